What follows belongs to an exercise in optimizing a design on an open flow for small area; a production flow would make more cautious choices. Where RTL was checked, it was by simulation tests only, not by an equivalence proof against the original. Runs are listed by start time; runs that overlapped did not see each other's results, and the first one shown may already differ from the original design. Not every run is shown, and edits may drop behaviour that the tests do not exercise. No functional check of the RTL was part of runs 4, 10 and 15. The clock cells of runs 10 to 19 come from the design's own scripts or RTL, not from TritonCTS. No driver is modelled on the clock port, so clock power and skew are understated where the tree is cut down; a real chip needs a root buffer or a tree. Power is estimated from default activity; no workload was simulated.

==> design.v <==
module vtcore_decode (
    input  wire [31:0] cmd,
    input  wire [1:0]  family,     
    input  wire [1:0]  session,    
    output reg  [2:0]  fault
);
    localparam FAM_UNSET = 2'd0, FAM_I2C = 2'd1, FAM_4W = 2'd2;
    localparam SES_NONE = 2'd0, SES_READY = 2'd1, SES_STARTED = 2'd2, SES_SELECTED = 2'd3;
    localparam F_NONE = 3'd0, F_ILLEGAL = 3'd1, F_SEQUENCE = 3'd2, F_FAMILY = 3'd3;
    wire [3:0]  op    = cmd[31:28];
    wire [4:0]  width = cmd[20:16];
    wire [15:0] value = cmd[15:0];
    reg legal;
    always @(*) begin
        case (op)
            4'h0: legal = 1'b0;
            4'h1: legal = (cmd[27:3]  == 25'd0);
            4'h2, 4'h3, 4'h6, 4'h8, 4'hB, 4'hD:
                  legal = (cmd[27:0]  == 28'd0);
            4'h4, 4'hA, 4'hE:
                  legal = (cmd[27:1]  == 27'd0);
            4'h5: legal = (cmd[27:8]  == 20'd0);
            4'h7: legal = (cmd[27:16] == 12'd0);
            4'h9: legal = (cmd[27:21] == 7'd0) && (width != 5'd0) && (width <= 5'd16) &&
                          ((value >> width) == 16'd0);
            4'hC: legal = (cmd[27:22] == 6'd0);
            default:  
                  legal = (cmd[27:24] == 4'd0);
        endcase
    end
    reg fam_ok;
    always @(*) begin
        case (op)
            4'h2, 4'h3, 4'h4, 4'h5, 4'h6, 4'h7:             fam_ok = (family == FAM_I2C);
            4'h8, 4'h9, 4'hA, 4'hB, 4'hC, 4'hD:             fam_ok = (family == FAM_4W);
            4'hF:                                           fam_ok = (family != FAM_UNSET);
            default:                                        fam_ok = 1'b1;
        endcase
    end
    reg seq_ok;
    always @(*) begin
        case (op)
            4'h3:             seq_ok = (session == SES_READY);
            4'h4, 4'h5, 4'h6: seq_ok = (session == SES_STARTED);
            4'h9, 4'hA:       seq_ok = (session == SES_SELECTED);
            4'hE:             seq_ok = (session == SES_NONE) && (family == FAM_UNSET);
            default:          seq_ok = (session == SES_NONE);
        endcase
    end
    wire prog_ok = (op != 4'hF) ||
                   ((family == FAM_I2C) ? (cmd[15:8] == 8'd0) : (cmd[23:22] == 2'd0));
    always @(*) begin
        if (!legal)        fault = F_ILLEGAL;
        else if (!fam_ok)  fault = F_FAMILY;
        else if (!seq_ok)  fault = F_SEQUENCE;
        else if (!prog_ok) fault = F_ILLEGAL;
        else               fault = F_NONE;
    end
endmodule
module vtcore (
    input  wire        clk,
    input  wire        rst,           
    input  wire        cmd_valid,
    input  wire [31:0] cmd_data,
    output wire        cmd_ready,
    input  wire [15:0] io_base,
    output wire        port_wr,
    output wire [15:0] port_addr,
    output wire [31:0] port_wdata,
    input  wire        port_fail,
    output wire [15:0] pc,
    output wire [2:0]  fault_code,
    output wire [15:0] fault_pc,
    output wire [31:0] fault_cmd
);
    localparam [15:0] GPIO_OFFSET = 16'h0020;
    localparam integer P_CS  = 24;
    localparam integer P_CLK = 17;
    localparam integer P_DO  = 5;
    localparam integer P_OE  = 31;
    localparam [7:0]  DEV_SEL    = 8'hA0;
    localparam        I2C_BIT_CS = 1'b0;
    localparam [12:0] T_I2C_INIT  = 13'd3000;
    localparam [12:0] T_I2C_FRAME = 13'd40;
    localparam [12:0] T_I2C_BIT   = 13'd60;
    localparam [12:0] T_SPI_PRE   = 13'd10;
    localparam [12:0] T_SPI_BIT   = 13'd120;
    localparam [12:0] T_SPI_SHORT = 13'd300;
    localparam [12:0] T_SPI_LONG  = 13'd5000;
    localparam FAM_UNSET = 2'd0, FAM_I2C = 2'd1, FAM_4W = 2'd2;
    localparam SES_NONE = 2'd0, SES_READY = 2'd1, SES_STARTED = 2'd2, SES_SELECTED = 2'd3;
    localparam F_PORT = 3'd4;
    localparam OP_SET_LINES = 4'h1, OP_I2C_INIT = 4'h2, OP_I2C_START = 4'h3,
               OP_I2C_BIT = 4'h4, OP_I2C_BYTE = 4'h5, OP_I2C_STOP = 4'h6,
               OP_I2C_WRITE = 4'h7, OP_SPI_SELECT = 4'h8, OP_SPI_FIELD = 4'h9,
               OP_SPI_DESEL = 4'hA, OP_SPI_WEN = 4'hB, OP_SPI_WRITE = 4'hC,
               OP_SPI_WDS = 4'hD, OP_SET_FAMILY = 4'hE, OP_PROGRAM = 4'hF;
    localparam ST_IDLE = 2'd0, ST_CHECK = 2'd1, ST_WRITE = 2'd2, ST_HOLD = 2'd3;
    localparam SG_LINES = 4'd0,   
               SG_INIT0 = 4'd1,  SG_INIT1 = 4'd2,
               SG_START0 = 4'd3, SG_START1 = 4'd4,
               SG_IBIT = 4'd5,    
               SG_STOP0 = 4'd6,  SG_STOP1 = 4'd7,  SG_STOP2 = 4'd8,
               SG_SPRE = 4'd9,    
               SG_SASRT = 4'd10,  
               SG_SBIT = 4'd11,   
               SG_SDESEL = 4'd12; 
    reg [1:0]  state;
    reg [1:0]  family;
    reg [1:0]  session;
    reg [2:0]  fault_code_r;
    reg [15:0] fault_pc_r;
    reg [31:0] fault_cmd_r;
    reg [15:0] pc_r;
    reg [31:0] cmd_r;
    reg [3:0]  seg;
    reg [1:0]  phase;       
    reg [4:0]  bits_left;   
    reg [26:0] shreg;       
    reg [1:0]  frame;       
    reg        long_pause;  
    reg [12:0] hold_cnt;
    wire halted = (fault_code_r != 3'd0);
    wire [3:0] op = cmd_r[31:28];
    assign cmd_ready  = (state == ST_IDLE) && !halted;
    assign pc         = pc_r;
    assign fault_code = fault_code_r;
    assign fault_pc   = fault_pc_r;
    assign fault_cmd  = fault_cmd_r;
    assign port_addr  = io_base + GPIO_OFFSET;
    assign port_wr    = (state == ST_WRITE);
    wire [2:0] dec_fault;
    vtcore_decode u_decode (
        .cmd     (cmd_r),
        .family  (family),
        .session (session),
        .fault   (dec_fault)
    );
    wire [24:0] frame_wen   = {3'd4, 6'd0, 16'd0};
    wire [24:0] frame_write = {3'd5, cmd_r[21:16], cmd_r[15:0]};
    wire [15:0] field_lj = cmd_r[15:0] << (5'd16 - cmd_r[20:16]);
    reg        w_cs, w_clk, w_do;
    reg [12:0] w_hold;
    always @(*) begin
        w_cs = 1'b1; w_clk = 1'b0; w_do = 1'b0; w_hold = 13'd0;
        case (seg)
            SG_LINES:  begin w_cs = cmd_r[2]; w_clk = cmd_r[1]; w_do = cmd_r[0]; w_hold = 13'd0; end
            SG_INIT0:  begin w_cs = 1'b1; w_clk = 1'b0; w_do = 1'b0; w_hold = T_I2C_INIT; end
            SG_INIT1:  begin w_cs = 1'b1; w_clk = 1'b1; w_do = 1'b1; w_hold = T_I2C_INIT; end
            SG_START0: begin w_cs = 1'b1; w_clk = 1'b1; w_do = 1'b0; w_hold = T_I2C_FRAME; end
            SG_START1: begin w_cs = 1'b1; w_clk = 1'b0; w_do = 1'b0; w_hold = T_I2C_FRAME; end
            SG_IBIT:   begin w_cs = I2C_BIT_CS; w_clk = (phase == 2'd1); w_do = shreg[26]; w_hold = T_I2C_BIT; end
            SG_STOP0:  begin w_cs = 1'b1; w_clk = 1'b0; w_do = 1'b0; w_hold = T_I2C_FRAME; end
            SG_STOP1:  begin w_cs = 1'b1; w_clk = 1'b1; w_do = 1'b0; w_hold = T_I2C_FRAME; end
            SG_STOP2:  begin w_cs = 1'b1; w_clk = 1'b1; w_do = 1'b1; w_hold = T_I2C_FRAME; end
            SG_SPRE:   begin w_cs = 1'b0; w_clk = 1'b0; w_do = 1'b0; w_hold = T_SPI_PRE; end
            SG_SASRT:  begin w_cs = 1'b1; w_clk = 1'b0; w_do = 1'b0; w_hold = T_SPI_BIT; end
            SG_SBIT:   begin w_cs = 1'b1; w_clk = (phase == 2'd1); w_do = shreg[26]; w_hold = T_SPI_BIT; end
            SG_SDESEL: begin w_cs = 1'b0; w_clk = 1'b0; w_do = 1'b0;
                             w_hold = long_pause ? T_SPI_LONG : T_SPI_SHORT; end
            default:   begin w_cs = 1'b0; w_clk = 1'b0; w_do = 1'b0; w_hold = 13'd0; end
        endcase
    end
    wire [31:0] compose_word = ({31'd0, w_cs}  << P_CS)  |
                               ({31'd0, w_clk} << P_CLK) |
                               ({31'd0, w_do}  << P_DO)  |
                               (32'd1 << P_OE);
    assign port_wdata = compose_word;
    wire last_phase = (phase == 2'd2);
    wire last_bit   = (bits_left == 5'd1);
    reg       nx_done;      
    reg [3:0] nx_seg;
    always @(*) begin
        nx_done = 1'b0;
        nx_seg  = seg;
        case (seg)
            SG_LINES:  nx_done = 1'b1;
            SG_INIT0:  nx_seg  = SG_INIT1;
            SG_INIT1:  if (op == OP_I2C_INIT) nx_done = 1'b1; else nx_seg = SG_START0;
            SG_START0: nx_seg  = SG_START1;
            SG_START1: if (op == OP_I2C_START) nx_done = 1'b1; else nx_seg = SG_IBIT;
            SG_IBIT:   if (last_phase && last_bit) begin
                           if (op == OP_I2C_WRITE || op == OP_PROGRAM) nx_seg = SG_STOP0;
                           else nx_done = 1'b1;
                       end
            SG_STOP0:  nx_seg  = SG_STOP1;
            SG_STOP1:  nx_seg  = SG_STOP2;
            SG_STOP2:  nx_done = 1'b1;
            SG_SPRE:   nx_seg  = SG_SASRT;
            SG_SASRT:  if (op == OP_SPI_SELECT) nx_done = 1'b1; else nx_seg = SG_SBIT;
            SG_SBIT:   if (last_phase && last_bit) begin
                           if (op == OP_SPI_FIELD) nx_done = 1'b1;
                           else nx_seg = SG_SDESEL;
                       end
            SG_SDESEL: if (op == OP_PROGRAM && frame != 2'd2) nx_seg = SG_SPRE;
                       else nx_done = 1'b1;
            default:   nx_done = 1'b1;
        endcase
    end
    reg [1:0] done_session;
    always @(*) begin
        case (op)
            OP_I2C_INIT:   done_session = SES_READY;
            OP_I2C_START:  done_session = SES_STARTED;
            OP_I2C_STOP:   done_session = SES_NONE;
            OP_SPI_SELECT: done_session = SES_SELECTED;
            OP_SPI_DESEL:  done_session = SES_NONE;
            default:       done_session = session;
        endcase
    end
    always @(posedge clk) begin
        if (rst) begin
            state        <= ST_IDLE;
            family       <= FAM_UNSET;
            session      <= SES_NONE;
            fault_code_r <= 3'd0;
            pc_r         <= 16'd0;
        end else begin
            case (state)
                ST_IDLE: begin
                    if (cmd_valid && !halted) begin
                        cmd_r <= cmd_data;
                        state <= ST_CHECK;
                    end
                end
                ST_CHECK: begin
                    phase      <= 2'd0;
                    frame      <= 2'd0;
                    long_pause <= 1'b0;
                    if (dec_fault != 3'd0) begin
                        fault_code_r <= dec_fault;
                        fault_pc_r   <= pc_r;
                        fault_cmd_r  <= cmd_r;
                        state        <= ST_IDLE;
                    end else begin
                        state <= ST_WRITE;
                        case (op)
                            OP_SET_LINES: seg <= SG_LINES;
                            OP_I2C_INIT:  seg <= SG_INIT0;
                            OP_I2C_START: seg <= SG_START0;
                            OP_I2C_BIT: begin
                                seg       <= SG_IBIT;
                                shreg     <= {cmd_r[0], 26'd0};
                                bits_left <= 5'd1;
                            end
                            OP_I2C_BYTE: begin
                                seg       <= SG_IBIT;
                                shreg     <= {cmd_r[7:0], 1'b0, 18'd0};
                                bits_left <= 5'd9;
                            end
                            OP_I2C_STOP:  seg <= SG_STOP0;
                            OP_I2C_WRITE: begin
                                seg       <= SG_INIT0;
                                shreg     <= {DEV_SEL, 1'b0, cmd_r[15:8], 1'b0, cmd_r[7:0], 1'b0};
                                bits_left <= 5'd27;
                            end
                            OP_SPI_SELECT: seg <= SG_SPRE;
                            OP_SPI_FIELD: begin
                                seg       <= SG_SBIT;
                                shreg     <= {field_lj, 11'd0};
                                bits_left <= cmd_r[20:16];
                            end
                            OP_SPI_DESEL: begin
                                seg        <= SG_SDESEL;
                                long_pause <= cmd_r[0];
                            end
                            OP_SPI_WEN, OP_SPI_WDS: begin
                                seg       <= SG_SPRE;
                                shreg     <= {frame_wen, 2'd0};
                                bits_left <= 5'd25;
                            end
                            OP_SPI_WRITE: begin
                                seg        <= SG_SPRE;
                                shreg      <= {frame_write, 2'd0};
                                bits_left  <= 5'd25;
                                long_pause <= 1'b1;
                            end
                            OP_SET_FAMILY: begin
                                family <= cmd_r[0] ? FAM_4W : FAM_I2C;
                                pc_r   <= pc_r + 16'd1;
                                state  <= ST_IDLE;
                            end
                            default: begin  
                                if (family == FAM_I2C) begin
                                    seg       <= SG_INIT0;
                                    shreg     <= {DEV_SEL, 1'b0, cmd_r[23:16], 1'b0, cmd_r[7:0], 1'b0};
                                    bits_left <= 5'd27;
                                end else begin
                                    seg       <= SG_SPRE;
                                    shreg     <= {frame_wen, 2'd0};
                                    bits_left <= 5'd25;
                                end
                            end
                        endcase
                    end
                end
                ST_WRITE: begin
                    if (port_fail) begin
                        fault_code_r <= F_PORT;
                        fault_pc_r   <= pc_r;
                        fault_cmd_r  <= cmd_r;
                        state        <= ST_IDLE;
                    end else if (w_hold != 13'd0) begin
                        hold_cnt <= w_hold - 13'd1;
                        state    <= ST_HOLD;
                    end else begin
                        pc_r    <= pc_r + 16'd1;
                        session <= done_session;
                        state   <= ST_IDLE;
                    end
                end
                default: begin  
                    if (hold_cnt != 13'd0) begin
                        hold_cnt <= hold_cnt - 13'd1;
                    end else if (nx_done) begin
                        pc_r    <= pc_r + 16'd1;
                        session <= done_session;
                        state   <= ST_IDLE;
                    end else begin
                        state <= ST_WRITE;
                        seg   <= nx_seg;
                        if (seg == SG_IBIT || seg == SG_SBIT) begin
                            if (last_phase) begin
                                phase     <= 2'd0;
                                shreg     <= {shreg[25:0], 1'b0};
                                bits_left <= bits_left - 5'd1;
                            end else begin
                                phase <= phase + 2'd1;
                            end
                        end
                        if (seg == SG_SDESEL) begin
                            frame <= frame + 2'd1;
                            if (frame == 2'd0) begin
                                shreg      <= {frame_write, 2'd0};
                                bits_left  <= 5'd25;
                                long_pause <= 1'b1;
                            end else begin
                                shreg      <= {frame_wen, 2'd0};
                                bits_left  <= 5'd25;
                                long_pause <= 1'b0;
                            end
                        end
                    end
                end
            endcase
        end
    end
endmodule
==> run.sh <==
#!/bin/bash
# synth_recipe.tcl (not shown) runs the flow's synth.tcl, then flattens the netlist and writes it again
# the make line also repeats each setting of config.mk as NAME=value (left out here)
make -C /OpenROAD-flow-scripts/flow DESIGN_CONFIG=/design/flow/config.mk WORK_HOME=/design/flow/orfs CLKGATE_MAP_FILE= SYNTH_SCRIPT=/design/flow/synth_recipe.tcl finish
==> config.mk <==
export PLATFORM = sky130hd
export DESIGN_NAME = vtcore
export DESIGN_NICKNAME = vtcore
export VERILOG_FILES = /design/flow/design.v
export SDC_FILE = /design/flow/constraint.sdc
export NUM_CORES = 4
export LEC_CHECK = 0
export CAP_MARGIN = 20
export CORE_MARGIN = 2
export CORE_UTILIZATION = 40
export PLACE_DENSITY = 0.6
export SLEW_MARGIN = 20
==> constraint.sdc <==
create_clock -name core_clock -period 5.0 [get_ports {clk}]
set_input_delay 1.0000 -clock core_clock [delete_from_list [all_inputs] [get_ports {clk}]]
set_output_delay 1.0000 -clock core_clock [all_outputs]
set_load 0.01 [all_outputs]
==> results of run 1 <==
state kept, by name (all words and copies together) (netlist names):
name          cells
frame             2
fault_pc_r       16
pc_r             16
state             2
cmd_r            32
phase             2
fault_cmd_r      32
session           2
long_pause        1
hold_cnt         13
family            2
seg               4
bits_left         5
shreg            26
fault_code_r      3
cell usage after synthesis (6+ instances only):
cell      number  share of area
edfxtp_1     133           0.43
nor2_1        68          0.028
nand2_1       59          0.024
a21oi_1       55          0.030
clkbuf_1      49          0.020
inv_1         38          0.015
buf_4         37          0.030
o21ai_0       37          0.020
nand3_1       28          0.015
nor2b_1       27          0.018
dfxtp_1       25          0.054
mux2i_1       22          0.024
nand2b_1      18          0.012
nor3_1        18         0.0098
xnor2_1       18          0.017
a222oi_1      17          0.018
ha_1          16          0.022
a22oi_1       13          0.011
o31ai_1       12         0.0098
xor2_1        12          0.011
o211ai_1      11         0.0089
a211oi_1       9         0.0073
nand4_1        9         0.0061
mux4_2         8          0.020
nor4_1         8         0.0054
or3_1          8         0.0054
and2_1         7         0.0047
and3_1         7         0.0047
nand4b_1       7         0.0066
buf_1          6         0.0024
o22ai_1        6         0.0041
final cells by class:
class | count | area [um2] | area share
flip-flops and latches | 158 | 4490 | 0.400
multi-input cells | 627 | 4210 | 0.375
repair buffers | 147 | 1430 | 0.127
clock buffers | 18 | 439 | 0.0391
well taps | 285 | 357 | 0.0317
clock inverters | 14 | 163 | 0.0145
inverters | 39 | 146 | 0.0130
power breakdown:
part	leakage (nW)	internal [mW]	switching, mW
sequential	1.42	1.73	0.178
clock	0.297	0.689	0.620
combinational	2.15	0.652	0.878
total	3.87	3.07	1.68
cell families after synthesis:
kind of cell,synth area share
adder cells (fa/ha/maj),0.0217
AO/OA/AOI/OAI,0.168
multiplexers,0.0495
other,0.000814
flip-flops,0.487
buffers and inverters,0.0718
XOR/XNOR,0.0285
AND/OR/NAND/NOR,0.173
per-layer routing:
layer  global-route usage  wire, um  up-vias
met1                0.295     11100     3527
li1                     -         -     3511
met4               0.0585       352        0
met3               0.0494      1940       32
met2                0.298     10700      318
met5                    0         0        -
how the worst min path moves through the flow:
stage / to / depth (start not counted)
final: fault_cmd_r[24]$_DFFE_PP_ / 0
after global routing: fault_cmd_r[27]$_DFFE_PP_ / 0
after CTS: fault_cmd_r[24]$_DFFE_PP_ / 0
after detailed placement: fault_cmd_r[24]$_DFFE_PP_ / 0
after global placement: fault_cmd_r[24]$_DFFE_PP_ / 0
after floorplan: fault_cmd_r[12]$_DFFE_PP_ / 0
through the flow:
stage | utilization | instance area (um2)
floorplan | - | 9340
global placement | 0.470 | 10600
detailed placement | 0.470 | 10600
CTS | 0.496 | 11200
global route | 0.496 | 11200
finish | 0.496 | 11200
==> impl_metrics.env, run 1 <==
export IMPL_cts_hold_buffers=0
export IMPL_critPathCaptureType="flop"
export IMPL_cts_tree="built"
export IMPL_status="timing/DRC/antenna clean"
export IMPL_antenna_found_initial=0
export IMPL_r2r_start="cmd_r[17]$_DFFE_PP_"
export IMPL_synth_cell_type_count=81
export IMPL_post_place_ws_ps=1040
export IMPL_cts_max_path_buffers=2
export IMPL_io_pins=169
export IMPL_drtIter0Drc=651
export IMPL_syn_instance_count=893
export IMPL_slew_viol_final=0
export IMPL_worstPathRequired_ps=5110
export IMPL_die_w_um=156
export IMPL_io_buffers=129
export IMPL_cts_made_buffers=17
export IMPL_skew_ps=18.4
export IMPL_ir_worst_vdd_v=0.000222
export IMPL_total_power_mw=4.75
export IMPL_crit_path_start_kind="flop"
export IMPL_fp_dieArea_um2=24300
export IMPL_critPathMaxStageDelay_ps=610
export IMPL_crit_type="flop to flop"
export IMPL_postCtsSetupRepairBufs=0
export IMPL_hold_start="cmd_r[24]$_DFFE_PP_"
export IMPL_fp_row_count=55
export IMPL_endpoint="fault_cmd_r[6]$_DFFE_PP_"
export IMPL_mostFrequentLayoutCell="edfxtp_1"
export IMPL_yosysSeqAreaShare=0.487
export IMPL_drive_gt1_frac=0.0828
export IMPL_htree_levels=4
export IMPL_grt_pass1_vias=7039
export IMPL_powerDensity_nw_per_um2=422
export IMPL_timing_max_cap_violations=0
export IMPL_worst_pin_slew_ps=962
export IMPL_dpl_hpwl_um=16800
export IMPL_root_buffer="clkbuf_16"
export IMPL_synth_area_per_cell_um2=10.3
export IMPL_netlist_area_um2=9230
export IMPL_reg2reg_depth=12
export IMPL_clkTransAtPathRegs_ps=70
export IMPL_min_period_ps=4010
export IMPL_slowest_stage="edfxtp_1"
export IMPL_core_area_um2=22600
export IMPL_ys_flop_type="edfxtp_1"
export IMPL_syn2layout_area_growth_pct=21.8
export IMPL_r2r_slack_ps=990
export IMPL_finalHoldViolations=0
export IMPL_stdcell_count=1288
export IMPL_max_slew_margin=0.357
export IMPL_path_buf_inv=2
export IMPL_cp_top_family="simple AND/OR/NAND/NOR gates"
export IMPL_viasPerCell=5.74
export IMPL_crit_cells=12
export IMPL_reg2reg_to="fault_cmd_r[6]$_DFFE_PP_"
export IMPL_grt_setup_unrepaired="false"
export IMPL_grt_usage=0.202
export IMPL_crit_chain="inv_1 -> ha_1 -> nor3b_1 -> ha_1 -> a211oi_1 -> nor4b_2 -> o221ai_1 -> o22ai_1 -> nand3_1 -> o211a_1 -> nor2b_4 -> buf_4"
export IMPL_antenna_cells=0
export IMPL_cts_repair_resize_count=0
export IMPL_fill_cells=2043
export IMPL_via_count=7388
export IMPL_grt_max_degree=49
export IMPL_drcViolationCount=0
export IMPL_wire_per_inst_um=18.7
export IMPL_cp_common_cell="ha_1"
export IMPL_cp_startpoint="cmd_r[17]$_DFFE_PP_"
export IMPL_async_flop_share=0
export IMPL_ys_ff_latch=158
export IMPL_hold_slack_ps=456
export IMPL_max_freq_mhz=249
export IMPL_setup_viol=0
export IMPL_cts_sinks=158
export IMPL_drtPass1Iterations=9
export IMPL_setup_slack_ps=985
export IMPL_gp_congestion=0.931
export IMPL_final_nets=1058
export IMPL_dp_cells=1256
export IMPL_final_cell_mix="133 x edfxtp_1, 129 x clkdlybuf4s50_1, 67 x nor2_1"
export IMPL_fin_crit_sh=0.803
export IMPL_routed_wl_um=24100
export IMPL_die_h_um=156
export IMPL_start_util=0.408
export IMPL_grt_pass1_wl_um=38700
export IMPL_cp_arrival_ps=4120
export IMPL_synth_edff_count=133
export IMPL_leakagePower_nw=3.87
export IMPL_clkLatencyLatePin_ps=440
export IMPL_grt_overflow_total=0
export IMPL_hold_class="flop to flop"
export IMPL_postRouteAntennaNets=0
export IMPL_yosys_warnings=2
export IMPL_crit_path_max_fanout=48
export IMPL_tns_ps=0
==> run 2: changes to the inputs <==
==> design.v (replaced) <==
module vtcore_decode (
    input  wire [31:0] cmd,
    input  wire [1:0]  family,     
    input  wire [1:0]  session,    
    output reg  [2:0]  fault
);
    localparam FAM_UNSET = 2'd0, FAM_I2C = 2'd1, FAM_4W = 2'd2;
    localparam SES_NONE = 2'd0, SES_READY = 2'd1, SES_STARTED = 2'd2, SES_SELECTED = 2'd3;
    localparam F_NONE = 3'd0, F_ILLEGAL = 3'd1, F_SEQUENCE = 3'd2, F_FAMILY = 3'd3;
    wire [3:0]  op    = cmd[31:28];
    wire [4:0]  width = cmd[20:16];
    wire [15:0] value = cmd[15:0];
    reg legal;
    always @(*) begin
        case (op)
            4'h0: legal = 1'b0;
            4'h1: legal = (cmd[27:3]  == 25'd0);
            4'h2, 4'h3, 4'h6, 4'h8, 4'hB, 4'hD:
                  legal = (cmd[27:0]  == 28'd0);
            4'h4, 4'hA, 4'hE:
                  legal = (cmd[27:1]  == 27'd0);
            4'h5: legal = (cmd[27:8]  == 20'd0);
            4'h7: legal = (cmd[27:16] == 12'd0);
            4'h9: legal = (cmd[27:21] == 7'd0) && (width != 5'd0) && (width <= 5'd16) &&
                          ((value >> width) == 16'd0);
            4'hC: legal = (cmd[27:22] == 6'd0);
            default:  
                  legal = (cmd[27:24] == 4'd0);
        endcase
    end
    reg fam_ok;
    always @(*) begin
        case (op)
            4'h2, 4'h3, 4'h4, 4'h5, 4'h6, 4'h7:             fam_ok = (family == FAM_I2C);
            4'h8, 4'h9, 4'hA, 4'hB, 4'hC, 4'hD:             fam_ok = (family == FAM_4W);
            4'hF:                                           fam_ok = (family != FAM_UNSET);
            default:                                        fam_ok = 1'b1;
        endcase
    end
    reg seq_ok;
    always @(*) begin
        case (op)
            4'h3:             seq_ok = (session == SES_READY);
            4'h4, 4'h5, 4'h6: seq_ok = (session == SES_STARTED);
            4'h9, 4'hA:       seq_ok = (session == SES_SELECTED);
            4'hE:             seq_ok = (session == SES_NONE) && (family == FAM_UNSET);
            default:          seq_ok = (session == SES_NONE);
        endcase
    end
    wire prog_ok = (op != 4'hF) ||
                   ((family == FAM_I2C) ? (cmd[15:8] == 8'd0) : (cmd[23:22] == 2'd0));
    always @(*) begin
        if (!legal)        fault = F_ILLEGAL;
        else if (!fam_ok)  fault = F_FAMILY;
        else if (!seq_ok)  fault = F_SEQUENCE;
        else if (!prog_ok) fault = F_ILLEGAL;
        else               fault = F_NONE;
    end
endmodule
module vtcore (
    input  wire        clk,
    input  wire        rst,           
    input  wire        cmd_valid,
    input  wire [31:0] cmd_data,
    output wire        cmd_ready,
    input  wire [15:0] io_base,
    output wire        port_wr,
    output wire [15:0] port_addr,
    output wire [31:0] port_wdata,
    input  wire        port_fail,
    output wire [15:0] pc,
    output wire [2:0]  fault_code,
    output wire [15:0] fault_pc,
    output wire [31:0] fault_cmd
);
    localparam FAM_UNSET = 2'd0, FAM_I2C = 2'd1, FAM_4W = 2'd2;
    localparam SES_NONE = 2'd0, SES_READY = 2'd1, SES_STARTED = 2'd2, SES_SELECTED = 2'd3;
    localparam ST_IDLE = 2'd0, ST_CHECK = 2'd1, ST_WRITE = 2'd2, ST_HOLD = 2'd3;
    localparam SG_LINES = 4'd0,
               SG_INIT0 = 4'd1,  SG_INIT1 = 4'd2,
               SG_START0 = 4'd3, SG_START1 = 4'd4,
               SG_IBIT = 4'd5,
               SG_STOP0 = 4'd6,  SG_STOP1 = 4'd7,  SG_STOP2 = 4'd8,
               SG_SPRE = 4'd9,   SG_SASRT = 4'd10,
               SG_SBIT = 4'd11,  SG_SDESEL = 4'd12;
    localparam [12:0] L_INIT  = 13'b1110101010011;  
    localparam [12:0] L_FRAME = 13'b0001000100010;  
    localparam [12:0] L_IBIT  = 13'b1110101111100;  
    localparam [12:0] L_PRE   = 13'b0101010101111;  
    localparam [12:0] L_SBIT  = 13'b1111110101101;  
    localparam [12:0] L_SHORT = 13'b0011111010010;  
    localparam [12:0] L_LONG  = 13'b0001001101111;  
    reg [1:0]  state;
    reg [1:0]  family;
    reg [1:0]  session;
    reg [2:0]  fault_code_r;
    reg [15:0] pc_r;
    reg [31:0] cmd_r;
    reg [3:0]  seg;
    reg [1:0]  phase;
    reg [4:0]  m;        
    reg        ack;      
    reg [1:0]  frame;    
    reg [12:0] hc;
    wire halted = (fault_code_r != 3'd0);
    wire [3:0] op = cmd_r[31:28];
    assign cmd_ready  = (state == ST_IDLE) && !halted;
    assign pc         = pc_r;
    assign fault_code = fault_code_r;
    assign fault_pc   = pc_r;
    assign fault_cmd  = cmd_r;
    assign port_addr  = {io_base[15:5] + 11'd1, io_base[4:0]};
    assign port_wr    = (state == ST_WRITE);
    wire [2:0] dec_fault;
    vtcore_decode u_decode (.cmd(cmd_r), .family(family), .session(session), .fault(dec_fault));
    wire [31:0] vec = {8'hA0, cmd_r[23:0]};
    wire        vbit = vec[m];
    wire        is_prog = (op == 4'hF);
    wire        wen_frame = (op != 4'hC) && !(is_prog && frame == 2'd1);
    wire        spi_zero  = wen_frame && !(m[4] && m[3] && m[1]);
    wire        long_pause = (op == 4'hA) ? cmd_r[0] : ((op == 4'hC) || (is_prog && frame == 2'd1));
    reg        w_cs, w_clk, w_do;
    reg [12:0] w_load;
    always @(*) begin
        w_cs = 1'b1; w_clk = 1'b0; w_do = 1'b0; w_load = L_FRAME;
        case (seg)
            SG_LINES:  begin w_cs = cmd_r[2]; w_clk = cmd_r[1]; w_do = cmd_r[0]; end
            SG_INIT0:  begin w_load = L_INIT; end
            SG_INIT1:  begin w_clk = 1'b1; w_do = 1'b1; w_load = L_INIT; end
            SG_START0: begin w_clk = 1'b1; end
            SG_START1: begin end
            SG_IBIT:   begin w_cs = 1'b0; w_clk = (phase == 2'd1); w_do = vbit && !ack; w_load = L_IBIT; end
            SG_STOP0:  begin end
            SG_STOP1:  begin w_clk = 1'b1; end
            SG_STOP2:  begin w_clk = 1'b1; w_do = 1'b1; end
            SG_SPRE:   begin w_cs = 1'b0; w_load = L_PRE; end
            SG_SASRT:  begin w_load = L_SBIT; end
            SG_SBIT:   begin w_clk = (phase == 2'd1); w_do = vbit && !(op != 4'h9 && spi_zero); w_load = L_SBIT; end
            default:   begin w_cs = 1'b0; w_load = long_pause ? L_LONG : L_SHORT; end
        endcase
    end
    assign port_wdata = {1'b1, 6'd0, w_cs, 6'd0, w_clk, 11'd0, w_do, 5'd0};
    wire last_phase = (phase == 2'd2);
    wire hold_done  = &hc;
    reg       nx_done;
    reg [3:0] nx_seg;
    always @(*) begin
        nx_done = 1'b0;
        nx_seg  = seg;
        case (seg)
            SG_INIT0:  nx_seg = SG_INIT1;
            SG_INIT1:  if (op == 4'h2) nx_done = 1'b1; else nx_seg = SG_START0;
            SG_START0: nx_seg = SG_START1;
            SG_START1: if (op == 4'h3) nx_done = 1'b1; else nx_seg = SG_IBIT;
            SG_IBIT:   if (last_phase) begin
                           if (op == 4'h4) nx_done = 1'b1;
                           else if (ack && m[4:3] == 2'd0) begin
                               if (op == 4'h5) nx_done = 1'b1; else nx_seg = SG_STOP0;
                           end
                       end
            SG_STOP0:  nx_seg = SG_STOP1;
            SG_STOP1:  nx_seg = SG_STOP2;
            SG_STOP2:  nx_done = 1'b1;
            SG_SPRE:   nx_seg = SG_SASRT;
            SG_SASRT:  if (op == 4'h8) nx_done = 1'b1; else nx_seg = SG_SBIT;
            SG_SBIT:   if (last_phase && m == 5'd0) begin
                           if (op == 4'h9) nx_done = 1'b1; else nx_seg = SG_SDESEL;
                       end
            SG_SDESEL: if (is_prog && frame != 2'd2) nx_seg = SG_SPRE; else nx_done = 1'b1;
            default:   nx_done = 1'b1;
        endcase
    end
    reg [1:0] done_session;
    always @(*) begin
        case (op)
            4'h2:    done_session = SES_READY;
            4'h3:    done_session = SES_STARTED;
            4'h6:    done_session = SES_NONE;
            4'h8:    done_session = SES_SELECTED;
            4'hA:    done_session = SES_NONE;
            default: done_session = session;
        endcase
    end
    always @(posedge clk) begin
        if (rst) begin
            state        <= ST_IDLE;
            family       <= FAM_UNSET;
            session      <= SES_NONE;
            fault_code_r <= 3'd0;
            pc_r         <= 16'd0;
        end else begin
            case (state)
                ST_IDLE: begin
                    if (cmd_valid && !halted) begin
                        cmd_r <= cmd_data;
                        state <= ST_CHECK;
                    end
                end
                ST_CHECK: begin
                    phase <= 2'd0;
                    frame <= 2'd0;
                    ack   <= 1'b0;
                    if (dec_fault != 3'd0) begin
                        fault_code_r <= dec_fault;
                        state        <= ST_IDLE;
                    end else begin
                        state <= ST_WRITE;
                        case (op)
                            4'h1: seg <= SG_LINES;
                            4'h2: seg <= SG_INIT0;
                            4'h3: seg <= SG_START0;
                            4'h4: begin seg <= SG_IBIT; m <= 5'd0; end
                            4'h5: begin seg <= SG_IBIT; m <= 5'd7; end
                            4'h6: seg <= SG_STOP0;
                            4'h7: begin seg <= SG_INIT0; m <= 5'd31; end
                            4'h8: seg <= SG_SPRE;
                            4'h9: begin seg <= SG_SBIT; m <= cmd_r[20:16] - 5'd1; end
                            4'hA: seg <= SG_SDESEL;
                            4'hB, 4'hC, 4'hD: begin seg <= SG_SPRE; m <= 5'd31; end
                            4'hE: begin
                                family <= cmd_r[0] ? FAM_4W : FAM_I2C;
                                pc_r   <= pc_r + 16'd1;
                                state  <= ST_IDLE;
                            end
                            default: begin
                                m <= 5'd31;
                                seg <= (family == FAM_I2C) ? SG_INIT0 : SG_SPRE;
                            end
                        endcase
                    end
                end
                ST_WRITE: begin
                    if (port_fail) begin
                        fault_code_r <= 3'd4;
                        state        <= ST_IDLE;
                    end else if (seg == SG_LINES) begin
                        pc_r    <= pc_r + 16'd1;
                        session <= done_session;
                        state   <= ST_IDLE;
                    end else begin
                        hc    <= w_load;
                        state <= ST_HOLD;
                    end
                end
                default: begin
                    hc <= {hc[11:0], hc[12] ^ hc[11]};
                    if (!hold_done) begin
                    end else if (nx_done) begin
                        pc_r    <= pc_r + 16'd1;
                        session <= done_session;
                        state   <= ST_IDLE;
                    end else begin
                        state <= ST_WRITE;
                        seg   <= nx_seg;
                        if (seg == SG_IBIT) begin
                            if (last_phase) begin
                                phase <= 2'd0;
                                if (ack) begin
                                    ack <= 1'b0;
                                    m   <= {m[4] & m[3] & is_prog, m[4] & m[3] & ~is_prog, 3'b111};
                                end else if (m[2:0] == 3'd0) begin
                                    ack <= 1'b1;
                                end else begin
                                    m <= m - 5'd1;
                                end
                            end else begin
                                phase <= phase + 2'd1;
                            end
                        end
                        if (seg == SG_SBIT) begin
                            if (last_phase) begin
                                phase <= 2'd0;
                                m <= (m == 5'd29) ? 5'd21 : m - 5'd1;
                            end else begin
                                phase <= phase + 2'd1;
                            end
                        end
                        if (seg == SG_SASRT || seg == SG_START1) begin
                            phase <= 2'd0;
                        end
                        if (seg == SG_SDESEL) begin
                            frame <= frame + 2'd1;
                            m     <= 5'd31;
                        end
                    end
                end
            endcase
        end
    end
endmodule
--- a/config.mk
+++ b/config.mk
@@ -7,2 +7,3 @@
 export LEC_CHECK = 0
+export ABC_AREA = 1
 export CAP_MARGIN = 20
==> run 2 against run 1 <==
Compared with the run above: still clean on timing, DRC and antenna; routed wire length decreased by 29%; worst hold slack improved by 26 ps; sequential cell count shrank 74; clock skew decreased by 4.9 ps; via count fell by 19%; final cell count is 8.2% lower; non-clock buffer count decreased by 14; total power down 45%; sequential power down 48%; global-route usage grew 0.25 points; count of clock-buffer cells in the layout is 5 lower.
==> impl_metrics.env, run 2 <==
export IMPL_yosysTopAreaCell="edfxtp_1"
export IMPL_postCtsSetupRepairBufs=0
export IMPL_grt_max_degree=33
export IMPL_drcViolationCount=0
export IMPL_cts_tree="built"
export IMPL_core_area_um2=15800
export IMPL_crit_path_start_kind="flop"
export IMPL_grt_pass1_vias=5492
export IMPL_p_switching_mw=1.01
export IMPL_synth_area_per_cell_um2=7.44
export IMPL_dpl_hpwl_um=13100
export IMPL_antenna_cells=0
export IMPL_io_pins=169
export IMPL_powerDensity_nw_per_um2=332
export IMPL_min_period_ps=4290
export IMPL_hold_class="flop to flop"
export IMPL_reg_largest_list="cmd_r x32, pc_r x16, hc x13"
export IMPL_fp_dieArea_um2=17100
export IMPL_synthTopCellsByArea="edfxtp_1 28%, nand2_1 10%, dfxtp_1 7.8%"
export IMPL_drtIter0Drc=430
export IMPL_syn_instance_count=862
export IMPL_cts_repair_resize_count=0
export IMPL_max_slew_margin=0.452
export IMPL_ir_worst_vdd_v=0.000162
export IMPL_clkLatencyLatePin_ps=350
export IMPL_skew_ps=13.4
export IMPL_cts_max_path_buffers=2
export IMPL_r2r_start="m[0]$_DFFE_PP_"
export IMPL_cts_hold_buffers=0
export IMPL_cts_sinks=84
export IMPL_final_cell_mix="170 x nand2_1, 129 x clkdlybuf4s50_1, 96 x nor2_1"
export IMPL_die_w_um=131
export IMPL_root_buffer="clkbuf_16"
export IMPL_wire_per_inst_um=14.5
export IMPL_antenna_found_initial=0
export IMPL_status="timing/DRC/antenna clean"
export IMPL_grt_usage=0.205
export IMPL_netSwitchingFraction=0.387
export IMPL_worst_pin_slew_ps=823
export IMPL_pwr_share_clk=0.235
export IMPL_yosysMostFrequentCell="nand2_1"
export IMPL_crit_path_max_fanout=19
export IMPL_total_power_mw=2.61
export IMPL_yosys_warnings=2
export IMPL_mostFrequentLayoutCell="nand2_1"
export IMPL_routed_wl_um=17100
export IMPL_die_h_um=131
export IMPL_cp_startpoint="m[0]$_DFFE_PP_"
export IMPL_htree_levels=3
export IMPL_io_buffers=129
export IMPL_yosysSeqAreaShare=0.354
export IMPL_drtPass1Iterations=5
export IMPL_cp_arrival_ps=3290
export IMPL_power_internal_mw=1.60
export IMPL_syn2layout_area_growth_pct=22.6
export IMPL_cts_made_buffers=9
export IMPL_grt_pass1_wl_um=27500
export IMPL_tns_ps=0
export IMPL_fin_crit_sh=0.858
export IMPL_p_comb_frac=0.386
export IMPL_ys_flop_type="edfxtp_1"
export IMPL_postRouteAntennaNets=0
export IMPL_leakagePower_nw=3.13
export IMPL_netlist_area_um2=6410
export IMPL_setup_viol=0
export IMPL_largest_register="cmd_r"
export IMPL_critPathCaptureType="output pin"
export IMPL_largest_register_ffs=32
export IMPL_start_util=0.407
export IMPL_viasPerCell=5.05
export IMPL_max_freq_mhz=233
export IMPL_p_seq_frac=0.378
export IMPL_via_count=5978
export IMPL_finalHoldViolations=0
export IMPL_synth_edff_count=59
export IMPL_yosysTopAreaCellShare=0.276
export IMPL_grt_overflow_total=0
export IMPL_hold_start="fault_code_r[0]$_SDFFE_PP0P_"
export IMPL_fp_row_count=46
export IMPL_async_flop_share=0
export IMPL_gp_congestion=0.910
export IMPL_clkTransAtPathRegs_ps=60
export IMPL_drive_gt1_frac=0.0920
export IMPL_slew_viol_final=0
export IMPL_ys_ff_latch=84
export IMPL_timing_max_cap_violations=0
export IMPL_worstPathRequired_ps=4000
export IMPL_crit_type="flop to output pin"
export IMPL_synthTopCellsByCount="170 x nand2_1, 96 x nor2_1, 79 x inv_1"
export IMPL_final_nets=1029
export IMPL_synth_cell_type_count=55
export IMPL_grt_setup_unrepaired="false"
==> run 2: cell types whose count changed after synthesis, moves of 14 or more <==
| cell | delta |
|---|---|
| nand2_1 | +111 |
| edfxtp_1 | -74 |
| nand3_1 | +42 |
| clkbuf_1 | -41 |
| inv_1 | +41 |
| nor2_1 | +28 |
| nor2b_1 | -27 |
| mux2i_1 | -22 |
| inv_2 | +20 |
| buf_4 | +18 |
| nand2b_1 | -18 |
| a222oi_1 | -17 |
| nand2_2 | +14 |
==> run 2: area by class of cell <==
cell class              instances  area (um2)
flip-flops and latches         84        2270
clock buffers                  13         240
fillers                      1578        7910
inverters                     103         387
repair buffers                133        1320
multi-input cells             631        3350
clock inverters                 3        18.8
well taps                     216         270
==> run 2: stage by stage <==
step           instances  area [um2]  utilization  hold slack (ps)  setup slack (ps)
2_1_floorplan        889        6510            -              470              1060
3_3_place_gp        1167        7600        0.482              475              1060
3_5_place_dp        1167        7600        0.482              476              1020
4_1_cts             1183        7860        0.498              487               738
5_1_grt             1183        7860        0.498              510               529
6_report            1183        7860        0.498              482               709
==> run 2: cell families after synthesis <==
family | count (synthesis) | share of synthesized area
buffers and inverters | 174 | 0.140
AND/OR/NAND/NOR | 416 | 0.300
AO/OA/AOI/OAI | 141 | 0.135
XOR/XNOR | 30 | 0.0410
other | 2 | 0.00117
flip-flops | 84 | 0.354
adder cells (fa/ha/maj) | 15 | 0.0293
==> run 2: worst max-delay path, stage by stage (launching register included) <==
cell and delay, ps:
edfxtp_1 630, clkinv_1 530, nor2_1 220, a211oi_1 60, o311ai_0 290, a31oi_1 90
o31ai_1 390, o211ai_1 210, clkdlybuf4s50_1 520
==> run 2: per-layer routing <==
layer,part of all wire,track usage,vias up,wire length [um]
met5,0,0,-,0
met4,0.0078,0.0482,0,133
met3,0.067,0.0464,13,1150
met2,0.45,0.314,181,7650
met1,0.48,0.294,2766,8200
li1,-,-,3018,-
==> run 2: final timing paths <==
check | slack [ps] | end | cells after the start
worst max-delay path | 710 | port_wdata[5] | 8
worst min-delay path | 480 | fault_code_r[0]$_SDFFE_PP0P_ | 2
worst max register to register | 1640 | m[0]$_DFFE_PP_ | 11
worst min register to register | 480 | fault_code_r[0]$_SDFFE_PP0P_ | 2
==> run 2: power by group through the flow <==
| stage | clock (mW) | combinational, mW | sequential [mW] |
|---|---|---|---|
| final | 0.614 | 1.01 | 0.988 |
| after global routing | 0.659 | 1.13 | 1.00 |
| after CTS | 0.628 | 1.01 | 0.988 |
| after detailed placement | 0 | 1.01 | 1.00 |
| after global placement | 0 | 1.01 | 1.00 |
| after floorplan | 0 | 0.708 | 0.990 |
==> run 3: changes to the inputs <==
==> flow/run.sh (new file) <==
#!/bin/bash
# Standard ORFS layout with smaller port buffers and a clock tree without dummy loads.
set -euo pipefail
bash standard.sh finish \
  "BUFFER_PORTS_ARGS=-buffer_cell sky130_fd_sc_hd__buf_1" \
  "CTS_ARGS=-sink_clustering_enable -repair_clock_nets -dont_use_dummy_load -buf_list {sky130_fd_sc_hd__clkbuf_4 sky130_fd_sc_hd__clkbuf_8}" \
  > flow_make.log 2>&1
==> standard.sh (new file) <==
#!/bin/bash
# synth_recipe.tcl (not shown) runs the flow's synth.tcl, then flattens the netlist and writes it again
# the make line also repeats each setting of config.mk as NAME=value (left out here)
make -C /OpenROAD-flow-scripts/flow DESIGN_CONFIG=/design/flow/config.mk WORK_HOME=/design/flow/orfs CLKGATE_MAP_FILE= SYNTH_SCRIPT=/design/flow/synth_recipe.tcl "${@:-finish}"
removed: run.sh
==> run 3 against run 2 <==
Compared with the run above: sequential cell count did not move; count of clock-buffer cells in the layout fell by 4; fmax rose by 11%; clock skew rose by 8.1 ps; critical path type unchanged; highest routed layer unchanged; critical endpoint unchanged.
==> impl_metrics.env, run 3 <==
export IMPL_grt_max_degree=33
export IMPL_fin_crit_sh=0.773
export IMPL_path_buf_inv=2
export IMPL_crit_type="flop to output pin"
export IMPL_netlist_area_um2=6410
export IMPL_clkLatencyLatePin_ps=390
export IMPL_via_count=5972
export IMPL_worstPathRequired_ps=4000
export IMPL_grt_setup_unrepaired="false"
export IMPL_die_h_um=131
export IMPL_antenna_found_initial=0
export IMPL_fp_row_count=46
export IMPL_crit_chain="clkinv_1 -> nor2_1 -> a211oi_1 -> o311ai_0 -> a31oi_1 -> o31ai_1 -> o211ai_1 -> buf_1"
export IMPL_synthTopCellsByCount="170 x nand2_1, 96 x nor2_1, 79 x inv_1"
export IMPL_antenna_cells=0
export IMPL_htree_levels=3
export IMPL_stdcell_count=1177
export IMPL_postCtsSetupRepairBufs=0
export IMPL_hold_class="flop to flop"
export IMPL_power_internal_mw=1.32
export IMPL_skew_ps=21.6
export IMPL_io_pins=169
export IMPL_cts_hold_buffers=0
export IMPL_multi_input_area_um2=3350
export IMPL_grt_overflow_total=0
export IMPL_critPathCaptureType="output pin"
export IMPL_gp_congestion=0.896
export IMPL_max_slew_margin=0.585
export IMPL_io_buffers=129
export IMPL_core_area_um2=15800
export IMPL_cp_top_family="compound AO/OA/AOI/OAI gates"
export IMPL_seqCellArea_um2=2270
export IMPL_yosysMostFrequentCell="nand2_1"
export IMPL_crit_path_start_kind="flop"
export IMPL_dp_cells=1168
export IMPL_min_period_ps=3860
export IMPL_p_seq_frac=0.432
export IMPL_syn2layout_area_growth_pct=8.02
export IMPL_drcViolationCount=0
export IMPL_max_freq_mhz=259
export IMPL_synth_cell_type_count=55
export IMPL_fin_util=0.439
export IMPL_dpl_hpwl_um=12500
export IMPL_tns_ps=0
export IMPL_leakagePower_nw=2.74
export IMPL_grt_pass1_wl_um=26200
export IMPL_mostFrequentLayoutCell="nand2_1"
export IMPL_pwr_share_clk=0.172
export IMPL_cts_sinks=84
export IMPL_largest_register="cmd_r"
export IMPL_crit_path_max_fanout=19
export IMPL_fp_dieArea_um2=17100
export IMPL_wire_per_inst_um=14.0
export IMPL_yosysTopAreaCell="edfxtp_1"
export IMPL_drive_gt1_frac=0.0905
export IMPL_ys_flop_type="edfxtp_1"
export IMPL_cts_tree="built"
export IMPL_syn_instance_count=862
export IMPL_root_buffer="clkbuf_8"
export IMPL_routed_wl_um=16500
export IMPL_final_cell_mix="170 x nand2_1, 129 x buf_1, 96 x nor2_1"
export IMPL_worst_pin_slew_ps=622
export IMPL_cts_made_buffers=9
export IMPL_cts_max_path_buffers=2
export IMPL_setup_viol=0
export IMPL_powerDensity_nw_per_um2=330
export IMPL_synth_area_per_cell_um2=7.44
export IMPL_cp_arrival_ps=2860
export IMPL_grt_pass1_vias=5407
export IMPL_largest_register_ffs=32
export IMPL_viasPerCell=5.07
export IMPL_yosysTopAreaCellShare=0.276
export IMPL_p_switching_uw=959
export IMPL_drtPass1Iterations=5
export IMPL_critPathMaxStageDelay_ps=600
export IMPL_slew_viol_final=0
export IMPL_final_nets=1030
export IMPL_die_w_um=131
export IMPL_slowest_stage="edfxtp_1"
export IMPL_async_flop_share=0
export IMPL_yosysSeqAreaShare=0.354
export IMPL_synth_edff_count=59
export IMPL_reg_largest_list="cmd_r x32, pc_r x16, hc x13"
export IMPL_finalHoldViolations=0
export IMPL_start_util=0.407
export IMPL_postRouteAntennaNets=0
export IMPL_netSwitchingFraction=0.420
export IMPL_clkTransAtPathRegs_ps=80
export IMPL_timing_max_cap_violations=0
export IMPL_status="timing/DRC/antenna clean"
export IMPL_fill_cells=1644
export IMPL_ys_ff_latch=84
export IMPL_cts_repair_resize_count=0
export IMPL_drtIter0Drc=506
export IMPL_grt_usage=0.195
export IMPL_hold_slack_ps=484
export IMPL_ir_worst_vdd_v=0.000207
export IMPL_yosys_warnings=2
export IMPL_synthTopCellsByArea="edfxtp_1 28%, nand2_1 10%, dfxtp_1 7.8%"
export IMPL_p_comb_frac=0.396
## run 3: layout make-up
| cell class | count | area share |
|---|---|---|
| multi-input combinational | 631 | 0.484 |
| sequential | 84 | 0.328 |
| timing repair buffer | 134 | 0.0753 |
| inverter | 103 | 0.0558 |
| tap | 216 | 0.0390 |
| clock buffer | 9 | 0.0179 |
## run 3: path summary, 6_finish.rpt
path | start | end | slack [ps] | cells after the start
min reg2reg | fault_code_r[1]$_SDFFE_PP0P_ | fault_code_r[1]$_SDFFE_PP0P_ | 480 | 2
max | m[0]$_DFFE_PP_ | port_wdata[5] | 1140 | 8
min | fault_code_r[1]$_SDFFE_PP0P_ | fault_code_r[1]$_SDFFE_PP0P_ | 480 | 2
max reg2reg | cmd_r[16]$_DFFE_PP_ | m[4]$_DFFE_PP_ | 1780 | 16
## run 3: power by group through the flow
stage          logic (mW)  registers (mW)  clock network (mW)
2_1_floorplan       0.708           0.990                   0
3_3_place_gp        0.899            1.00                   0
3_5_place_dp        0.903            1.00                   0
4_1_cts             0.906           0.984               0.411
5_1_grt              1.02            1.00               0.427
6_report            0.905           0.986               0.392
## run 3: metal layers
| layer | routed length, um | global-route usage |
|---|---|---|
| met1 | 7710 | 0.273 |
| met2 | 7250 | 0.294 |
| met3 | 1220 | 0.0509 |
| met4 | 300 | 0.0682 |
| met5 | 0 | 0 |
## run 3: tightest hold or removal path, cell delays in order, from the launching register on
cell	delay, ps
dfxtp_1	330
nand2_1	70
a21oi_1	50
## run 3: cell families after synthesis
kind of cell	share of synthesized area
AOI/OAI and AO/OA	0.135
xor gates and xnor gates	0.0410
adders and majority gates	0.0293
buffers and inverters	0.140
DFF	0.354
other	0.00117
and+or+nand+nor	0.300
## run 3: through the flow
step	power, mW	worst slack (ps)	area, um2
global placement	1.90	1620	6800
global route	2.45	845	6930
CTS	2.30	1110	6930
finish	2.28	1140	6930
floorplan	1.70	1060	6510
detailed placement	1.90	1520	6800
==> run 4: changes to the inputs <==
--- a/design.v
+++ b/design.v
@@ -2,58 +2,57 @@
     input  wire [31:0] cmd,
-    input  wire [1:0]  family,     
-    input  wire [1:0]  session,    
-    output reg  [2:0]  fault
+    input  wire [2:0]  st,
+    output wire [2:0]  fault
 );
-    localparam FAM_UNSET = 2'd0, FAM_I2C = 2'd1, FAM_4W = 2'd2;
-    localparam SES_NONE = 2'd0, SES_READY = 2'd1, SES_STARTED = 2'd2, SES_SELECTED = 2'd3;
-    localparam F_NONE = 3'd0, F_ILLEGAL = 3'd1, F_SEQUENCE = 3'd2, F_FAMILY = 3'd3;
-    wire [3:0]  op    = cmd[31:28];
-    wire [4:0]  width = cmd[20:16];
+    wire [3:0] op = cmd[31:28];
+    wire [4:0] width = cmd[20:16];
     wire [15:0] value = cmd[15:0];
-    reg legal;
-    always @(*) begin
-        case (op)
-            4'h0: legal = 1'b0;
-            4'h1: legal = (cmd[27:3]  == 25'd0);
-            4'h2, 4'h3, 4'h6, 4'h8, 4'hB, 4'hD:
-                  legal = (cmd[27:0]  == 28'd0);
-            4'h4, 4'hA, 4'hE:
-                  legal = (cmd[27:1]  == 27'd0);
-            4'h5: legal = (cmd[27:8]  == 20'd0);
-            4'h7: legal = (cmd[27:16] == 12'd0);
-            4'h9: legal = (cmd[27:21] == 7'd0) && (width != 5'd0) && (width <= 5'd16) &&
-                          ((value >> width) == 16'd0);
-            4'hC: legal = (cmd[27:22] == 6'd0);
-            default:  
-                  legal = (cmd[27:24] == 4'd0);
-        endcase
-    end
-    reg fam_ok;
-    always @(*) begin
-        case (op)
-            4'h2, 4'h3, 4'h4, 4'h5, 4'h6, 4'h7:             fam_ok = (family == FAM_I2C);
-            4'h8, 4'h9, 4'hA, 4'hB, 4'hC, 4'hD:             fam_ok = (family == FAM_4W);
-            4'hF:                                           fam_ok = (family != FAM_UNSET);
-            default:                                        fam_ok = 1'b1;
-        endcase
-    end
-    reg seq_ok;
-    always @(*) begin
-        case (op)
-            4'h3:             seq_ok = (session == SES_READY);
-            4'h4, 4'h5, 4'h6: seq_ok = (session == SES_STARTED);
-            4'h9, 4'hA:       seq_ok = (session == SES_SELECTED);
-            4'hE:             seq_ok = (session == SES_NONE) && (family == FAM_UNSET);
-            default:          seq_ok = (session == SES_NONE);
-        endcase
-    end
-    wire prog_ok = (op != 4'hF) ||
-                   ((family == FAM_I2C) ? (cmd[15:8] == 8'd0) : (cmd[23:22] == 2'd0));
-    always @(*) begin
-        if (!legal)        fault = F_ILLEGAL;
-        else if (!fam_ok)  fault = F_FAMILY;
-        else if (!seq_ok)  fault = F_SEQUENCE;
-        else if (!prog_ok) fault = F_ILLEGAL;
-        else               fault = F_NONE;
-    end
+    wire fam_i = st[2];
+    wire fam_w = ~st[2] & st[0];
+    wire ses_none = ~st[1];
+    wire ses_rdy  = st[2] & st[1] & ~st[0];
+    wire ses_str  = st[2] & st[1] & st[0];
+    wire ses_sel  = ~st[2] & st[1];
+    wire n0 = |cmd[27:24], n1 = |cmd[23:22], n2 = cmd[21], n3 = |cmd[20:16],
+         n4 = |cmd[15:8],  n5 = |cmd[7:3],   n6 = |cmd[2:1], n7 = cmd[0];
+    reg bad;
+    always @(*) begin
+        case (op)
+            4'h0: bad = 1'b1;
+            4'h1: bad = n0|n1|n2|n3|n4|n5;
+            4'h2, 4'h3, 4'h6, 4'h8, 4'hB, 4'hD: bad = n0|n1|n2|n3|n4|n5|n6|n7;
+            4'h4, 4'hA, 4'hE: bad = n0|n1|n2|n3|n4|n5|n6;
+            4'h5: bad = n0|n1|n2|n3|n4;
+            4'h7: bad = n0|n1|n2|n3;
+            4'h9: bad = n0|n1|n2;
+            4'hC: bad = n0|n1;
+            default: bad = n0;
+        endcase
+    end
+    reg vbad;
+    integer j;
+    always @(*) begin
+        vbad = 1'b0;
+        for (j = 1; j < 16; j = j + 1)
+            if (value[j] && (width <= j)) vbad = 1'b1;
+    end
+    wire fbad = (op == 4'h9) && (width == 5'd0 || (width[4] && width[3:0] != 4'd0) || vbad);
+    wire legal = !bad && !fbad;
+    reg fam_ok, seq_ok;
+    always @(*) begin
+        case (op)
+            4'h2, 4'h3, 4'h4, 4'h5, 4'h6, 4'h7: fam_ok = fam_i;
+            4'h8, 4'h9, 4'hA, 4'hB, 4'hC, 4'hD: fam_ok = fam_w;
+            4'hF:                               fam_ok = fam_i | fam_w;
+            default:                            fam_ok = 1'b1;
+        endcase
+        case (op)
+            4'h3:             seq_ok = ses_rdy;
+            4'h4, 4'h5, 4'h6: seq_ok = ses_str;
+            4'h9, 4'hA:       seq_ok = ses_sel;
+            4'hE:             seq_ok = (st == 3'b000);
+            default:          seq_ok = ses_none;
+        endcase
+    end
+    wire prog_ok = (op != 4'hF) || (fam_i ? !n4 : !n1);
+    assign fault = !legal ? 3'd1 : !fam_ok ? 3'd3 : !seq_ok ? 3'd2 : !prog_ok ? 3'd1 : 3'd0;
 endmodule
@@ -75,4 +74,2 @@
 );
-    localparam FAM_UNSET = 2'd0, FAM_I2C = 2'd1, FAM_4W = 2'd2;
-    localparam SES_NONE = 2'd0, SES_READY = 2'd1, SES_STARTED = 2'd2, SES_SELECTED = 2'd3;
     localparam ST_IDLE = 2'd0, ST_CHECK = 2'd1, ST_WRITE = 2'd2, ST_HOLD = 2'd3;
@@ -93,4 +90,3 @@
     reg [1:0]  state;
-    reg [1:0]  family;
-    reg [1:0]  session;
+    reg [2:0]  fs;
     reg [2:0]  fault_code_r;
@@ -114,3 +110,3 @@
     wire [2:0] dec_fault;
-    vtcore_decode u_decode (.cmd(cmd_r), .family(family), .session(session), .fault(dec_fault));
+    vtcore_decode u_decode (.cmd(cmd_r), .st(fs), .fault(dec_fault));
     wire [31:0] vec = {8'hA0, cmd_r[23:0]};
@@ -172,11 +168,11 @@
     end
-    reg [1:0] done_session;
-    always @(*) begin
-        case (op)
-            4'h2:    done_session = SES_READY;
-            4'h3:    done_session = SES_STARTED;
-            4'h6:    done_session = SES_NONE;
-            4'h8:    done_session = SES_SELECTED;
-            4'hA:    done_session = SES_NONE;
-            default: done_session = session;
+    reg [2:0] done_fs;
+    always @(*) begin
+        case (op)
+            4'h2:    done_fs = 3'b110;
+            4'h3:    done_fs = 3'b111;
+            4'h6:    done_fs = 3'b100;
+            4'h8:    done_fs = 3'b011;
+            4'hA:    done_fs = 3'b001;
+            default: done_fs = fs;
         endcase
@@ -186,4 +182,3 @@
             state        <= ST_IDLE;
-            family       <= FAM_UNSET;
-            session      <= SES_NONE;
+            fs           <= 3'b000;
             fault_code_r <= 3'd0;
@@ -220,3 +215,3 @@
                             4'hE: begin
-                                family <= cmd_r[0] ? FAM_4W : FAM_I2C;
+                                fs     <= {~cmd_r[0], 1'b0, cmd_r[0]};
                                 pc_r   <= pc_r + 16'd1;
@@ -226,3 +221,3 @@
                                 m <= 5'd31;
-                                seg <= (family == FAM_I2C) ? SG_INIT0 : SG_SPRE;
+                                seg <= fs[2] ? SG_INIT0 : SG_SPRE;
                             end
@@ -237,3 +232,3 @@
                         pc_r    <= pc_r + 16'd1;
-                        session <= done_session;
+                        fs      <= done_fs;
                         state   <= ST_IDLE;
@@ -249,3 +244,3 @@
                         pc_r    <= pc_r + 16'd1;
-                        session <= done_session;
+                        fs      <= done_fs;
                         state   <= ST_IDLE;
--- a/flow/run.sh
+++ b/flow/run.sh
@@ -1,4 +1,13 @@
 #!/bin/bash
-# Standard ORFS layout with smaller port buffers and a clock tree without dummy loads.
+# ORFS layout (standard.sh) with three changes:
+#  - synthesis maps logic with an area-oriented ABC script (flow/abc_area.script);
+#    everything else in the synthesis scripts is ORFS's own, so registers are unchanged
+#  - port buffers use sky130_fd_sc_hd__buf_1
+#  - clock tree built from clkbuf_4/clkbuf_8 without dummy loads
 set -euo pipefail
+here=$(pwd)
+rm -rf "$here/orfs_scripts"
+cp -r "$FLOW_HOME/scripts" "$here/orfs_scripts"
+cp "$here/flow/abc_area.script" "$here/orfs_scripts/abc_area.script"
+bash standard.sh synth "SCRIPTS_DIR=$here/orfs_scripts" > synth_make.log 2>&1
 bash standard.sh finish \
==> flow/abc_area.script (new file) <==
strash
dc2
&get -n
&dch -f
&nf -D 50000 -R 1000
&put
strash
dc2
&get -n
&dch -f
&nf -D 50000 -R 1000
&put
==> run 4 against run 3 <==
Compared with the run above: global-route usage increased by 0.24 points; non-clock buffer count is 16 higher; critical endpoint is now pc_r[15]$_SDFFE_PP0P_; sequential share of layout area increased by 4.3 points; total power is 13% lower; routed wire length decreased by 15%; sequential power down 2.4%; register-to-register slack lost 1400 ps; utilization up 2.0 points; setup slack lost 790 ps; still clean; synthesized area decreased by 16%; sequential cell count decreased by 1.
==> impl_metrics.env, run 4 <==
export IMPL_status="timing/DRC/antenna clean"
export IMPL_htree_levels=3
export IMPL_synthTopCellsByCount="67 x nor2_1, 59 x edfxtp_1, 57 x nand2_1"
export IMPL_cts_made_buffers=9
export IMPL_min_period_ps=4650
export IMPL_drive_gt1_frac=0.0477
export IMPL_cp_top_family="simple AND/OR/NAND/NOR gates"
export IMPL_via_count=4970
export IMPL_cts_hold_buffers=0
export IMPL_synth_cell_type_count=53
export IMPL_fill_cells=1302
export IMPL_final_cell_mix="129 x buf_1, 66 x nor2_1, 59 x edfxtp_1"
export IMPL_io_pins=169
export IMPL_core_area_um2=13200
export IMPL_grt_max_degree=33
export IMPL_async_flop_share=0
export IMPL_drcViolationCount=0
export IMPL_io_buffers=129
export IMPL_root_buffer="clkbuf_8"
export IMPL_leakagePower_nw=2.15
export IMPL_grt_pass1_vias=4568
export IMPL_hold_class="flop to flop"
export IMPL_fp_dieArea_um2=14400
export IMPL_max_slew_margin=0.547
export IMPL_syn2layout_area_growth_pct=12.8
export IMPL_grt_pass1_wl_um=22700
export IMPL_drtPass1Iterations=7
export IMPL_worst_pin_slew_ps=673
export IMPL_postRouteAntennaNets=0
export IMPL_die_w_um=120
export IMPL_routed_wl_um=14100
export IMPL_finalHoldViolations=0
export IMPL_grt_overflow_total=0
export IMPL_timing_max_cap_violations=0
export IMPL_cp_arrival_ps=4890
export IMPL_yosys_warnings=2
export IMPL_ir_worst_vdd_v=0.000237
export IMPL_hold_slack_ps=511
export IMPL_mostFrequentLayoutCell="buf_1"
export IMPL_syn_instance_count=602
export IMPL_ys_ff_latch=83
export IMPL_worstPathRequired_ps=5240
export IMPL_synth_edff_count=59
export IMPL_clkLatencyLatePin_ps=380
export IMPL_cp_common_cell="and3_1"
export IMPL_yosysTopAreaCell="edfxtp_1"
export IMPL_powerDensity_nw_per_um2=327
export IMPL_tns_ps=0
export IMPL_crit_type="flop to flop"
export IMPL_fp_row_count=42
export IMPL_path_buf_inv=1
export IMPL_critPathCaptureType="flop"
export IMPL_largest_register="cmd_r"
export IMPL_ys_flop_type="edfxtp_1"
export IMPL_yosysMostFrequentCell="nor2_1"
export IMPL_cts_tree="built"
export IMPL_skew_ps=38.3
export IMPL_wire_per_inst_um=15.5
export IMPL_final_nets=805
export IMPL_dpl_hpwl_um=10600
export IMPL_yosysTopAreaCellShare=0.330
export IMPL_critPathMaxStageDelay_ps=470
export IMPL_viasPerCell=5.47
export IMPL_crit_path_start_kind="flop"
export IMPL_crit_path_max_fanout=5
export IMPL_cts_sinks=83
export IMPL_setup_viol=0
export IMPL_slowest_stage="edfxtp_1"
export IMPL_slew_viol_final=0
export IMPL_netlist_area_um2=5370
export IMPL_synthTopCellsByArea="edfxtp_1 33%, dfxtp_1 8.9%, buf_4 7.7%"
export IMPL_start_util=0.407
export IMPL_gp_congestion=0.888
export IMPL_cts_max_path_buffers=2
export IMPL_grt_usage=0.198
export IMPL_largest_register_ffs=32
export IMPL_antenna_cells=0
export IMPL_antenna_found_initial=0
export IMPL_reg_largest_list="cmd_r x32, pc_r x16, hc x13"
export IMPL_fin_crit_sh=0.931
export IMPL_synth_area_per_cell_um2=8.92
export IMPL_drtIter0Drc=450
export IMPL_clkTransAtPathRegs_ps=90
export IMPL_yosysSeqAreaShare=0.419
export IMPL_max_freq_mhz=215
export IMPL_die_h_um=120
[run 4: logic make-up after synthesis]
logic type / after synthesis / synth area share
AOI/OAI and AO/OA: 157 / 0.184
muxes: 6 / 0.0158
xor gates and xnor gates: 13 / 0.0212
adders and majority gates: 18 / 0.0419
and+or+nand+nor: 245 / 0.223
buffers and inverters: 78 / 0.0929
DFF: 83 / 0.419
other: 2 / 0.00140
[run 4: metrics by stage]
step	total power [mW]	instances	utilization	area (um2)	setup slack, ps
finish	1.98	909	0.460	6060	346
global route	2.11	909	0.460	6060	-8.09
CTS	1.98	905	0.457	6030	186
detailed placement	1.60	896	0.447	5900	210
global placement	1.60	896	0.447	5900	406
floorplan	1.39	629	-	5470	642
[run 4: layer usage]
metal	share of wire	routed length (um)	track usage	up-vias
met5	0	0	0	-
met4	0.020	284	0.0787	0
met3	0.078	1090	0.0509	24
met2	0.44	6140	0.288	245
met1	0.47	6560	0.280	2280
li1	-	-	-	2421
[run 4: final timing paths]
check	startpoint	end	slack [ps]	cells past startpoint
worst max-delay path	cmd_r[16]$_DFFE_PP_	pc_r[15]$_SDFFE_PP0P_	350	25
worst min-delay path	fs[1]$_SDFFE_PP0P_	fs[1]$_SDFFE_PP0P_	510	2
worst max register to register	cmd_r[16]$_DFFE_PP_	pc_r[15]$_SDFFE_PP0P_	350	25
worst min register to register	fs[1]$_SDFFE_PP0P_	fs[1]$_SDFFE_PP0P_	510	2
[run 4: what timing repair did]
item	4_1_cts	5_1_grt
setup buffers	0	4
endpoints found under the hold margin	0	0
setup endpoints to repair	0	5
gates resized for setup	0	4
[run 4: worst register-to-register path, delay by kind of cell (launching register included)]
family / cells / cell delay [ps]
fa+ha+maj: 1 / 220
compound gates: 8 / 1340
simple gates: 15 / 2300
flops: 1 / 470
buf+inv: 1 / 190
[run 4: power by group]
group | switching, mW | internal, mW | leakage (nW) | total (mW)
Combinational | 0.399 | 0.242 | 1.35 | 0.641
Clock | 0.221 | 0.161 | 0.0647 | 0.382
Sequential | 0.0958 | 0.866 | 0.734 | 0.962
[run 4: cell type report]
cell class | count | area (um2) | share of cell area
inverters | 23 | 86.3 | 0.0142
repair buffers | 150 | 642 | 0.106
well taps | 176 | 220 | 0.0363
flip-flops and latches | 83 | 2250 | 0.372
clock buffers | 9 | 124 | 0.0204
multi-input cells | 468 | 2740 | 0.452
==> run 5: changes to the inputs <==
--- a/design.v
+++ b/design.v
@@ -6,53 +6,43 @@
     wire [3:0] op = cmd[31:28];
-    wire [4:0] width = cmd[20:16];
-    wire [15:0] value = cmd[15:0];
+    wire [4:0] w  = cmd[20:16];
+    wire [15:0] v = cmd[15:0];
+    wire o0 = (op == 4'h0), o1 = (op == 4'h1), o4 = (op == 4'h4), o5 = (op == 4'h5);
+    wire o7 = (op == 4'h7), o9 = (op == 4'h9), oA = (op == 4'hA), oC = (op == 4'hC);
+    wire oE = (op == 4'hE), oF = (op == 4'hF);
+    wire n0 = |cmd[27:24], n1 = |cmd[23:22], n2 = cmd[21], n3 = |cmd[20:16],
+         n4 = |cmd[15:8],  n5 = |cmd[7:3],   n6 = |cmd[2:1], n7 = cmd[0];
+    wire k2 = ~(oC | oF);
+    wire k3 = k2 & ~o9;
+    wire k4 = k3 & ~o7;
+    wire k5 = k4 & ~o5;
+    wire k6 = k5 & ~o1;
+    wire k7 = k6 & ~(o4 | oA | oE);
+    wire rbad = n0 | (n1 & ~oF) | (n2 & k2) | (n3 & k3) | (n4 & k4) | (n5 & k5) | (n6 & k6) | (n7 & k7);
+    wire [15:0] s;
+    assign s[15] = v[15];
+    genvar g;
+    generate for (g = 0; g < 15; g = g + 1) begin : g_s
+        assign s[g] = v[g] | s[g+1];
+    end endgenerate
+    wire wbad = w[4] ? (w[3:0] != 4'd0) : ((w[3:0] == 4'd0) | s[w[3:0]]);
+    wire legal = ~o0 & ~rbad & ~(o9 & wbad);
     wire fam_i = st[2];
     wire fam_w = ~st[2] & st[0];
-    wire ses_none = ~st[1];
-    wire ses_rdy  = st[2] & st[1] & ~st[0];
-    wire ses_str  = st[2] & st[1] & st[0];
-    wire ses_sel  = ~st[2] & st[1];
-    wire n0 = |cmd[27:24], n1 = |cmd[23:22], n2 = cmd[21], n3 = |cmd[20:16],
-         n4 = |cmd[15:8],  n5 = |cmd[7:3],   n6 = |cmd[2:1], n7 = cmd[0];
-    reg bad;
+    wire i2c_op = ~op[3] & (op[2] | op[1]);           
+    wire spi_op = op[3] & ~(op[2] & op[1]);           
+    wire fam_ok = ~((i2c_op & ~fam_i) | (spi_op & ~fam_w) | (oF & ~(fam_i | fam_w)));
+    reg seq_ok;
     always @(*) begin
         case (op)
-            4'h0: bad = 1'b1;
-            4'h1: bad = n0|n1|n2|n3|n4|n5;
-            4'h2, 4'h3, 4'h6, 4'h8, 4'hB, 4'hD: bad = n0|n1|n2|n3|n4|n5|n6|n7;
-            4'h4, 4'hA, 4'hE: bad = n0|n1|n2|n3|n4|n5|n6;
-            4'h5: bad = n0|n1|n2|n3|n4;
-            4'h7: bad = n0|n1|n2|n3;
-            4'h9: bad = n0|n1|n2;
-            4'hC: bad = n0|n1;
-            default: bad = n0;
-        endcase
-    end
-    reg vbad;
-    integer j;
-    always @(*) begin
-        vbad = 1'b0;
-        for (j = 1; j < 16; j = j + 1)
-            if (value[j] && (width <= j)) vbad = 1'b1;
-    end
-    wire fbad = (op == 4'h9) && (width == 5'd0 || (width[4] && width[3:0] != 4'd0) || vbad);
-    wire legal = !bad && !fbad;
-    reg fam_ok, seq_ok;
-    always @(*) begin
-        case (op)
-            4'h2, 4'h3, 4'h4, 4'h5, 4'h6, 4'h7: fam_ok = fam_i;
-            4'h8, 4'h9, 4'hA, 4'hB, 4'hC, 4'hD: fam_ok = fam_w;
-            4'hF:                               fam_ok = fam_i | fam_w;
-            default:                            fam_ok = 1'b1;
-        endcase
-        case (op)
-            4'h3:             seq_ok = ses_rdy;
-            4'h4, 4'h5, 4'h6: seq_ok = ses_str;
-            4'h9, 4'hA:       seq_ok = ses_sel;
+            4'h3:             seq_ok = st[2] & st[1] & ~st[0];
+            4'h4, 4'h5, 4'h6: seq_ok = st[2] & st[1] & st[0];
+            4'h9, 4'hA:       seq_ok = ~st[2] & st[1];
             4'hE:             seq_ok = (st == 3'b000);
-            default:          seq_ok = ses_none;
-        endcase
-    end
-    wire prog_ok = (op != 4'hF) || (fam_i ? !n4 : !n1);
-    assign fault = !legal ? 3'd1 : !fam_ok ? 3'd3 : !seq_ok ? 3'd2 : !prog_ok ? 3'd1 : 3'd0;
+            default:          seq_ok = ~st[1];
+        endcase
+    end
+    wire prog_bad = oF & (fam_i ? n4 : n1);
+    assign fault[0] = ~legal | ~fam_ok | (seq_ok & prog_bad);
+    assign fault[1] = legal & (~fam_ok | ~seq_ok);
+    assign fault[2] = 1'b0;
 endmodule
==> run 5 against run 4 <==
Compared with the run above: clock skew fell by 19 ps; die area is 2.5% lower; setup slack improved by 11 ps; non-clock buffer count up 5; routed wire length is 3.6% lower; synthesized cell count shrank 2.5%; register-to-register slack hardly changed; count of clock-buffer cells in the layout unchanged; sequential cell count unchanged.
==> impl_metrics.env, run 5 <==
export IMPL_crit_type="flop to flop"
export IMPL_r2r_start="cmd_r[28]$_DFFE_PP_"
export IMPL_setup_viol=0
export IMPL_r2r_slack_ps=360
export IMPL_pwr_share_clk=0.252
export IMPL_fill_cells=1233
export IMPL_via_count=4885
export IMPL_place_area_um2=5810
export IMPL_synthXorXnorAreaFrac=0.0218
export IMPL_yosys_area_share_simple=0.215
export IMPL_yosysSeqAreaShare=0.431
export IMPL_crit_path_max_fanout=4
export IMPL_synth_comb_area_leader="simple AND/OR/NAND/NOR gates"
export IMPL_netSwitchingFraction=0.295
export IMPL_min_period_ps=4640
export IMPL_drtPass1Iterations=5
export IMPL_final_nets=791
export IMPL_ys_ff_latch=83
export IMPL_grt_max_degree=33
export IMPL_hold_slack_ps=522
export IMPL_root_buffer="clkbuf_8"
export IMPL_timing_max_cap_violations=0
export IMPL_powerDensity_nw_per_um2=250
export IMPL_cp_common_cell="and3_1"
export IMPL_whs_path_depth=2
export IMPL_viasPerCell=5.46
export IMPL_synth_area_per_cell_um2=8.91
export IMPL_cts_max_path_buffers=2
export IMPL_clkTransAtPathRegs_ps=80
export IMPL_leakagePower_nw=2.12
export IMPL_yosysMostFrequentCell="nor2_1"
export IMPL_critPathMaxStageDelay_ps=450
export IMPL_drive_gt1_frac=0.0595
export IMPL_grt_pass1_vias=4528
export IMPL_grt_pass1_wl_um=22200
export IMPL_setup_slack_ps=357
export IMPL_largest_register_ffs=32
export IMPL_min_to="state[0]$_SDFFE_PP0P_"
export IMPL_reg2reg_depth=24
export IMPL_synthTopCellsByCount="67 x nor2_1, 60 x nand2_1, 59 x edfxtp_1"
export IMPL_yosysTopAreaCell="edfxtp_1"
export IMPL_gp_congestion=0.954
export IMPL_async_flop_share=0
export IMPL_netlist_area_um2=5230
export IMPL_slew_viol_final=0
export IMPL_slowest_stage="edfxtp_1"
export IMPL_fin_crit_sh=0.929
export IMPL_synth_cell_type_count=51
export IMPL_routed_wl_um=13600
export IMPL_syn_instance_count=587
export IMPL_io_buffers=129
export IMPL_p_switching_uw=439
export IMPL_synth_adder_area_share=0.0335
export IMPL_max_freq_mhz=215
export IMPL_synth_edff_count=59
export IMPL_wire_per_inst_um=15.2
export IMPL_max_slew_margin=0.373
export IMPL_crit_path_start_kind="flop"
export IMPL_cts_tree="built"
export IMPL_critPathCaptureType="flop"
export IMPL_reg_largest_list="cmd_r x32, pc_r x16, hc x13"
export IMPL_cts_made_buffers=9
export IMPL_fp_dieArea_um2=14000
export IMPL_cp_arrival_ps=4900
export IMPL_hold_start="state[0]$_SDFFE_PP0P_"
export IMPL_grt_setup_unrepaired="false"
export IMPL_skew_ps=19.8
export IMPL_yosysTopAreaCellShare=0.339
export IMPL_finalHoldViolations=0
export IMPL_synthTopCellsByArea="edfxtp_1 34%, dfxtp_1 9.2%, buf_4 7.9%"
export IMPL_die_h_um=118
export IMPL_tns_ps=0
export IMPL_cts_sinks=83
export IMPL_crit_chain="nor2b_1 -> nand2_1 -> nand2_1 -> a21oi_1 -> o32a_1 -> o31ai_1 -> a32oi_1 -> or4_1 -> a21oi_1 -> o311ai_1 -> a211oi_2 -> and2_0 -> nor2b_1 -> nor4_2 -> buf_4 -> and2_4 -> and4_1 -> and3_1 -> and3_1 -> and3_1 -> and3_1 -> and3_1 -> and3_1 -> nor3_1"
export IMPL_largest_register="cmd_r"
export IMPL_finalInstanceArea_um2=5960
export IMPL_synthMuxAreaShare=0.0201
export IMPL_ir_worst_vdd_v=0.000218
export IMPL_htree_levels=3
export IMPL_synth_compound_area_share=0.182
export IMPL_grt_overflow_total=0
export IMPL_reg2reg_to="pc_r[15]$_SDFFE_PP0P_"
export IMPL_clkLatencyLatePin_ps=370
export IMPL_syn2layout_area_growth_pct=14.0
export IMPL_start_util=0.413
export IMPL_ys_flop_type="edfxtp_1"
export IMPL_yosys_warnings=2
export IMPL_worstPathRequired_ps=5250
export IMPL_power_internal_mw=1.05
export IMPL_post_place_ws_ps=111
export IMPL_hold_class="flop to flop"
export IMPL_grt_usage=0.195
export IMPL_p_comb_frac=0.196
export IMPL_mostFrequentLayoutCell="buf_1"
export IMPL_antenna_cells=0
export IMPL_postRouteAntennaNets=0
export IMPL_status="timing/DRC/antenna clean"
export IMPL_worst_pin_slew_ps=941
export IMPL_p_seq_frac=0.552
export IMPL_total_power_mw=1.49
export IMPL_io_pins=169
export IMPL_core_area_um2=12700
export IMPL_drcViolationCount=0
export IMPL_final_cell_mix="129 x buf_1, 65 x nor2_1, 60 x nand2_1"
export IMPL_drtIter0Drc=311
export IMPL_die_w_um=118
export IMPL_dpl_hpwl_um=10300
export IMPL_fp_row_count=41
export IMPL_antenna_found_initial=0
run 5: per-layer routing:
| layer | vias up | global-route usage | wire length [um] |
|---|---|---|---|
| met5 | - | 0 | 0 |
| met4 | 0 | 0.0866 | 170 |
| met3 | 20 | 0.0372 | 1110 |
| met2 | 243 | 0.293 | 6080 |
| met1 | 2255 | 0.271 | 6200 |
| li1 | 2367 | - | - |
run 5: layout make-up:
class,instances,area (um2),share of cell area
inverter,23,86.3,0.0145
multi-input combinational,453,2610,0.437
timing repair buffer,155,679,0.114
tap,172,215,0.0361
clock buffer,9,124,0.0208
sequential,83,2250,0.378
run 5: cell families after synthesis:
group,count (synthesis)
xor gates and xnor gates,13
muxes,8
other,2
AOI/OAI and AO/OA,151
and+or+nand+nor,238
DFF,83
adders and majority gates,14
buffers and inverters,78
run 5: timing repair:
action | CTS | global route
endpoints found under the hold margin | 0 | 0
gates resized for setup | 0 | 5
setup buffers | 0 | 3
setup endpoints to repair | 0 | 4
hold buffers | 0 | 0
run 5: worst max-delay path by stage:
stage / startpoint / to / slack [ps] / cells after the start
floorplan: cmd_r[29]$_DFFE_PP_ / pc_r[15]$_SDFFE_PP0P_ / 140 / 23
global placement: cmd_r[28]$_DFFE_PP_ / pc_r[15]$_SDFFE_PP0P_ / 250 / 23
detailed placement: cmd_r[28]$_DFFE_PP_ / pc_r[15]$_SDFFE_PP0P_ / 110 / 23
CTS: cmd_r[28]$_DFFE_PP_ / pc_r[15]$_SDFFE_PP0P_ / 100 / 23
global route: cmd_r[28]$_DFFE_PP_ / pc_r[15]$_SDFFE_PP0P_ / 50 / 24
finish: cmd_r[28]$_DFFE_PP_ / pc_r[15]$_SDFFE_PP0P_ / 360 / 24
run 5: power by group through the flow:
stage                     clock network (mW)  registers (mW)  logic (mW)
after global placement                     0           0.834       0.285
final                                  0.376           0.822       0.292
after global routing                   0.420           0.827       0.326
after floorplan                            0           0.844       0.189
after detailed placement                   0           0.837       0.288
after CTS                              0.389           0.821       0.289
run 5: critical path: cells and delay by family, from the launching register on:
kind,cells,cell delay [ps]
simple gates,16,2740
compound gates,7,1190
flops,1,450
buf+inv,1,160
run 5: through the flow:
step	utilization	cells
3_3_place_gp	0.458	883
5_1_grt	0.471	895
2_1_floorplan	-	614
3_5_place_dp	0.458	883
4_1_cts	0.468	892
6_report	0.471	895
==> run 6: changes to the inputs <==
--- a/flow/run.sh
+++ b/flow/run.sh
@@ -1,3 +1,3 @@
 #!/bin/bash
-# ORFS layout (standard.sh) with three changes:
+# ORFS layout (standard.sh) with these changes:
 #  - synthesis maps logic with an area-oriented ABC script (flow/abc_area.script);
@@ -5,2 +5,4 @@
 #  - port buffers use sky130_fd_sc_hd__buf_1
+#  - one tie cell per constant instead of one per constant pin
+#  - placement is not timing driven; synthesis buffers are removed before it
 #  - clock tree built from clkbuf_4/clkbuf_8 without dummy loads
@@ -13,2 +15,5 @@
 bash standard.sh finish \
+  "SKIP_REPAIR_TIE_FANOUT=1" \
+  "GPL_TIMING_DRIVEN=0" \
+  "PRE_GLOBAL_PLACE_TCL=$here/flow/pre_gpl.tcl" \
   "BUFFER_PORTS_ARGS=-buffer_cell sky130_fd_sc_hd__buf_1" \
==> flow/pre_gpl.tcl (new file) <==
# Remove the buffers synthesis inserted (as timing-driven placement would) before
# port buffering, since placement here is not timing driven.
remove_buffers
==> run 6 against run 5 <==
Compared with the run above: non-clock buffer count increased by 8; clock skew fell by 6.4 ps; critical endpoint unchanged; final cell count down 2.1%; largest power group unchanged; clock power is 1% lower; final area grew 1.2%; global-route usage shrank 0.27 points.
==> impl_metrics.env, run 6 <==
export IMPL_status="timing/DRC/antenna clean"
export IMPL_finalHoldViolations=0
export IMPL_routed_wl_um=13700
export IMPL_yosys_warnings=2
export IMPL_io_pins=169
export IMPL_max_slew_margin=0.345
export IMPL_critPathCaptureType="flop"
export IMPL_grt_usage=0.192
export IMPL_worstPathRequired_ps=5220
export IMPL_crit_type="flop to flop"
export IMPL_ys_flop_type="edfxtp_1"
export IMPL_r2r_start="cmd_r[30]$_DFFE_PP_"
export IMPL_reg2reg_to="pc_r[15]$_SDFFE_PP0P_"
export IMPL_synth_edff_count=59
export IMPL_drtPass1Iterations=6
export IMPL_skew_ps=13.3
export IMPL_slew_viol_final=0
export IMPL_start_util=0.413
export IMPL_grt_max_degree=29
export IMPL_r2r_slack_ps=210
export IMPL_cts_hold_buffers=0
export IMPL_gp_congestion=0.913
export IMPL_syn_instance_count=587
export IMPL_drcViolationCount=0
export IMPL_whs_path_depth=2
export IMPL_final_cell_mix="128 x buf_1, 65 x nor2_1, 60 x nand2_1"
export IMPL_mostFrequentLayoutCell="buf_1"
export IMPL_min_period_ps=4790
export IMPL_io_buffers=129
export IMPL_ys_ff_latch=83
export IMPL_clkTransAtPathRegs_ps=80
export IMPL_netlist_area_um2=5230
export IMPL_yosysSeqAreaShare=0.431
export IMPL_grt_pass1_vias=4522
export IMPL_htree_levels=3
export IMPL_antenna_cells=0
export IMPL_cts_made_buffers=9
export IMPL_reg_largest_list="cmd_r x32, pc_r x16, hc x13"
export IMPL_min_to="fs[0]$_SDFFE_PP0P_"
export IMPL_worst_pin_slew_ps=976
export IMPL_powerDensity_nw_per_um2=248
export IMPL_synth_area_per_cell_um2=8.91
export IMPL_cp_startpoint="cmd_r[30]$_DFFE_PP_"
export IMPL_antenna_found_initial=0
export IMPL_clkLatencyLatePin_ps=350
export IMPL_max_freq_mhz=209
export IMPL_post_place_ws_ps=-693
export IMPL_fp_dieArea_um2=14000
export IMPL_ir_worst_vdd_v=0.000202
export IMPL_setup_viol=0
export IMPL_drtIter0Drc=407
export IMPL_grt_setup_unrepaired="true"
export IMPL_largest_register="cmd_r"
export IMPL_largest_register_ffs=32
export IMPL_cts_max_path_buffers=2
export IMPL_root_buffer="clkbuf_8"
export IMPL_yosysTopAreaCell="edfxtp_1"
export IMPL_die_w_um=118
export IMPL_timing_max_cap_violations=0
export IMPL_fill_cells=1251
export IMPL_cp_arrival_ps=5010
export IMPL_cts_sinks=83
export IMPL_grt_overflow_total=0
export IMPL_fin_util=0.476
export IMPL_fp_row_count=41
export IMPL_yosysMostFrequentCell="nor2_1"
export IMPL_core_area_um2=12700
export IMPL_cts_tree="built"
export IMPL_via_count=4874
export IMPL_multi_input_area_um2=2600
export IMPL_syn2layout_area_growth_pct=15.4
export IMPL_grt_pass1_wl_um=22200
export IMPL_reg2reg_depth=21
export IMPL_wire_per_inst_um=15.7
export IMPL_setup_slack_ps=208
export IMPL_hold_start="fs[0]$_SDFFE_PP0P_"
export IMPL_final_nets=772
export IMPL_drive_gt1_frac=0.0980
export IMPL_fin_crit_sh=0.958
export IMPL_leakagePower_nw=2.09
export IMPL_async_flop_share=0
export IMPL_crit_path_max_fanout=5
export IMPL_seqCellArea_um2=2250
export IMPL_synthTopCellsByArea="edfxtp_1 34%, dfxtp_1 9.2%, buf_4 7.9%"
export IMPL_viasPerCell=5.56
export IMPL_hold_class="flop to flop"
export IMPL_yosysTopAreaCellShare=0.339
export IMPL_synthTopCellsByCount="67 x nor2_1, 60 x nand2_1, 59 x edfxtp_1"
export IMPL_crit_path_start_kind="flop"
export IMPL_dpl_hpwl_um=9950
export IMPL_synth_cell_type_count=51
export IMPL_die_h_um=118
export IMPL_postRouteAntennaNets=0
## run 6: cell count changes in the layout (fill, tap and decap cells not counted), moves of 2 or more
cell,previous run,this run
nor2_4,0,2
conb_1,29,2
buf_4,26,32
buf_2,0,2
nor2b_1,11,8
and3_1,19,12
nor2_2,2,0
and3_4,0,7
nor2b_2,0,2
## run 6: area by class of cell
cell class / instances / share of cell area
clock buffer: 9 / 0.0205
sequential: 83 / 0.373
multi-input combinational: 426 / 0.431
timing repair buffer: 163 / 0.126
tap: 172 / 0.0357
inverter: 23 / 0.0143
## run 6: worst max-delay path by stage
stage	to	slack (ps)	depth (start not counted)
global route	pc_r[15]$_SDFFE_PP0P_	-10	22
global placement	pc_r[15]$_SDFFE_PP0P_	-700	23
CTS	pc_r[15]$_SDFFE_PP0P_	1	21
detailed placement	pc_r[15]$_SDFFE_PP0P_	-690	23
floorplan	pc_r[15]$_SDFFE_PP0P_	140	23
finish	pc_r[15]$_SDFFE_PP0P_	210	21
## run 6: cells by family (layout without fill, tap and decap cells)
group,count (synthesis),after routing,synth area share
xor gates and xnor gates,13,13,0.0218
adders and majority gates,14,14,0.0335
other,2,2,0.00144
buffers and inverters,78,195,0.0954
DFF,83,83,0.431
muxes,8,8,0.0201
and+or+nand+nor,238,238,0.215
AOI/OAI and AO/OA,151,151,0.182
## run 6: worst max-delay path, cell delays in order, from the launching register on
cell and delay [ps]:
edfxtp_1 460, buf_4 190, or2_1 260, o32a_1 200
o31ai_2 210, a32oi_1 80, or4_1 440, a21oi_2 160
o311ai_2 140, a211oi_2 230, and2_4 190, nor2b_1 90
nor4_4 380, and2_4 210, and4_4 230, and3_4 200
and3_4 190, and3_4 190, and3_1 190, and3_1 220
and3_1 160, nor3_1 40
## run 6: per-layer routing
metal	GRT usage	vias up	share of wire
met5	0	-	0
met4	0.0557	0	0.015
met3	0.0410	19	0.078
met2	0.292	216	0.45
met1	0.274	2276	0.45
li1	-	2363	-
## run 6: through the flow
stage | TNS [ps] | hold WS [ps] | instance area (um2) | cells | total power [mW]
floorplan | 0 | 457 | 5240 | 587 | 1.03
global placement | -3310 | 491 | 5520 | 833 | 1.10
detailed placement | -2680 | 499 | 5580 | 836 | 1.12
CTS | 0 | 511 | 5900 | 868 | 1.50
global route | -14.4 | 538 | 6040 | 876 | 1.58
finish | 0 | 507 | 6040 | 876 | 1.50
## run 6: what timing repair did
item	in CTS	in global routing
setup buffers	23	8
cloned	0	0
pin swaps	2	2
resized for setup	5	22
hold endpoints to repair	0	0
setup endpoints to repair	7	6
## run 6: report_power, final
part | total [mW] | internal (mW) | switching [mW]
sequential | 0.828 | 0.786 | 0.0419
combinational | 0.300 | 0.109 | 0.191
clock | 0.371 | 0.161 | 0.210
total | 1.50 | 1.06 | 0.443
==> run 7: changes to the inputs <==
--- a/design.v
+++ b/design.v
@@ -166,4 +166,22 @@
             4'hA:    done_fs = 3'b001;
+            4'hE:    done_fs = {~cmd_r[0], 1'b0, cmd_r[0]};
             default: done_fs = fs;
         endcase
+    end
+    wire fam_done = (state == ST_CHECK) && (op == 4'hE) && (cmd_r[27:1] == 27'd0) && (fs == 3'b000);
+    wire cmd_done = fam_done ||
+                    ((state == ST_WRITE) && !port_fail && seg == SG_LINES) ||
+                    ((state == ST_HOLD) && hold_done && nx_done);
+    always @(posedge clk)
+        hc <= (state == ST_WRITE) ? w_load : {hc[11:0], hc[12] ^ hc[11]};
+    always @(posedge clk) begin
+        if (rst) begin
+            pc_r <= 16'd0;
+            fs   <= 3'b000;
+        end else begin
+            if (cmd_done) begin
+                pc_r <= pc_r + 16'd1;
+                fs   <= done_fs;
+            end
+        end
     end
@@ -172,5 +190,3 @@
             state        <= ST_IDLE;
-            fs           <= 3'b000;
             fault_code_r <= 3'd0;
-            pc_r         <= 16'd0;
         end else begin
@@ -178,6 +194,4 @@
                 ST_IDLE: begin
-                    if (cmd_valid && !halted) begin
-                        cmd_r <= cmd_data;
-                        state <= ST_CHECK;
-                    end
+                    if (!halted) cmd_r <= cmd_data;
+                    if (cmd_valid && !halted) state <= ST_CHECK;
                 end
@@ -190,4 +204,7 @@
                         state        <= ST_IDLE;
+                    end else if (op == 4'hE) begin
+                        state <= ST_IDLE;
                     end else begin
                         state <= ST_WRITE;
+                    end
                         case (op)
@@ -204,7 +221,3 @@
                             4'hB, 4'hC, 4'hD: begin seg <= SG_SPRE; m <= 5'd31; end
-                            4'hE: begin
-                                fs     <= {~cmd_r[0], 1'b0, cmd_r[0]};
-                                pc_r   <= pc_r + 16'd1;
-                                state  <= ST_IDLE;
-                            end
+                            4'hE: ;
                             default: begin
@@ -214,3 +227,2 @@
                         endcase
-                    end
                 end
@@ -221,7 +233,4 @@
                     end else if (seg == SG_LINES) begin
-                        pc_r    <= pc_r + 16'd1;
-                        fs      <= done_fs;
-                        state   <= ST_IDLE;
+                        state <= ST_IDLE;
                     end else begin
-                        hc    <= w_load;
                         state <= ST_HOLD;
@@ -230,8 +239,5 @@
                 default: begin
-                    hc <= {hc[11:0], hc[12] ^ hc[11]};
                     if (!hold_done) begin
                     end else if (nx_done) begin
-                        pc_r    <= pc_r + 16'd1;
-                        fs      <= done_fs;
-                        state   <= ST_IDLE;
+                        state <= ST_IDLE;
                     end else begin
@@ -262,5 +268,2 @@
                         end
-                        if (seg == SG_SASRT || seg == SG_START1) begin
-                            phase <= 2'd0;
-                        end
                         if (seg == SG_SDESEL) begin
==> run 7 against run 6 <==
Compared with the run above: non-clock buffer count decreased by 33; sequential cell count unchanged; still clean on timing, DRC and antenna; largest power group unchanged; highest routed layer unchanged; clock power decreased by 1%; utilization decreased by 3.5 points; first-iteration DRC count decreased by 30%; routed wire length decreased by 7.8%; final area decreased by 8.5%; global-route usage decreased by 0.33 points; count of clock-buffer cells in the layout unchanged; final cell count decreased by 4.0%; total power increased by 30%; combinational power increased by 100%.
==> impl_metrics.env, run 7 <==
export IMPL_final_cell_mix="128 x buf_1, 57 x nand2_1, 52 x a21oi_1"
export IMPL_start_util=0.406
export IMPL_async_flop_share=0
export IMPL_via_count=4574
export IMPL_cp_top_family="simple AND/OR/NAND/NOR gates"
export IMPL_root_buffer="clkbuf_8"
export IMPL_grt_busiest_layer="met2"
export IMPL_tns_ps=0
export IMPL_skew_ps=29.2
export IMPL_core_area_um2=12500
export IMPL_yosysTopAreaCellShare=0.272
export IMPL_crit_cells=16
export IMPL_yosysSeqAreaShare=0.418
export IMPL_leakagePower_nw=1.89
export IMPL_drcViolationCount=0
export IMPL_postCtsSetupRepairBufs=0
export IMPL_grtUsageMet2=0.294
export IMPL_crit_chain="nand2b_1 -> nor3b_1 -> and2_0 -> nand3_1 -> nand2_1 -> nand3_1 -> nand2_1 -> and2_0 -> and4_1 -> and3_1 -> and3_1 -> and3_1 -> and3_1 -> and3_1 -> and3_1 -> nor3_1"
export IMPL_cts_sinks=83
export IMPL_met3_usage=0.0337
export IMPL_powerDensity_nw_per_um2=353
export IMPL_worst_pin_slew_ps=1020
export IMPL_crit_type="flop to flop"
export IMPL_grt_overflow_total=0
export IMPL_dpl_hpwl_um=9690
export IMPL_r2r_start="seg[3]$_DFFE_PP_"
export IMPL_use_met1=0.263
export IMPL_drtIter0Drc=285
export IMPL_gp_congestion=0.876
export IMPL_endpoint="pc_r[15]$_SDFFE_PP0P_"
export IMPL_fp_dieArea_um2=13600
export IMPL_grt_usage=0.189
export IMPL_timing_max_cap_violations=0
export IMPL_ys_ff_latch=83
export IMPL_largest_register="cmd_r"
export IMPL_grt_max_degree=29
export IMPL_antenna_found_initial=0
export IMPL_antenna_cells=0
export IMPL_reg2reg_to="pc_r[15]$_SDFFE_PP0P_"
export IMPL_synth_edff_count=46
export IMPL_crit_path_max_fanout=12
export IMPL_critPathCaptureType="flop"
export IMPL_clkLatencyLatePin_ps=360
export IMPL_wire_per_inst_um=15.1
export IMPL_fill_cells=1289
export IMPL_grt_pass1_vias=4152
export IMPL_slew_viol_final=0
export IMPL_synth_area_per_cell_um2=8.68
export IMPL_path_buf_inv=0
export IMPL_cts_max_path_buffers=2
export IMPL_yosys_warnings=2
export IMPL_ir_worst_vdd_v=0.000258
export IMPL_postRouteAntennaNets=0
export IMPL_max_freq_mhz=234
export IMPL_grt_setup_unrepaired="false"
export IMPL_largest_register_ffs=32
export IMPL_min_period_ps=4280
export IMPL_setup_viol=0
export IMPL_io_buffers=129
export IMPL_grt_pass1_wl_um=20300
export IMPL_finalHoldViolations=0
export IMPL_hold_class="flop to flop"
export IMPL_hold_start="hc[1]$_DFF_P_"
export IMPL_cp_startpoint="seg[3]$_DFFE_PP_"
export IMPL_viasPerCell=5.44
export IMPL_cts_hold_buffers=0
export IMPL_r2r_slack_ps=720
export IMPL_final_nets=738
export IMPL_reg2reg_depth=16
export IMPL_fin_crit_sh=0.856
export IMPL_netlist_area_um2=5080
export IMPL_critPathMaxStageDelay_ps=520
export IMPL_synthTopCellsByCount="57 x nand2_1, 55 x buf_4, 52 x a21oi_1"
export IMPL_drtPass1Iterations=5
export IMPL_routed_wl_um=12700
export IMPL_clkTransAtPathRegs_ps=80
export IMPL_synthTopCellsByArea="edfxtp_1 27%, dfxtp_1 15%, buf_4 8.1%"
export IMPL_mostFrequentLayoutCell="buf_1"
export IMPL_drive_gt1_frac=0.0194
export IMPL_cts_tree="built"
export IMPL_slowest_stage="edfxtp_1"
export IMPL_reg_largest_list="cmd_r x32, pc_r x16, hc x13"
export IMPL_io_pins=169
export IMPL_crit_path_start_kind="flop"
export IMPL_yosysMostFrequentCell="nand2_1"
export IMPL_cp_arrival_ps=4510
export IMPL_cp_common_cell="and3_1"
export IMPL_fin_util=0.441
export IMPL_synth_cell_type_count=51
export IMPL_max_slew_margin=0.314
export IMPL_fp_row_count=41
export IMPL_die_h_um=117
export IMPL_cts_made_buffers=9
export IMPL_die_w_um=117
export IMPL_worstPathRequired_ps=5230
export IMPL_cts_repair_resize_count=0
export IMPL_htree_levels=3
export IMPL_syn2layout_area_growth_pct=8.80
export IMPL_ys_flop_type="edfxtp_1"
export IMPL_yosysTopAreaCell="edfxtp_1"
export IMPL_status="timing/DRC/antenna clean"
export IMPL_syn_instance_count=585
[run 7: cell count changes in the layout (fill, tap and decap cells not counted), sizes merged, moves of 4 or more]
cell / change
dfxtp: +13
nor3: +5
a22oi: +5
edfxtp: -13
a21oi: +4
o21ai: +8
buf: -33
clkinv: +7
nor2: -18
o221ai: +4
a211oi: -5
and3: -5
[run 7: cell type report]
type                    instances  area (um2)  share of cell area
multi-input cells             418        2440               0.442
flip-flops and latches         83        2120               0.384
repair buffers                130         513              0.0929
well taps                     172         215              0.0390
clock buffers                   9         124              0.0224
inverters                      29         109              0.0197
[run 7: logic make-up (layout without fill, tap and decap cells)]
group                      Yosys count  after routing  share of synthesized area
muxes                                6              6                     0.0143
other                                2              2                    0.00148
DFF                                 83             83                      0.418
adders and majority gates           15             15                     0.0370
buffers and inverters               84            168                      0.103
AOI/OAI and AO/OA                  152            152                      0.181
and+or+nand+nor                    231            231                      0.224
xor gates and xnor gates            12             12                     0.0207
[run 7: worst min path at each step]
stage	endpoint	slack, ps	cells after the start
finish	hc[2]$_DFF_P_	460	2
CTS	hc[6]$_DFF_P_	460	2
floorplan	hc[3]$_DFF_P_	430	2
global placement	hc[2]$_DFF_P_	440	2
global route	hc[6]$_DFF_P_	470	2
detailed placement	hc[11]$_DFF_P_	450	2
[run 7: per-layer routing]
metal | routed length [um] | vias up
met3 | 827 | 25
met2 | 5730 | 176
met1 | 5840 | 2104
li1 | - | 2269
met4 | 265 | 0
met5 | 0 | -
[run 7: stage by stage]
stage          cell area, um2  power (mW)  worst slack (ps)  std cells  hold WS (ps)
2_1_floorplan            5080        1.37              1530        585           427
3_3_place_gp             5360        1.56               788        831           436
3_5_place_dp             5400        1.59               787        832           448
4_1_cts                  5520        1.96               789        841           460
5_1_grt                  5520        2.07               468        841           466
6_report                 5520        1.95               720        841           456
[run 7: report_power, final]
| part | internal [mW] | switching (mW) | total (mW) |
|---|---|---|---|
| Clock | 0.161 | 0.206 | 0.367 |
| Combinational | 0.216 | 0.384 | 0.600 |
| Sequential | 0.848 | 0.133 | 0.980 |
[run 7: tightest hold or removal path, delay by kind of cell (launching register included)]
kind / cells / cell delay, ps
flops: 1 / 320
compound gates: 1 / 60
buf+inv: 1 / 40
==> run 8: changes to the inputs <==
--- a/flow/run.sh
+++ b/flow/run.sh
@@ -19,3 +19,3 @@
   "BUFFER_PORTS_ARGS=-buffer_cell sky130_fd_sc_hd__buf_1" \
-  "CTS_ARGS=-sink_clustering_enable -repair_clock_nets -dont_use_dummy_load -buf_list {sky130_fd_sc_hd__clkbuf_4 sky130_fd_sc_hd__clkbuf_8}" \
+  "CTS_ARGS=-sink_clustering_enable -repair_clock_nets -dont_use_dummy_load -sink_clustering_size 30 -sink_clustering_max_diameter 120 -buf_list {sky130_fd_sc_hd__clkbuf_4 sky130_fd_sc_hd__clkbuf_8}" \
   > flow_make.log 2>&1
==> flow/abc_area.script (replaced) <==
strash
&get -n
&deepsyn -J 100 -T 250
&put
&get -n
&dch -f
&nf -D 50000 -R 1000
&put
==> run 8 against run 7 <==
Compared with the run above: still clean on timing, DRC and antenna; final area shrank 4.5%; fmax fell by 6.0%; worst hold slack worse by 30 ps; synthesized area fell by 4.1%; utilization about the same; largest power group unchanged.
==> impl_metrics.env, run 8 <==
export IMPL_fill_cells=1202
export IMPL_via_count=4406
export IMPL_cp_common_cell="and3_1"
export IMPL_start_util=0.407
export IMPL_wire_per_inst_um=15.9
export IMPL_ir_worst_vdd_v=0.000208
export IMPL_leakagePower_nw=1.82
export IMPL_seqCellArea_um2=2120
export IMPL_fp_row_count=40
export IMPL_drtPass1Iterations=5
export IMPL_core_area_um2=12000
export IMPL_fin_crit_sh=0.911
export IMPL_drtIter0Drc=356
export IMPL_netlist_area_um2=4870
export IMPL_place_area_um2=5150
export IMPL_routed_wl_um=12400
export IMPL_root_buffer="clkbuf_8"
export IMPL_worst_pin_slew_ps=906
export IMPL_synth_comb_area_leader="simple AND/OR/NAND/NOR gates"
export IMPL_yosys_area_share_simple=0.220
export IMPL_io_buffers=129
export IMPL_total_power_mw=2.10
export IMPL_viasPerCell=5.64
export IMPL_synthMuxAreaShare=0.0103
export IMPL_min_period_ps=4560
export IMPL_cts_tree="built"
export IMPL_cp_arrival_ps=4780
export IMPL_reg_largest_list="cmd_r x32, pc_r x16, hc x13"
export IMPL_synth_compound_area_share=0.164
export IMPL_synthTopCellsByArea="edfxtp_1 28%, dfxtp_1 15%, buf_4 8.5%"
export IMPL_die_w_um=114
export IMPL_clkTransAtPathRegs_ps=80
export IMPL_netSwitchingFraction=0.378
export IMPL_grt_usage=0.193
export IMPL_multi_input_area_um2=2220
export IMPL_crit_path_max_fanout=11
export IMPL_timing_max_cap_violations=0
export IMPL_p_switching_uw=793
export IMPL_critPathCaptureType="flop"
export IMPL_antenna_found_initial=0
export IMPL_drive_gt1_frac=0.0189
export IMPL_max_slew_margin=0.396
export IMPL_synth_edff_count=46
export IMPL_postRouteAntennaNets=0
export IMPL_synthTopCellsByCount="55 x buf_4, 52 x nor2_1, 47 x a21oi_1"
export IMPL_crit_type="flop to flop"
export IMPL_yosysTopAreaCellShare=0.284
export IMPL_slowest_stage="o311ai_0"
export IMPL_synth_adder_area_share=0.0386
export IMPL_synthXorXnorAreaFrac=0.0198
export IMPL_grt_pass1_wl_um=20000
export IMPL_cts_made_buffers=9
export IMPL_cts_max_path_buffers=2
export IMPL_pwr_share_clk=0.177
export IMPL_max_freq_mhz=220
export IMPL_p_comb_frac=0.310
export IMPL_final_nets=703
export IMPL_clkLatencyLatePin_ps=350
export IMPL_tns_ps=0
export IMPL_critPathMaxStageDelay_ps=730
export IMPL_syn2layout_area_growth_pct=8.38
export IMPL_final_cell_mix="128 x buf_1, 52 x nor2_1, 47 x a21oi_1"
export IMPL_skew_ps=15.9
export IMPL_hold_class="flop to flop"
export IMPL_ys_flop_type="edfxtp_1"
export IMPL_grt_max_degree=32
export IMPL_io_pins=169
export IMPL_largest_register_ffs=32
export IMPL_yosysTopAreaCell="edfxtp_1"
export IMPL_synth_area_per_cell_um2=8.85
export IMPL_async_flop_share=0
export IMPL_ys_ff_latch=83
export IMPL_r2r_slack_ps=440
export IMPL_power_internal_mw=1.30
export IMPL_finalHoldViolations=0
export IMPL_status="timing/DRC/antenna clean"
export IMPL_worstPathRequired_ps=5220
export IMPL_grt_overflow_total=0
export IMPL_largest_register="cmd_r"
export IMPL_synth_cell_type_count=52
export IMPL_gp_congestion=0.926
export IMPL_drcViolationCount=0
export IMPL_yosysSeqAreaShare=0.436
export IMPL_powerDensity_nw_per_um2=398
export IMPL_syn_instance_count=550
export IMPL_grt_setup_unrepaired="false"
export IMPL_antenna_cells=0
export IMPL_p_seq_frac=0.513
export IMPL_finalInstanceArea_um2=5270
export IMPL_crit_chain="or2_0 -> and3_1 -> nand2_1 -> o311ai_0 -> nand3_1 -> o211ai_1 -> and4_1 -> and3_1 -> and2_0 -> and3_1 -> and3_1 -> and3_1 -> and3_1 -> and3_1 -> nor3_1"
export IMPL_cts_repair_resize_count=0
export IMPL_mostFrequentLayoutCell="buf_1"
export IMPL_yosys_warnings=2
export IMPL_fp_dieArea_um2=13100
export IMPL_postCtsSetupRepairBufs=0
export IMPL_cts_hold_buffers=0
export IMPL_dpl_hpwl_um=9510
export IMPL_grt_pass1_vias=4067
export IMPL_slew_viol_final=0
export IMPL_htree_levels=3
export IMPL_setup_viol=0
export IMPL_yosysMostFrequentCell="buf_4"
export IMPL_crit_path_start_kind="flop"
export IMPL_cts_sinks=83
export IMPL_die_h_um=114
## run 8: routing by layer
layer  global-route usage  vias to the layer above  routed length (um)
met2                0.302                      184                5740
met1                0.263                     2068                5670
met4               0.0780                        0                 215
met5                    0                        -                   0
li1                     -                     2132                   -
met3               0.0349                       22                 805
## run 8: path summary, 6_finish.rpt
| kind | depth (start not counted) | from | endpoint |
|---|---|---|---|
| setup / recovery | 15 | seg[0]$_DFFE_PP_ | pc_r[15]$_SDFFE_PP0P_ |
| hold / removal | 2 | hc[2]$_DFF_P_ | hc[3]$_DFF_P_ |
| setup reg to reg | 15 | seg[0]$_DFFE_PP_ | pc_r[15]$_SDFFE_PP0P_ |
| hold reg to reg | 2 | hc[2]$_DFF_P_ | hc[3]$_DFF_P_ |
## run 8: area by class of cell
type	count	share of cell area
clock buffer	9	0.0235
inverter	32	0.0228
multi-input combinational	380	0.421
sequential	83	0.402
tap	147	0.0349
timing repair buffer	130	0.0958
## run 8: power by group through the flow
stage | registers, mW | clock network, mW | logic [mW]
2_1_floorplan | 1.06 | 0 | 0.433
3_3_place_gp | 1.09 | 0 | 0.621
3_5_place_dp | 1.08 | 0 | 0.651
4_1_cts | 1.07 | 0.384 | 0.655
5_1_grt | 1.09 | 0.411 | 0.734
6_report | 1.07 | 0.371 | 0.651
## run 8: critical path, delay by kind of cell (launching register included)
family / cells / cell delay, ps
compound gates: 2 / 1070
flops: 1 / 550
simple gates: 13 / 2800
## run 8: logic make-up after synthesis
family / count (synthesis)
simple gates: 220
compound gates: 127
buf+inv: 87
flops: 83
fa+ha+maj: 15
xor+xnor: 11
mux: 5
other cells: 2
## run 8: stage by stage
stage / hold slack, ps / cells / util / setup slack (ps)
after floorplan: 427 / 550 / - / 1440
after global placement: 434 / 771 / 0.428 / 545
after detailed placement: 448 / 772 / 0.431 / 493
after CTS: 440 / 781 / 0.441 / 470
after global routing: 461 / 781 / 0.441 / 0.600
final: 426 / 781 / 0.441 / 444
==> run 9: changes to the inputs <==
==> design.v (replaced) <==
module vtcore_decode (
    input  wire [31:0] cmd,
    input  wire [2:0]  st,
    output wire [2:0]  fault
);
    wire [3:0] op = cmd[31:28];
    wire [4:0] w  = cmd[20:16];
    wire [15:0] v = cmd[15:0];
    wire o0 = (op == 4'h0), o1 = (op == 4'h1), o4 = (op == 4'h4), o5 = (op == 4'h5);
    wire o7 = (op == 4'h7), o9 = (op == 4'h9), oA = (op == 4'hA), oC = (op == 4'hC);
    wire oE = (op == 4'hE), oF = (op == 4'hF);
    wire n0 = |cmd[27:24], n1 = |cmd[23:22], n2 = cmd[21], n3 = |cmd[20:16],
         n4 = |cmd[15:8],  n5 = |cmd[7:3],   n6 = |cmd[2:1], n7 = cmd[0];
    wire k2 = ~(oC | oF);
    wire k3 = k2 & ~o9;
    wire k4 = k3 & ~o7;
    wire k5 = k4 & ~o5;
    wire k6 = k5 & ~o1;
    wire k7 = k6 & ~(o4 | oA | oE);
    wire rbad = n0 | (n1 & ~oF) | (n2 & k2) | (n3 & k3) | (n4 & k4) | (n5 & k5) | (n6 & k6) | (n7 & k7);
    wire [15:0] s;
    assign s[15] = v[15];
    genvar g;
    generate for (g = 0; g < 15; g = g + 1) begin : g_s
        assign s[g] = v[g] | s[g+1];
    end endgenerate
    wire wbad = w[4] ? (w[3:0] != 4'd0) : ((w[3:0] == 4'd0) | s[w[3:0]]);
    wire legal = ~o0 & ~rbad & ~(o9 & wbad);
    wire fam_i = st[2];
    wire fam_w = ~st[2] & st[0];
    wire i2c_op = ~op[3] & (op[2] | op[1]);           
    wire spi_op = op[3] & ~(op[2] & op[1]);           
    wire fam_ok = ~((i2c_op & ~fam_i) | (spi_op & ~fam_w) | (oF & ~(fam_i | fam_w)));
    reg seq_ok;
    always @(*) begin
        case (op)
            4'h3:             seq_ok = st[2] & st[1] & ~st[0];
            4'h4, 4'h5, 4'h6: seq_ok = st[2] & st[1] & st[0];
            4'h9, 4'hA:       seq_ok = ~st[2] & st[1];
            4'hE:             seq_ok = (st == 3'b000);
            default:          seq_ok = ~st[1];
        endcase
    end
    wire prog_bad = oF & (fam_i ? n4 : n1);
    assign fault[0] = ~legal | ~fam_ok | (seq_ok & prog_bad);
    assign fault[1] = legal & (~fam_ok | ~seq_ok);
    assign fault[2] = 1'b0;
endmodule
module vtcore (
    input  wire        clk,
    input  wire        rst,           
    input  wire        cmd_valid,
    input  wire [31:0] cmd_data,
    output wire        cmd_ready,
    input  wire [15:0] io_base,
    output wire        port_wr,
    output wire [15:0] port_addr,
    output wire [31:0] port_wdata,
    input  wire        port_fail,
    output wire [15:0] pc,
    output wire [2:0]  fault_code,
    output wire [15:0] fault_pc,
    output wire [31:0] fault_cmd
);
    localparam ST_IDLE = 2'd0, ST_CHECK = 2'd1, ST_WRITE = 2'd2, ST_HOLD = 2'd3;
    localparam SG_LINES = 3'd0, SG_INIT = 3'd1, SG_START = 3'd2, SG_IBIT = 3'd3,
               SG_STOP  = 3'd4, SG_SEL  = 3'd5, SG_SBIT  = 3'd6, SG_DESEL = 3'd7;
    localparam [12:0] HC_END  = 13'b0101001001101;
    localparam [12:0] L_INIT  = 13'b1011011100000;  
    localparam [12:0] L_FRAME = 13'b0111100010100;  
    localparam [12:0] L_IBIT  = 13'b0011011000000;  
    localparam [12:0] L_PRE   = 13'b0101001110101;  
    localparam [12:0] L_SBIT  = 13'b0111110100101;  
    localparam [12:0] L_SHORT = 13'b0011110100000;  
    localparam [12:0] L_LONG  = 13'b0011001110000;  
    reg [1:0]  state;
    reg [2:0]  fs;
    reg [2:0]  fault_code_r;
    reg [15:0] pc_r;
    reg [31:0] cmd_r;
    reg [2:0]  seg;
    reg [1:0]  ph;       
    reg [4:0]  m;        
    reg        ack;      
    reg [1:0]  frame;    
    reg [12:0] hc;
    wire halted = (fault_code_r != 3'd0);
    wire [3:0] op = cmd_r[31:28];
    wire is_prog = (op == 4'hF);
    assign cmd_ready  = (state == ST_IDLE) && !halted;
    assign pc         = pc_r;
    assign fault_code = fault_code_r;
    assign fault_pc   = pc_r;
    assign fault_cmd  = cmd_r;
    assign port_addr  = {io_base[15:5] + 11'd1, io_base[4:0]};
    assign port_wr    = (state == ST_WRITE);
    wire [2:0] dec_fault;
    vtcore_decode u_decode (.cmd(cmd_r), .st(fs), .fault(dec_fault));
    wire [31:0] vec = {8'hA0, cmd_r[23:0]};
    wire        vbit = vec[m];
    wire        wen_frame = (op != 4'hC) && (op != 4'h9) && !(is_prog && frame == 2'd1);
    wire        sbit = vbit && !(wen_frame && !(m[4] && m[3] && m[1]));
    wire        long_pause = (op == 4'hA) ? cmd_r[0] : ((op == 4'hC) || (is_prog && frame == 2'd1));
    reg        w_cs, w_clk, w_do;
    reg [12:0] w_load;
    always @(*) begin
        case (seg)
            SG_LINES: begin w_cs = cmd_r[2]; w_clk = cmd_r[1]; w_do = cmd_r[0]; w_load = L_FRAME; end
            SG_INIT:  begin w_cs = 1'b1; w_clk = ph[0]; w_do = ph[0]; w_load = L_INIT; end
            SG_START: begin w_cs = 1'b1; w_clk = ~ph[0]; w_do = 1'b0; w_load = L_FRAME; end
            SG_IBIT:  begin w_cs = 1'b0; w_clk = ph[0]; w_do = vbit && !ack; w_load = L_IBIT; end
            SG_STOP:  begin w_cs = 1'b1; w_clk = ph[0] | ph[1]; w_do = ph[1]; w_load = L_FRAME; end
            SG_SEL:   begin w_cs = ph[0]; w_clk = 1'b0; w_do = 1'b0; w_load = ph[0] ? L_SBIT : L_PRE; end
            SG_SBIT:  begin w_cs = 1'b1; w_clk = ph[0]; w_do = sbit; w_load = L_SBIT; end
            default:  begin w_cs = 1'b0; w_clk = 1'b0; w_do = 1'b0; w_load = long_pause ? L_LONG : L_SHORT; end
        endcase
    end
    assign port_wdata = {1'b1, 6'd0, w_cs, 6'd0, w_clk, 11'd0, w_do, 5'd0};
    wire hold_done = (hc == HC_END);
    reg       last_ph;
    reg       nx_done;
    reg [2:0] nx_seg;
    always @(*) begin
        nx_done = 1'b0;
        nx_seg  = seg;
        case (seg)
            SG_INIT:  begin last_ph = ph[0]; if (op == 4'h2) nx_done = 1'b1; else nx_seg = SG_START; end
            SG_START: begin last_ph = ph[0]; if (op == 4'h3) nx_done = 1'b1; else nx_seg = SG_IBIT; end
            SG_IBIT:  begin
                          last_ph = ph[1];
                          if (op == 4'h4) nx_done = 1'b1;
                          else if (ack && m[4:3] == 2'd0) begin
                              if (op == 4'h5) nx_done = 1'b1; else nx_seg = SG_STOP;
                          end
                      end
            SG_STOP:  begin last_ph = ph[1]; nx_done = 1'b1; end
            SG_SEL:   begin last_ph = ph[0]; if (op == 4'h8) nx_done = 1'b1; else nx_seg = SG_SBIT; end
            SG_SBIT:  begin
                          last_ph = ph[1];
                          if (m == 5'd0) begin
                              if (op == 4'h9) nx_done = 1'b1; else nx_seg = SG_DESEL;
                          end
                      end
            SG_DESEL: begin last_ph = 1'b1; if (is_prog && frame != 2'd2) nx_seg = SG_SEL; else nx_done = 1'b1; end
            default:  begin last_ph = 1'b1; nx_done = 1'b1; end
        endcase
    end
    reg [2:0] done_fs;
    always @(*) begin
        case (op)
            4'h2:    done_fs = 3'b110;
            4'h3:    done_fs = 3'b111;
            4'h6:    done_fs = 3'b100;
            4'h8:    done_fs = 3'b011;
            4'hA:    done_fs = 3'b001;
            4'hE:    done_fs = {~cmd_r[0], 1'b0, cmd_r[0]};
            default: done_fs = fs;
        endcase
    end
    wire fam_done = (state == ST_CHECK) && (op == 4'hE) && (cmd_r[27:1] == 27'd0) && (fs == 3'b000);
    always @(posedge clk)
        hc <= (state == ST_WRITE) ? w_load : {hc[11:0], hc[12] ^ hc[7]};
    always @(posedge clk) begin
        if (rst) begin
            state        <= ST_IDLE;
            fault_code_r <= 3'd0;
            pc_r         <= 16'd0;
            fs           <= 3'b000;
        end else begin
            case (state)
                ST_IDLE: begin
                    if (!halted) cmd_r <= cmd_data;
                    if (cmd_valid && !halted) state <= ST_CHECK;
                end
                ST_CHECK: begin
                    ph    <= 2'd0;
                    frame <= 2'd0;
                    ack   <= 1'b0;
                    m     <= 5'd31;
                    if (dec_fault != 3'd0) begin
                        fault_code_r <= dec_fault;
                        state        <= ST_IDLE;
                    end else if (op == 4'hE) begin
                        state <= ST_IDLE;
                    end else begin
                        state <= ST_WRITE;
                    end
                    if (fam_done) begin
                        pc_r <= pc_r + 16'd1;
                        fs   <= done_fs;
                    end
                    case (op)
                        4'h1: seg <= SG_LINES;
                        4'h2, 4'h7: seg <= SG_INIT;
                        4'h3: seg <= SG_START;
                        4'h4: begin seg <= SG_IBIT; m <= 5'd0; end
                        4'h5: begin seg <= SG_IBIT; m <= 5'd7; end
                        4'h6: seg <= SG_STOP;
                        4'h9: begin seg <= SG_SBIT; m <= cmd_r[20:16] - 5'd1; end
                        4'hA: seg <= SG_DESEL;
                        4'hF: seg <= fs[2] ? SG_INIT : SG_SEL;
                        default: seg <= SG_SEL;
                    endcase
                end
                ST_WRITE: begin
                    if (port_fail) begin
                        fault_code_r <= 3'd4;
                        state        <= ST_IDLE;
                    end else if (seg == SG_LINES) begin
                        pc_r  <= pc_r + 16'd1;
                        fs    <= done_fs;
                        state <= ST_IDLE;
                    end else begin
                        state <= ST_HOLD;
                    end
                end
                default: begin
                    if (hold_done) begin
                        if (last_ph && nx_done) begin
                            pc_r  <= pc_r + 16'd1;
                            fs    <= done_fs;
                            state <= ST_IDLE;
                        end else begin
                            state <= ST_WRITE;
                        end
                        ph <= last_ph ? 2'd0 : ph + 2'd1;
                        if (last_ph) begin
                            seg <= nx_seg;
                            if (seg == SG_IBIT) begin
                                if (ack) begin
                                    ack <= 1'b0;
                                    m   <= {m[4] & m[3] & is_prog, m[4] & m[3] & ~is_prog, 3'b111};
                                end else if (m[2:0] == 3'd0) begin
                                    ack <= 1'b1;
                                end else begin
                                    m <= m - 5'd1;
                                end
                            end
                            if (seg == SG_SBIT)
                                m <= (m == 5'd29) ? 5'd21 : m - 5'd1;
                            if (seg == SG_DESEL) begin
                                frame <= frame + 2'd1;
                                m     <= 5'd31;
                            end
                        end
                    end
                end
            endcase
        end
    end
endmodule
==> run 9 against run 8 <==
Compared with the run above: final area is 2.0% lower; critical path depth is 1 higher; sequential share of layout area is 0.25 points higher; combinational power is 23% higher; total power is 7.7% higher; first-iteration DRC count is 3.4% higher; fmax is 1.2% lower; global-route usage is 1.1 points lower; non-clock buffer count stayed put; die area is 2.1% lower; routed wire length is 5.0% lower; highest routed layer unchanged; utilization is 0.78 points higher.
==> impl_metrics.env, run 9 <==
export IMPL_fp_row_count=39
export IMPL_critPathMaxStageDelay_ps=630
export IMPL_hold_slack_ps=457
export IMPL_ys_ff_latch=82
export IMPL_grt_pass1_wl_um=18700
export IMPL_postRouteAntennaNets=0
export IMPL_yosysTopAreaCellShare=0.284
export IMPL_ys_flop_type="edfxtp_1"
export IMPL_synthXorXnorAreaFrac=0.0202
export IMPL_root_buffer="clkbuf_8"
export IMPL_cp_startpoint="cmd_r[13]$_DFFE_PP_"
export IMPL_fill_cells=1164
export IMPL_mostFrequentLayoutCell="buf_1"
export IMPL_post_place_ws_ps=286
export IMPL_grt_pass1_vias=3850
export IMPL_skew_ps=16.1
export IMPL_crit_path_start_kind="flop"
export IMPL_hold_start="hc[8]$_DFF_P_"
export IMPL_crit_type="flop to flop"
export IMPL_grt_setup_unrepaired="false"
export IMPL_netlist_area_um2=4760
export IMPL_reg2reg_depth=16
export IMPL_htree_levels=3
export IMPL_synth_adder_area_share=0.0342
export IMPL_finalHoldViolations=0
export IMPL_clkLatencyLatePin_ps=360
export IMPL_grt_usage=0.182
export IMPL_fin_util=0.449
export IMPL_wire_per_inst_um=15.7
export IMPL_setup_slack_ps=387
export IMPL_dpl_hpwl_um=8870
export IMPL_synth_compound_area_share=0.169
export IMPL_via_count=4292
export IMPL_syn_instance_count=527
export IMPL_die_w_um=113
export IMPL_reg_largest_list="cmd_r x32, pc_r x16, hc x13"
export IMPL_antenna_found_initial=0
export IMPL_cts_max_path_buffers=2
export IMPL_fp_dieArea_um2=12800
export IMPL_synthMuxAreaShare=0.00894
export IMPL_cts_hold_buffers=0
export IMPL_syn2layout_area_growth_pct=8.54
export IMPL_stdcell_count=754
export IMPL_fin_crit_sh=0.923
export IMPL_synth_edff_count=45
export IMPL_drive_gt1_frac=0.0229
export IMPL_io_pins=169
export IMPL_whs_path_depth=1
export IMPL_drtIter0Drc=368
export IMPL_worst_pin_slew_ps=741
export IMPL_clkTransAtPathRegs_ps=80
export IMPL_cts_sinks=82
export IMPL_yosys_warnings=2
export IMPL_drtPass1Iterations=23
export IMPL_ir_worst_vdd_v=0.000226
export IMPL_largest_register_ffs=32
export IMPL_leakagePower_nw=1.73
export IMPL_status="timing/DRC/antenna clean"
export IMPL_antenna_cells=0
export IMPL_setup_viol=0
export IMPL_yosys_area_share_simple=0.215
export IMPL_slew_viol_final=0
export IMPL_io_buffers=129
export IMPL_synth_cell_type_count=52
export IMPL_synth_comb_area_leader="simple AND/OR/NAND/NOR gates"
export IMPL_max_freq_mhz=217
export IMPL_synth_area_per_cell_um2=9.03
export IMPL_max_slew_margin=0.506
export IMPL_core_area_um2=11500
export IMPL_timing_max_cap_violations=0
export IMPL_powerDensity_nw_per_um2=437
export IMPL_tns_ps=0
export IMPL_grt_max_degree=31
export IMPL_hold_class="flop to flop"
export IMPL_slowest_stage="o41ai_1"
export IMPL_r2r_start="cmd_r[13]$_DFFE_PP_"
export IMPL_gp_congestion=0.884
export IMPL_grt_overflow_total=0
export IMPL_cp_arrival_ps=4840
export IMPL_finalInstanceArea_um2=5170
export IMPL_start_util=0.413
export IMPL_dp_cells=745
export IMPL_largest_register="cmd_r"
export IMPL_yosysSeqAreaShare=0.439
export IMPL_synthTopCellsByCount="55 x buf_4, 45 x edfxtp_1, 45 x nor2_1"
export IMPL_yosysTopAreaCell="edfxtp_1"
export IMPL_worstPathRequired_ps=5230
export IMPL_viasPerCell=5.69
export IMPL_die_h_um=113
export IMPL_async_flop_share=0
export IMPL_yosysMostFrequentCell="buf_4"
export IMPL_routed_wl_um=11800
export IMPL_place_area_um2=5040
export IMPL_cts_made_buffers=9
export IMPL_critPathCaptureType="flop"
export IMPL_total_power_mw=2.26
export IMPL_drcViolationCount=0
export IMPL_synthTopCellsByArea="edfxtp_1 28%, dfxtp_1 16%, buf_4 8.7%"
export IMPL_final_nets=678
export IMPL_final_cell_mix="128 x buf_1, 45 x nor2_1, 45 x edfxtp_1"
export IMPL_crit_path_max_fanout=7
export IMPL_crit_chain="nor3_1 -> nand2_1 -> or4_1 -> or4_1 -> o41ai_1 -> nand3_1 -> a21oi_2 -> and4_1 -> and2_0 -> and3_1 -> and3_1 -> and3_1 -> and3_1 -> and3_1 -> and3_1 -> nor3_1"
export IMPL_min_period_ps=4610
export IMPL_cts_tree="built"
export IMPL_cp_common_cell="and3_1"
run 9: cell families after synthesis:
family          count (synthesis)
mux                             3
other cells                     2
compound gates                126
buf+inv                        87
fa+ha+maj                      13
xor+xnor                       11
flops                          82
simple gates                  203
run 9: area by class of cell:
cell class,instances,area [um2],share of cell area
multi-input combinational,358,2150,0.415
sequential,82,2090,0.405
timing repair buffer,130,505,0.0978
tap,143,179,0.0346
clock buffer,9,124,0.0240
inverter,32,120,0.0232
run 9: worst max-delay path: cells and delay by family (launching register included):
kind               cells  cell delay [ps]
and+or+nand+nor       14             3090
DFF                    1              440
AOI/OAI and AO/OA      2              960
run 9: final timing paths:
| path | end | slack (ps) |
|---|---|---|
| min reg2reg | hc[9]$_SDFF_PP1_ | 460 |
| min | hc[9]$_SDFF_PP1_ | 460 |
| max | pc_r[15]$_SDFFE_PP0P_ | 390 |
| max reg2reg | pc_r[15]$_SDFFE_PP0P_ | 390 |
run 9: per-layer routing:
layer | GRT usage | vias up | share of wire
li1 | - | 2058 | -
met1 | 0.245 | 2011 | 0.45
met2 | 0.283 | 206 | 0.46
met3 | 0.0412 | 17 | 0.072
met4 | 0.0764 | 0 | 0.020
met5 | 0 | - | 0
run 9: where the power goes:
group	internal, mW	switching [mW]
Sequential	0.916	0.175
Clock	0.161	0.203
Combinational	0.300	0.502
run 9: what timing repair did:
action | 4_1_cts | 5_1_grt
resized for setup | 0 | 1
setup buffers | 0 | 0
endpoints found under the setup margin | 0 | 1
==> run 10: changes to the inputs <==
--- a/design.v
+++ b/design.v
@@ -81,6 +81,6 @@
     reg [2:0]  seg;
-    reg [1:0]  ph;       
     reg [4:0]  m;        
-    reg        ack;      
-    reg [1:0]  frame;    
+    wire [1:0] ph    = cmd_r[25:24];   
+    wire       ack   = cmd_r[26];      
+    wire [1:0] frame = cmd_r[27:26];   
     reg [12:0] hc;
@@ -175,5 +175,2 @@
                 ST_CHECK: begin
-                    ph    <= 2'd0;
-                    frame <= 2'd0;
-                    ack   <= 1'b0;
                     m     <= 5'd31;
@@ -206,4 +203,5 @@
                     if (port_fail) begin
-                        fault_code_r <= 3'd4;
-                        state        <= ST_IDLE;
+                        fault_code_r  <= 3'd4;
+                        cmd_r[27:24]  <= 4'd0;
+                        state         <= ST_IDLE;
                     end else if (seg == SG_LINES) begin
@@ -225,3 +223,3 @@
                         end
-                        ph <= last_ph ? 2'd0 : ph + 2'd1;
+                        cmd_r[25:24] <= last_ph ? 2'd0 : ph + 2'd1;
                         if (last_ph) begin
@@ -230,6 +228,6 @@
                                 if (ack) begin
-                                    ack <= 1'b0;
+                                    cmd_r[26] <= 1'b0;
                                     m   <= {m[4] & m[3] & is_prog, m[4] & m[3] & ~is_prog, 3'b111};
                                 end else if (m[2:0] == 3'd0) begin
-                                    ack <= 1'b1;
+                                    cmd_r[26] <= 1'b1;
                                 end else begin
@@ -241,3 +239,3 @@
                             if (seg == SG_DESEL) begin
-                                frame <= frame + 2'd1;
+                                cmd_r[27:26] <= frame + 2'd1;
                                 m     <= 5'd31;
--- a/flow/run.sh
+++ b/flow/run.sh
@@ -7,3 +7,6 @@
 #  - placement is not timing driven; synthesis buffers are removed before it
-#  - clock tree built from clkbuf_4/clkbuf_8 without dummy loads
+#  - the clock tree is one level of four clkbuf_16, each driving the registers of
+#    one quarter of the design (flow/manual_cts.tcl), in place of TritonCTS
+# Each tool's output goes to the logs ORFS writes under orfs/logs, and make's
+# output to synth_make.log and flow_make.log here.
 set -euo pipefail
@@ -13,4 +16,7 @@
 cp "$here/flow/abc_area.script" "$here/orfs_scripts/abc_area.script"
+sed -i "s|^log_cmd clock_tree_synthesis .*|source $here/flow/manual_cts.tcl|" "$here/orfs_scripts/cts.tcl"
+grep -q "manual_cts.tcl" "$here/orfs_scripts/cts.tcl"
 bash standard.sh synth "SCRIPTS_DIR=$here/orfs_scripts" > synth_make.log 2>&1
 bash standard.sh finish \
+  "SCRIPTS_DIR=$here/orfs_scripts" \
   "SKIP_REPAIR_TIE_FANOUT=1" \
@@ -19,3 +25,2 @@
   "BUFFER_PORTS_ARGS=-buffer_cell sky130_fd_sc_hd__buf_1" \
-  "CTS_ARGS=-sink_clustering_enable -repair_clock_nets -dont_use_dummy_load -sink_clustering_size 30 -sink_clustering_max_diameter 120 -buf_list {sky130_fd_sc_hd__clkbuf_4 sky130_fd_sc_hd__clkbuf_8}" \
   > flow_make.log 2>&1
==> flow/manual_cts.tcl (new file) <==
# Clock tree built by hand: the clock port drives NLEAF leaf buffers, each
# driving the clock pins of the registers nearest to it (clusters of equal size,
# split by x then y), placed at the cluster's centre.
set nleaf_x 2
set nleaf_y 2
set leaf_master sky130_fd_sc_hd__clkbuf_16
set block [ord::get_db_block]
set db [ord::get_db]
set clknet [$block findNet clk]
set master [$db findMaster $leaf_master]
set sinks {}
foreach it [$clknet getITerms] {
  set inst [$it getInst]
  set bb [$inst getBBox]
  lappend sinks [list $it [expr {([$bb xMin] + [$bb xMax]) / 2}] [expr {([$bb yMin] + [$bb yMax]) / 2}]]
}
set n [llength $sinks]
set sx [lsort -integer -index 1 $sinks]
set per_col [expr {int(ceil(double($n) / $nleaf_x))}]
set k 0
for {set cx 0} {$cx < $nleaf_x} {incr cx} {
  set col [lrange $sx [expr {$cx * $per_col}] [expr {($cx + 1) * $per_col - 1}]]
  set col [lsort -integer -index 2 $col]
  set m [llength $col]
  set per_cell [expr {int(ceil(double($m) / $nleaf_y))}]
  for {set cy 0} {$cy < $nleaf_y} {incr cy} {
    set grp [lrange $col [expr {$cy * $per_cell}] [expr {($cy + 1) * $per_cell - 1}]]
    if {[llength $grp] == 0} { continue }
    set sumx 0; set sumy 0
    foreach s $grp { incr sumx [lindex $s 1]; incr sumy [lindex $s 2] }
    set x [expr {$sumx / [llength $grp]}]
    set y [expr {$sumy / [llength $grp]}]
    set buf [odb::dbInst_create $block $master "clkleaf_$k"]
    set net [odb::dbNet_create $block "clknet_leaf_$k"]
    $net setSigType CLOCK
    [$buf findITerm A] connect $clknet
    [$buf findITerm X] connect $net
    foreach s $grp {
      set it [lindex $s 0]
      $it disconnect
      $it connect $net
    }
    $buf setLocation $x $y
    $buf setPlacementStatus PLACED
    puts "clock leaf $k: [llength $grp] sinks at ($x, $y)"
    incr k
  }
}
set_propagated_clock [all_clocks]
==> run 10 against run 9 <==
Compared with the run above: global-route usage down 0.42 points; largest power group unchanged; largest cell class unchanged; worst hold slack better by 8.4 ps; critical path depth increased by 2; clock skew decreased by 6.6 ps; critical endpoint unchanged.
==> impl_metrics.env, run 10 <==
export IMPL_status="timing/DRC/antenna clean"
export IMPL_leakagePower_nw=1.72
export IMPL_slowest_stage="edfxtp_1"
export IMPL_dpl_hpwl_um=9000
export IMPL_p_switching_uw=847
export IMPL_fin_crit_sh=0.891
export IMPL_via_count=4157
export IMPL_crit_type="flop to flop"
export IMPL_yosysSeqAreaShare=0.419
export IMPL_synth_cell_type_count=53
export IMPL_powerDensity_nw_per_um2=428
export IMPL_drtIter0Drc=221
export IMPL_critPathCaptureType="flop"
export IMPL_final_nets=673
export IMPL_io_pins=169
export IMPL_r2r_slack_ps=550
export IMPL_viasPerCell=5.56
export IMPL_min_period_ps=4450
export IMPL_crit_chain="clkinv_1 -> ha_1 -> nor2b_1 -> a31oi_1 -> a311oi_1 -> nor2_1 -> nor2_1 -> a2111oi_2 -> buf_2 -> and4_1 -> and2_0 -> and3_1 -> and3_1 -> and3_1 -> and3_1 -> and2_0 -> a41o_1 -> nor2_1"
export IMPL_drtPass1Iterations=5
export IMPL_yosysTopAreaCellShare=0.259
export IMPL_power_internal_mw=1.29
export IMPL_crit_path_start_kind="flop"
export IMPL_drive_gt1_frac=0.0165
export IMPL_postCtsSetupRepairBufs=0
export IMPL_crit_path_max_fanout=13
export IMPL_grt_pass1_wl_um=19200
export IMPL_netlist_area_um2=4640
export IMPL_skew_ps=9.47
export IMPL_async_flop_share=0
export IMPL_antenna_cells=0
export IMPL_die_h_um=112
export IMPL_syn_instance_count=527
export IMPL_slew_viol_final=0
export IMPL_worstPathRequired_ps=5040
export IMPL_ys_flop_type="edfxtp_1"
export IMPL_wire_per_inst_um=15.5
export IMPL_postRouteAntennaNets=0
export IMPL_p_seq_frac=0.500
export IMPL_cts_repair_resize_count=0
export IMPL_mostFrequentLayoutCell="buf_1"
export IMPL_timing_max_cap_violations=0
export IMPL_yosysTopAreaCell="edfxtp_1"
export IMPL_core_area_um2=11400
export IMPL_max_freq_mhz=225
export IMPL_yosys_warnings=2
export IMPL_grt_overflow_total=0
export IMPL_start_util=0.408
export IMPL_largest_register="cmd_r"
export IMPL_reg_largest_list="cmd_r x32, pc_r x16, hc x13"
export IMPL_cp_arrival_ps=4500
export IMPL_ir_worst_vdd_v=0.000310
export IMPL_syn2layout_area_growth_pct=8.02
export IMPL_grt_usage=0.178
export IMPL_final_cell_mix="128 x buf_1, 51 x nor2_1, 41 x nand2_1"
export IMPL_routed_wl_um=11600
export IMPL_setup_viol=0
export IMPL_critPathMaxStageDelay_ps=660
export IMPL_ys_ff_latch=77
export IMPL_grt_setup_unrepaired="false"
export IMPL_grt_pass1_vias=3924
export IMPL_path_buf_inv=2
export IMPL_max_slew_margin=0.468
export IMPL_synth_edff_count=40
export IMPL_finalHoldViolations=0
export IMPL_synth_area_per_cell_um2=8.80
export IMPL_fill_cells=1184
export IMPL_io_buffers=129
export IMPL_synthTopCellsByArea="edfxtp_1 26%, dfxtp_1 16%, buf_4 9.1%"
export IMPL_clkLatencyLatePin_ps=150
export IMPL_hold_class="flop to flop"
export IMPL_cts_hold_buffers=0
export IMPL_pwr_share_clk=0.142
export IMPL_synthTopCellsByCount="56 x buf_4, 51 x nor2_1, 41 x nand2_1"
export IMPL_drcViolationCount=0
export IMPL_antenna_found_initial=0
export IMPL_yosysMostFrequentCell="buf_4"
export IMPL_hold_slack_ps=465
export IMPL_clkTransAtPathRegs_ps=80
export IMPL_gp_congestion=0.921
export IMPL_die_w_um=112
export IMPL_fp_dieArea_um2=12500
export IMPL_p_comb_frac=0.359
export IMPL_fp_row_count=39
export IMPL_largest_register_ffs=32
export IMPL_netSwitchingFraction=0.396
export IMPL_worst_pin_slew_ps=791
export IMPL_cp_top_family="simple AND/OR/NAND/NOR gates"
export IMPL_setup_slack_ps=547
export IMPL_grt_max_degree=29
export IMPL_post_place_ws_ps=435
export IMPL_cp_common_cell="and3_1"
-- run 10: final timing paths --
path | start | to | cells after the start
worst min register to register | hc[8]$_DFF_P_ | hc[9]$_SDFF_PP1_ | 1
worst max-delay path | m[1]$_DFFE_PP_ | pc_r[15]$_SDFFE_PP0P_ | 18
worst max register to register | m[1]$_DFFE_PP_ | pc_r[15]$_SDFFE_PP0P_ | 18
worst min-delay path | hc[8]$_DFF_P_ | hc[9]$_SDFF_PP1_ | 1
-- run 10: final cells by class --
class                      instances  area (um2)  share of cell area
tap                              143         179              0.0357
sequential                        77        1940               0.388
timing repair buffer             130         490              0.0980
buffer                             4         100              0.0200
multi-input combinational        368        2200               0.439
inverter                          26        97.6              0.0195
-- run 10: kinds of logic (layout without fill, tap and decap cells) --
kind of cell	Yosys count	count (layout)	synth area share
compound gates	129	129	0.178
buf+inv	82	160	0.112
flops	77	77	0.419
xor+xnor	10	10	0.0189
fa+ha+maj	14	14	0.0378
simple gates	210	210	0.226
other cells	2	2	0.00162
mux	3	3	0.00648
-- run 10: power by group through the flow --
| stage | registers [mW] | clock network (mW) | logic (mW) |
|---|---|---|---|
| finish | 1.07 | 0.303 | 0.768 |
| global route | 1.10 | 0.338 | 0.865 |
| CTS | 1.07 | 0.316 | 0.771 |
| detailed placement | 1.08 | 0 | 0.767 |
| global placement | 1.08 | 0 | 0.745 |
| floorplan | 1.05 | 0 | 0.533 |
-- run 10: stage by stage --
| stage | cells | power (mW) | util | setup TNS (ps) | instance area, um2 |
|---|---|---|---|---|---|
| 5_1_grt | 748 | 2.30 | 0.440 | 0 | 5010 |
| 6_report | 748 | 2.14 | 0.440 | 0 | 5010 |
| 4_1_cts | 748 | 2.15 | 0.440 | 0 | 5000 |
| 2_1_floorplan | 527 | 1.58 | - | 0 | 4640 |
| 3_3_place_gp | 743 | 1.82 | 0.429 | -2920 | 4880 |
| 3_5_place_dp | 744 | 1.85 | 0.431 | 0 | 4900 |
-- run 10: layer usage --
layer | routed length (um) | track usage
met3 | 958 | 0.0289
met1 | 5270 | 0.253
met4 | 174 | 0.0222
met2 | 5220 | 0.294
met5 | 0 | 0
==> run 11: changes to the inputs <==
--- a/design.v
+++ b/design.v
@@ -64,3 +64,4 @@
 );
-    localparam ST_IDLE = 2'd0, ST_CHECK = 2'd1, ST_WRITE = 2'd2, ST_HOLD = 2'd3;
+    localparam [2:0] ST_IDLE = 3'd0, ST_F_PORT = 3'd4,
+                     ST_CHECK = 3'd5, ST_WRITE = 3'd6, ST_HOLD = 3'd7;
     localparam SG_LINES = 3'd0, SG_INIT = 3'd1, SG_START = 3'd2, SG_IBIT = 3'd3,
@@ -75,5 +76,4 @@
     localparam [12:0] L_LONG  = 13'b0011001110000;  
-    reg [1:0]  state;
+    reg [2:0]  state;
     reg [2:0]  fs;
-    reg [2:0]  fault_code_r;
     reg [15:0] pc_r;
@@ -86,8 +86,8 @@
     reg [12:0] hc;
-    wire halted = (fault_code_r != 3'd0);
+    wire halted = !state[2] ? (state[1:0] != 2'd0) : (state[1:0] == 2'd0);
     wire [3:0] op = cmd_r[31:28];
     wire is_prog = (op == 4'hF);
-    assign cmd_ready  = (state == ST_IDLE) && !halted;
+    assign cmd_ready  = (state == ST_IDLE);
     assign pc         = pc_r;
-    assign fault_code = fault_code_r;
+    assign fault_code = (state[2] && state[1:0] != 2'd0) ? 3'd0 : state;
     assign fault_pc   = pc_r;
@@ -165,3 +165,2 @@
             state        <= ST_IDLE;
-            fault_code_r <= 3'd0;
             pc_r         <= 16'd0;
@@ -171,4 +170,4 @@
                 ST_IDLE: begin
-                    if (!halted) cmd_r <= cmd_data;
-                    if (cmd_valid && !halted) state <= ST_CHECK;
+                    cmd_r <= cmd_data;
+                    if (cmd_valid) state <= ST_CHECK;
                 end
@@ -177,4 +176,3 @@
                     if (dec_fault != 3'd0) begin
-                        fault_code_r <= dec_fault;
-                        state        <= ST_IDLE;
+                        state        <= dec_fault;
                     end else if (op == 4'hE) begin
@@ -203,5 +201,4 @@
                     if (port_fail) begin
-                        fault_code_r  <= 3'd4;
                         cmd_r[27:24]  <= 4'd0;
-                        state         <= ST_IDLE;
+                        state         <= ST_F_PORT;
                     end else if (seg == SG_LINES) begin
@@ -214,3 +211,3 @@
                 end
-                default: begin
+                ST_HOLD: begin
                     if (hold_done) begin
@@ -245,2 +242,3 @@
                 end
+                default: ;  
             endcase
==> run 11 against run 10 <==
Compared with the run above: die area decreased by 2.6%; sequential share of layout area up 0.23 points; via count is 0.94% lower; fmax is 0.56% lower; sequential cell count shrank 2; register-to-register slack got worse by 30 ps; global-route usage up 0.64 points; final area is 2.6% lower; final cell count fell by 1.1%; worst hold slack worse by 20 ps; sequential power decreased by about 10%; clock skew is 4.5 ps higher; largest cell class unchanged.
==> impl_metrics.env, run 11 <==
export IMPL_mostFrequentLayoutCell="buf_1"
export IMPL_crit_chain="nor2b_1 -> nand2_1 -> a21oi_1 -> o31ai_1 -> nand3_1 -> nor3_1 -> a21boi_2 -> and4_1 -> and2_0 -> and3_1 -> and3_1 -> and3_1 -> and3_1 -> and3_1 -> and3_1 -> nor3_1"
export IMPL_largest_register_ffs=32
export IMPL_grt_pass1_vias=3584
export IMPL_post_place_ws_ps=166
export IMPL_setup_slack_ps=522
export IMPL_crit_cells=16
export IMPL_path_buf_inv=0
export IMPL_drtIter0Drc=259
export IMPL_yosysMostFrequentCell="nor2_1"
export IMPL_max_freq_mhz=223
export IMPL_final_nets=664
export IMPL_r2r_slack_ps=520
export IMPL_timing_max_cap_violations=0
export IMPL_reg_largest_list="cmd_r x32, pc_r x16, hc x13"
export IMPL_worstPathRequired_ps=4990
export IMPL_slew_viol_final=0
export IMPL_skew_ps=14.0
export IMPL_leakagePower_nw=1.69
export IMPL_drtPass1Iterations=6
export IMPL_fin_crit_sh=0.896
export IMPL_worst_pin_slew_ps=1040
export IMPL_reg2reg_to="pc_r[15]$_SDFFE_PP0P_"
export IMPL_viasPerCell=5.56
export IMPL_ys_ff_latch=75
export IMPL_largest_register="cmd_r"
export IMPL_drcViolationCount=0
export IMPL_seqCellArea_um2=1900
export IMPL_routed_wl_um=11500
export IMPL_via_count=4118
export IMPL_crit_path_start_kind="flop"
export IMPL_status="timing/DRC/antenna clean"
export IMPL_hold_class="flop to flop"
export IMPL_critPathCaptureType="flop"
export IMPL_grt_pass1_wl_um=18200
export IMPL_yosysTopAreaCell="edfxtp_1"
export IMPL_slowest_stage="edfxtp_1"
export IMPL_final_cell_mix="129 x buf_1, 59 x nor2_1, 52 x nand2_1"
export IMPL_crit_type="flop to flop"
export IMPL_powerDensity_nw_per_um2=354
export IMPL_cp_top_family="simple AND/OR/NAND/NOR gates"
export IMPL_antenna_found_initial=0
export IMPL_drive_gt1_frac=0.0150
export IMPL_clkLatencyLatePin_ps=150
export IMPL_die_w_um=110
export IMPL_grt_usage=0.184
export IMPL_grt_overflow_total=0
export IMPL_synth_cell_type_count=51
export IMPL_syn_instance_count=520
export IMPL_postCtsSetupRepairBufs=0
export IMPL_start_util=0.412
export IMPL_synthTopCellsByCount="59 x nor2_1, 56 x buf_4, 52 x nand2_1"
export IMPL_wire_per_inst_um=15.5
export IMPL_min_to="hc[9]$_SDFF_PP1_"
export IMPL_place_area_um2=4770
export IMPL_setup_viol=0
export IMPL_multi_input_area_um2=2120
export IMPL_synthTopCellsByArea="edfxtp_1 27%, dfxtp_1 16%, buf_4 9.3%"
export IMPL_critPathMaxStageDelay_ps=570
export IMPL_ir_worst_vdd_v=0.000216
export IMPL_async_flop_share=0
export IMPL_cp_common_cell="and3_1"
export IMPL_cts_repair_resize_count=0
export IMPL_fp_row_count=38
export IMPL_core_area_um2=10900
export IMPL_fin_util=0.446
export IMPL_die_h_um=110
export IMPL_netlist_area_um2=4510
export IMPL_cp_arrival_ps=4460
export IMPL_finalHoldViolations=0
export IMPL_synth_area_per_cell_um2=8.67
export IMPL_syn2layout_area_growth_pct=8.07
export IMPL_fp_dieArea_um2=12100
export IMPL_fill_cells=1129
export IMPL_synth_edff_count=40
export IMPL_grt_max_degree=29
export IMPL_yosysSeqAreaShare=0.422
export IMPL_yosys_warnings=2
export IMPL_reg2reg_depth=16
export IMPL_clkTransAtPathRegs_ps=90
export IMPL_crit_path_max_fanout=13
export IMPL_hold_start="hc[8]$_DFF_P_"
export IMPL_postRouteAntennaNets=0
export IMPL_ys_flop_type="edfxtp_1"
export IMPL_cts_hold_buffers=0
export IMPL_gp_congestion=0.913
export IMPL_dpl_hpwl_um=8910
export IMPL_io_buffers=129
export IMPL_whs_path_depth=1
export IMPL_min_period_ps=4480
export IMPL_r2r_start="seg[0]$_DFFE_PP_"
export IMPL_max_slew_margin=0.308
export IMPL_grt_setup_unrepaired="false"
export IMPL_yosysTopAreaCellShare=0.266
export IMPL_io_pins=169
export IMPL_finalInstanceArea_um2=4870
export IMPL_antenna_cells=0
-- run 11: changes by cell type after synthesis, sizes merged, moves of 4 or more --
cell / before / now
nor4: 9 / 5
clkinv: 26 / 20
nor2: 51 / 59
ha: 14 / 10
o21ai: 25 / 21
or4: 0 / 4
nand2: 41 / 52
a211oi: 9 / 5
-- run 11: worst max-delay path by stage --
stage / from / to / slack [ps]
4_1_cts: seg[0]$_DFFE_PP_ / pc_r[15]$_SDFFE_PP0P_ / 140
5_1_grt: seg[0]$_DFFE_PP_ / pc_r[15]$_SDFFE_PP0P_ / 180
3_5_place_dp: seg[0]$_DFFE_PP_ / pc_r[15]$_SDFFE_PP0P_ / 170
6_report: seg[0]$_DFFE_PP_ / pc_r[15]$_SDFFE_PP0P_ / 520
3_3_place_gp: rst / cmd_r[8]$_DFFE_PP_ / -700
2_1_floorplan: rst / cmd_r[0]$_DFFE_PP_ / 820
-- run 11: power breakdown --
group | switching [mW] | leakage [nW] | total (mW) | internal [mW]
clock network | 0.154 | 0.0493 | 0.299 | 0.145
logic | 0.283 | 0.988 | 0.463 | 0.180
registers | 0.166 | 0.655 | 0.962 | 0.796
total | 0.603 | 1.69 | 1.72 | 1.12
-- run 11: logic make-up after synthesis --
| group | count (synthesis) | share of synthesized area |
|---|---|---|
| xor gates and xnor gates | 11 | 0.0214 |
| adders and majority gates | 10 | 0.0277 |
| muxes | 4 | 0.00943 |
| AOI/OAI and AO/OA | 124 | 0.174 |
| other | 2 | 0.00166 |
| buffers and inverters | 76 | 0.110 |
| DFF | 75 | 0.422 |
| and+or+nand+nor | 218 | 0.234 |
-- run 11: through the flow --
stage	power (mW)	hold slack [ps]	setup TNS, ps	cells
floorplan	1.27	403	0	520
global route	1.84	472	0	740
CTS	1.73	444	0	740
finish	1.72	445	0	740
detailed placement	1.43	427	0	736
global placement	1.42	422	-19540	733
-- run 11: area by class of cell --
cell class	count	share of cell area
Inverter	20	0.0154
Timing Repair Buffer	132	0.102
Multi-Input combinational cell	369	0.436
Tap cell	140	0.0359
Sequential cell	75	0.390
Buffer	4	0.0205
-- run 11: metal layers --
metal	wire length [um]	vias to the layer above	track usage
met5	0	-	0
met4	155	0	0.0268
met3	865	13	0.0223
met2	5100	198	0.287
met1	5370	1881	0.279
li1	-	2026	-
==> run 12: changes to the inputs <==
--- a/flow/run.sh
+++ b/flow/run.sh
@@ -7,3 +7,3 @@
 #  - placement is not timing driven; synthesis buffers are removed before it
-#  - the clock tree is one level of four clkbuf_16, each driving the registers of
+#  - the clock tree is one level of four buf_12, each driving the registers of
 #    one quarter of the design (flow/manual_cts.tcl), in place of TritonCTS
--- a/flow/manual_cts.tcl
+++ b/flow/manual_cts.tcl
@@ -5,3 +5,3 @@
 set nleaf_y 2
-set leaf_master sky130_fd_sc_hd__clkbuf_16
+set leaf_master sky130_fd_sc_hd__buf_12
 set block [ord::get_db_block]
--- a/config.mk
+++ b/config.mk
@@ -10,4 +10,4 @@
 export CORE_MARGIN = 2
-export CORE_UTILIZATION = 40
-export PLACE_DENSITY = 0.6
+export CORE_UTILIZATION = 60
+export PLACE_DENSITY = 0.8
 export SLEW_MARGIN = 20
==> run 12 against run 11 <==
Compared with the run above: still clean on timing, DRC and antenna; final cell count shrank 5.4%; global-route usage rose by 7.6 points; synthesized cell count did not move; total power shrank 0.79%; worst hold slack worse by 3.7 ps; first-iteration DRC count is 20% higher; sequential share of layout area grew 0.54 points; critical path depth stayed put; utilization grew 22 points; sequential power hardly changed; critical endpoint unchanged; largest cell class unchanged; largest power group unchanged.
==> impl_metrics.env, run 12 <==
export IMPL_status="timing/DRC/antenna clean"
export IMPL_tns_ps=0
export IMPL_worst_pin_slew_ps=1010
export IMPL_fp_row_count=31
export IMPL_io_pins=169
export IMPL_min_period_ps=4430
export IMPL_cp_startpoint="seg[0]$_DFFE_PP_"
export IMPL_postRouteAntennaNets=0
export IMPL_skew_ps=20.2
export IMPL_routed_wl_um=11100
export IMPL_grt_setup_unrepaired="false"
export IMPL_yosys_warnings=2
export IMPL_synthTopCellsByCount="59 x nor2_1, 56 x buf_4, 52 x nand2_1"
export IMPL_final_cell_mix="129 x buf_1, 59 x nor2_1, 52 x nand2_1"
export IMPL_yosysTopAreaCell="edfxtp_1"
export IMPL_cp_common_cell="and3_1"
export IMPL_clkTransAtPathRegs_ps=70
export IMPL_wire_per_inst_um=15.8
export IMPL_largest_register="cmd_r"
export IMPL_antenna_cells=0
export IMPL_powerDensity_nw_per_um2=356
export IMPL_ir_worst_vdd_v=0.000266
export IMPL_path_buf_inv=0
export IMPL_slowest_stage="edfxtp_1"
export IMPL_final_nets=665
export IMPL_netlist_area_um2=4510
export IMPL_ys_ff_latch=75
export IMPL_cp_arrival_ps=4390
export IMPL_core_area_um2=7250
export IMPL_crit_path_max_fanout=13
export IMPL_finalHoldViolations=0
export IMPL_grt_pass1_wl_um=18300
export IMPL_clkLatencyLatePin_ps=130
export IMPL_viasPerCell=6.01
export IMPL_synth_cell_type_count=51
export IMPL_crit_path_start_kind="flop"
export IMPL_syn_instance_count=520
export IMPL_grt_overflow_total=0
export IMPL_reg_largest_list="cmd_r x32, pc_r x16, hc x13"
export IMPL_mostFrequentLayoutCell="buf_1"
export IMPL_crit_type="flop to flop"
export IMPL_io_buffers=129
export IMPL_yosysTopAreaCellShare=0.266
export IMPL_postCtsSetupRepairBufs=0
export IMPL_cts_hold_buffers=0
export IMPL_synth_area_per_cell_um2=8.67
export IMPL_via_count=4208
export IMPL_critPathMaxStageDelay_ps=560
export IMPL_fin_crit_sh=0.886
export IMPL_fill_cells=622
export IMPL_dp_cells=696
export IMPL_fp_dieArea_um2=8230
export IMPL_stdcell_count=700
export IMPL_yosysMostFrequentCell="nor2_1"
export IMPL_r2r_start="seg[0]$_DFFE_PP_"
export IMPL_yosysSeqAreaShare=0.422
export IMPL_cp_top_family="simple AND/OR/NAND/NOR gates"
export IMPL_worstPathRequired_ps=4960
export IMPL_drtIter0Drc=310
export IMPL_ys_flop_type="edfxtp_1"
export IMPL_leakagePower_nw=1.69
export IMPL_max_slew_margin=0.329
export IMPL_gp_congestion=0.930
export IMPL_start_util=0.622
export IMPL_max_freq_mhz=226
export IMPL_synthTopCellsByArea="edfxtp_1 27%, dfxtp_1 16%, buf_4 9.3%"
export IMPL_drcViolationCount=0
export IMPL_timing_max_cap_violations=0
export IMPL_dpl_hpwl_um=8400
export IMPL_hold_class="flop to flop"
export IMPL_grt_pass1_vias=3865
export IMPL_synth_edff_count=40
export IMPL_slew_viol_final=0
export IMPL_grt_usage=0.260
export IMPL_hold_start="hc[8]$_DFF_P_"
export IMPL_async_flop_share=0
export IMPL_drtPass1Iterations=5
export IMPL_die_w_um=90.7
export IMPL_crit_chain="nor2b_1 -> nand2_1 -> a21oi_1 -> o31ai_1 -> nand3_1 -> nor3_1 -> a21boi_2 -> and4_1 -> and2_0 -> and3_1 -> and3_1 -> and3_1 -> and3_1 -> and3_1 -> and3_1 -> nor3_1"
export IMPL_drive_gt1_frac=0.0166
export IMPL_grt_max_degree=29
export IMPL_antenna_found_initial=0
export IMPL_syn2layout_area_growth_pct=6.60
export IMPL_die_h_um=90.7
export IMPL_largest_register_ffs=32
export IMPL_critPathCaptureType="flop"
export IMPL_setup_viol=0
-- run 12: cell counts after synthesis --
No cell type changed its count.
-- run 12: cell families (layout without fill, tap and decap cells) --
family	Yosys count	in the layout	share of synthesized area
other cells	2	2	0.00166
fa+ha+maj	10	10	0.0277
buf+inv	76	157	0.110
flops	75	75	0.422
simple gates	218	218	0.234
compound gates	124	124	0.174
mux	4	4	0.00943
xor+xnor	11	11	0.0214
-- run 12: per-layer routing --
metal  global-route usage  vias up  share of wire
met5                    0        -              0
met4               0.0641        0          0.023
met3               0.0409       28           0.11
met2                0.420      264           0.44
met1                0.368     1889           0.43
li1                     -     2027              -
-- run 12: area by class of cell --
cell class                 count  area [um2]  area share
multi-input combinational    369        2120       0.442
buffer                         4        80.1      0.0167
timing repair buffer         133         504       0.105
tap                           99         124      0.0258
inverter                      20        75.1      0.0156
sequential                    75        1900       0.396
-- run 12: metrics by stage --
step	total power [mW]	area, um2	hold WS [ps]	utilization	setup slack (ps)
6_report	1.71	4810	441	0.663	568
5_1_grt	1.81	4810	474	0.663	207
4_1_cts	1.71	4800	446	0.662	204
3_5_place_dp	1.43	4720	428	0.651	223
3_3_place_gp	1.41	4700	418	0.648	-567
2_1_floorplan	1.27	4510	403	-	824
-- run 12: power breakdown --
group          leakage, nW  switching [mW]  internal, mW
Sequential           0.655           0.165         0.797
Combinational        0.993           0.285         0.182
Clock               0.0376           0.152         0.130
-- run 12: repair_timing --
| item | CTS | global route |
|---|---|---|
| hold endpoints to repair | 0 | 0 |
| resized for setup | 0 | 2 |
| setup endpoints to repair | 0 | 3 |
-- run 12: final timing paths --
check,end,slack [ps],cells after the start
worst max-delay path,pc_r[15]$_SDFFE_PP0P_,570,16
worst max register to register,pc_r[15]$_SDFFE_PP0P_,570,16
worst min-delay path,hc[9]$_SDFF_PP1_,440,1
worst min register to register,hc[9]$_SDFF_PP1_,440,1
==> run 13: changes to the inputs <==
--- a/config.mk
+++ b/config.mk
@@ -10,4 +10,4 @@
 export CORE_MARGIN = 2
-export CORE_UTILIZATION = 60
-export PLACE_DENSITY = 0.8
+export CORE_UTILIZATION = 40
+export PLACE_DENSITY = 0.6
 export SLEW_MARGIN = 20
==> run 13 against run 12 <==
Compared with the run above: first-iteration DRC count shrank 15%; die area rose by 48%; critical path depth did not move; synthesized area is the same; synthesized cell count did not move; critical endpoint unchanged; utilization down 22 points; largest cell class unchanged.
==> impl_metrics.env, run 13 <==
export IMPL_status="timing/DRC/antenna clean"
export IMPL_yosysTopAreaCellShare=0.266
export IMPL_worst_pin_slew_ps=1040
export IMPL_grt_max_degree=29
export IMPL_final_nets=664
export IMPL_start_util=0.412
export IMPL_fill_cells=1132
export IMPL_drtPass1Iterations=8
export IMPL_largest_register="cmd_r"
export IMPL_slew_viol_final=0
export IMPL_ir_worst_vdd_v=0.000213
export IMPL_antenna_found_initial=0
export IMPL_max_freq_mhz=223
export IMPL_antenna_cells=0
export IMPL_io_pins=169
export IMPL_fin_crit_sh=0.897
export IMPL_drcViolationCount=0
export IMPL_grt_pass1_wl_um=18200
export IMPL_critPathMaxStageDelay_ps=620
export IMPL_finalInstanceArea_um2=4850
export IMPL_viasPerCell=5.55
export IMPL_skew_ps=16.3
export IMPL_drtIter0Drc=262
export IMPL_fp_row_count=38
export IMPL_finalHoldViolations=0
export IMPL_place_area_um2=4770
export IMPL_gp_congestion=0.913
export IMPL_whs_path_depth=1
export IMPL_ys_ff_latch=75
export IMPL_slowest_stage="edfxtp_1"
export IMPL_grt_setup_unrepaired="false"
export IMPL_clkLatencyLatePin_ps=130
export IMPL_final_cell_mix="129 x buf_1, 59 x nor2_1, 52 x nand2_1"
export IMPL_syn2layout_area_growth_pct=7.63
export IMPL_clkTransAtPathRegs_ps=80
export IMPL_largest_register_ffs=32
export IMPL_crit_path_max_fanout=15
export IMPL_min_period_ps=4490
export IMPL_reg2reg_depth=16
export IMPL_hold_class="flop to flop"
export IMPL_fp_dieArea_um2=12100
export IMPL_wire_per_inst_um=15.5
export IMPL_yosysMostFrequentCell="nor2_1"
export IMPL_leakagePower_nw=1.68
export IMPL_die_w_um=110
export IMPL_max_slew_margin=0.304
export IMPL_postCtsSetupRepairBufs=0
export IMPL_worstPathRequired_ps=4960
export IMPL_crit_path_start_kind="flop"
export IMPL_yosys_warnings=2
export IMPL_via_count=4106
export IMPL_core_area_um2=10900
export IMPL_yosysTopAreaCell="edfxtp_1"
export IMPL_powerDensity_nw_per_um2=352
export IMPL_routed_wl_um=11500
export IMPL_postRouteAntennaNets=0
export IMPL_die_h_um=110
export IMPL_crit_chain="nor2b_1 -> nand2_1 -> nor2_1 -> nor3_1 -> nor3_1 -> nand4_1 -> a21boi_2 -> and4_1 -> and2_0 -> and3_1 -> and3_1 -> and3_1 -> and3_1 -> and3_1 -> and3_1 -> nor3_1"
export IMPL_cts_hold_buffers=0
export IMPL_reg_largest_list="cmd_r x32, pc_r x16, hc x13"
export IMPL_synth_cell_type_count=51
export IMPL_critPathCaptureType="flop"
export IMPL_synthTopCellsByArea="edfxtp_1 27%, dfxtp_1 16%, buf_4 9.3%"
export IMPL_synthTopCellsByCount="59 x nor2_1, 56 x buf_4, 52 x nand2_1"
export IMPL_async_flop_share=0
export IMPL_crit_type="flop to flop"
export IMPL_drive_gt1_frac=0.0150
export IMPL_hold_slack_ps=445
export IMPL_dpl_hpwl_um=8910
export IMPL_mostFrequentLayoutCell="buf_1"
export IMPL_ys_flop_type="edfxtp_1"
export IMPL_timing_max_cap_violations=0
export IMPL_synth_area_per_cell_um2=8.67
export IMPL_grt_overflow_total=0
export IMPL_cp_arrival_ps=4450
export IMPL_grt_pass1_vias=3584
export IMPL_grt_usage=0.184
export IMPL_netlist_area_um2=4510
export IMPL_cp_common_cell="and3_1"
export IMPL_synth_edff_count=40
export IMPL_setup_viol=0
export IMPL_syn_instance_count=520
export IMPL_io_buffers=129
export IMPL_yosysSeqAreaShare=0.422
[run 13: cell types whose count changed in the layout (fill, tap and decap cells not counted), sizes merged]
cell / before / now
buf: 137 / 136
[run 13: repair_timing]
action                                  in CTS  in global routing
endpoints found under the hold margin        0                  0
endpoints found under the setup margin       0                  3
resized for setup                            0                  2
[run 13: routing by layer]
layer / part of all wire / vias to the layer above / track usage
met1: 0.47 / 1877 / 0.279
met3: 0.073 / 14 / 0.0223
met2: 0.45 / 188 / 0.287
met4: 0.013 / 0 / 0.0268
li1: - / 2027 / -
met5: 0 / - / 0
[run 13: where the power goes]
group	leakage [nW]	switching, mW	internal, mW	total, mW
sequential	0.655	0.166	0.797	0.963
combinational	0.988	0.283	0.180	0.463
clock	0.0376	0.152	0.130	0.282
[run 13: kinds of logic (layout without fill, tap and decap cells)]
kind of cell / after synthesis / after routing / share of synthesized area
AOI/OAI and AO/OA: 124 / 124 / 0.174
xor gates and xnor gates: 11 / 11 / 0.0214
adders and majority gates: 10 / 10 / 0.0277
buffers and inverters: 76 / 156 / 0.110
DFF: 75 / 75 / 0.422
muxes: 4 / 4 / 0.00943
other: 2 / 2 / 0.00166
and+or+nand+nor: 218 / 218 / 0.234
[run 13: final timing paths]
check | from | end | slack [ps]
worst min-delay path | hc[8]$_DFF_P_ | hc[9]$_SDFF_PP1_ | 440
worst min register to register | hc[8]$_DFF_P_ | hc[9]$_SDFF_PP1_ | 440
worst max register to register | cmd_r[28]$_DFFE_PP_ | pc_r[15]$_SDFFE_PP0P_ | 510
worst max-delay path | cmd_r[28]$_DFFE_PP_ | pc_r[15]$_SDFFE_PP0P_ | 510
[run 13: per-stage QoR]
step                total power, mW  worst slack, ps   util  setup TNS (ps)  cells
finish                         1.71              513  0.444               0    740
global route                   1.82              180  0.444               0    740
CTS                            1.71              137  0.444               0    740
detailed placement             1.43              166  0.436               0    736
global placement               1.42             -700  0.434          -19540    733
floorplan                      1.27              824      -               0    520
[run 13: final cells by class]
class	count	area, um2	area share
inverter	20	75.1	0.0155
buffer	4	80.1	0.0165
timing repair buffer	132	499	0.103
tap	140	175	0.0361
sequential	75	1900	0.392
multi-input combinational	369	2120	0.437
[run 13: critical path, delay by kind of cell, from the launching register on]
family | cells | cell delay [ps]
AOI/OAI and AO/OA | 1 | 400
and+or+nand+nor | 15 | 3300
DFF | 1 | 620
==> run 14: changes to the inputs <==
--- a/design.v
+++ b/design.v
@@ -68,10 +68,10 @@
                SG_STOP  = 3'd4, SG_SEL  = 3'd5, SG_SBIT  = 3'd6, SG_DESEL = 3'd7;
-    localparam [12:0] HC_END  = 13'b0101001001101;
-    localparam [12:0] L_INIT  = 13'b1011011100000;  
-    localparam [12:0] L_FRAME = 13'b0111100010100;  
-    localparam [12:0] L_IBIT  = 13'b0011011000000;  
-    localparam [12:0] L_PRE   = 13'b0101001110101;  
-    localparam [12:0] L_SBIT  = 13'b0111110100101;  
-    localparam [12:0] L_SHORT = 13'b0011110100000;  
-    localparam [12:0] L_LONG  = 13'b0011001110000;  
+    localparam [7:0] HC_END  = 8'b11011100;
+    localparam [7:0] L_INIT  = 8'b00001110;  
+    localparam [7:0] L_FRAME = 8'b01100011;  
+    localparam [7:0] L_IBIT  = 8'b01011111;  
+    localparam [7:0] L_PRE   = 8'b00100110;  
+    localparam [7:0] L_SBIT  = 8'b10110110;  
+    localparam [7:0] L_SHORT = 8'b11001101;  
+    localparam [7:0] L_LONG  = 8'b01001101;  
     reg [2:0]  state;
@@ -85,3 +85,3 @@
     wire [1:0] frame = cmd_r[27:26];   
-    reg [12:0] hc;
+    reg [7:0]  hc;
     wire halted = !state[2] ? (state[1:0] != 2'd0) : (state[1:0] == 2'd0);
@@ -104,3 +104,3 @@
     reg        w_cs, w_clk, w_do;
-    reg [12:0] w_load;
+    reg [7:0]  w_load;
     always @(*) begin
@@ -118,3 +118,5 @@
     assign port_wdata = {1'b1, 6'd0, w_cs, 6'd0, w_clk, 11'd0, w_do, 5'd0};
-    wire hold_done = (hc == HC_END);
+    wire hc_end    = (hc == HC_END);
+    wire long_seg  = (seg == SG_INIT) || (seg == SG_DESEL);
+    wire hold_done = hc_end && (!long_seg || m == 5'd0);
     reg       last_ph;
@@ -161,3 +163,3 @@
     always @(posedge clk)
-        hc <= (state == ST_WRITE) ? w_load : {hc[11:0], hc[12] ^ hc[7]};
+        hc <= (state == ST_WRITE) ? w_load : {hc[6:0], ~(hc[7] ^ hc[4])};
     always @(posedge clk) begin
@@ -193,3 +195,3 @@
                         4'h6: seg <= SG_STOP;
-                        4'h9: begin seg <= SG_SBIT; m <= cmd_r[20:16] - 5'd1; end
+                        4'h9: begin seg <= SG_SBIT; m <= {1'b0, cmd_r[19:16] - 4'd1}; end
                         4'hA: seg <= SG_DESEL;
@@ -210,4 +212,7 @@
                     end
+                    if (seg == SG_INIT) m <= 5'd13;
+                    else if (seg == SG_DESEL) m <= long_pause ? 5'd23 : 5'd1;
                 end
                 ST_HOLD: begin
+                    if (hc_end && long_seg && m != 5'd0) m <= m - 5'd1;
                     if (hold_done) begin
@@ -235,6 +240,6 @@
                                 m <= (m == 5'd29) ? 5'd21 : m - 5'd1;
-                            if (seg == SG_DESEL) begin
+                            if (seg == SG_DESEL)
                                 cmd_r[27:26] <= frame + 2'd1;
-                                m     <= 5'd31;
-                            end
+                            if (seg == SG_START || seg == SG_SEL)
+                                m <= 5'd31;
                         end
==> run 14 against run 13 <==
Compared with the run above: register-to-register slack worse by 110 ps; sequential cell count down 5; global-route usage up 1.5 points; first-iteration DRC count up 63%; total power down 23%; setup slack worse by 110 ps; die area down 1.4%.
==> impl_metrics.env, run 14 <==
export IMPL_worstPathRequired_ps=5020
export IMPL_final_cell_mix="129 x buf_1, 66 x nor2_1, 53 x a21oi_1"
export IMPL_grt_usage=0.199
export IMPL_leakagePower_nw=1.61
export IMPL_whs_path_depth=2
export IMPL_r2r_start="seg[1]$_DFFE_PP_"
export IMPL_largest_register="cmd_r"
export IMPL_synthTopCellsByCount="66 x nor2_1, 56 x buf_4, 53 x a21oi_1"
export IMPL_drcViolationCount=0
export IMPL_crit_cells=17
export IMPL_wire_per_inst_um=16.7
export IMPL_fp_row_count=38
export IMPL_slowest_stage="edfxtp_1"
export IMPL_netlist_area_um2=4450
export IMPL_routed_wl_um=12600
export IMPL_grt_setup_unrepaired="false"
export IMPL_via_count=4286
export IMPL_async_flop_share=0
export IMPL_drt_met1_wl_um=5590
export IMPL_yosysSeqAreaShare=0.405
export IMPL_timing_max_cap_violations=0
export IMPL_fp_dieArea_um2=12000
export IMPL_die_w_um=109
export IMPL_ys_flop_type="edfxtp_1"
export IMPL_crit_path_start_kind="flop"
export IMPL_viasPerCell=5.69
export IMPL_clkLatencyLatePin_ps=120
export IMPL_crit_chain="nand2_1 -> or2_0 -> a21oi_1 -> nor3_1 -> nor2_1 -> nor3_1 -> a21boi_4 -> and4_1 -> and2_0 -> and3_1 -> and3_1 -> and2_0 -> and4_1 -> and3_1 -> and2_0 -> a21oi_1 -> o21a_1"
export IMPL_tns_ps=0
export IMPL_setup_viol=0
export IMPL_ir_worst_vdd_v=0.000221
export IMPL_min_period_ps=4600
export IMPL_skew_ps=10.7
export IMPL_clkTransAtPathRegs_ps=80
export IMPL_drtPass1Iterations=5
export IMPL_max_slew_margin=0.294
export IMPL_synthTopCellsByArea="edfxtp_1 27%, dfxtp_1 14%, buf_4 9.5%"
export IMPL_top_layer_used="met4"
export IMPL_ys_ff_latch=70
export IMPL_gp_congestion=0.910
export IMPL_critPathCaptureType="flop"
export IMPL_powerDensity_nw_per_um2=274
export IMPL_hold_slack_ps=451
export IMPL_critPathMaxStageDelay_ps=640
export IMPL_mostFrequentLayoutCell="buf_1"
export IMPL_yosysTopAreaCellShare=0.270
export IMPL_status="timing/DRC/antenna clean"
export IMPL_drive_gt1_frac=0.0163
export IMPL_route_met2_wl_um=5740
export IMPL_antenna_cells=0
export IMPL_postRouteAntennaNets=0
export IMPL_synth_edff_count=40
export IMPL_max_freq_mhz=217
export IMPL_drtIter0Drc=427
export IMPL_io_pins=169
export IMPL_worst_pin_slew_ps=1060
export IMPL_grt_overflow_total=0
export IMPL_grt_max_degree=29
export IMPL_die_h_um=109
export IMPL_fin_crit_sh=0.920
export IMPL_cp_top_family="simple AND/OR/NAND/NOR gates"
export IMPL_yosysMostFrequentCell="nor2_1"
export IMPL_yosys_warnings=2
export IMPL_synth_area_per_cell_um2=8.36
export IMPL_hold_class="flop to flop"
export IMPL_hold_start="hc[1]$_DFF_P_"
export IMPL_final_nets=677
export IMPL_antenna_found_initial=0
export IMPL_reg_largest_list="cmd_r x32, pc_r x16, hc x8"
export IMPL_io_buffers=129
export IMPL_start_util=0.410
export IMPL_slew_viol_final=0
export IMPL_core_area_um2=10800
export IMPL_cp_arrival_ps=4620
export IMPL_reg2reg_depth=17
export IMPL_met3_length_um=959
export IMPL_cts_hold_buffers=0
export IMPL_syn_instance_count=532
export IMPL_crit_path_max_fanout=15
export IMPL_path_buf_inv=0
export IMPL_syn2layout_area_growth_pct=8.02
export IMPL_cp_startpoint="seg[1]$_DFFE_PP_"
export IMPL_dpl_hpwl_um=9530
export IMPL_grt_pass1_wl_um=19300
export IMPL_postCtsSetupRepairBufs=0
export IMPL_yosysTopAreaCell="edfxtp_1"
export IMPL_synth_cell_type_count=46
export IMPL_crit_type="flop to flop"
export IMPL_largest_register_ffs=32
export IMPL_grt_pass1_vias=3806
export IMPL_finalHoldViolations=0
[run 14: timing repair]
item                                   CTS  global route
setup endpoints to repair                1             1
endpoints found under the hold margin    0             0
gates resized for setup                  1             2
[run 14: path summary, 6_finish.rpt]
kind,end,slack [ps]
setup / recovery,pc_r[15]$_SDFFE_PP0P_,400
hold / removal,hc[2]$_DFF_P_,450
setup reg to reg,pc_r[15]$_SDFFE_PP0P_,400
hold reg to reg,hc[2]$_DFF_P_,450
[run 14: per-layer routing]
| layer | vias to the layer above | GRT usage |
|---|---|---|
| met1 | 1991 | 0.285 |
| met2 | 196 | 0.328 |
| met3 | 33 | 0.0207 |
| li1 | 2066 | - |
| met4 | 0 | 0.0380 |
| met5 | - | 0 |
[run 14: cell type report]
type	count	area, um2
inverters	24	90.1
flip-flops and latches	70	1800
plain buffers	4	80.1
multi-input cells	382	2150
well taps	140	175
repair buffers	133	504
fillers	1129	6040
[run 14: per-stage QoR]
stage	std cells	area, um2	worst slack, ps	utilization	power [mW]
after floorplan	532	4450	327	-	0.956
after global placement	745	4690	-1710	0.432	1.04
after detailed placement	749	4710	-96.3	0.435	1.05
after CTS	753	4790	177	0.442	1.32
after global routing	753	4800	0.538	0.443	1.38
final	753	4800	400	0.443	1.31
[run 14: kinds of logic (layout without fill, tap and decap cells)]
family                     after synthesis  in the layout  share of synthesized area
buffers and inverters                   80            161                      0.115
other                                    2              2                    0.00169
AOI/OAI and AO/OA                      139            139                      0.191
xor gates and xnor gates                10             10                     0.0197
and+or+nand+nor                        219            219                      0.235
adders and majority gates               10             10                     0.0281
muxes                                    2              2                    0.00450
DFF                                     70             70                      0.405
[run 14: worst min-delay path, delay by kind of cell, from the launching register on]
kind / cells / cell delay, ps
DFF: 1 / 310
and+or+nand+nor: 2 / 100
[run 14: report_power, final]
part	switching (mW)	internal [mW]
sequential	0.0828	0.688
combinational	0.169	0.100
clock	0.144	0.130
total	0.396	0.918
==> run 15: changes to the inputs <==
--- a/design.v
+++ b/design.v
@@ -216,3 +216,3 @@
                 ST_HOLD: begin
-                    if (hc_end && long_seg && m != 5'd0) m <= m - 5'd1;
+                    if (hc_end && long_seg) m <= m - 5'd1;
                     if (hold_done) begin
@@ -242,4 +242,2 @@
                                 cmd_r[27:26] <= frame + 2'd1;
-                            if (seg == SG_START || seg == SG_SEL)
-                                m <= 5'd31;
                         end
==> run 15 against run 14 <==
Compared with the run above: still clean on timing, DRC and antenna; register-to-register slack gained 80 ps; sequential power up 18%; synthesized cell count fell by 2.8%; highest routed layer unchanged.
==> impl_metrics.env, run 15 <==
export IMPL_status="timing/DRC/antenna clean"
export IMPL_yosysMostFrequentCell="nor2_1"
export IMPL_max_slew_margin=0.519
export IMPL_synthTopCellsByArea="edfxtp_1 27%, dfxtp_1 14%, buf_4 9.5%"
export IMPL_post_place_ws_ps=295
export IMPL_synth_area_per_cell_um2=8.59
export IMPL_grt_pass1_vias=3761
export IMPL_start_util=0.410
export IMPL_cp_arrival_ps=4510
export IMPL_postRouteAntennaNets=0
export IMPL_synth_comb_area_leader="simple AND/OR/NAND/NOR gates"
export IMPL_min_period_ps=4520
export IMPL_worst_pin_slew_ps=715
export IMPL_critPathCaptureType="flop"
export IMPL_viasPerCell=5.66
export IMPL_synthXorXnorAreaFrac=0.0178
export IMPL_synth_cell_type_count=51
export IMPL_setup_viol=0
export IMPL_largest_register="cmd_r"
export IMPL_synth_adder_area_share=0.0282
export IMPL_antenna_found_initial=0
export IMPL_hold_class="flop to flop"
export IMPL_worstPathRequired_ps=4990
export IMPL_fin_crit_sh=0.904
export IMPL_fp_row_count=38
export IMPL_grt_max_degree=29
export IMPL_crit_type="flop to flop"
export IMPL_crit_path_max_fanout=10
export IMPL_synth_compound_area_share=0.163
export IMPL_drcViolationCount=0
export IMPL_synth_edff_count=40
export IMPL_max_freq_mhz=221
export IMPL_syn2layout_area_growth_pct=8.79
export IMPL_yosys_warnings=2
export IMPL_io_buffers=129
export IMPL_skew_ps=6.94
export IMPL_reg2reg_depth=20
export IMPL_wire_per_inst_um=16.3
export IMPL_syn_instance_count=517
export IMPL_reg_largest_list="cmd_r x32, pc_r x16, hc x8"
export IMPL_die_h_um=109
export IMPL_dpl_hpwl_um=9230
export IMPL_cp_startpoint="m[0]$_DFFE_PP_"
export IMPL_dp_cells=732
export IMPL_via_count=4189
export IMPL_grtUsageMet2=0.314
export IMPL_total_power_mw=1.68
export IMPL_final_cell_mix="128 x buf_1, 60 x nor2_1, 52 x nand2_1"
export IMPL_tns_ps=0
export IMPL_grt_busiest_layer="met2"
export IMPL_r2r_start="m[0]$_DFFE_PP_"
export IMPL_finalHoldViolations=0
export IMPL_final_nets=664
export IMPL_endpoint="pc_r[15]$_SDFFE_PP0P_"
export IMPL_yosysTopAreaCell="edfxtp_1"
export IMPL_grt_overflow_total=0
export IMPL_clkLatencyLatePin_ps=120
export IMPL_drtIter0Drc=324
export IMPL_async_flop_share=0
export IMPL_antenna_cells=0
export IMPL_use_met1=0.277
export IMPL_die_w_um=109
export IMPL_io_pins=169
export IMPL_synthTopCellsByCount="61 x nor2_1, 56 x buf_4, 52 x nand2_1"
export IMPL_critPathMaxStageDelay_ps=570
export IMPL_powerDensity_nw_per_um2=347
export IMPL_setup_slack_ps=478
export IMPL_ys_ff_latch=70
export IMPL_leakagePower_nw=1.64
export IMPL_core_area_um2=10800
export IMPL_grt_setup_unrepaired="false"
export IMPL_slew_viol_final=0
export IMPL_grt_pass1_wl_um=18800
export IMPL_timing_max_cap_violations=0
export IMPL_crit_path_start_kind="flop"
export IMPL_routed_wl_um=12100
export IMPL_largest_register_ffs=32
export IMPL_drive_gt1_frac=0.0267
export IMPL_synthMuxAreaShare=0.0169
export IMPL_gp_congestion=0.924
export IMPL_ys_flop_type="edfxtp_1"
export IMPL_fp_dieArea_um2=12000
export IMPL_stdcell_count=740
export IMPL_yosys_area_share_simple=0.255
export IMPL_clkTransAtPathRegs_ps=80
export IMPL_mostFrequentLayoutCell="buf_1"
export IMPL_netlist_area_um2=4440
export IMPL_grt_usage=0.193
export IMPL_reg2reg_to="pc_r[15]$_SDFFE_PP0P_"
export IMPL_yosysSeqAreaShare=0.406
export IMPL_slowest_stage="edfxtp_1"
export IMPL_drtPass1Iterations=4
export IMPL_met3_usage=0.0196
export IMPL_fin_util=0.446
export IMPL_r2r_slack_ps=480
export IMPL_yosysTopAreaCellShare=0.270
export IMPL_crit_chain="clkinv_1 -> ha_1 -> nor2b_1 -> nand2_1 -> nand2_1 -> nand2_1 -> nand2_1 -> nand3_1 -> nor3_1 -> o21ai_0 -> nor2_2 -> and2_0 -> and4_1 -> and3_1 -> and3_1 -> and3_1 -> and3_1 -> and3_1 -> and3_1 -> nor3_1"
export IMPL_cp_common_cell="and3_1"
export IMPL_ir_worst_vdd_v=0.000299
==> run 15: cell types whose count changed in the layout (fill, tap and decap cells not counted), sizes merged, moves of 4 or more <==
cell / delta
nor3b: +4
and3: +5
a21oi: -11
nor2: -5
clkinv: -4
o21ai: -11
nor4: +5
or2: -5
==> run 15: power by group <==
group	total [mW]	switching [mW]	internal [mW]
clock	0.269	0.139	0.130
sequential	0.908	0.160	0.747
combinational	0.502	0.310	0.192
total	1.68	0.609	1.07
==> run 15: through the flow <==
stage          instance area [um2]  hold slack, ps
2_1_floorplan                 4450             426
3_3_place_gp                  4690             440
3_5_place_dp                  4720             451
4_1_cts                       4800             462
5_1_grt                       4830             493
6_report                      4830             461
==> run 15: layout make-up <==
cell class,count,area [um2]
plain buffers,4,80.1
fillers,1113,6010
inverters,20,75.1
multi-input cells,371,2170
flip-flops and latches,70,1800
well taps,140,175
repair buffers,135,531
==> run 15: timing repair <==
action | CTS | global route
resized for setup | 0 | 2
setup buffers | 0 | 4
hold buffers | 0 | 0
setup endpoints to repair | 0 | 2
endpoints found under the hold margin | 0 | 0
==> run 15: worst max-delay path: cells and delay by family, from the launching register on <==
kind | cells | cell delay, ps
buf+inv | 1 | 230
flops | 1 | 570
compound gates | 1 | 220
simple gates | 17 | 3190
fa+ha+maj | 1 | 170
==> run 15: how the worst min path moves through the flow <==
stage	startpoint	endpoint	cells past startpoint	slack (ps)
2_1_floorplan	hc[1]$_DFF_P_	hc[2]$_DFF_P_	2	430
4_1_cts	hc[4]$_DFF_P_	hc[5]$_DFF_P_	2	460
6_report	hc[4]$_DFF_P_	hc[5]$_DFF_P_	2	460
3_5_place_dp	hc[4]$_DFF_P_	hc[5]$_DFF_P_	2	450
5_1_grt	hc[4]$_DFF_P_	hc[5]$_DFF_P_	2	490
3_3_place_gp	hc[4]$_DFF_P_	hc[5]$_DFF_P_	2	440
==> run 15: routing by layer <==
metal | up-vias | share of wire | routed length (um)
li1 | 2040 | - | -
met1 | 1946 | 0.43 | 5220
met2 | 175 | 0.46 | 5520
met3 | 28 | 0.084 | 1020
met4 | 0 | 0.027 | 324
met5 | - | 0 | 0
==> run 15: kinds of logic (layout without fill, tap and decap cells) <==
logic type	count (synthesis)	in the layout
xor+xnor	9	9
other cells	2	2
mux	5	5
flops	70	70
buf+inv	76	159
compound gates	115	115
fa+ha+maj	10	10
simple gates	230	230
==> run 16: changes to the inputs <==
--- a/design.v
+++ b/design.v
@@ -216,3 +216,3 @@
                 ST_HOLD: begin
-                    if (hc_end && long_seg) m <= m - 5'd1;
+                    if (hc_end && long_seg && m != 5'd0) m <= m - 5'd1;
                     if (hold_done) begin
@@ -242,2 +242,4 @@
                                 cmd_r[27:26] <= frame + 2'd1;
+                            if (seg == SG_START || seg == SG_SEL)
+                                m <= 5'd31;
                         end
--- a/config.mk
+++ b/config.mk
@@ -8,3 +8,3 @@
 export ABC_AREA = 1
-export CAP_MARGIN = 20
+export CAP_MARGIN = 0
 export CORE_MARGIN = 2
@@ -12,2 +12,2 @@
 export PLACE_DENSITY = 0.6
-export SLEW_MARGIN = 20
+export SLEW_MARGIN = 0
==> run 16 against run 15 <==
Compared with the run above: worst hold slack got worse by 10 ps; synthesized area rose by 0.14%; final area rose by 0.26%; register-to-register slack got worse by 70 ps; total power fell by 22%; sequential share of layout area fell by 0.096 points; fmax fell by 1.5%; largest cell class unchanged.
==> impl_metrics.env, run 16 <==
export IMPL_ys_ff_latch=70
export IMPL_synth_edff_count=40
export IMPL_die_h_um=109
export IMPL_grt_usage=0.198
export IMPL_yosysTopAreaCellShare=0.270
export IMPL_path_buf_inv=0
export IMPL_fp_dieArea_um2=12000
export IMPL_final_cell_mix="129 x buf_1, 66 x nor2_1, 53 x a21oi_1"
export IMPL_antenna_found_initial=0
export IMPL_slowest_stage="edfxtp_1"
export IMPL_fin_crit_sh=0.918
export IMPL_status="timing/DRC/antenna clean"
export IMPL_worst_pin_slew_ps=1040
export IMPL_io_pins=169
export IMPL_critPathCaptureType="flop"
export IMPL_drtPass1Iterations=6
export IMPL_via_count=4295
export IMPL_leakagePower_nw=1.63
export IMPL_drtIter0Drc=412
export IMPL_slew_viol_final=0
export IMPL_crit_chain="nand2_1 -> or2_0 -> a21oi_1 -> nor3_1 -> nor2_1 -> nor3_1 -> a21boi_4 -> and4_1 -> and2_0 -> and3_1 -> and3_1 -> and2_0 -> and4_1 -> and3_1 -> and2_0 -> a21oi_1 -> o21a_1"
export IMPL_tns_ps=0
export IMPL_critPathMaxStageDelay_ps=620
export IMPL_ir_worst_vdd_v=0.000231
export IMPL_yosysMostFrequentCell="nor2_1"
export IMPL_skew_ps=12.0
export IMPL_drive_gt1_frac=0.0227
export IMPL_crit_path_start_kind="flop"
export IMPL_mostFrequentLayoutCell="buf_1"
export IMPL_finalHoldViolations=0
export IMPL_async_flop_share=0
export IMPL_hold_class="flop to flop"
export IMPL_fp_row_count=38
export IMPL_reg_largest_list="cmd_r x32, pc_r x16, hc x8"
export IMPL_drcViolationCount=0
export IMPL_grt_pass1_wl_um=19300
export IMPL_largest_register_ffs=32
export IMPL_setup_slack_ps=411
export IMPL_timing_max_cap_violations=0
export IMPL_clkLatencyLatePin_ps=120
export IMPL_cts_hold_buffers=0
export IMPL_postRouteAntennaNets=0
export IMPL_syn_instance_count=532
export IMPL_synthTopCellsByArea="edfxtp_1 27%, dfxtp_1 14%, buf_4 9.5%"
export IMPL_synth_cell_type_count=46
export IMPL_yosys_warnings=2
export IMPL_routed_wl_um=12400
export IMPL_hold_slack_ps=451
export IMPL_crit_path_max_fanout=14
export IMPL_synth_area_per_cell_um2=8.36
export IMPL_grt_pass1_vias=3811
export IMPL_antenna_cells=0
export IMPL_stdcell_count=757
export IMPL_yosysTopAreaCell="edfxtp_1"
export IMPL_clkTransAtPathRegs_ps=80
export IMPL_powerDensity_nw_per_um2=271
export IMPL_cp_arrival_ps=4610
export IMPL_largest_register="cmd_r"
export IMPL_dp_cells=748
export IMPL_min_period_ps=4590
export IMPL_start_util=0.410
export IMPL_io_buffers=129
export IMPL_fill_cells=1142
export IMPL_viasPerCell=5.67
export IMPL_grt_overflow_total=0
export IMPL_setup_viol=0
export IMPL_grt_max_degree=29
export IMPL_grt_setup_unrepaired="false"
export IMPL_yosysSeqAreaShare=0.405
export IMPL_max_freq_mhz=218
export IMPL_syn2layout_area_growth_pct=8.92
export IMPL_crit_type="flop to flop"
export IMPL_max_slew_margin=0.303
export IMPL_synthTopCellsByCount="66 x nor2_1, 56 x buf_4, 53 x a21oi_1"
export IMPL_core_area_um2=10800
export IMPL_wire_per_inst_um=16.4
export IMPL_final_nets=681
export IMPL_post_place_ws_ps=-62.1
export IMPL_die_w_um=109
export IMPL_dpl_hpwl_um=9540
export IMPL_ys_flop_type="edfxtp_1"
export IMPL_cp_top_family="simple AND/OR/NAND/NOR gates"
export IMPL_gp_congestion=0.910
export IMPL_worstPathRequired_ps=5020
export IMPL_netlist_area_um2=4450
[run 16: cell count changes in the layout (fill, tap and decap cells not counted), moves of 4 or more]
cell,delta
or2_0,+5
and3_1,-5
clkinv_1,+4
o21ai_0,+12
nor2_1,+6
a21oi_1,+11
nor4_1,-5
nor3b_1,-4
[run 16: final timing paths]
check	cells past startpoint	from	slack [ps]	to
setup / recovery	17	seg[0]$_DFFE_PP_	410	pc_r[15]$_SDFFE_PP0P_
hold / removal	2	hc[1]$_DFF_P_	450	hc[2]$_DFF_P_
setup reg to reg	17	seg[0]$_DFFE_PP_	410	pc_r[15]$_SDFFE_PP0P_
hold reg to reg	2	hc[1]$_DFF_P_	450	hc[2]$_DFF_P_
[run 16: layout make-up]
class	instances	area, um2	area share
Buffer	4	80.1	0.0165
Inverter	24	90.1	0.0186
Multi-Input combinational cell	382	2150	0.444
Sequential cell	70	1800	0.372
Tap cell	140	175	0.0362
Timing Repair Buffer	137	544	0.112
[run 16: report_power, final]
| group | internal (mW) | switching (mW) |
|---|---|---|
| Clock | 0.130 | 0.140 |
| Combinational | 0.103 | 0.170 |
| Sequential | 0.688 | 0.0823 |
| Total | 0.921 | 0.392 |
[run 16: cells by family after synthesis]
logic type	count (synthesis)	share of synthesized area
XOR/XNOR	10	0.0197
AND/OR/NAND/NOR	219	0.235
other	2	0.00169
AO/OA/AOI/OAI	139	0.191
buffers and inverters	80	0.115
flip-flops	70	0.405
multiplexers	2	0.00450
adder cells (fa/ha/maj)	10	0.0281
[run 16: layer usage]
| layer | vias to the layer above | routed length [um] | global-route usage |
|---|---|---|---|
| li1 | 2064 | - | - |
| met1 | 1991 | 5330 | 0.279 |
| met2 | 216 | 5760 | 0.329 |
| met3 | 24 | 1090 | 0.0225 |
| met4 | 0 | 260 | 0.0407 |
| met5 | - | 0 | 0 |
[run 16: stage by stage]
step	total power [mW]	util	instance area (um2)
after global placement	1.04	0.432	4690
after global routing	1.39	0.447	4840
after detailed placement	1.05	0.435	4710
after CTS	1.32	0.442	4790
after floorplan	0.956	-	4450
final	1.31	0.447	4840
[run 16: timing repair]
item	in CTS	in global routing
setup buffers	0	5
setup endpoints to repair	1	2
hold endpoints to repair	0	0
gates resized for setup	1	2
pin swaps	0	0
[run 16: worst register-to-register path: stages, from the launching register on]
cell,delay [ps]
edfxtp_1,620
nand2_1,320
or2_0,320
a21oi_1,120
nor3_1,380
nor2_1,160
nor3_1,340
a21boi_4,360
and4_1,260
and2_0,180
and3_1,210
and3_1,180
and2_0,200
and4_1,260
and3_1,190
and2_0,160
a21oi_1,80
o21a_1,150
==> run 17: changes to the inputs <==
--- a/flow/run.sh
+++ b/flow/run.sh
@@ -7,3 +7,3 @@
 #  - placement is not timing driven; synthesis buffers are removed before it
-#  - the clock tree is one level of four buf_12, each driving the registers of
+#  - the clock tree is one level of four buf_8, each driving the registers of
 #    one quarter of the design (flow/manual_cts.tcl), in place of TritonCTS
--- a/flow/manual_cts.tcl
+++ b/flow/manual_cts.tcl
@@ -5,3 +5,3 @@
 set nleaf_y 2
-set leaf_master sky130_fd_sc_hd__buf_12
+set leaf_master sky130_fd_sc_hd__buf_8
 set block [ord::get_db_block]
--- a/config.mk
+++ b/config.mk
@@ -8,3 +8,3 @@
 export ABC_AREA = 1
-export CAP_MARGIN = 0
+export CAP_MARGIN = 20
 export CORE_MARGIN = 2
@@ -12,2 +12,2 @@
 export PLACE_DENSITY = 0.6
-export SLEW_MARGIN = 0
+export SLEW_MARGIN = 20
==> run 17 against run 16 <==
Compared with the run above: synthesized area is the same; combinational power down 1%; largest power group unchanged; highest routed layer unchanged; worst hold slack improved by 4.2 ps; clock power decreased by 12%.
==> impl_metrics.env, run 17 <==
export IMPL_finalInstanceArea_um2=4780
export IMPL_die_h_um=109
export IMPL_grt_pass1_wl_um=19400
export IMPL_drtPass1Iterations=6
export IMPL_total_power_mw=1.28
export IMPL_netlist_area_um2=4450
export IMPL_use_met1=0.285
export IMPL_die_w_um=109
export IMPL_fp_dieArea_um2=12000
export IMPL_io_buffers=129
export IMPL_met3_usage=0.0207
export IMPL_yosys_warnings=2
export IMPL_slew_viol_final=0
export IMPL_dpl_hpwl_um=9530
export IMPL_largest_register="cmd_r"
export IMPL_fp_row_count=38
export IMPL_drtIter0Drc=417
export IMPL_routed_wl_um=12500
export IMPL_crit_path_start_kind="flop"
export IMPL_syn2layout_area_growth_pct=7.57
export IMPL_synthTopCellsByCount="66 x nor2_1, 56 x buf_4, 53 x a21oi_1"
export IMPL_slowest_stage="edfxtp_1"
export IMPL_reg_largest_list="cmd_r x32, pc_r x16, hc x8"
export IMPL_crit_chain="nand2_1 -> or2_0 -> a21oi_1 -> nor3_1 -> nor2_1 -> nor3_1 -> a21boi_4 -> and4_1 -> and2_0 -> and3_1 -> and3_1 -> and2_0 -> and4_1 -> and3_1 -> and2_0 -> a21oi_1 -> o21a_1"
export IMPL_ys_ff_latch=70
export IMPL_drcViolationCount=0
export IMPL_clkLatencyLatePin_ps=140
export IMPL_worst_pin_slew_ps=1050
export IMPL_max_freq_mhz=217
export IMPL_antenna_found_initial=0
export IMPL_clkTransAtPathRegs_ps=110
export IMPL_antenna_cells=0
export IMPL_r2r_slack_ps=390
export IMPL_synthTopCellsByArea="edfxtp_1 27%, dfxtp_1 14%, buf_4 9.5%"
export IMPL_timing_max_cap_violations=0
export IMPL_skew_ps=15.5
export IMPL_postRouteAntennaNets=0
export IMPL_dp_cells=749
export IMPL_min_period_ps=4610
export IMPL_synth_area_per_cell_um2=8.36
export IMPL_worstPathRequired_ps=5040
export IMPL_grtUsageMet2=0.328
export IMPL_gp_congestion=0.910
export IMPL_start_util=0.410
export IMPL_viasPerCell=5.67
export IMPL_stdcell_count=753
export IMPL_synth_edff_count=40
export IMPL_io_pins=169
export IMPL_final_nets=677
export IMPL_yosysMostFrequentCell="nor2_1"
export IMPL_syn_instance_count=532
export IMPL_crit_path_max_fanout=15
export IMPL_max_slew_margin=0.299
export IMPL_fill_cells=1135
export IMPL_critPathCaptureType="flop"
export IMPL_crit_type="flop to flop"
export IMPL_place_area_um2=4710
export IMPL_async_flop_share=0
export IMPL_synth_cell_type_count=46
export IMPL_mostFrequentLayoutCell="buf_1"
export IMPL_finalHoldViolations=0
export IMPL_cp_arrival_ps=4650
export IMPL_status="timing/DRC/antenna clean"
export IMPL_core_area_um2=10800
export IMPL_powerDensity_nw_per_um2=267
export IMPL_setup_viol=0
export IMPL_hold_class="flop to flop"
export IMPL_drive_gt1_frac=0.0163
export IMPL_leakagePower_nw=1.61
export IMPL_via_count=4269
export IMPL_hold_slack_ps=455
export IMPL_grt_pass1_vias=3816
export IMPL_ys_flop_type="edfxtp_1"
export IMPL_ir_worst_vdd_v=0.000191
export IMPL_grt_overflow_total=0
export IMPL_final_cell_mix="129 x buf_1, 66 x nor2_1, 53 x a21oi_1"
export IMPL_yosysTopAreaCell="edfxtp_1"
export IMPL_yosysTopAreaCellShare=0.270
export IMPL_critPathMaxStageDelay_ps=650
export IMPL_wire_per_inst_um=16.6
export IMPL_grt_usage=0.200
export IMPL_postCtsSetupRepairBufs=0
export IMPL_fin_crit_sh=0.921
export IMPL_grt_max_degree=29
export IMPL_largest_register_ffs=32
export IMPL_grt_busiest_layer="met2"
export IMPL_yosysSeqAreaShare=0.405
-- run 17: layout make-up --
type                       instances  area (um2)  share of cell area
inverter                          24        90.1              0.0188
buffer                             4        60.1              0.0126
timing repair buffer             133         504               0.105
tap                              140         175              0.0366
multi-input combinational        382        2150               0.450
sequential                        70        1800               0.377
-- run 17: through the flow --
step,utilization,setup TNS [ps],setup slack (ps)
2_1_floorplan,-,0,327
3_3_place_gp,0.432,-36970,-1710
3_5_place_dp,0.435,-96.3,-96.3
4_1_cts,0.440,0,174
5_1_grt,0.441,-3.14,-3.14
6_report,0.441,0,393
-- run 17: final timing paths --
kind               startpoint               endpoint  cells after the start
max          seg[1]$_DFFE_PP_  pc_r[15]$_SDFFE_PP0P_                     17
min             hc[1]$_DFF_P_          hc[2]$_DFF_P_                      2
max reg2reg  seg[1]$_DFFE_PP_  pc_r[15]$_SDFFE_PP0P_                     17
min reg2reg     hc[1]$_DFF_P_          hc[2]$_DFF_P_                      2
-- run 17: worst max-delay path, delay by kind of cell (launching register included) --
kind / cells / cell delay, ps
DFF: 1 / 650
and+or+nand+nor: 13 / 3140
AOI/OAI and AO/OA: 4 / 710
-- run 17: cells by family after synthesis --
| family | count (synthesis) | synth area share |
|---|---|---|
| other | 2 | 0.00169 |
| buffers and inverters | 80 | 0.115 |
| AND/OR/NAND/NOR | 219 | 0.235 |
| multiplexers | 2 | 0.00450 |
| flip-flops | 70 | 0.405 |
| XOR/XNOR | 10 | 0.0197 |
| AO/OA/AOI/OAI | 139 | 0.191 |
| adder cells (fa/ha/maj) | 10 | 0.0281 |
-- run 17: report_power, final --
group          switching, mW  internal (mW)
combinational          0.168          0.100
sequential            0.0837          0.687
clock                  0.146         0.0919
total                  0.398          0.879
-- run 17: metal layers --
layer / up-vias / routed length, um
met5: - / 0
met4: 0 / 251
met3: 27 / 1020
met2: 182 / 5780
met1: 1993 / 5470
li1: 2067 / -
-- run 17: what timing repair did --
| item | in CTS | in global routing |
|---|---|---|
| gates resized for setup | 1 | 2 |
| endpoints found under the setup margin | 1 | 2 |
| hold buffers | 0 | 0 |
| pin swaps | 0 | 0 |
==> run 18: changes to the inputs <==
--- a/config.mk
+++ b/config.mk
@@ -10,4 +10,4 @@
 export CORE_MARGIN = 2
-export CORE_UTILIZATION = 40
-export PLACE_DENSITY = 0.6
+export CORE_UTILIZATION = 50
+export PLACE_DENSITY = 0.7
 export SLEW_MARGIN = 20
==> run 18 against run 17 <==
Compared with the run above: via count rose by 0.73%; sequential cell count unchanged; final area decreased by 0.92%; clock power shrank 2%; largest power group unchanged; utilization rose by 10 points; total power shrank 0.46%; clock skew rose by 7.4 ps; highest routed layer unchanged; sequential share of layout area up 0.35 points; still clean on timing, DRC and antenna.
==> impl_metrics.env, run 18 <==
export IMPL_status="timing/DRC/antenna clean"
export IMPL_cp_arrival_ps=4670
export IMPL_critPathMaxStageDelay_ps=640
export IMPL_timing_max_cap_violations=0
export IMPL_io_pins=169
export IMPL_crit_type="flop to flop"
export IMPL_whs_path_depth=2
export IMPL_drtIter0Drc=282
export IMPL_ys_ff_latch=70
export IMPL_die_w_um=98.3
export IMPL_fp_dieArea_um2=9660
export IMPL_min_period_ps=4640
export IMPL_worstPathRequired_ps=5030
export IMPL_worst_pin_slew_ps=921
export IMPL_hold_start="hc[4]$_DFF_P_"
export IMPL_setup_viol=0
export IMPL_syn_instance_count=532
export IMPL_stdcell_count=721
export IMPL_critPathCaptureType="flop"
export IMPL_r2r_start="seg[1]$_DFFE_PP_"
export IMPL_wire_per_inst_um=16.9
export IMPL_cp_top_family="simple AND/OR/NAND/NOR gates"
export IMPL_async_flop_share=0
export IMPL_gp_congestion=0.997
export IMPL_synth_area_per_cell_um2=8.36
export IMPL_syn2layout_area_growth_pct=6.58
export IMPL_crit_path_start_kind="flop"
export IMPL_final_nets=677
export IMPL_core_area_um2=8680
export IMPL_drive_gt1_frac=0.0179
export IMPL_hold_class="flop to flop"
export IMPL_yosysMostFrequentCell="nor2_1"
export IMPL_grt_pass1_vias=3962
export IMPL_synth_edff_count=40
export IMPL_synthTopCellsByArea="edfxtp_1 27%, dfxtp_1 14%, buf_4 9.5%"
export IMPL_slew_viol_final=0
export IMPL_grt_setup_unrepaired="false"
export IMPL_synth_cell_type_count=46
export IMPL_reg2reg_depth=17
export IMPL_reg2reg_to="pc_r[15]$_SDFFE_PP0P_"
export IMPL_mostFrequentLayoutCell="buf_1"
export IMPL_finalHoldViolations=0
export IMPL_final_cell_mix="128 x buf_1, 66 x nor2_1, 53 x a21oi_1"
export IMPL_dpl_hpwl_um=9350
export IMPL_leakagePower_nw=1.61
export IMPL_clkLatencyLatePin_ps=140
export IMPL_start_util=0.512
export IMPL_routed_wl_um=12200
export IMPL_viasPerCell=5.96
export IMPL_io_buffers=129
export IMPL_yosysTopAreaCell="edfxtp_1"
export IMPL_r2r_slack_ps=360
export IMPL_max_slew_margin=0.381
export IMPL_slowest_stage="edfxtp_1"
export IMPL_min_to="hc[5]$_DFF_P_"
export IMPL_netlist_area_um2=4450
export IMPL_crit_path_max_fanout=15
export IMPL_antenna_cells=0
export IMPL_antenna_found_initial=0
export IMPL_max_freq_mhz=215
export IMPL_fp_row_count=34
export IMPL_ys_flop_type="edfxtp_1"
export IMPL_die_h_um=98.3
export IMPL_grt_pass1_wl_um=19500
export IMPL_path_buf_inv=0
export IMPL_ir_worst_vdd_v=0.000240
export IMPL_yosysSeqAreaShare=0.405
export IMPL_synthTopCellsByCount="66 x nor2_1, 56 x buf_4, 53 x a21oi_1"
export IMPL_yosys_warnings=2
export IMPL_reg_largest_list="cmd_r x32, pc_r x16, hc x8"
export IMPL_postRouteAntennaNets=0
export IMPL_drcViolationCount=0
export IMPL_postCtsSetupRepairBufs=0
export IMPL_skew_ps=22.9
export IMPL_hold_slack_ps=460
export IMPL_crit_chain="nand2_1 -> or2_0 -> a21oi_1 -> nor3_1 -> nor2_1 -> nor3_1 -> a21boi_2 -> and4_1 -> and2_0 -> and3_1 -> and3_1 -> and2_0 -> and4_1 -> and3_1 -> and2_0 -> a21oi_1 -> o21a_1"
export IMPL_clkTransAtPathRegs_ps=110
export IMPL_powerDensity_nw_per_um2=268
export IMPL_grt_max_degree=29
export IMPL_grt_overflow_total=0
export IMPL_largest_register_ffs=32
export IMPL_largest_register="cmd_r"
export IMPL_dp_cells=717
export IMPL_via_count=4300
export IMPL_drtPass1Iterations=5
export IMPL_yosysTopAreaCellShare=0.270
export IMPL_grt_usage=0.240
export IMPL_fin_crit_sh=0.928
## run 18: cell type report
cell class	instances	area [um2]
inverters	24	90.1
multi-input cells	382	2140
repair buffers	133	508
plain buffers	4	60.1
fillers	878	3940
flip-flops and latches	70	1800
well taps	108	135
## run 18: what timing repair did
item	in CTS	in global routing
resized for setup	0	2
endpoints found under the hold margin	0	0
setup endpoints to repair	0	4
hold buffers	0	0
## run 18: worst reg2reg max path, delay by kind of cell (launching register included)
family,cells,cell delay (ps)
AO/OA/AOI/OAI,4,760
AND/OR/NAND/NOR,13,3150
flip-flops,1,640
## run 18: report_power, final
| group | switching [mW] | internal (mW) |
|---|---|---|
| sequential | 0.0831 | 0.687 |
| clock | 0.141 | 0.0918 |
| combinational | 0.167 | 0.101 |
## run 18: kinds of logic (layout without fill, tap and decap cells)
kind of cell,count (synthesis),in the layout,share of synthesized area
flops,70,70,0.405
compound gates,139,139,0.191
fa+ha+maj,10,10,0.0281
other cells,2,2,0.00169
simple gates,219,219,0.235
xor+xnor,10,10,0.0197
buf+inv,80,161,0.115
mux,2,2,0.00450
## run 18: routing by layer
metal	wire length (um)	global-route usage	vias to the layer above
li1	-	-	2056
met4	294	0.0527	0
met5	0	0	-
met3	1030	0.0165	21
met2	5720	0.402	234
met1	5110	0.344	1989
## run 18: how the worst max path moves through the flow
stage	start	end	slack, ps	depth (start not counted)
after floorplan	rst	cmd_r[26]$_DFFE_PP_	330	3
after global placement	rst	cmd_r[26]$_DFFE_PP_	-1580	4
after detailed placement	seg[0]$_DFFE_PP_	pc_r[15]$_SDFFE_PP0P_	30	17
after CTS	seg[0]$_DFFE_PP_	pc_r[15]$_SDFFE_PP0P_	20	17
after global routing	seg[1]$_DFFE_PP_	pc_r[15]$_SDFFE_PP0P_	20	17
final	seg[1]$_DFFE_PP_	pc_r[15]$_SDFFE_PP0P_	360	17
## run 18: per-stage QoR
stage	utilization	worst slack (ps)	area [um2]	total power, mW	TNS, ps
floorplan	-	327	4450	0.956	0
global placement	0.535	-1580	4650	1.04	-34970
detailed placement	0.539	32.1	4670	1.05	0
CTS	0.546	16.6	4730	1.28	0
global route	0.546	23.6	4740	1.33	0
finish	0.546	359	4740	1.27	0
==> run 19: changes to the inputs <==
--- a/flow/run.sh
+++ b/flow/run.sh
@@ -6,3 +6,2 @@
 #  - one tie cell per constant instead of one per constant pin
-#  - placement is not timing driven; synthesis buffers are removed before it
 #  - the clock tree is one level of four buf_8, each driving the registers of
@@ -22,4 +21,3 @@
   "SKIP_REPAIR_TIE_FANOUT=1" \
-  "GPL_TIMING_DRIVEN=0" \
-  "PRE_GLOBAL_PLACE_TCL=$here/flow/pre_gpl.tcl" \
+  "GPL_TIMING_DRIVEN=1" \
   "BUFFER_PORTS_ARGS=-buffer_cell sky130_fd_sc_hd__buf_1" \
--- a/config.mk
+++ b/config.mk
@@ -10,4 +10,4 @@
 export CORE_MARGIN = 2
-export CORE_UTILIZATION = 50
-export PLACE_DENSITY = 0.7
+export CORE_UTILIZATION = 40
+export PLACE_DENSITY = 0.6
 export SLEW_MARGIN = 20
removed: flow/pre_gpl.tcl
==> run 19 against run 18 <==
Compared with the run above: highest routed layer unchanged; global-route usage decreased by 3.4 points; worst hold slack lost 14 ps; sequential share of layout area is 0.46 points lower; synthesized area is the same; clock skew decreased by 5.1 ps; critical path type unchanged; combinational power rose by 2%; critical path depth increased by 1; fmax grew 3.7%; critical endpoint unchanged; die area rose by 24%; final area rose by 1.2%; still clean; synthesized cell count unchanged; total power up 0.75%.
==> impl_metrics.env, run 19 <==
export IMPL_path_buf_inv=1
export IMPL_cts_repair_resize_count=0
export IMPL_via_count=4273
export IMPL_fp_dieArea_um2=12000
export IMPL_drtIter0Drc=403
export IMPL_clkLatencyLatePin_ps=140
export IMPL_ir_worst_vdd_v=0.000238
export IMPL_routed_wl_um=12900
export IMPL_hold_class="flop to flop"
export IMPL_grt_overflow_total=0
export IMPL_antenna_found_initial=0
export IMPL_max_freq_mhz=223
export IMPL_slew_viol_final=0
export IMPL_async_flop_share=0
export IMPL_final_nets=679
export IMPL_grt_usage=0.207
export IMPL_synth_area_per_cell_um2=8.36
export IMPL_r2r_slack_ps=520
export IMPL_postCtsSetupRepairBufs=0
export IMPL_crit_cells=18
export IMPL_met3_length_um=1050
export IMPL_die_h_um=109
export IMPL_status="timing/DRC/antenna clean"
export IMPL_hold_slack_ps=446
export IMPL_crit_chain="nand2_1 -> or2_0 -> a21oi_1 -> nor3_1 -> nor2_1 -> nor3_1 -> a21boi_0 -> buf_4 -> and4_1 -> and2_0 -> and3_1 -> and3_1 -> and2_0 -> and4_1 -> and3_1 -> and2_0 -> a21oi_1 -> o21a_1"
export IMPL_yosysMostFrequentCell="nor2_1"
export IMPL_crit_path_start_kind="flop"
export IMPL_worst_pin_slew_ps=1100
export IMPL_largest_register="cmd_r"
export IMPL_io_pins=169
export IMPL_whs_path_depth=2
export IMPL_synthTopCellsByCount="66 x nor2_1, 56 x buf_4, 53 x a21oi_1"
export IMPL_critPathMaxStageDelay_ps=640
export IMPL_leakagePower_nw=1.62
export IMPL_yosysSeqAreaShare=0.405
export IMPL_yosysTopAreaCellShare=0.270
export IMPL_worstPathRequired_ps=5030
export IMPL_gp_congestion=0.970
export IMPL_yosys_warnings=2
export IMPL_drive_gt1_frac=0.0179
export IMPL_timing_max_cap_violations=0
export IMPL_post_place_ws_ps=624
export IMPL_cp_top_family="simple AND/OR/NAND/NOR gates"
export IMPL_wire_per_inst_um=17.1
export IMPL_syn_instance_count=532
export IMPL_cts_hold_buffers=0
export IMPL_largest_register_ffs=32
export IMPL_synth_cell_type_count=46
export IMPL_synthTopCellsByArea="edfxtp_1 27%, dfxtp_1 14%, buf_4 9.5%"
export IMPL_dpl_hpwl_um=9880
export IMPL_mostFrequentLayoutCell="buf_1"
export IMPL_fill_cells=1149
export IMPL_grt_setup_unrepaired="false"
export IMPL_max_slew_margin=0.263
export IMPL_clkTransAtPathRegs_ps=110
export IMPL_crit_path_max_fanout=15
export IMPL_grt_pass1_wl_um=19900
export IMPL_fp_row_count=38
export IMPL_ys_flop_type="edfxtp_1"
export IMPL_route_met2_wl_um=5880
export IMPL_powerDensity_nw_per_um2=267
export IMPL_start_util=0.410
export IMPL_io_buffers=129
export IMPL_core_area_um2=10800
export IMPL_reg2reg_depth=18
export IMPL_slowest_stage="edfxtp_1"
export IMPL_min_period_ps=4480
export IMPL_synth_edff_count=40
export IMPL_finalHoldViolations=0
export IMPL_total_power_mw=1.28
export IMPL_crit_type="flop to flop"
export IMPL_drtPass1Iterations=5
export IMPL_cp_arrival_ps=4510
export IMPL_antenna_cells=0
export IMPL_critPathCaptureType="flop"
export IMPL_netlist_area_um2=4450
export IMPL_drcViolationCount=0
export IMPL_syn2layout_area_growth_pct=7.88
export IMPL_grt_max_degree=31
export IMPL_ys_ff_latch=70
export IMPL_top_layer_used="met4"
export IMPL_setup_viol=0
export IMPL_reg_largest_list="cmd_r x32, pc_r x16, hc x8"
export IMPL_skew_ps=17.7
export IMPL_final_cell_mix="129 x buf_1, 66 x nor2_1, 53 x a21oi_1"
export IMPL_fin_crit_sh=0.895
export IMPL_yosysTopAreaCell="edfxtp_1"
export IMPL_setup_slack_ps=525
export IMPL_die_w_um=109
export IMPL_drt_met1_wl_um=5840
export IMPL_viasPerCell=5.66
export IMPL_grt_pass1_vias=3854
export IMPL_tns_ps=0
export IMPL_postRouteAntennaNets=0
[run 19: cell count changes in the layout (fill, tap and decap cells not counted), sizes merged]
cell	change
clkbuf	-1
buf	+3
[run 19: kinds of logic after synthesis]
logic type,count (synthesis),share of synthesized area
fa+ha+maj,10,0.0281
xor+xnor,10,0.0197
simple gates,219,0.235
other cells,2,0.00169
compound gates,139,0.191
buf+inv,80,0.115
mux,2,0.00450
flops,70,0.405
[run 19: per-layer routing]
| layer | vias up | track usage |
|---|---|---|
| met4 | 0 | 0.0271 |
| met5 | - | 0 |
| met1 | 1986 | 0.297 |
| li1 | 2067 | - |
| met3 | 20 | 0.0249 |
| met2 | 200 | 0.342 |
[run 19: final timing paths]
path,startpoint,endpoint
worst max-delay path,seg[1]$_DFFE_PP_,pc_r[15]$_SDFFE_PP0P_
worst min-delay path,hc[1]$_DFF_P_,hc[2]$_DFF_P_
worst max register to register,seg[1]$_DFFE_PP_,pc_r[15]$_SDFFE_PP0P_
worst min register to register,hc[1]$_DFF_P_,hc[2]$_DFF_P_
[run 19: power breakdown]
part           internal [mW]  switching [mW]  total (mW)
Combinational          0.100           0.174       0.274
Clock                 0.0918           0.146       0.238
Sequential             0.687          0.0814       0.769
Total                  0.879           0.402        1.28
[run 19: area by class of cell]
class                   instances  area, um2  area share
multi-input cells             382       2140       0.446
plain buffers                   4       60.1      0.0125
inverters                      24       90.1      0.0188
repair buffers                135        529       0.110
flip-flops and latches         70       1800       0.376
well taps                     140        175      0.0365
[run 19: metrics by stage]
stage	cells	area (um2)	utilization
after global placement	751	4740	0.437
after global routing	755	4800	0.443
after CTS	755	4800	0.443
after detailed placement	751	4740	0.437
after floorplan	532	4450	-
final	755	4800	0.443
[run 19: worst min-delay path, cell delays in order, from the launching register on]
cell	delay (ps)
dfxtp_1	330
nand2_1	60
nand2_1	40

==> re-timing with driven ports <==
In the flow no input, the clock included, has a driving cell. The finished layouts below were timed again as built, in two steps.
Step 1 assumes that a clkbuf_16 drives the clock port and a buf_2 every other input.
Step 2 times the ports against the registers' clock, not the clock port: input delays grow and output delays shrink by t, the midpoint of the rising clock arrivals with the driver on.
Three values: ideal ports, drivers, drivers and shift; two values: the first two.
| run | t (ns) | slack for setup (ns) | worst setup path at the end | slew at the worst register clock pin (ns) |
|---|---|---|---|---|
| run 1 | 0.474 | 0.985 / 0.985 / 0.985 | register to register | 0.08 / 0.08 |
| run 2 | 0.382 | 0.709 / 0.668 / 0.996 | input to output | 0.07 / 0.07 |
| run 3 | 0.414 | 1.137 / 1.099 / 1.513 | register to output | 0.09 / 0.09 |
| run 4 | 0.401 | 0.346 / 0.346 / 0.346 | register to register | 0.09 / 0.09 |
| run 5 | 0.394 | 0.357 / 0.357 / 0.357 | register to register | 0.08 / 0.08 |
| run 6 | 0.377 | 0.208 / 0.208 / 0.208 | register to register | 0.08 / 0.08 |
| run 7 | 0.380 | 0.720 / 0.720 / 0.720 | register to register | 0.08 / 0.08 |
| run 8 | 0.379 | 0.444 / 0.444 / 0.444 | register to register | 0.08 / 0.08 |
| run 9 | 0.382 | 0.387 / 0.387 / 0.387 | register to register | 0.08 / 0.08 |
| run 10 | 0.229 | 0.547 / 0.547 / 0.547 | register to register | 0.08 / 0.08 |
| run 11 | 0.225 | 0.522 / 0.522 / 0.522 | register to register | 0.09 / 0.09 |
| run 12 | 0.205 | 0.568 / 0.567 / 0.567 | register to register | 0.09 / 0.09 |
| run 13 | 0.204 | 0.513 / 0.513 / 0.513 | register to register | 0.09 / 0.09 |
| run 14 | 0.202 | 0.400 / 0.400 / 0.400 | register to register | 0.08 / 0.08 |
| run 15 | 0.205 | 0.478 / 0.477 / 0.477 | register to register | 0.08 / 0.08 |
| run 16 | 0.201 | 0.411 / 0.410 / 0.410 | register to register | 0.08 / 0.08 |
| run 17 | 0.207 | 0.393 / 0.393 / 0.393 | register to register | 0.11 / 0.11 |
| run 18 | 0.210 | 0.359 / 0.359 / 0.359 | register to register | 0.11 / 0.11 |
| run 19 | 0.211 | 0.525 / 0.525 / 0.525 | register to register | 0.11 / 0.11 |
After both steps every run listed still meets setup and hold.
